Source: an optimization exercise on an open RTL-to-GDS flow (aim: small area). Production flows keep margins and buffers that such runs may drop.
Where RTL was checked, it was by simulation tests only, not by an equivalence proof against the original.
Order is by start time. A run may have started before the one above it ended, and the first run may already hold edits.
Some runs may be left out. An edit can pass the tests and still lose a function that they never use.
No functional check of the RTL was part of runs 1, 2 and 11. The clock port is modelled as an ideal driver; clocking choices that lean on that would not hold on a real chip.

[design/flow/run.sh]
#!/bin/bash
# synth_recipe.tcl (not shown) runs the flow's synth.tcl, then flattens the netlist and writes it again
# the make line also repeats each setting of config.mk as NAME=value (left out here)
make -C /OpenROAD-flow-scripts/flow DESIGN_CONFIG=/design/flow/config.mk WORK_HOME=/design/flow/orfs CLKGATE_MAP_FILE= SYNTH_SCRIPT=/design/flow/synth_recipe.tcl finish
[design/flow/config.mk]
export PLATFORM = sky130hd
export DESIGN_NAME = motu_p2_rx
export DESIGN_NICKNAME = motu_p2_rx
export VERILOG_FILES = /design/flow/design.v
export SDC_FILE = /design/flow/constraint.sdc
export NUM_CORES = 4
export LEC_CHECK = 0
export CAP_MARGIN = 20
export CORE_MARGIN = 2
export CORE_UTILIZATION = 30
export CTS_BUF_LIST = sky130_fd_sc_hd__clkbuf_4
export PLACE_DENSITY = 0.4
export SLEW_MARGIN = 20
[design/flow/constraint.sdc]
create_clock -name core_clock -period 12.0 [get_ports {clk}]
set_input_delay 2.4000 -clock core_clock [delete_from_list [all_inputs] [get_ports {clk}]]
set_output_delay 2.4000 -clock core_clock [all_outputs]
set_load 0.01 [all_outputs]
[design/flow/design.v]
module motu_p2_rx (
    input  wire       clk,
    input  wire       rst,         
    input  wire [3:0] cfg_nin,     
    input  wire       in_valid,
    output reg        in_ready,
    input  wire [7:0] in_data,
    input  wire       in_sop,      
    output wire       dl_valid,
    input  wire       dl_ready,
    output wire [3:0] dl_port,
    output wire [7:0] dl_data,
    output wire       dl_last,
    output reg        rp_valid,
    output wire [1:0] rp_code,     
    output wire [7:0] rp_arg
);
    localparam [2:0] S_CLR   = 3'd0,    
                     S_WAIT  = 3'd1,
                     S_SEL   = 3'd2,
                     S_DATA  = 3'd3,
                     S_RS2   = 3'd4,    
                     S_FIXED = 3'd5,
                     S_SYSEX = 3'd6,
                     S_DLV   = 3'd7;    
    reg  [2:0] state;
    reg  [3:0] sel_port;
    reg  [6:0] len;         
    reg  [1:0] rem;         
    reg  [3:0] ph;          
    reg  [3:0] ph9;         
    reg        rp_kind;     
    reg  [7:0] b_q;         
    reg        obv;
    reg  [7:0] ob;
    reg  [7:0] mr0 [0:15];
    reg  [7:0] mr1 [0:15];
    reg  [7:0] mr2 [0:15];
    reg  [7:0] mr3 [0:15];
    reg  [6:0] lr  [0:8];
    wire [6:0] lr_tap = lr[8];
    wire [7:0] cur_last = (lr_tap == 7'd0) ? 8'h00 : {1'b1, ~lr_tap};
    wire [7:0] b      = in_data;
    wire       ign    = in_sop || (b == 8'hFF);
    wire       al9    = (ph9 == sel_port);
    wire       al16   = (ph == len[3:0]);    
    function [1:0] cls;
        input [7:0] c;
        begin
            if (c == 8'hF0)                               cls = 2'd0;
            else if (c == 8'hF5)                          cls = 2'd1;
            else if (c[7] == 1'b0 || c[6] == 1'b0 || c[7:4] == 4'hE) cls = 2'd3;
            else                                          cls = 2'd2;
        end
    endfunction
    function [1:0] slen;
        input [7:0] c;
        begin
            if (c[7:4] == 4'hC || c[7:4] == 4'hD)         slen = 2'd2;
            else if (c[7:4] != 4'hF)                      slen = 2'd3;
            else if (c == 8'hF1 || c == 8'hF2 || c == 8'hF3) slen = 2'd2;
            else                                          slen = 2'd1;
        end
    endfunction
    always @(*) begin
        case (state)
            S_WAIT, S_SEL:           in_ready = 1'b1;
            S_DATA:                  in_ready = al9 && !(in_valid && !in_sop && !b[7]);
            S_RS2, S_FIXED, S_SYSEX: in_ready = al16;
            default:                 in_ready = 1'b0;
        endcase
    end
    wire take   = in_valid && in_ready;
    wire feed   = take && !ign;
    wire start  = (state == S_DATA) && in_valid && al9 && !ign;
    wire app    = start || (feed && (state == S_RS2 || state == S_FIXED ||
                                     (state == S_SYSEX && !len[6])));
    wire [7:0] wdata = (start && !b[7]) ? cur_last : b;
    wire [1:0] wring = start ? 2'd0 : len[5:4];
    wire       lwe  = start && b[7];
    wire [6:0] lins = (state == S_CLR) ? 7'd0 : (lwe ? ~b[6:0] : lr_tap);
    wire       xfer  = obv && dl_ready;
    wire       ld    = (state == S_DLV) && al16 && (!obv || (dl_ready && !dl_last));
    reg  [7:0] tap;
    always @(*) begin
        case (len[5:4])
            2'd0: tap = mr0[15];
            2'd1: tap = mr1[15];
            2'd2: tap = mr2[15];
            default: tap = mr3[15];
        endcase
    end
    integer i;
    always @(posedge clk) begin
        mr0[0] <= (app && wring == 2'd0) ? wdata : mr0[15];
        mr1[0] <= (app && wring == 2'd1) ? wdata : mr1[15];
        mr2[0] <= (app && wring == 2'd2) ? wdata : mr2[15];
        mr3[0] <= (app && wring == 2'd3) ? wdata : mr3[15];
        for (i = 1; i < 16; i = i + 1) begin
            mr0[i] <= mr0[i-1];
            mr1[i] <= mr1[i-1];
            mr2[i] <= mr2[i-1];
            mr3[i] <= mr3[i-1];
        end
        lr[0] <= lins;
        for (i = 1; i < 9; i = i + 1)
            lr[i] <= lr[i-1];
    end
    always @(posedge clk) begin
        if (rst) begin
            state    <= S_CLR;
            ph9      <= 4'd0;
            obv      <= 1'b0;
            rp_valid <= 1'b0;
        end else begin
            ph9      <= (ph9 == 4'd8) ? 4'd0 : ph9 + 4'd1;
            rp_valid <= 1'b0;
            case (state)
                S_CLR: if (ph9 == 4'd8) state <= S_WAIT;
                S_WAIT: if (feed && b == 8'hF5) state <= S_SEL;
                S_SEL: if (feed) begin
                    if (b >= {4'd0, cfg_nin}) begin
                        rp_valid <= 1'b1;
                        rp_kind  <= 1'b1;
                        state    <= S_WAIT;
                    end else begin
                        sel_port <= b[3:0];
                        state    <= S_DATA;
                    end
                end
                S_DATA: if (start) begin
                    len <= 7'd1;
                    if (!b[7]) begin
                        rem   <= cls(cur_last);
                        state <= S_RS2;
                    end else if (b == 8'hF5) begin
                        state <= S_SEL;
                    end else if (b == 8'hF0) begin
                        rem   <= 2'd0;
                        state <= S_SYSEX;
                    end else begin
                        rem <= slen(b);
                        if (slen(b) == 2'd1) begin
                            len   <= 7'd0;
                            state <= S_DLV;
                        end else begin
                            state <= S_FIXED;
                        end
                    end
                end
                S_RS2: if (feed) begin
                    len <= 7'd2;
                    case (rem)
                        2'd0: state <= S_SYSEX;
                        2'd1: state <= S_SEL;
                        2'd2: begin len <= 7'd0; state <= S_DLV; end
                        default: state <= S_FIXED;
                    endcase
                end
                S_FIXED: if (feed) begin
                    len <= len + 7'd1;
                    if (len[1:0] + 2'd1 == rem) begin
                        len   <= 7'd0;
                        state <= S_DLV;
                    end
                end
                S_SYSEX: if (feed) begin
                    if (len[6]) begin
                        rp_valid <= 1'b1;
                        rp_kind  <= 1'b0;
                        state    <= S_WAIT;
                    end else begin
                        len <= len + 7'd1;
                        if (b == 8'hF7) begin
                            len   <= 7'd0;
                            state <= S_DLV;
                        end
                    end
                end
                S_DLV: begin
                    if (ld) begin
                        obv <= 1'b1;
                        len <= len + 7'd1;
                    end else if (xfer) begin
                        obv <= 1'b0;
                        if (dl_last) state <= S_DATA;
                    end
                end
                default: ;
            endcase
        end
        ph   <= start ? 4'd1 : ph + 4'd1;
        b_q  <= b;
        if (ld) ob <= tap;
    end
    assign dl_valid = obv;
    assign dl_port  = sel_port;
    assign dl_data  = ob;
    assign dl_last  = (rem == 2'd0) ? (ob == 8'hF7) : (len[1:0] == rem);
    assign rp_code  = {rp_kind, !rp_kind};
    assign rp_arg   = rp_kind ? b_q : {4'd0, sel_port};
endmodule
==> flow_metrics.py, run 1 <==
metrics = {
    "synth": {
        "synth-simple-area-share_pct": 5.229,
        "synth_edf_count": 22,
        "syn_avg_cell_area_um2": 15.81,
        "yosysSeqAreaShare_pct": 83.67,
        "netlist.top_cell.by_area": "dfxtp_1",
        "synth_nets": 977,
        "yosysMostFrequentCell": "dfxtp_1",
        "ys_seq_elements": 618,
        "syn_inst": 952,
        "synth_compound_area_share_pct": 4.390,
        "synth_comb_area_leader": "simple AND/OR/NAND/NOR gates",
        "yosys_warnings": 6,
        "synthMuxAreaShare_pct": 3.434,
        "synth_fa_ha_area_share_pct": 0.6651,
        "ys_types": 77,
        "ys.flop_type": "dfxtp_1",
        "synthXorXnorAreaFrac_pct": 1.164,
        "netlist_area_um2": 15050,
        "synthArstFlopShare_pct": 0,
        "synthTopCellsByCount": "dfxtp_1, nor2_1, nand2_1",
        "synth_top_cell_area_share_pct": 79.28,
        "synth.area.top_cells": "dfxtp_1, edfxtp_1, mux2_1",
    },
    "detailed_routing": {
        "vias": 7382,
        "drc": 0,
        "routedWlPerCell_um": 13.32,
        "drt-vias-per-instance": 3.879,
        "wl_um": 25350,
        "drtPass1Iterations": 4,
        "antenna_left": 0,
        "drt_iter0_markers": 365,
    },
    "clock_network": {
        "insertion_delay_ns": 0.90,
        "cts_tree": "done",
        "cts_buffers": 153,
        "clockBufferDepth": 3,
        "h-tree-depth": 4,
        "root_buffer": "clkbuf_4",
        "post_cts_resized": 0,
        "clk_pin_slew_ns": 0.06,
        "ctsHoldBuffers": 0,
        "numClockSinks": 618,
        "cts_setup_buffers": 0,
    },
    "global_routing": {
        "overflow": 0,
        "antenna_found_initial": 1,
        "grt_pass1_vias": 7486,
        "grt_pass1_wl_um": 40470,
        "grt_use_total_pct": 10.39,
        "grt_max_degree": 24,
    },
    "placement": {
        "hpwl_um": 15260,
        "gp_congestion": 0.8143,
        "port_buffers": 42,
    },
    "sta": {
        "fin_skew_ns": 0.05107,
        "slew_headroom_pct": 32.26,
        "period_share_pct": 56.77,
        "setup_viol": 0,
        "min_period_ns": 6.812,
        "rsz0062_at_grt": "false",
        "fmax_ghz": 0.1468,
        "hold_viol_final": 0,
        "fin_setup_tns_ns": 0,
        "tightest_slew_ns": 1.009,
        "drv_slew": 0,
    },
    "worst_setup_path": {
        "cp_max_fo": 4,
        "crit-reg2reg-launch": "sel_port[1]",
        "path_class": "in2out",
        "cp-startpoint": "in_sop",
        "worstPathRequired_ns": 9.60,
        "startpoint_type": "primary input",
        "cp.arrival_ns": 4.41,
        "end_kind": "primary output",
    },
    "floorplanning": {
        "io-pin-count": 43,
        "fp.dieH_um": 228.0,
        "rows": 82,
        "initial_core_util_pct": 30.18,
        "core_um2": 49860,
        "die_area_um2": 51970,
        "fp.dieW_um": 228.0,
    },
    "run_status": {
        "status": "no timing/DRC/antenna violations",
    },
    "final_layout": {
        "fin_nets": 1150,
        "drive_gt1_share_pct": 22.60,
        "area_delta_synth_final_pct": 20.15,
    },
    "min_path": {
        "hp-start": "mr0[4][0]",
        "min_path_type": "reg2reg",
    },
    "flow_run": {
        "maxCapViolations": 0,
    },
}
[worst paths after layout]
check	endpoint	slack, ns	depth (start not counted)
worst max register to register	len[0]	8.88	4
worst min-delay path	mr0[5][0]	0.29	0
worst max-delay path	in_ready	5.19	6
worst min register to register	mr0[5][0]	0.29	0
[layout make-up]
cell class              count  area, µm²
flip-flops and latches    618      12590
diodes                      1      2.502
clock inverters            47      294.0
clock buffers             213       1599
repair buffers             46      450.4
well taps                 672      840.8
multi-input cells         289       2240
inverters                  17      63.81
fillers                  4891      31780
[critical path, stage by stage]
cell and delay, ns:
clkdlybuf4s50_1 0.39, nand2b_1 0.24, or2_2 0.33, a31o_2 0.27, and2_1 0.22, clkdlybuf4s50_1 0.56
[logic make-up after synthesis]
family,Yosys count
multiplexers,38
flip-flops,618
buffers and inverters,45
AND/OR/NAND/NOR,141
XOR/XNOR,20
adder cells (fa/ha/maj),8
AO/OA/AOI/OAI,82
[metal layers]
metal | wire length, µm | up-vias | share of wire, % | global-route usage (%)
li1 | - | 3658 | - | -
met1 | 12090 | 3480 | 48 | 12.84
met2 | 10840 | 186 | 43 | 14.27
met3 | 1619 | 58 | 6.4 | 5.200
met4 | 801 | 0 | 3.2 | 6.597
met5 | 0 | - | 0 | 0
[stage by stage]
stage	cells	utilization (%)	hold WS [ns]	area, µm²	setup WS, ns
2_1_floorplan	952	-	0.3096	15050	6.191
3_3_place_gp	1642	32.46	0.3095	16190	5.187
3_5_place_dp	1642	32.46	0.3121	16190	5.165
4_1_cts	1902	36.26	0.2731	18080	5.170
5_1_grt	1903	36.26	0.2878	18080	5.097
6_report	1903	36.26	0.2931	18080	5.188
[registers in the layout, indices dropped and copies added (netlist names), 2 cells and up]
register  count
ob            8
ph            4
mr2         128
mr3         128
sel_port      4
ph9           4
mr0         128
len           7
lr           63
b_q           8
mr1         128
rem           2
state         3
[cell usage in the layout, fill, tap and decap left out, drive strengths merged, types with 3 or more instances in the layout]
cell type	count
nor2	35
o221ai	7
xnor2	7
a21oi	18
clkinv	34
nor4	6
nand3	15
inv	23
and3	5
and2	10
mux2	29
dfxtp	596
clkdlybuf4s50	42
o31ai	4
xor2	13
clkbuf	213
nand2b	5
nand4	8
o311ai	3
buf	4
nor3	7
nand2	33
edfxtp	22
nand3b	5
a31oi	4
o211ai	3
mux4	8
bufinv	3
ha	8
clkinvlp	4
o21ai	16
a221o	7
Power of run 1 is not shown: the default activity estimate is doubtful for this run.
==> run 2: changes to the inputs <==
--- a/design/flow/config.mk
+++ b/design/flow/config.mk
@@ -7,7 +7,8 @@
 export LEC_CHECK = 0
 export CAP_MARGIN = 20
 export CORE_MARGIN = 2
-export CORE_UTILIZATION = 30
-export CTS_BUF_LIST = sky130_fd_sc_hd__clkbuf_4
-export PLACE_DENSITY = 0.4
+export CORE_UTILIZATION = 60
+export CTS_BUF_LIST = sky130_fd_sc_hd__clkbuf_8
+export CTS_CLUSTER_SIZE = 30
+export PLACE_DENSITY = 0.7
 export SLEW_MARGIN = 20
==> run 2 against run 1 <==
Effect of this change:
- register-to-register slack improved by 0.08 ns
- non-clock buffer count fell by 2
- flip-flop and latch count did not move
- critical path depth fell by 1
- global-route usage rose by 7.9 points
- still clean
- synthesized area did not move
- final cell count fell by 24%
- design area fell by 3.1%
- clock skew fell by 0.018 ns
- sequential share of layout area rose by 2.2 points
- die area fell by 49%
==> flow_metrics.py, run 2 <==
metrics = {
    "run_status": {
        "status": "no timing/DRC/antenna violations",
    },
    "placement": {
        "pre_cts_ws_ns": 4.814,
        "port_buffers": 42,
        "hpwl_um": 13770,
        "gp_congestion": 0.8624,
    },
    "final_layout": {
        "drive_gt1_share_pct": 15.69,
        "layout_commonest_cell": "dfxtp_1",
        "layout_common_cells": "dfxtp_1, clkbuf_8, inv_1, clkdlybuf4s50_1, nor2_1",
        "area_delta_synth_final_pct": 16.49,
        "fin_nets": 1081,
        "antennaDiodeCount": 0,
        "final_util_pct": 71.66,
    },
    "synth": {
        "ys_seq_elements": 618,
        "synthArstFlopShare_pct": 0,
        "synth_edf_count": 22,
        "syn_avg_cell_area_um2": 15.81,
        "synth_nets": 977,
        "ys.flop_type": "dfxtp_1",
        "synth_compound_area_share_pct": 4.390,
        "synth_fa_ha_area_share_pct": 0.6651,
        "netlist_area_um2": 15050,
        "ys_types": 77,
        "yosysMostFrequentCell": "dfxtp_1",
        "synth-simple-area-share_pct": 5.229,
        "synthXorXnorAreaFrac_pct": 1.164,
        "syn_inst": 952,
        "synthTopCellsByCount": "dfxtp_1, nor2_1, nand2_1",
        "synth_top_cell_area_share_pct": 79.28,
        "yosysSeqAreaShare_pct": 83.67,
        "synthMuxAreaShare_pct": 3.434,
        "yosys_warnings": 6,
        "synth_comb_area_leader": "simple AND/OR/NAND/NOR gates",
        "netlist.top_cell.by_area": "dfxtp_1",
        "synth.area.top_cells": "dfxtp_1, edfxtp_1, mux2_1",
    },
    "detailed_routing": {
        "drt_iter0_markers": 429,
        "drt-vias-per-instance": 4.804,
        "antenna_left": 0,
        "drtPass1Iterations": 4,
        "drc": 0,
        "routedWlPerCell_um": 15.75,
        "vias": 6976,
        "wl_um": 22870,
    },
    "floorplanning": {
        "rows": 57,
        "die_area_um2": 26370,
        "fp.dieH_um": 162.4,
        "fp.dieW_um": 162.4,
        "core_um2": 24460,
        "initial_core_util_pct": 61.52,
        "io-pin-count": 43,
    },
    "min_path": {
        "holdPathStages": 0,
        "min_path_type": "reg2reg",
    },
    "global_routing": {
        "grt_pass1_vias": 7051,
        "overflow": 0,
        "grt_use_total_pct": 18.30,
        "grt_pass1_wl_um": 36780,
        "grt_max_degree": 24,
        "antenna_found_initial": 0,
    },
    "worst_setup_path": {
        "cpMostUsedCell": "clkdlybuf4s50_1",
        "ff2ff_path_depth": 4,
        "worstPathRequired_ns": 9.60,
        "cp_max_fo": 23,
        "slowest_delay_ns": 0.85,
        "startpoint_type": "primary input",
        "path_cells": "clkdlybuf4s50_1 -> or2_2 -> a31o_2 -> and2_1 -> clkdlybuf4s50_1",
        "cp.arrival_ns": 4.80,
        "cpMaxStageDelayCell": "clkdlybuf4s50_1",
        "path_class": "in2out",
        "end_kind": "primary output",
    },
    "clock_network": {
        "ctsHoldBuffers": 0,
        "cts_buffers": 86,
        "root_buffer": "clkbuf_8",
        "insertion_delay_ns": 0.62,
        "h-tree-depth": 3,
        "cts_tree": "done",
        "cts_setup_buffers": 0,
        "clockBufferDepth": 3,
        "numClockSinks": 618,
        "clk_pin_slew_ns": 0.07,
        "post_cts_resized": 0,
    },
    "flow_run": {
        "maxCapViolations": 0,
    },
    "sta": {
        "period_share_pct": 60.02,
        "hold_viol_final": 0,
        "drv_slew": 0,
        "fin_hold_ws_ns": 0.2943,
        "rsz0062_at_grt": "false",
        "fin_skew_ns": 0.03341,
        "setup_viol": 0,
        "setup_slack_ns": 4.798,
        "tightest_slew_ns": 1.059,
        "min_period_ns": 7.202,
        "fin_setup_tns_ns": 0,
        "slew_headroom_pct": 28.92,
        "fmax_ghz": 0.1388,
    },
}
## run 2: cell counts after synthesis
Identical to the previous run, type by type.
## run 2: kinds of logic (layout without fill, tap and decap cells)
| kind of cell | Yosys count | after routing |
|---|---|---|
| XOR/XNOR | 20 | 20 |
| buffers and inverters | 45 | 221 |
| AO/OA/AOI/OAI | 82 | 82 |
| adder cells (fa/ha/maj) | 8 | 8 |
| flip-flops | 618 | 618 |
| multiplexers | 38 | 38 |
| AND/OR/NAND/NOR | 141 | 141 |
## run 2: area by class of cell
class | instances | area [µm²]
clock buffers | 104 | 1431
clock inverters | 56 | 362.8
fillers | 1582 | 6932
inverters | 17 | 63.81
multi-input cells | 289 | 2240
flip-flops and latches | 618 | 12590
well taps | 324 | 405.4
repair buffers | 44 | 435.4
## run 2: final timing paths
kind,slack [ns],start,end
worst max-delay path,4.80,in_data[7],in_ready
worst min-delay path,0.29,mr0[4][3],mr0[5][3]
worst max register to register,8.96,sel_port[1],len[5]
worst min register to register,0.29,mr0[4][3],mr0[5][3]
## run 2: per-stage QoR
step	cells	cell area, µm²
after floorplan	952	15050
after global placement	1292	15740
after detailed placement	1292	15740
after CTS	1452	17530
after global routing	1452	17530
final	1452	17530
## run 2: critical path, delay by kind of cell
| family | cells | cell delay, ns |
|---|---|---|
| AO/OA/AOI/OAI | 1 | 0.28 |
| buffers and inverters | 2 | 1.39 |
| AND/OR/NAND/NOR | 2 | 0.72 |
## run 2: routing by layer
layer  vias to the layer above  global-route usage, %  share of wire (%)
met4                         0                  9.252                3.1
met5                         -                      0                  0
met3                        56                  4.456                4.1
met1                      3337                  24.94                 48
met2                       161                  27.56                 45
li1                       3422                      -                  -
Power of run 2 is not shown: the default activity estimate is doubtful for this run.
==> run 3: changes to the inputs <==
--- a/design/flow/design.v
+++ b/design/flow/design.v
@@ -27,23 +27,22 @@
     reg  [3:0] sel_port;
     reg  [6:0] len;         
     reg  [1:0] rem;         
-    reg  [3:0] ph;          
+    reg  [4:0] ph;          
     reg  [3:0] ph9;         
     reg        rp_kind;     
     reg  [7:0] b_q;         
     reg        obv;
     reg  [7:0] ob;
-    reg  [7:0] mr0 [0:15];
-    reg  [7:0] mr1 [0:15];
-    reg  [7:0] mr2 [0:15];
-    reg  [7:0] mr3 [0:15];
+    reg  [7:0] mr0 [0:31];
+    reg  [7:0] mr1 [0:31];
     reg  [6:0] lr  [0:8];
     wire [6:0] lr_tap = lr[8];
     wire [7:0] cur_last = (lr_tap == 7'd0) ? 8'h00 : {1'b1, ~lr_tap};
     wire [7:0] b      = in_data;
     wire       ign    = in_sop || (b == 8'hFF);
     wire       al9    = (ph9 == sel_port);
-    wire       al16   = (ph == len[3:0]);    
+    wire       alw    = (ph == len[4:0]);             
+    wire       alr    = (ph[3:0] == len[3:0]);        
     function [1:0] cls;
         input [7:0] c;
         begin
@@ -66,7 +65,7 @@
         case (state)
             S_WAIT, S_SEL:           in_ready = 1'b1;
             S_DATA:                  in_ready = al9 && !(in_valid && !in_sop && !b[7]);
-            S_RS2, S_FIXED, S_SYSEX: in_ready = al16;
+            S_RS2, S_FIXED, S_SYSEX: in_ready = alw;
             default:                 in_ready = 1'b0;
         endcase
     end
@@ -76,31 +75,27 @@
     wire app    = start || (feed && (state == S_RS2 || state == S_FIXED ||
                                      (state == S_SYSEX && !len[6])));
     wire [7:0] wdata = (start && !b[7]) ? cur_last : b;
-    wire [1:0] wring = start ? 2'd0 : len[5:4];
+    wire       wring = !start && len[5];
     wire       lwe  = start && b[7];
     wire [6:0] lins = (state == S_CLR) ? 7'd0 : (lwe ? ~b[6:0] : lr_tap);
     wire       xfer  = obv && dl_ready;
-    wire       ld    = (state == S_DLV) && al16 && (!obv || (dl_ready && !dl_last));
+    wire       ld    = (state == S_DLV) && alr && (!obv || (dl_ready && !dl_last));
     reg  [7:0] tap;
     always @(*) begin
-        case (len[5:4])
-            2'd0: tap = mr0[15];
-            2'd1: tap = mr1[15];
-            2'd2: tap = mr2[15];
-            default: tap = mr3[15];
+        case ({len[5], ph[4] ^ len[4]})
+            2'd0: tap = mr0[31];
+            2'd1: tap = mr0[15];
+            2'd2: tap = mr1[31];
+            default: tap = mr1[15];
         endcase
     end
     integer i;
     always @(posedge clk) begin
-        mr0[0] <= (app && wring == 2'd0) ? wdata : mr0[15];
-        mr1[0] <= (app && wring == 2'd1) ? wdata : mr1[15];
-        mr2[0] <= (app && wring == 2'd2) ? wdata : mr2[15];
-        mr3[0] <= (app && wring == 2'd3) ? wdata : mr3[15];
-        for (i = 1; i < 16; i = i + 1) begin
+        mr0[0] <= (app && !wring) ? wdata : mr0[31];
+        mr1[0] <= (app &&  wring) ? wdata : mr1[31];
+        for (i = 1; i < 32; i = i + 1) begin
             mr0[i] <= mr0[i-1];
             mr1[i] <= mr1[i-1];
-            mr2[i] <= mr2[i-1];
-            mr3[i] <= mr3[i-1];
         end
         lr[0] <= lins;
         for (i = 1; i < 9; i = i + 1)
@@ -189,7 +184,7 @@
                 default: ;
             endcase
         end
-        ph   <= start ? 4'd1 : ph + 4'd1;
+        ph   <= start ? 5'd1 : ph + 5'd1;
         b_q  <= b;
         if (ld) ob <= tap;
     end
==> run 3 against run 2 <==
Effect of this change:
- still clean on timing, DRC and antenna
- synthesized cell count is 6.1% lower
- non-clock buffer count is 1 lower
- synthesized area is 2.7% lower
- sequential share of layout area is 1.6 points higher
- register-to-register slack worse by 0.13 ns
- die area is 2.7% lower
- design area is 2.0% lower
- clock skew is 0.0067 ns lower
- hold slack better by 0.0035 ns
- global-route usage is 1.5 points lower
- critical path type unchanged
- largest cell class unchanged
==> flow_metrics.py, run 3 <==
metrics = {
    "synth": {
        "synth_top_cell_area_share_pct": 81.65,
        "netlist_area_um2": 14640,
        "yosysSeqAreaShare_pct": 86.16,
        "ys.flop_type": "dfxtp_1",
        "yosys_warnings": 4,
        "synth_nets": 919,
        "yosysMostFrequentCell": "dfxtp_1",
        "synthArstFlopShare_pct": 0,
        "synthTopCellsByCount": "dfxtp_1, nor2_1, nand2_1",
        "synth.area.top_cells": "dfxtp_1, edfxtp_1, mux2_2",
        "syn_avg_cell_area_um2": 16.37,
        "netlist.top_cell.by_area": "dfxtp_1",
        "synth_edf_count": 22,
        "ys_types": 64,
        "ys_seq_elements": 619,
        "syn_inst": 894,
    },
    "final_layout": {
        "area_delta_synth_final_pct": 17.41,
        "finalInstanceArea_um2": 17190,
        "top_regs": "mr0: 256 flops, mr1: 256 flops, lr: 63 flops",
        "fin_nets": 1038,
        "fill_cells": 1622,
        "final_cells": 1402,
        "drive_gt1_share_pct": 15.58,
        "layout_commonest_cell": "dfxtp_1",
        "antennaDiodeCount": 0,
        "multi_input_comb_area_um2": 1912,
        "layout_common_cells": "dfxtp_1, clkbuf_8, clkdlybuf4s50_1, inv_1, nor2_1",
        "seq_area_um2": 12610,
    },
    "clock_network": {
        "cts_setup_buffers": 0,
        "cts_buffers": 86,
        "clk_pin_slew_ns": 0.07,
        "post_cts_resized": 0,
        "root_buffer": "clkbuf_8",
        "ctsHoldBuffers": 0,
        "h-tree-depth": 3,
        "insertion_delay_ns": 0.60,
        "numClockSinks": 619,
        "cts_tree": "done",
        "clockBufferDepth": 3,
    },
    "placement": {
        "port_buffers": 42,
        "gp_congestion": 0.8813,
        "placed_area_um2": 15410,
        "dpl.cell_count": 1249,
        "hpwl_um": 12210,
    },
    "worst_setup_path": {
        "cp_max_fo": 12,
        "cpMaxStageDelayCell": "clkdlybuf4s50_1",
        "path_class": "in2out",
        "slowest_delay_ns": 0.78,
        "startpoint_type": "primary input",
        "cpMostUsedCell": "clkdlybuf4s50_1",
        "cp_top_family": "buffers and inverters",
        "cp.arrival_ns": 4.54,
        "crit_buf_inv": 2,
        "end_kind": "primary output",
        "worstPathRequired_ns": 9.60,
        "path_cells": "clkdlybuf4s50_1 -> nor2_1 -> or4_4 -> nand2_1 -> clkdlybuf4s50_1",
    },
    "detailed_routing": {
        "antenna_left": 0,
        "drt_iter0_markers": 377,
        "vias": 6395,
        "drt-vias-per-instance": 4.561,
        "drc": 0,
        "wl_um": 20690,
        "routedWlPerCell_um": 14.75,
        "drtPass1Iterations": 4,
    },
    "floorplanning": {
        "rows": 57,
        "io-pin-count": 43,
        "core_um2": 24110,
        "fp.dieW_um": 160.2,
        "die_area_um2": 25660,
        "fp.dieH_um": 160.2,
        "initial_core_util_pct": 60.72,
    },
    "sta": {
        "rsz0062_at_grt": "false",
        "slew_headroom_pct": 44.57,
        "fmax_ghz": 0.1441,
        "fin_setup_tns_ns": 0,
        "fin_hold_ws_ns": 0.2977,
        "setup_viol": 0,
        "tightest_slew_ns": 0.8238,
        "drv_slew": 0,
        "fin_skew_ns": 0.02676,
        "hold_viol_final": 0,
        "min_period_ns": 6.938,
        "period_share_pct": 57.82,
    },
    "global_routing": {
        "overflow": 0,
        "grt_max_degree": 21,
        "grt_pass1_wl_um": 33320,
        "grt_use_total_pct": 16.79,
        "grt_pass1_vias": 6495,
        "antenna_found_initial": 0,
    },
    "min_path": {
        "min_path_type": "reg2reg",
    },
    "run_status": {
        "status": "no timing/DRC/antenna violations",
    },
    "flow_run": {
        "maxCapViolations": 0,
    },
}
==> run 3: cell types whose count changed in the layout (fill, tap and decap cells not counted), moves of 6 or more <==
cell / previous run / this run
o21ai_1: 7 / 0
clkbuf_8: 104 / 110
mux2_2: 12 / 25
mux2_1: 17 / 2
mux4_2: 8 / 0
clkinv_2: 16 / 10
a221o_1: 7 / 0
mux4_1: 0 / 8
inv_1: 46 / 40
==> run 3: cell type report <==
class / count / share of cell area (%)
Sequential cell: 619 / 73.38
Multi-Input combinational cell: 247 / 11.12
Clock buffer: 110 / 8.809
Timing Repair Buffer: 43 / 2.490
Tap cell: 324 / 2.359
Clock inverter: 43 / 1.485
Inverter: 16 / 0.3494
==> run 3: layer usage <==
layer	routed length, µm	share of wire (%)	up-vias	track usage (%)
met5	0	0	-	0
met4	529	2.6	0	8.354
met3	923	4.5	40	4.442
met2	8893	43	145	24.12
met1	10340	50	2999	23.76
li1	-	-	3211	-
==> run 3: final timing paths <==
kind / startpoint / endpoint / slack [ns] / depth (start not counted)
hold / removal: lr[2][4] / lr[3][4] / 0.30 / 0
hold reg to reg: lr[2][4] / lr[3][4] / 0.30 / 0
setup reg to reg: state[2] / len[5] / 8.83 / 6
setup / recovery: in_data[7] / in_ready / 5.06 / 5
==> run 3: cells by family after synthesis <==
| kind of cell | count (synthesis) | synth area share, % |
|---|---|---|
| flops | 619 | 86.16 |
| simple gates | 122 | 4.282 |
| compound gates | 53 | 2.753 |
| mux | 41 | 3.923 |
| buf+inv | 28 | 0.8205 |
| xor+xnor | 23 | 1.376 |
| fa+ha+maj | 8 | 0.6838 |
==> run 3: stage by stage <==
| step | worst slack [ns] | utilization (%) |
|---|---|---|
| after global routing | 4.983 | 71.30 |
| after global placement | 5.054 | 63.93 |
| after detailed placement | 5.060 | 63.93 |
| after CTS | 5.072 | 71.27 |
| final | 5.062 | 71.30 |
| after floorplan | 6.285 | - |
Power of run 3 is not shown: the default activity estimate is doubtful for this run.
==> run 4: changes to the inputs <==
==> design/flow/flow/run.sh (new file) <==
#!/bin/bash
# Own layout flow: the standard flow (standard synthesis, floorplan, placement,
# routing) with a leaner clock tree: larger sink clusters driven by clkbuf_16 and no
# dummy loads, and the smallest buffer on the ports. All tool output goes to
# flow_make.log here; ORFS's per-step logs stay under orfs/logs/.
set -euo pipefail
bash standard.sh \
  "CTS_ARGS=-sink_clustering_enable -repair_clock_nets -dont_use_dummy_load -buf_list sky130_fd_sc_hd__clkbuf_16 -sink_clustering_size 24 -sink_clustering_max_diameter 60" \
  "BUFFER_PORTS_ARGS=-buffer_cell sky130_fd_sc_hd__buf_1" \
  finish > flow_make.log 2>&1
==> design/flow/standard.sh (new file) <==
#!/bin/bash
# synth_recipe.tcl (not shown) runs the flow's synth.tcl, then flattens the netlist and writes it again
# the make line also repeats each setting of config.mk as NAME=value (left out here)
make -C /OpenROAD-flow-scripts/flow DESIGN_CONFIG=/design/flow/config.mk WORK_HOME=/design/flow/orfs CLKGATE_MAP_FILE= SYNTH_SCRIPT=/design/flow/synth_recipe.tcl "${@:-finish}"
==> design/flow/config.mk (replaced) <==
export PLATFORM = sky130hd
export DESIGN_NAME = motu_p2_rx
export DESIGN_NICKNAME = motu_p2_rx
export VERILOG_FILES = /design/flow/design.v
export SDC_FILE = /design/flow/constraint.sdc
export NUM_CORES = 4
export LEC_CHECK = 0
export ABC_AREA = 1
export CAP_MARGIN = 20
export CORE_MARGIN = 2
export CORE_UTILIZATION = 60
export PLACE_DENSITY = 0.7
export SLEW_MARGIN = 20
removed: design/flow/run.sh
==> run 4 against run 3 <==
Effect of this change:
- count of clock-buffer cells in the layout shrank 76
- final cell count grew 2.4%
- still clean on timing, DRC and antenna
- die area grew 0.22%
- utilization is 5.0 points lower
- clock skew increased by 0.026 ns
- critical path depth rose by 3
- first-iteration DRC count grew 40%
- sequential share of layout area rose by 5.3 points
- worst setup slack improved by 0.94 ns
- register-to-register slack better by 0.62 ns
- flip-flop and latch count is the same
- synthesized area is 0.23% higher
==> flow_metrics.py, run 4 <==
metrics = {
    "run_status": {
        "status": "no timing/DRC/antenna violations",
    },
    "global_routing": {
        "grt_max_degree": 25,
        "grt_use_total_pct": 16.40,
        "grt_pass1_wl_um": 33110,
        "overflow": 0,
        "grt_pass1_vias": 6466,
        "antenna_found_initial": 0,
    },
    "sta": {
        "rsz0062_at_grt": "false",
        "slew_headroom_pct": 38.25,
        "fin_setup_tns_ns": 0,
        "setup_viol": 0,
        "period_share_pct": 49.95,
        "min_period_ns": 5.994,
        "fin_skew_ns": 0.05313,
        "fmax_ghz": 0.1668,
        "hold_viol_final": 0,
        "drv_slew": 0,
        "tightest_slew_ns": 0.9229,
    },
    "min_path": {
        "min_to": "mr1[3][3]",
        "hp-start": "mr1[2][3]",
        "min_path_type": "reg2reg",
        "holdPathStages": 0,
    },
    "worst_setup_path": {
        "cp_max_fo": 9,
        "cpMaxStageDelayCell": "buf_1",
        "r2r_end": "len[1]",
        "path_class": "in2out",
        "crit-reg2reg-launch": "ob[5]",
        "ff2ff_path_depth": 9,
        "cp.arrival_ns": 3.59,
        "startpoint_type": "primary input",
        "end_kind": "primary output",
        "slowest_delay_ns": 0.49,
        "ff2ff_setup_slack_ns": 9.45,
        "worstPathRequired_ns": 9.60,
        "path_cells": "buf_1 -> inv_2 -> nand3_1 -> nand2_1 -> inv_1 -> nand3_1 -> nand3_2 -> buf_1",
    },
    "clock_network": {
        "cts_buffers": 34,
        "post_cts_resized": 0,
        "clockBufferDepth": 3,
        "root_buffer": "clkbuf_16",
        "clk_pin_slew_ns": 0.07,
        "cts_tree": "done",
        "numClockSinks": 619,
        "cts_setup_buffers": 0,
        "insertion_delay_ns": 0.52,
        "h-tree-depth": 2,
        "ctsHoldBuffers": 0,
    },
    "flow_run": {
        "maxCapViolations": 0,
    },
    "synth": {
        "yosys_warnings": 4,
        "netlist_area_um2": 14670,
        "synthTopCellsByCount": "dfxtp_1, nand2_1, inv_1",
        "yosysMostFrequentCell": "dfxtp_1",
        "synth_top_cell_area_share_pct": 81.46,
        "yosysSeqAreaShare_pct": 85.96,
        "ys_types": 40,
        "netlist.top_cell.by_area": "dfxtp_1",
        "synth_nets": 1066,
        "ys_seq_elements": 619,
        "synth.area.top_cells": "dfxtp_1, edfxtp_1, nand2_1",
        "synth_edf_count": 22,
        "syn_inst": 1041,
        "synthArstFlopShare_pct": 0,
        "ys.flop_type": "dfxtp_1",
        "syn_avg_cell_area_um2": 14.09,
    },
    "placement": {
        "hpwl_um": 13350,
        "port_buffers": 42,
        "gp_congestion": 0.8866,
    },
    "detailed_routing": {
        "drt-vias-per-instance": 4.626,
        "drtPass1Iterations": 4,
        "routedWlPerCell_um": 14.34,
        "drt_iter0_markers": 528,
        "antenna_left": 0,
        "vias": 6638,
        "drc": 0,
        "wl_um": 20570,
    },
    "floorplanning": {
        "fp.dieW_um": 160.4,
        "rows": 57,
        "initial_core_util_pct": 60.68,
        "fp.dieH_um": 160.4,
        "die_area_um2": 25720,
        "io-pin-count": 43,
        "core_um2": 24180,
    },
    "final_layout": {
        "drive_gt1_share_pct": 5.311,
        "fin_nets": 1138,
        "multi_input_comb_area_um2": 1705,
        "antennaDiodeCount": 0,
        "seq_area_um2": 12610,
        "fill_cells": 1743,
        "layout_commonest_cell": "dfxtp_1",
        "layout_common_cells": "dfxtp_1, nand2_1, inv_1, nor2_1, buf_1",
        "top_regs": "mr0: 256 flops, mr1: 256 flops, lr: 63 flops",
        "area_delta_synth_final_pct": 9.296,
    },
}
[run 4: changes by cell type after synthesis, sizes merged, moves of 7 or more]
cell / delta
inv: +65
nand4: +7
o22ai: +7
mux2: -27
xnor2: -9
nand3: +13
o21ai: +32
nand2: +112
mux4: -8
nor2: +17
[run 4: worst max path at each step]
| stage | startpoint | endpoint | slack (ns) | cells past startpoint |
|---|---|---|---|---|
| after CTS | in_data[7] | in_ready | 6.02 | 8 |
| after detailed placement | in_data[7] | in_ready | 6.01 | 8 |
| after floorplan | in_data[7] | in_ready | 6.68 | 7 |
| after global routing | in_data[7] | in_ready | 5.88 | 8 |
| after global placement | in_data[7] | in_ready | 6.05 | 8 |
| final | in_data[7] | in_ready | 6.01 | 8 |
[run 4: cell type report]
type	instances	share of cell area [%]
Sequential cell	619	78.65
Multi-Input combinational cell	335	10.64
Clock buffer	34	5.306
Tap cell	324	2.528
Inverter	81	1.896
Timing Repair Buffer	42	0.9831
[run 4: cells by family (layout without fill, tap and decap cells)]
logic type | Yosys count | count (layout) | share of synthesized area, %
buffers and inverters | 87 | 157 | 2.413
XOR/XNOR | 9 | 9 | 0.5373
AO/OA/AOI/OAI | 72 | 72 | 2.848
AND/OR/NAND/NOR | 246 | 246 | 7.556
flip-flops | 619 | 619 | 85.96
adder cells (fa/ha/maj) | 8 | 8 | 0.6823
[run 4: through the flow]
stage,setup slack [ns],cell area (µm²),util (%),hold slack (ns),cells
after floorplan,6.684,14670,-,0.3096,1041
after global placement,6.053,15180,62.81,0.3099,1401
after detailed placement,6.008,15180,62.81,0.3121,1401
after CTS,6.016,16040,66.33,0.2969,1435
after global routing,5.881,16040,66.33,0.2930,1435
final,6.006,16040,66.33,0.2989,1435
[run 4: metal layers]
layer	wire length, µm	GRT usage, %
met1	10180	23.61
met2	8837	25.44
met3	1083	3.177
met4	473	5.242
met5	0	0
[run 4: worst max-delay path, delay by kind of cell]
family                 cells  cell delay (ns)
buffers and inverters      4             0.86
and+or+nand+nor            4             0.32
Power of run 4 is not shown: the default activity estimate is doubtful for this run.
==> run 5: changes to the inputs <==
==> design/flow/flow/run.sh (replaced) <==
#!/bin/bash
# Own layout flow: the standard flow (standard synthesis, floorplan, placement,
# routing) with a leaner clock tree: larger sink clusters driven by clkbuf_16 and no
# dummy loads, and the smallest buffer on the ports. All tool output goes to
# flow_make.log here; ORFS's per-step logs stay under orfs/logs/.
set -euo pipefail
bash standard.sh \
  "CTS_ARGS=-sink_clustering_enable -repair_clock_nets -dont_use_dummy_load -buf_list sky130_fd_sc_hd__clkbuf_16 -sink_clustering_size 30 -sink_clustering_max_diameter 80" \
  "BUFFER_PORTS_ARGS=-buffer_cell sky130_fd_sc_hd__buf_1" \
  finish > flow_make.log 2>&1
--- a/design/flow/config.mk
+++ b/design/flow/config.mk
@@ -5,7 +5,6 @@
 export SDC_FILE = /design/flow/constraint.sdc
 export NUM_CORES = 4
 export LEC_CHECK = 0
-export ABC_AREA = 1
 export CAP_MARGIN = 20
 export CORE_MARGIN = 2
 export CORE_UTILIZATION = 60
==> run 5 against run 4 <==
Effect of this change:
- still clean on timing, DRC and antenna
- design area down 1.8%
- flip-flop and latch count is the same
- final cell count shrank 11%
- sequential share of layout area grew 1.4 points
- die area shrank 0.22%
- count of clock-buffer cells in the layout fell by 10
- clock skew down 0.027 ns
- critical endpoint unchanged
- largest cell class unchanged
==> flow_metrics.py, run 5 <==
metrics = {
    "worst_setup_path": {
        "worstPathRequired_ns": 9.60,
        "startpoint_type": "primary input",
        "end_kind": "primary output",
        "cp.arrival_ns": 3.86,
        "cp-startpoint": "in_data[7]",
        "cp_max_fo": 12,
        "crit-reg2reg-launch": "state[2]",
        "path_class": "in2out",
        "ff2ff_path_depth": 6,
    },
    "final_layout": {
        "fin_nets": 976,
        "layout_commonest_cell": "dfxtp_1",
        "top_regs": "mr0: 256 flops, mr1: 256 flops, lr: 63 flops",
        "layout_common_cells": "dfxtp_1, buf_1, nor2_1, nand2_1, mux2_2",
        "drive_gt1_share_pct": 6.639,
        "finalInstanceArea_um2": 15750,
        "multi_input_comb_area_um2": 1906,
        "seq_area_um2": 12610,
        "antennaDiodeCount": 0,
        "area_delta_synth_final_pct": 7.591,
        "final_cells": 1273,
        "fill_cells": 1722,
    },
    "synth": {
        "ys_types": 64,
        "yosys_warnings": 4,
        "synth_edf_count": 22,
        "yosysMostFrequentCell": "dfxtp_1",
        "syn_avg_cell_area_um2": 16.37,
        "synthTopCellsByCount": "dfxtp_1, nor2_1, nand2_1",
        "syn_inst": 894,
        "yosysSeqAreaShare_pct": 86.16,
        "synthArstFlopShare_pct": 0,
        "ys.flop_type": "dfxtp_1",
        "synth_top_cell_area_share_pct": 81.65,
        "synth_nets": 919,
        "netlist.top_cell.by_area": "dfxtp_1",
        "ys_seq_elements": 619,
        "netlist_area_um2": 14640,
        "synth.area.top_cells": "dfxtp_1, edfxtp_1, mux2_2",
    },
    "detailed_routing": {
        "met3_wirelength_um": 921,
        "routedWlPerCell_um": 15.09,
        "drt_iter0_markers": 356,
        "drtPass1Iterations": 4,
        "vias": 6037,
        "antenna_left": 0,
        "drc": 0,
        "dr_wl_met2_um": 8055,
        "wl_um": 19210,
        "drt-vias-per-instance": 4.742,
        "routed.top_layer": "met4",
        "wl_met1_um": 9830,
    },
    "global_routing": {
        "grt_max_degree": 31,
        "antenna_found_initial": 0,
        "overflow": 0,
        "grt_pass1_wl_um": 30360,
        "grt_pass1_vias": 5775,
        "grt_use_total_pct": 15.12,
    },
    "clock_network": {
        "root_buffer": "clkbuf_16",
        "cts_setup_buffers": 0,
        "clockBufferDepth": 3,
        "cts_tree": "done",
        "h-tree-depth": 1,
        "cts_buffers": 24,
        "ctsHoldBuffers": 0,
        "post_cts_resized": 0,
        "clk_pin_slew_ns": 0.10,
        "numClockSinks": 619,
        "insertion_delay_ns": 0.54,
    },
    "sta": {
        "drv_slew": 0,
        "fmax_ghz": 0.1598,
        "period_share_pct": 52.16,
        "fin_setup_tns_ns": 0,
        "rsz0062_at_grt": "false",
        "slew_headroom_pct": 28.53,
        "setup_viol": 0,
        "tightest_slew_ns": 1.065,
        "hold_viol_final": 0,
        "fin_hold_ws_ns": 0.3037,
        "fin_skew_ns": 0.02639,
        "min_period_ns": 6.260,
    },
    "placement": {
        "placed_area_um2": 15150,
        "dpl.cell_count": 1249,
        "gp_congestion": 0.8731,
        "hpwl_um": 12240,
        "port_buffers": 42,
    },
    "floorplanning": {
        "fp.dieW_um": 160.2,
        "die_area_um2": 25660,
        "core_um2": 24110,
        "io-pin-count": 43,
        "rows": 57,
        "initial_core_util_pct": 60.72,
        "fp.dieH_um": 160.2,
    },
    "min_path": {
        "min_path_type": "reg2reg",
        "hp-start": "mr0[8][5]",
        "holdPathStages": 0,
    },
    "run_status": {
        "status": "no timing/DRC/antenna violations",
    },
    "flow_run": {
        "maxCapViolations": 0,
    },
}
-- run 5: cell types whose count changed after synthesis, sizes merged, moves of 9 or more --
| cell | delta |
|---|---|
| nand3 | -13 |
| nand2 | -112 |
| nor2 | -17 |
| xnor2 | +9 |
| mux2 | +27 |
| o21ai | -32 |
| inv | -65 |
-- run 5: per-stage QoR --
stage	util (%)	setup slack, ns
2_1_floorplan	-	6.285
3_3_place_gp	62.84	5.761
3_5_place_dp	62.84	5.750
6_report	65.33	5.740
5_1_grt	65.33	5.668
4_1_cts	65.33	5.745
-- run 5: cell type report --
| class | count | area share (%) |
|---|---|---|
| inverter | 16 | 0.3813 |
| multi-input combinational | 247 | 12.10 |
| timing repair buffer | 43 | 1.049 |
| tap | 324 | 2.574 |
| clock buffer | 24 | 3.813 |
| sequential | 619 | 80.08 |
-- run 5: worst paths after layout --
kind | endpoint | slack [ns]
setup reg to reg | len[2] | 8.51
hold reg to reg | mr0[9][5] | 0.30
hold / removal | mr0[9][5] | 0.30
setup / recovery | in_ready | 5.74
-- run 5: worst max-delay path, stage by stage --
cell and delay, ns:
buf_1 0.48, nor2_1 0.11, or4_4 0.59, nand2_1 0.11, buf_1 0.16
-- run 5: layer usage --
layer	track usage, %	vias up
met4	4.054	0
met1	22.86	2850
met3	2.727	32
met2	22.77	130
li1	-	3025
met5	0	-
-- run 5: logic make-up after synthesis --
logic type      Yosys count  synth area share (%)
flops                   619                 86.16
simple gates            122                 4.282
compound gates           53                 2.753
mux                      41                 3.923
buf+inv                  28                0.8205
xor+xnor                 23                 1.376
fa+ha+maj                 8                0.6838
Power of run 5 is not shown: the default activity estimate is doubtful for this run.
==> run 6: changes to the inputs <==
==> design/flow/flow/run.sh (replaced) <==
#!/bin/bash
# Own layout flow: the standard flow (standard synthesis, floorplan, placement,
# routing) with a leaner clock tree: larger sink clusters driven by clkbuf_16 and no
# dummy loads, and the smallest buffer on the ports. All tool output goes to
# flow_make.log here; ORFS's per-step logs stay under orfs/logs/.
set -euo pipefail
bash standard.sh \
  "CTS_ARGS=-sink_clustering_enable -repair_clock_nets -dont_use_dummy_load -buf_list sky130_fd_sc_hd__clkbuf_16 -sink_clustering_size 33 -sink_clustering_max_diameter 60" \
  "BUFFER_PORTS_ARGS=-buffer_cell sky130_fd_sc_hd__buf_1" \
  finish > flow_make.log 2>&1
==> run 6 against run 5 <==
Effect of this change:
- clock skew increased by 0.019 ns
- sequential share of layout area fell by 0.38 points
- synthesized cell count unchanged
- first-iteration DRC count rose by 12%
- maximum frequency grew 0.20%
- design area is 0.48% higher
- global-route usage is essentially flat
- utilization grew 0.31 points
- hold slack got worse by 0.030 ns
- via count is 0.56% higher
- final cell count up 0.24%
- critical path type unchanged
==> flow_metrics.py, run 6 <==
metrics = {
    "detailed_routing": {
        "routedWlPerCell_um": 15.14,
        "antenna_left": 0,
        "drc": 0,
        "drt-vias-per-instance": 4.758,
        "drtPass1Iterations": 5,
        "drt_iter0_markers": 397,
        "wl_um": 19320,
        "vias": 6071,
    },
    "global_routing": {
        "grt.met2_usage_pct": 22.27,
        "grt_busiest_layer": "met1",
        "grt_pass1_wl_um": 30420,
        "antenna_found_initial": 0,
        "overflow": 0,
        "grt_max_degree": 34,
        "use_met3_pct": 2.727,
        "use_met1_pct": 23.19,
        "grt_use_total_pct": 15.16,
        "grt_pass1_vias": 5765,
    },
    "clock_network": {
        "cts_setup_buffers": 0,
        "clockBufferDepth": 3,
        "numClockSinks": 619,
        "cts_buffers": 27,
        "cts_tree": "done",
        "clk_pin_slew_ns": 0.11,
        "ctsHoldBuffers": 0,
        "post_cts_resized": 0,
        "insertion_delay_ns": 0.57,
        "h-tree-depth": 1,
        "root_buffer": "clkbuf_16",
    },
    "worst_setup_path": {
        "cpMaxStageDelayCell": "or4_4",
        "r2r_end": "len[1]",
        "path_cells": "buf_1 -> nor2_1 -> or4_4 -> nand2_1 -> buf_1",
        "path_class": "in2out",
        "cp_max_fo": 12,
        "crit-reg2reg-launch": "state[2]",
        "slowest_delay_ns": 0.59,
        "ff2ff_path_depth": 6,
        "cp.arrival_ns": 3.85,
        "cpMostUsedCell": "buf_1",
        "ff2ff_setup_slack_ns": 8.53,
        "worstPathRequired_ns": 9.60,
        "end_kind": "primary output",
        "startpoint_type": "primary input",
    },
    "floorplanning": {
        "fp.dieH_um": 160.2,
        "fp.dieW_um": 160.2,
        "core_um2": 24110,
        "io-pin-count": 43,
        "die_area_um2": 25660,
        "rows": 57,
        "initial_core_util_pct": 60.72,
    },
    "synth": {
        "synth_nets": 919,
        "syn_inst": 894,
        "synthArstFlopShare_pct": 0,
        "synth.area.top_cells": "dfxtp_1, edfxtp_1, mux2_2",
        "syn_avg_cell_area_um2": 16.37,
        "ys_types": 64,
        "netlist.top_cell.by_area": "dfxtp_1",
        "synthTopCellsByCount": "dfxtp_1, nor2_1, nand2_1",
        "yosys_warnings": 4,
        "netlist_area_um2": 14640,
        "ys_seq_elements": 619,
        "synth_top_cell_area_share_pct": 81.65,
        "ys.flop_type": "dfxtp_1",
        "yosysSeqAreaShare_pct": 86.16,
        "yosysMostFrequentCell": "dfxtp_1",
        "synth_edf_count": 22,
    },
    "sta": {
        "hold_viol_final": 0,
        "rsz0062_at_grt": "false",
        "fin_hold_ws_ns": 0.2741,
        "period_share_pct": 52.06,
        "fin_skew_ns": 0.04563,
        "min_period_ns": 6.247,
        "setup_slack_ns": 5.753,
        "fin_setup_tns_ns": 0,
        "tightest_slew_ns": 1.071,
        "drv_slew": 0,
        "setup_viol": 0,
        "slew_headroom_pct": 28.09,
        "fmax_ghz": 0.1601,
    },
    "min_path": {
        "hp-start": "mr1[3][0]",
        "min_path_type": "reg2reg",
        "min_to": "mr1[4][0]",
        "holdPathStages": 0,
    },
    "flow_run": {
        "maxCapViolations": 0,
    },
    "placement": {
        "port_buffers": 42,
        "pre_cts_ws_ns": 5.750,
        "hpwl_um": 12240,
        "gp_congestion": 0.8731,
    },
    "final_layout": {
        "layout_commonest_cell": "dfxtp_1",
        "area_delta_synth_final_pct": 8.103,
        "drive_gt1_share_pct": 6.933,
        "fin_nets": 979,
        "top_regs": "mr0: 256 flops, mr1: 256 flops, lr: 63 flops",
        "layout_common_cells": "dfxtp_1, buf_1, nor2_1, nand2_1, clkbuf_16",
        "antennaDiodeCount": 0,
    },
    "run_status": {
        "status": "no timing/DRC/antenna violations",
    },
}
==> run 6: cell types whose count changed in the layout (fill, tap and decap cells not counted) <==
cell,change
clkbuf_16,+3
==> run 6: metrics by stage <==
stage	instances	area [µm²]	util (%)
2_1_floorplan	894	14640	-
5_1_grt	1276	15820	65.64
6_report	1276	15820	65.64
3_5_place_dp	1249	15150	62.84
4_1_cts	1276	15820	65.64
3_3_place_gp	1249	15150	62.84
==> run 6: worst max-delay path by stage <==
stage | from | end | slack (ns)
6_report | in_data[7] | in_ready | 5.75
5_1_grt | in_data[7] | in_ready | 5.67
4_1_cts | in_data[7] | in_ready | 5.75
3_5_place_dp | in_data[7] | in_ready | 5.75
3_3_place_gp | in_data[7] | in_ready | 5.76
2_1_floorplan | in_data[7] | in_ready | 6.29
==> run 6: kinds of logic after synthesis <==
family / share of synthesized area (%)
buf+inv: 0.8205
compound gates: 2.753
flops: 86.16
fa+ha+maj: 0.6838
xor+xnor: 1.376
mux: 3.923
simple gates: 4.282
==> run 6: critical path: cells and delay by family <==
family                 cells  cell delay, ns
buffers and inverters      2            0.63
AND/OR/NAND/NOR            3            0.81
==> run 6: area by class of cell <==
| cell class | count | area, µm² |
|---|---|---|
| Sequential cell | 619 | 12610 |
| Fill cell | 1720 | 8282 |
| Multi-Input combinational cell | 247 | 1906 |
| Clock buffer | 27 | 675.6 |
| Tap cell | 324 | 405.4 |
| Timing Repair Buffer | 43 | 165.2 |
| Inverter | 16 | 60.06 |
==> run 6: layer usage <==
layer	wire length, µm	vias to the layer above
li1	-	3022
met1	9888	2887
met2	8139	127
met3	874	35
met4	420	0
met5	0	-
Power of run 6 is not shown: the default activity estimate is doubtful for this run.
==> run 7: changes to the inputs <==
==> design/flow/flow/run.sh (replaced) <==
#!/bin/bash
# Own layout flow: the standard flow (standard synthesis, floorplan, placement,
# routing) with a leaner clock tree: larger sink clusters driven by clkbuf_16 and no
# dummy loads, and the smallest buffer on the ports. All tool output goes to
# flow_make.log here; ORFS's per-step logs stay under orfs/logs/.
set -euo pipefail
bash standard.sh \
  "CTS_ARGS=-sink_clustering_enable -repair_clock_nets -dont_use_dummy_load -buf_list sky130_fd_sc_hd__clkbuf_16 -sink_clustering_size 35 -sink_clustering_max_diameter 80" \
  "BUFFER_PORTS_ARGS=-buffer_cell sky130_fd_sc_hd__buf_1" \
  finish > flow_make.log 2>&1
==> run 7 against run 6 <==
Effect of this change:
- register-to-register slack hardly changed
- non-clock buffer count is the same
- worst setup slack lost 0.0084 ns
- still clean
- final cell count shrank 0.47%
- sequential share of layout area is 0.76 points higher
- wire length down 0.37%
- via count shrank 1.8%
- die area unchanged
- synthesized cell count unchanged
- flip-flop and latch count unchanged
- hold slack improved by 0.052 ns
==> flow_metrics.py, run 7 <==
metrics = {
    "flow_run": {
        "maxCapViolations": 0,
    },
    "floorplanning": {
        "rows": 57,
        "fp.dieH_um": 160.2,
        "die_area_um2": 25660,
        "initial_core_util_pct": 60.72,
        "core_um2": 24110,
        "io-pin-count": 43,
        "fp.dieW_um": 160.2,
    },
    "clock_network": {
        "cts_setup_buffers": 0,
        "root_buffer": "clkbuf_16",
        "ctsHoldBuffers": 0,
        "cts_tree": "done",
        "insertion_delay_ns": 0.54,
        "clockBufferDepth": 3,
        "numClockSinks": 619,
        "clk_pin_slew_ns": 0.12,
        "h-tree-depth": 1,
        "post_cts_resized": 0,
        "cts_buffers": 21,
    },
    "worst_setup_path": {
        "cp.arrival_ns": 3.86,
        "crit_buf_inv": 2,
        "startpoint_type": "primary input",
        "ff2ff_path_depth": 6,
        "slowest_delay_ns": 0.59,
        "path_depth": 5,
        "cpMostUsedCell": "buf_1",
        "cpMaxStageDelayCell": "or4_4",
        "worstPathRequired_ns": 9.60,
        "crit-reg2reg-launch": "state[2]",
        "cp_top_family": "simple AND/OR/NAND/NOR gates",
        "cp_max_fo": 12,
        "r2r_end": "len[5]",
        "ff2ff_setup_slack_ns": 8.54,
        "path_cells": "buf_1 -> nor2_1 -> or4_4 -> nand2_1 -> buf_1",
        "end_kind": "primary output",
        "path_class": "in2out",
    },
    "detailed_routing": {
        "wl_um": 19250,
        "routedWlPerCell_um": 15.16,
        "drc": 0,
        "drtPass1Iterations": 5,
        "antenna_left": 0,
        "drt-vias-per-instance": 4.692,
        "vias": 5959,
        "drt_iter0_markers": 363,
    },
    "global_routing": {
        "grt_pass1_vias": 5654,
        "grt_busiest_layer": "met1",
        "overflow": 0,
        "antenna_found_initial": 0,
        "grt.met2_usage_pct": 22.00,
        "grt_max_degree": 36,
        "use_met3_pct": 2.519,
        "grt_pass1_wl_um": 30130,
        "use_met1_pct": 23.12,
        "grt_use_total_pct": 15.00,
    },
    "final_layout": {
        "drive_gt1_share_pct": 6.342,
        "layout_common_cells": "dfxtp_1, buf_1, nor2_1, nand2_1, mux2_2",
        "finalInstanceArea_um2": 15670,
        "fin_nets": 973,
        "layout_commonest_cell": "dfxtp_1",
        "area_delta_synth_final_pct": 7.078,
        "top_regs": "mr0: 256 flops, mr1: 256 flops, lr: 63 flops",
        "antennaDiodeCount": 0,
    },
    "synth": {
        "synth.area.top_cells": "dfxtp_1, edfxtp_1, mux2_2",
        "synth_top_cell_area_share_pct": 81.65,
        "synthTopCellsByCount": "dfxtp_1, nor2_1, nand2_1",
        "synthArstFlopShare_pct": 0,
        "syn_avg_cell_area_um2": 16.37,
        "synth_fa_ha_area_share_pct": 0.6838,
        "netlist.top_cell.by_area": "dfxtp_1",
        "synthXorXnorAreaFrac_pct": 1.376,
        "syn_inst": 894,
        "ys.flop_type": "dfxtp_1",
        "synth_compound_area_share_pct": 2.752,
        "ys_types": 64,
        "ys_seq_elements": 619,
        "yosysSeqAreaShare_pct": 86.16,
        "synthMuxAreaShare_pct": 3.923,
        "synth-simple-area-share_pct": 4.282,
        "yosysMostFrequentCell": "dfxtp_1",
        "synth_comb_area_leader": "simple AND/OR/NAND/NOR gates",
        "netlist_area_um2": 14640,
        "yosys_warnings": 4,
        "synth_edf_count": 22,
        "synth_nets": 919,
    },
    "sta": {
        "period_share_pct": 52.13,
        "tightest_slew_ns": 1.060,
        "rsz0062_at_grt": "false",
        "setup_slack_ns": 5.744,
        "fin_skew_ns": 0.02379,
        "slew_headroom_pct": 28.89,
        "min_period_ns": 6.256,
        "hold_viol_final": 0,
        "setup_viol": 0,
        "fin_setup_tns_ns": 0,
        "drv_slew": 0,
        "fmax_ghz": 0.1599,
        "fin_hold_ws_ns": 0.3262,
    },
    "min_path": {
        "hp-start": "mr1[21][2]",
        "min_to": "mr1[22][2]",
        "min_path_type": "reg2reg",
        "holdPathStages": 0,
    },
    "placement": {
        "pre_cts_ws_ns": 5.750,
        "hpwl_um": 12240,
        "gp_congestion": 0.8731,
        "placed_area_um2": 15150,
        "port_buffers": 42,
    },
    "run_status": {
        "status": "no timing/DRC/antenna violations",
    },
}
[run 7: cell counts after synthesis]
No cell type changed its count.
[run 7: metrics by stage]
step / instances / util [%]
after floorplan: 894 / -
after global placement: 1249 / 62.84
after detailed placement: 1249 / 62.84
after CTS: 1270 / 65.02
after global routing: 1270 / 65.02
final: 1270 / 65.02
[run 7: logic make-up (layout without fill, tap and decap cells)]
logic type,after synthesis,after routing
AOI/OAI and AO/OA,53,53
xor gates and xnor gates,23,23
adders and majority gates,8,8
buffers and inverters,28,80
DFF,619,619
muxes,41,41
and+or+nand+nor,122,122
[run 7: worst max-delay path by stage]
| stage | endpoint | startpoint |
|---|---|---|
| 6_report | in_ready | in_data[7] |
| 5_1_grt | in_ready | in_data[7] |
| 4_1_cts | in_ready | in_data[7] |
| 3_5_place_dp | in_ready | in_data[7] |
| 3_3_place_gp | in_ready | in_data[7] |
| 2_1_floorplan | in_ready | in_data[7] |
[run 7: final cells by class]
cell class                      instances  area, µm²
Clock buffer                           21      525.5
Fill cell                            1740       8432
Inverter                               16      60.06
Multi-Input combinational cell        247       1906
Sequential cell                       619      12610
Tap cell                              324      405.4
Timing Repair Buffer                   43      165.2
[run 7: per-layer routing]
| layer | up-vias | routed length [µm] |
|---|---|---|
| li1 | 3020 | - |
| met1 | 2814 | 10190 |
| met2 | 96 | 7846 |
| met3 | 29 | 673 |
| met4 | 0 | 542 |
| met5 | - | 0 |
Power of run 7 is not shown: the default activity estimate is doubtful for this run.
==> run 8: changes to the inputs <==
==> design/flow/flow/run.sh (replaced) <==
#!/bin/bash
# Own layout flow: the standard flow (standard synthesis, floorplan, placement,
# routing) with a leaner clock tree: larger sink clusters driven by clkbuf_16 and no
# dummy loads, and the smallest buffer on the ports. All tool output goes to
# flow_make.log here; ORFS's per-step logs stay under orfs/logs/.
set -euo pipefail
bash standard.sh \
  "CTS_ARGS=-sink_clustering_enable -repair_clock_nets -dont_use_dummy_load -buf_list sky130_fd_sc_hd__clkbuf_8 -sink_clustering_size 20 -sink_clustering_max_diameter 60" \
  "BUFFER_PORTS_ARGS=-buffer_cell sky130_fd_sc_hd__buf_1" \
  finish > flow_make.log 2>&1
==> run 8 against run 7 <==
Effect of this change:
- highest routed layer unchanged
- still clean
- via count is 1.7% higher
- sequential share of layout area is 0.084 points higher
- wire length up 0.20%
- flip-flop and latch count did not move
- final cell count up 1.3%
- hold slack worse by 0.030 ns
- non-clock buffer count did not move
- maximum frequency is 0.26% higher
- count of clock-buffer cells in the layout increased by 16
- clock skew up 0.020 ns
- synthesized cell count is the same
- design area shrank 0.10%
- critical endpoint unchanged
- critical path type unchanged
==> flow_metrics.py, run 8 <==
metrics = {
    "floorplanning": {
        "fp.dieH_um": 160.2,
        "io-pin-count": 43,
        "rows": 57,
        "fp.dieW_um": 160.2,
        "initial_core_util_pct": 60.72,
        "die_area_um2": 25660,
        "core_um2": 24110,
    },
    "synth": {
        "yosysSeqAreaShare_pct": 86.16,
        "synth_top_cell_area_share_pct": 81.65,
        "synthTopCellsByCount": "dfxtp_1, nor2_1, nand2_1",
        "synthXorXnorAreaFrac_pct": 1.376,
        "synth_compound_area_share_pct": 2.752,
        "syn_inst": 894,
        "synthArstFlopShare_pct": 0,
        "synth_edf_count": 22,
        "synth-simple-area-share_pct": 4.282,
        "ys.flop_type": "dfxtp_1",
        "ys_types": 64,
        "ys_seq_elements": 619,
        "synthMuxAreaShare_pct": 3.923,
        "synth_comb_area_leader": "simple AND/OR/NAND/NOR gates",
        "synth.area.top_cells": "dfxtp_1, edfxtp_1, mux2_2",
        "syn_avg_cell_area_um2": 16.37,
        "yosys_warnings": 4,
        "netlist.top_cell.by_area": "dfxtp_1",
        "synth_nets": 919,
        "netlist_area_um2": 14640,
        "yosysMostFrequentCell": "dfxtp_1",
        "synth_fa_ha_area_share_pct": 0.6838,
    },
    "worst_setup_path": {
        "cp_max_fo": 12,
        "path_cells": "buf_1 -> nor2_1 -> or4_4 -> nand2_1 -> buf_1",
        "cpMaxStageDelayCell": "or4_4",
        "startpoint_type": "primary input",
        "cp_top_family": "simple AND/OR/NAND/NOR gates",
        "crit_buf_inv": 2,
        "path_class": "in2out",
        "cpMostUsedCell": "buf_1",
        "end_kind": "primary output",
        "slowest_delay_ns": 0.59,
        "ff2ff_setup_slack_ns": 8.50,
        "ff2ff_path_depth": 6,
        "cp.arrival_ns": 3.84,
        "worstPathRequired_ns": 9.60,
        "r2r_end": "len[5]",
        "crit-reg2reg-launch": "state[2]",
    },
    "detailed_routing": {
        "drt_iter0_markers": 396,
        "routedWlPerCell_um": 15.00,
        "drt-vias-per-instance": 4.711,
        "drtPass1Iterations": 5,
        "vias": 6058,
        "drc": 0,
        "antenna_left": 0,
        "wl_um": 19290,
    },
    "sta": {
        "tightest_slew_ns": 1.054,
        "drv_slew": 0,
        "fin_setup_tns_ns": 0,
        "slew_headroom_pct": 29.24,
        "fin_skew_ns": 0.04350,
        "fmax_ghz": 0.1603,
        "min_period_ns": 6.239,
        "setup_slack_ns": 5.761,
        "fin_hold_ws_ns": 0.2961,
        "rsz0062_at_grt": "false",
        "period_share_pct": 52.00,
        "hold_viol_final": 0,
        "setup_viol": 0,
    },
    "clock_network": {
        "cts_buffers": 37,
        "numClockSinks": 619,
        "insertion_delay_ns": 0.56,
        "clk_pin_slew_ns": 0.11,
        "h-tree-depth": 2,
        "root_buffer": "clkbuf_8",
        "clockBufferDepth": 3,
        "ctsHoldBuffers": 0,
        "post_cts_resized": 0,
        "cts_setup_buffers": 0,
        "cts_tree": "done",
    },
    "final_layout": {
        "layout_common_cells": "dfxtp_1, buf_1, clkbuf_8, nor2_1, nand2_1",
        "antennaDiodeCount": 0,
        "fill_cells": 1739,
        "layout_commonest_cell": "dfxtp_1",
        "area_delta_synth_final_pct": 6.966,
        "drive_gt1_share_pct": 7.900,
        "top_regs": "mr0: 256 flops, mr1: 256 flops, lr: 63 flops",
        "fin_nets": 989,
        "final_cells": 1286,
    },
    "min_path": {
        "holdPathStages": 0,
        "min_to": "mr1[4][0]",
        "min_path_type": "reg2reg",
        "hp-start": "mr1[3][0]",
    },
    "global_routing": {
        "grt_use_total_pct": 15.39,
        "grt_max_degree": 21,
        "overflow": 0,
        "antenna_found_initial": 0,
        "grt_pass1_wl_um": 30680,
        "grt_pass1_vias": 5833,
    },
    "placement": {
        "pre_cts_ws_ns": 5.750,
        "hpwl_um": 12240,
        "gp_congestion": 0.8731,
        "dpl.cell_count": 1249,
        "port_buffers": 42,
    },
    "flow_run": {
        "maxCapViolations": 0,
    },
    "run_status": {
        "status": "no timing/DRC/antenna violations",
    },
}
==> run 8: kinds of logic (layout without fill, tap and decap cells) <==
group	Yosys count	after routing
fa+ha+maj	8	8
buf+inv	28	96
compound gates	53	53
simple gates	122	122
xor+xnor	23	23
flops	619	619
mux	41	41
==> run 8: cell type report <==
type / count / area (µm²) / share of cell area [%]
Clock buffer: 37 / 509.2 / 3.252
Multi-Input combinational cell: 247 / 1906 / 12.17
Inverter: 16 / 60.06 / 0.3836
Tap cell: 324 / 405.4 / 2.589
Sequential cell: 619 / 12610 / 80.55
Timing Repair Buffer: 43 / 165.2 / 1.055
==> run 8: per-stage QoR <==
step                util [%]  area [µm²]
detailed placement     62.84       15150
CTS                    64.95       15660
global placement       62.84       15150
floorplan                  -       14640
global route           64.95       15660
finish                 64.95       15660
==> run 8: worst register-to-register path, delay by kind of cell (launching register included) <==
| family | cells | cell delay (ns) |
|---|---|---|
| AND/OR/NAND/NOR | 4 | 1.25 |
| AO/OA/AOI/OAI | 2 | 1.00 |
| flip-flops | 1 | 0.85 |
==> run 8: worst max path at each step <==
stage | slack, ns | startpoint | depth (start not counted) | to
floorplan | 6.29 | in_data[7] | 4 | in_ready
global route | 5.67 | in_data[7] | 5 | in_ready
detailed placement | 5.75 | in_data[7] | 5 | in_ready
global placement | 5.76 | in_data[7] | 5 | in_ready
finish | 5.76 | in_data[7] | 5 | in_ready
CTS | 5.75 | in_data[7] | 5 | in_ready
==> run 8: per-layer routing <==
metal	up-vias	track usage, %	share of wire (%)
met2	119	22.31	42
met1	2865	23.14	51
met4	0	5.160	2.5
met5	-	0	0
met3	33	3.403	4.3
li1	3041	-	-
Power of run 8 is not shown: the default activity estimate is doubtful for this run.
==> run 9: changes to the inputs <==
==> design/flow/flow/run.sh (replaced) <==
#!/bin/bash
# Own layout flow: the standard flow (standard synthesis, floorplan, placement,
# routing) with a leaner clock tree: larger sink clusters driven by clkbuf_16 and no
# dummy loads, and the smallest buffer on the ports. All tool output goes to
# flow_make.log here; ORFS's per-step logs stay under orfs/logs/.
set -euo pipefail
bash standard.sh \
  "CTS_ARGS=-sink_clustering_enable -repair_clock_nets -dont_use_dummy_load -buf_list sky130_fd_sc_hd__clkbuf_4 -sink_clustering_size 10 -sink_clustering_max_diameter 40" \
  "BUFFER_PORTS_ARGS=-buffer_cell sky130_fd_sc_hd__buf_1" \
  finish > flow_make.log 2>&1
==> run 9 against run 8 <==
Effect of this change:
- still clean
- synthesized cell count is the same
- via count is 4.0% higher
- critical path depth unchanged
- design area is 0.26% higher
- non-clock buffer count unchanged
- hold slack better by 0.0018 ns
- clock skew rose by 0.017 ns
- sequential share of layout area down 0.21 points
- register-to-register slack hardly changed
- flip-flop and latch count stayed put
- wire length grew 1.3%
- final cell count is 2.9% higher
- critical path type unchanged
- critical endpoint unchanged
==> flow_metrics.py, run 9 <==
metrics = {
    "global_routing": {
        "grt_use_total_pct": 15.71,
        "grt_pass1_wl_um": 31140,
        "grt_max_degree": 21,
        "antenna_found_initial": 1,
        "overflow": 0,
        "grt_pass1_vias": 6180,
    },
    "worst_setup_path": {
        "crit-reg2reg-launch": "state[2]",
        "worstPathRequired_ns": 9.60,
        "cpMaxStageDelayCell": "or4_4",
        "r2r_end": "len[0]",
        "path_class": "in2out",
        "cp-startpoint": "in_data[7]",
        "end_kind": "primary output",
        "cpMostUsedCell": "buf_1",
        "slowest_delay_ns": 0.59,
        "endpoint": "in_ready",
        "ff2ff_path_depth": 6,
        "startpoint_type": "primary input",
        "ff2ff_setup_slack_ns": 8.51,
        "path_cells": "buf_1 -> nor2_1 -> or4_4 -> nand2_1 -> buf_1",
        "cp_max_fo": 12,
        "cp.arrival_ns": 3.85,
    },
    "clock_network": {
        "ctsHoldBuffers": 0,
        "numClockSinks": 619,
        "root_buffer": "clkbuf_4",
        "insertion_delay_ns": 0.66,
        "h-tree-depth": 3,
        "post_cts_resized": 0,
        "cts_tree": "done",
        "cts_setup_buffers": 0,
        "clockBufferDepth": 3,
        "cts_buffers": 73,
        "clk_pin_slew_ns": 0.10,
    },
    "synth": {
        "synth.area.top_cells": "dfxtp_1, edfxtp_1, mux2_2",
        "synthXorXnorAreaFrac_pct": 1.376,
        "synth_comb_area_leader": "simple AND/OR/NAND/NOR gates",
        "synth_compound_area_share_pct": 2.752,
        "synthTopCellsByCount": "dfxtp_1, nor2_1, nand2_1",
        "ys_types": 64,
        "yosysMostFrequentCell": "dfxtp_1",
        "synthMuxAreaShare_pct": 3.923,
        "synth_nets": 919,
        "synth_edf_count": 22,
        "syn_avg_cell_area_um2": 16.37,
        "synth_fa_ha_area_share_pct": 0.6838,
        "synthArstFlopShare_pct": 0,
        "ys_seq_elements": 619,
        "synth-simple-area-share_pct": 4.282,
        "synth_top_cell_area_share_pct": 81.65,
        "yosys_warnings": 4,
        "netlist_area_um2": 14640,
        "yosysSeqAreaShare_pct": 86.16,
        "ys.flop_type": "dfxtp_1",
        "syn_inst": 894,
        "netlist.top_cell.by_area": "dfxtp_1",
    },
    "detailed_routing": {
        "drt_iter0_markers": 353,
        "routedWlPerCell_um": 14.77,
        "vias": 6300,
        "drtPass1Iterations": 4,
        "wl_um": 19550,
        "drc": 0,
        "drt-vias-per-instance": 4.762,
        "antenna_left": 0,
    },
    "final_layout": {
        "fill_cells": 1771,
        "layout_commonest_cell": "dfxtp_1",
        "fin_nets": 1025,
        "area_delta_synth_final_pct": 7.248,
        "layout_common_cells": "dfxtp_1, clkbuf_4, buf_1, nor2_1, nand2_1",
        "top_regs": "mr0: 256 flops, mr1: 256 flops, lr: 63 flops",
        "drive_gt1_share_pct": 11.22,
    },
    "sta": {
        "period_share_pct": 52.09,
        "fmax_ghz": 0.1600,
        "fin_skew_ns": 0.06018,
        "rsz0062_at_grt": "false",
        "setup_viol": 0,
        "fin_setup_tns_ns": 0,
        "hold_viol_final": 0,
        "drv_slew": 0,
        "slew_headroom_pct": 28.41,
        "tightest_slew_ns": 1.067,
        "min_period_ns": 6.251,
    },
    "floorplanning": {
        "fp.dieW_um": 160.2,
        "rows": 57,
        "initial_core_util_pct": 60.72,
        "io-pin-count": 43,
        "fp.dieH_um": 160.2,
        "die_area_um2": 25660,
        "core_um2": 24110,
    },
    "placement": {
        "gp_congestion": 0.8731,
        "port_buffers": 42,
        "hpwl_um": 12240,
    },
    "min_path": {
        "min_path_type": "reg2reg",
    },
    "run_status": {
        "status": "no timing/DRC/antenna violations",
    },
    "flow_run": {
        "maxCapViolations": 0,
    },
}
run 9: cell types whose count changed in the layout (fill, tap and decap cells not counted), sizes merged:
cell,previous run,this run
diode,0,1
clkbuf,37,73
run 9: cells by family after synthesis:
family / count (synthesis)
AO/OA/AOI/OAI: 53
adder cells (fa/ha/maj): 8
AND/OR/NAND/NOR: 122
XOR/XNOR: 23
multiplexers: 41
buffers and inverters: 28
flip-flops: 619
run 9: worst max-delay path: cells and delay by family:
family | cells | cell delay, ns
AND/OR/NAND/NOR | 3 | 0.81
buffers and inverters | 2 | 0.64
run 9: cell type report:
cell class                 instances  area (µm²)  area share, %
antenna                            1       2.502        0.01594
inverter                          16       60.06         0.3826
timing repair buffer              43       165.2          1.052
tap                              324       405.4          2.582
clock buffer                      73       548.0          3.491
sequential                       619       12610          80.34
multi-input combinational        247        1906          12.14
run 9: through the flow:
step                hold slack (ns)  worst slack (ns)  utilization (%)  std cells  cell area [µm²]
floorplan                    0.3096             6.285                -        894            14640
global placement             0.3098             5.761            62.84       1249            15150
detailed placement           0.3121             5.750            62.84       1249            15150
CTS                          0.2920             5.745            65.11       1322            15700
global route                 0.3038             5.668            65.13       1323            15700
finish                       0.2979             5.749            65.13       1323            15700
run 9: how the worst min path moves through the flow:
| stage | to | slack [ns] | start | cells after the start |
|---|---|---|---|---|
| 5_1_grt | mr0[24][0] | 0.30 | mr0[23][0] | 0 |
| 4_1_cts | mr0[24][0] | 0.29 | mr0[23][0] | 0 |
| 6_report | mr0[14][4] | 0.30 | mr0[13][4] | 0 |
| 2_1_floorplan | lr[1][0] | 0.31 | lr[0][0] | 0 |
| 3_5_place_dp | mr1[17][4] | 0.31 | mr1[16][4] | 0 |
| 3_3_place_gp | mr1[15][7] | 0.31 | mr1[14][7] | 0 |
run 9: metal layers:
metal / share of wire (%) / track usage, % / up-vias
li1: - / - / 3142
met1: 50 / 22.55 / 2961
met2: 42 / 22.65 / 152
met3: 5.4 / 4.078 / 45
met4: 2.5 / 7.084 / 0
met5: 0 / 0 / -
Power of run 9 is not shown: the default activity estimate is doubtful for this run.
==> run 10: changes to the inputs <==
==> design/flow/flow/run.sh (replaced) <==
#!/bin/bash
# Own layout flow: the standard flow (standard synthesis, floorplan, placement,
# routing) with a leaner clock tree: larger sink clusters driven by clkbuf_16 and no
# dummy loads, and the smallest buffer on the ports. All tool output goes to
# flow_make.log here; ORFS's per-step logs stay under orfs/logs/.
set -euo pipefail
bash standard.sh \
  "CTS_ARGS=-sink_clustering_enable -repair_clock_nets -dont_use_dummy_load -buf_list sky130_fd_sc_hd__clkbuf_8 -sink_clustering_size 24 -sink_clustering_max_diameter 50" \
  "BUFFER_PORTS_ARGS=-buffer_cell sky130_fd_sc_hd__buf_1" \
  finish > flow_make.log 2>&1
--- a/design/flow/config.mk
+++ b/design/flow/config.mk
@@ -7,6 +7,6 @@
 export LEC_CHECK = 0
 export CAP_MARGIN = 20
 export CORE_MARGIN = 2
-export CORE_UTILIZATION = 60
-export PLACE_DENSITY = 0.7
+export CORE_UTILIZATION = 80
+export PLACE_DENSITY = 0.9
 export SLEW_MARGIN = 20
==> run 10 against run 9 <==
Effect of this change:
- the run now fails in 3_5_place_dp
- synthesized cell count did not move
- synthesized area did not move
==> flow_metrics.py, run 10 <==
metrics = {
    "synth": {
        "synth_edf_count": 22,
        "synth-simple-area-share_pct": 4.282,
        "synth_compound_area_share_pct": 2.752,
        "ys_types": 64,
        "synth_nets": 919,
        "synthMuxAreaShare_pct": 3.923,
        "synthArstFlopShare_pct": 0,
        "yosysSeqAreaShare_pct": 86.16,
        "syn_avg_cell_area_um2": 16.37,
        "synth_top_cell_area_share_pct": 81.65,
        "synthTopCellsByCount": "dfxtp_1, nor2_1, nand2_1",
        "yosysMostFrequentCell": "dfxtp_1",
        "synth_comb_area_leader": "simple AND/OR/NAND/NOR gates",
        "ys.flop_type": "dfxtp_1",
        "yosys_warnings": 4,
        "synth.area.top_cells": "dfxtp_1, edfxtp_1, mux2_2",
        "syn_inst": 894,
        "netlist_area_um2": 14640,
        "netlist.top_cell.by_area": "dfxtp_1",
        "synth_fa_ha_area_share_pct": 0.6838,
        "synthXorXnorAreaFrac_pct": 1.376,
        "ys_seq_elements": 619,
    },
    "floorplanning": {
        "rows": 49,
        "initial_core_util_pct": 81.49,
        "fp.dieW_um": 139.3,
        "io-pin-count": 43,
        "fp.dieH_um": 139.3,
    },
    "run_status": {
        "failed_stage": "3_5_place_dp",
        "status": "did not finish",
        "firstError": "[ERROR DPL-0033] detailed placement checks failed during check placement.",
    },
    "placement": {
        "gp_congestion": 0.8630,
        "hpwl_um": 17210,
        "port_buffers": 42,
    },
}
## run 10: cell families after synthesis
family / count (synthesis)
AOI/OAI and AO/OA: 53
xor gates and xnor gates: 23
adders and majority gates: 8
buffers and inverters: 28
DFF: 619
muxes: 41
and+or+nand+nor: 122
## run 10: worst min-delay path by stage
stage	endpoint	slack, ns	cells past startpoint
floorplan	lr[1][0]	0.31	0
global placement	mr0[17][7]	0.31	0
## run 10: stage by stage
stage	setup WS [ns]	instances	hold WS (ns)	area, µm²
after global placement	5.769	1154	0.3098	15030
after floorplan	6.285	894	0.3096	14640
==> run 11: changes to the inputs <==
--- a/design/flow/design.v
+++ b/design/flow/design.v
@@ -27,21 +27,20 @@
     reg  [3:0] sel_port;
     reg  [6:0] len;         
     reg  [1:0] rem;         
-    reg  [4:0] ph;          
+    reg  [5:0] ph;          
     reg  [3:0] ph9;         
     reg        rp_kind;     
     reg  [7:0] b_q;         
     reg        obv;
     reg  [7:0] ob;
-    reg  [7:0] mr0 [0:31];
-    reg  [7:0] mr1 [0:31];
+    reg  [7:0] mr  [0:63];
     reg  [6:0] lr  [0:8];
     wire [6:0] lr_tap = lr[8];
     wire [7:0] cur_last = (lr_tap == 7'd0) ? 8'h00 : {1'b1, ~lr_tap};
     wire [7:0] b      = in_data;
     wire       ign    = in_sop || (b == 8'hFF);
     wire       al9    = (ph9 == sel_port);
-    wire       alw    = (ph == len[4:0]);             
+    wire       alw    = (ph == len[5:0]);             
     wire       alr    = (ph[3:0] == len[3:0]);        
     function [1:0] cls;
         input [7:0] c;
@@ -75,28 +74,24 @@
     wire app    = start || (feed && (state == S_RS2 || state == S_FIXED ||
                                      (state == S_SYSEX && !len[6])));
     wire [7:0] wdata = (start && !b[7]) ? cur_last : b;
-    wire       wring = !start && len[5];
     wire       lwe  = start && b[7];
     wire [6:0] lins = (state == S_CLR) ? 7'd0 : (lwe ? ~b[6:0] : lr_tap);
     wire       xfer  = obv && dl_ready;
     wire       ld    = (state == S_DLV) && alr && (!obv || (dl_ready && !dl_last));
     reg  [7:0] tap;
     always @(*) begin
-        case ({len[5], ph[4] ^ len[4]})
-            2'd0: tap = mr0[31];
-            2'd1: tap = mr0[15];
-            2'd2: tap = mr1[31];
-            default: tap = mr1[15];
+        case (len[5:4] - ph[5:4])
+            2'd0: tap = mr[63];
+            2'd1: tap = mr[47];
+            2'd2: tap = mr[31];
+            default: tap = mr[15];
         endcase
     end
     integer i;
     always @(posedge clk) begin
-        mr0[0] <= (app && !wring) ? wdata : mr0[31];
-        mr1[0] <= (app &&  wring) ? wdata : mr1[31];
-        for (i = 1; i < 32; i = i + 1) begin
-            mr0[i] <= mr0[i-1];
-            mr1[i] <= mr1[i-1];
-        end
+        mr[0] <= app ? wdata : mr[63];
+        for (i = 1; i < 64; i = i + 1)
+            mr[i] <= mr[i-1];
         lr[0] <= lins;
         for (i = 1; i < 9; i = i + 1)
             lr[i] <= lr[i-1];
@@ -184,7 +179,7 @@
                 default: ;
             endcase
         end
-        ph   <= start ? 5'd1 : ph + 5'd1;
+        ph   <= start ? 6'd1 : ph + 6'd1;
         b_q  <= b;
         if (ld) ob <= tap;
     end
==> design/flow/flow/run.sh (replaced) <==
#!/bin/bash
# Own layout flow: the standard flow (standard synthesis, floorplan, placement,
# routing) with a leaner clock tree: larger sink clusters driven by clkbuf_16 and no
# dummy loads, and the smallest buffer on the ports. All tool output goes to
# flow_make.log here; ORFS's per-step logs stay under orfs/logs/.
set -euo pipefail
bash standard.sh \
  "CTS_ARGS=-sink_clustering_enable -repair_clock_nets -dont_use_dummy_load -buf_list sky130_fd_sc_hd__clkbuf_16 -sink_clustering_size 35 -sink_clustering_max_diameter 80" \
  "BUFFER_PORTS_ARGS=-buffer_cell sky130_fd_sc_hd__buf_1" \
  finish > flow_make.log 2>&1
--- a/design/flow/config.mk
+++ b/design/flow/config.mk
@@ -7,6 +7,6 @@
 export LEC_CHECK = 0
 export CAP_MARGIN = 20
 export CORE_MARGIN = 2
-export CORE_UTILIZATION = 80
-export PLACE_DENSITY = 0.9
+export CORE_UTILIZATION = 60
+export PLACE_DENSITY = 0.7
 export SLEW_MARGIN = 20
==> run 11 against run 10 <==
Effect of this change:
- synthesized cell count rose by 2.1%
- synthesized area fell by 0.50%
- the run now finishes clean
==> flow_metrics.py, run 11 <==
metrics = {
    "final_layout": {
        "regMostFlops": "mr",
        "top_regs": "mr: 512 flops, lr: 63 flops",
        "fin_nets": 989,
        "drive_gt1_share_pct": 5.099,
        "layout_common_cells": "dfxtp_1, nor2_1, buf_1, nand2_1, a21oi_1",
        "area_delta_synth_final_pct": 7.276,
        "layout_commonest_cell": "dfxtp_1",
        "largest_reg_flops": 512,
        "fill_cells": 1796,
        "seq_area_um2": 12630,
        "multi_input_comb_area_um2": 1807,
        "antennaDiodeCount": 0,
    },
    "clock_network": {
        "post_cts_resized": 0,
        "clockBufferDepth": 3,
        "h-tree-depth": 1,
        "insertion_delay_ns": 0.53,
        "cts_setup_buffers": 0,
        "ctsHoldBuffers": 0,
        "cts_tree": "done",
        "numClockSinks": 620,
        "root_buffer": "clkbuf_16",
        "cts_buffers": 22,
        "clk_pin_slew_ns": 0.11,
    },
    "floorplanning": {
        "rows": 57,
        "die_area_um2": 25540,
        "fp.dieH_um": 159.8,
        "fp.dieW_um": 159.8,
        "io-pin-count": 43,
        "core_um2": 24110,
        "initial_core_util_pct": 60.42,
    },
    "detailed_routing": {
        "drtPass1Iterations": 5,
        "drt_iter0_markers": 487,
        "antenna_left": 0,
        "drt-vias-per-instance": 4.646,
        "vias": 5970,
        "routedWlPerCell_um": 14.53,
        "drc": 0,
        "wl_um": 18670,
    },
    "synth": {
        "yosys_warnings": 3,
        "synthArstFlopShare_pct": 0,
        "yosysSeqAreaShare_pct": 86.74,
        "synthTopCellsByCount": "dfxtp_1, nor2_1, nand2_1",
        "synth_edf_count": 22,
        "ys_seq_elements": 620,
        "synth.area.top_cells": "dfxtp_1, edfxtp_1, nor2_1",
        "synth_nets": 939,
        "syn_avg_cell_area_um2": 15.95,
        "yosysMostFrequentCell": "dfxtp_1",
        "ys_types": 56,
        "synth_top_cell_area_share_pct": 82.20,
        "netlist.top_cell.by_area": "dfxtp_1",
        "ys.flop_type": "dfxtp_1",
        "netlist_area_um2": 14560,
        "syn_inst": 913,
    },
    "worst_setup_path": {
        "cp.arrival_ns": 3.35,
        "crit-reg2reg-launch": "state[1]",
        "path_cells": "buf_1 -> nor2_1 -> o21a_1 -> inv_1 -> buf_1",
        "cpMaxStageDelayCell": "buf_1",
        "cpMostUsedCell": "buf_1",
        "slowest_delay_ns": 0.43,
        "cp_max_fo": 13,
        "path_class": "in2out",
        "end_kind": "primary output",
        "crit_buf_inv": 3,
        "startpoint_type": "primary input",
        "cp-startpoint": "in_data[7]",
        "worstPathRequired_ns": 9.60,
        "cp_top_family": "buffers and inverters",
    },
    "sta": {
        "fmax_ghz": 0.1740,
        "setup_viol": 0,
        "rsz0062_at_grt": "false",
        "fin_setup_tns_ns": 0,
        "min_period_ns": 5.747,
        "hold_viol_final": 0,
        "slew_headroom_pct": 44.12,
        "fin_skew_ns": 0.06401,
        "drv_slew": 0,
        "period_share_pct": 47.89,
        "tightest_slew_ns": 0.8323,
    },
    "global_routing": {
        "grt_max_degree": 36,
        "grt_use_total_pct": 14.57,
        "grt_pass1_wl_um": 29670,
        "grt_pass1_vias": 5611,
        "overflow": 0,
        "antenna_found_initial": 0,
    },
    "flow_run": {
        "maxCapViolations": 0,
    },
    "placement": {
        "hpwl_um": 11560,
        "port_buffers": 42,
        "gp_congestion": 0.8456,
    },
    "min_path": {
        "hp-start": "mr[23][6]",
        "min_path_type": "reg2reg",
    },
    "run_status": {
        "status": "no timing/DRC/antenna violations",
    },
}
==> run 11: metrics by stage <==
stage          instance area [µm²]  hold slack (ns)  setup WS, ns  utilization, %  cells
5_1_grt                      15620           0.2399         6.127           64.81   1285
4_1_cts                      15620           0.2483         6.244           64.78   1285
3_3_place_gp                 15060           0.3098         6.275           62.49   1263
2_1_floorplan                14560           0.3096         6.711               -    913
3_5_place_dp                 15060           0.3121         6.256           62.49   1263
6_report                     15620           0.2491         6.253           64.81   1285
==> run 11: layout make-up <==
class	instances	area share, %
Multi-Input combinational cell	260	11.56
Tap cell	324	2.595
Timing Repair Buffer	44	1.105
Clock buffer	22	3.524
Sequential cell	620	80.85
Inverter	15	0.3604
==> run 11: per-layer routing <==
layer  share of wire (%)  global-route usage, %  up-vias
li1                    -                      -     3039
met1                  52                  22.68     2801
met2                  42                  21.61       98
met3                 4.1                  2.286       32
met4                 1.9                  3.604        0
met5                   0                      0        -
==> run 11: final timing paths <==
kind | depth (start not counted) | end | slack (ns)
worst max-delay path | 5 | in_ready | 6.25
worst min-delay path | 0 | mr[24][6] | 0.25
worst max register to register | 6 | sel_port[0] | 8.92
worst min register to register | 0 | mr[24][6] | 0.25
==> run 11: cells by family (layout without fill, tap and decap cells) <==
logic type	after synthesis	count (layout)	share of synthesized area (%)
XOR/XNOR	25	25	1.503
flip-flops	620	620	86.74
multiplexers	22	22	2.320
buffers and inverters	33	81	0.9278
adder cells (fa/ha/maj)	9	9	0.7732
AO/OA/AOI/OAI	61	61	2.732
AND/OR/NAND/NOR	143	143	5.009
Power of run 11 is not shown: the default activity estimate is doubtful for this run.
==> run 12: changes to the inputs <==
--- a/design/flow/design.v
+++ b/design/flow/design.v
@@ -30,7 +30,6 @@
     reg  [5:0] ph;          
     reg  [3:0] ph9;         
     reg        rp_kind;     
-    reg  [7:0] b_q;         
     reg        obv;
     reg  [7:0] ob;
     reg  [7:0] mr  [0:63];
@@ -71,7 +70,7 @@
     wire take   = in_valid && in_ready;
     wire feed   = take && !ign;
     wire start  = (state == S_DATA) && in_valid && al9 && !ign;
-    wire app    = start || (feed && (state == S_RS2 || state == S_FIXED ||
+    wire app    = start || (feed && (state == S_RS2 || state == S_FIXED || state == S_SEL ||
                                      (state == S_SYSEX && !len[6])));
     wire [7:0] wdata = (start && !b[7]) ? cur_last : b;
     wire       lwe  = start && b[7];
@@ -180,7 +179,6 @@
             endcase
         end
         ph   <= start ? 6'd1 : ph + 6'd1;
-        b_q  <= b;
         if (ld) ob <= tap;
     end
     assign dl_valid = obv;
@@ -188,5 +186,5 @@
     assign dl_data  = ob;
     assign dl_last  = (rem == 2'd0) ? (ob == 8'hF7) : (len[1:0] == rem);
     assign rp_code  = {rp_kind, !rp_kind};
-    assign rp_arg   = rp_kind ? b_q : {4'd0, sel_port};
+    assign rp_arg   = rp_kind ? mr[0] : {4'd0, sel_port};
 endmodule
==> run 12 against run 11 <==
Effect of this change:
- design area down 0.86%
- still clean
- die area shrank 0.43%
- utilization grew 0.78 points
- register-to-register slack worse by 0.15 ns
- maximum frequency down 5.4%
- largest cell class unchanged
- non-clock buffer count shrank 2
- critical path type unchanged
==> flow_metrics.py, run 12 <==
metrics = {
    "placement": {
        "hpwl_um": 12280,
        "pre_cts_ws_ns": 5.941,
        "gp_congestion": 0.8149,
        "port_buffers": 42,
    },
    "synth": {
        "yosysSeqAreaShare_pct": 86.01,
        "syn_avg_cell_area_um2": 16.02,
        "synthTopCellsByCount": "dfxtp_1, nor2_1, nand2_1",
        "synthArstFlopShare_pct": 0,
        "synth.area.top_cells": "dfxtp_1, edfxtp_1, nor2_1",
        "synth_top_cell_area_share_pct": 81.46,
        "syn_inst": 905,
        "yosys_warnings": 3,
        "yosysMostFrequentCell": "dfxtp_1",
        "ys_types": 67,
        "synth_edf_count": 22,
        "synth_nets": 931,
        "ys_seq_elements": 612,
        "netlist_area_um2": 14500,
        "netlist.top_cell.by_area": "dfxtp_1",
        "ys.flop_type": "dfxtp_1",
    },
    "flow_run": {
        "maxCapViolations": 0,
    },
    "final_layout": {
        "drive_gt1_share_pct": 4.522,
        "multi_input_comb_area_um2": 1886,
        "antennaDiodeCount": 0,
        "fin_nets": 979,
        "largest_reg_flops": 512,
        "regMostFlops": "mr",
        "layout_commonest_cell": "dfxtp_1",
        "top_regs": "mr: 512 flops, lr: 63 flops, ob: 8 flops",
        "area_delta_synth_final_pct": 6.817,
        "layout_common_cells": "dfxtp_1, nor2_1, buf_1, nand2_1, edfxtp_1",
        "seq_area_um2": 12470,
        "fill_cells": 1711,
        "final_util_pct": 65.59,
    },
    "clock_network": {
        "clockBufferDepth": 3,
        "cts_tree": "done",
        "insertion_delay_ns": 0.55,
        "h-tree-depth": 1,
        "ctsHoldBuffers": 0,
        "clk_pin_slew_ns": 0.12,
        "root_buffer": "clkbuf_16",
        "post_cts_resized": 0,
        "cts_buffers": 21,
        "cts_setup_buffers": 0,
        "numClockSinks": 612,
    },
    "min_path": {
        "holdPathStages": 0,
        "hp-start": "mr[54][4]",
        "min_path_type": "reg2reg",
    },
    "floorplanning": {
        "fp.dieW_um": 159.5,
        "io-pin-count": 43,
        "core_um2": 23610,
        "rows": 56,
        "fp.dieH_um": 159.5,
        "die_area_um2": 25430,
        "initial_core_util_pct": 61.41,
    },
    "worst_setup_path": {
        "worstPathRequired_ns": 9.60,
        "startpoint_type": "primary input",
        "crit-reg2reg-launch": "len[4]",
        "path_class": "in2out",
        "ff2ff_path_depth": 9,
        "cp_max_fo": 13,
        "cp-startpoint": "in_data[7]",
        "end_kind": "primary output",
        "cp.arrival_ns": 3.68,
    },
    "detailed_routing": {
        "drt-vias-per-instance": 4.687,
        "vias": 5953,
        "dr_wl_met2_um": 8003,
        "antenna_left": 0,
        "wl_met1_um": 10180,
        "drtPass1Iterations": 4,
        "drc": 0,
        "drt_iter0_markers": 386,
        "wl_um": 19470,
        "routed.top_layer": "met4",
        "met3_wirelength_um": 898,
        "routedWlPerCell_um": 15.33,
    },
    "sta": {
        "setup_slack_ns": 5.923,
        "hold_viol_final": 0,
        "slew_headroom_pct": 34.73,
        "rsz0062_at_grt": "false",
        "tightest_slew_ns": 0.9755,
        "period_share_pct": 50.64,
        "setup_viol": 0,
        "fin_skew_ns": 0.03754,
        "fin_setup_tns_ns": 0,
        "drv_slew": 0,
        "min_period_ns": 6.077,
        "fmax_ghz": 0.1646,
    },
    "global_routing": {
        "overflow": 0,
        "grt_pass1_vias": 5835,
        "grt_pass1_wl_um": 31090,
        "grt_use_total_pct": 15.44,
        "grt_max_degree": 36,
        "antenna_found_initial": 0,
    },
    "run_status": {
        "status": "no timing/DRC/antenna violations",
    },
}
[run 12: worst paths after layout]
path | to | slack [ns]
setup / recovery | in_ready | 5.92
hold / removal | mr[55][4] | 0.31
setup reg to reg | len[2] | 8.77
hold reg to reg | mr[55][4] | 0.31
[run 12: cells by family (layout without fill, tap and decap cells)]
| logic type | after synthesis | in the layout | synth area share (%) |
|---|---|---|---|
| xor gates and xnor gates | 24 | 24 | 1.450 |
| muxes | 22 | 22 | 2.451 |
| buffers and inverters | 30 | 76 | 1.035 |
| DFF | 612 | 612 | 86.01 |
| adders and majority gates | 9 | 9 | 0.7766 |
| AOI/OAI and AO/OA | 66 | 66 | 3.417 |
| and+or+nand+nor | 142 | 142 | 4.858 |
[run 12: cell type report]
type / count / area share (%)
repair buffers: 42 / 1.018
flip-flops and latches: 612 / 80.52
inverters: 13 / 0.3150
well taps: 319 / 2.577
clock buffers: 21 / 3.393
multi-input cells: 263 / 12.17
[run 12: through the flow]
step | hold WS (ns) | cell area (µm²) | std cells
after floorplan | 0.3096 | 14500 | 905
after global placement | 0.3097 | 14960 | 1249
after detailed placement | 0.3121 | 14960 | 1249
after CTS | 0.3142 | 15490 | 1270
after global routing | 0.3169 | 15490 | 1270
final | 0.3075 | 15490 | 1270
[run 12: per-layer routing]
layer	up-vias	track usage (%)
met3	29	3.048
met5	-	0
li1	3027	-
met2	90	22.77
met1	2807	23.80
met4	0	3.512
[run 12: worst max-delay path: stages]
cell and delay, ns:
buf_1 0.50, o2111ai_2 0.28, o211ai_1 0.27, buf_1 0.22
Power of run 12 is not shown: the default activity estimate is doubtful for this run.
==> run 13: changes to the inputs <==
--- a/design/flow/config.mk
+++ b/design/flow/config.mk
@@ -7,6 +7,6 @@
 export LEC_CHECK = 0
 export CAP_MARGIN = 20
 export CORE_MARGIN = 2
-export CORE_UTILIZATION = 60
-export PLACE_DENSITY = 0.7
+export CORE_UTILIZATION = 70
+export PLACE_DENSITY = 0.8
 export SLEW_MARGIN = 20
==> run 13 against run 12 <==
Effect of this change:
- still clean
- final cell count decreased by 3.8%
- utilization increased by 10 points
- register-to-register slack got worse by 0.09 ns
- maximum frequency decreased by 0.19%
- design area decreased by 0.40%
- clock skew about the same
- count of clock-buffer cells in the layout unchanged
- worst setup slack got worse by 0.011 ns
- synthesized cell count unchanged
- flip-flop and latch count unchanged
- critical path type unchanged
- critical endpoint unchanged
- largest cell class unchanged
==> flow_metrics.py, run 13 <==
metrics = {
    "sta": {
        "drv_slew": 0,
        "slew_headroom_pct": 33.93,
        "period_share_pct": 50.74,
        "hold_viol_final": 0,
        "setup_viol": 0,
        "setup_slack_ns": 5.912,
        "fin_skew_ns": 0.03716,
        "fin_setup_tns_ns": 0,
        "rsz0062_at_grt": "false",
        "min_period_ns": 6.088,
        "tightest_slew_ns": 0.9874,
        "fmax_ghz": 0.1642,
    },
    "clock_network": {
        "cts_buffers": 21,
        "insertion_delay_ns": 0.54,
        "clk_pin_slew_ns": 0.11,
        "cts_tree": "done",
        "post_cts_resized": 0,
        "ctsHoldBuffers": 0,
        "clockBufferDepth": 3,
        "root_buffer": "clkbuf_16",
        "h-tree-depth": 1,
        "cts_setup_buffers": 0,
        "numClockSinks": 612,
    },
    "synth": {
        "syn_inst": 905,
        "synthArstFlopShare_pct": 0,
        "synth_comb_area_leader": "simple AND/OR/NAND/NOR gates",
        "ys.flop_type": "dfxtp_1",
        "synthTopCellsByCount": "dfxtp_1, nor2_1, nand2_1",
        "yosysMostFrequentCell": "dfxtp_1",
        "synth_compound_area_share_pct": 3.417,
        "synthXorXnorAreaFrac_pct": 1.450,
        "synth-simple-area-share_pct": 4.858,
        "synth_top_cell_area_share_pct": 81.46,
        "yosys_warnings": 3,
        "yosysSeqAreaShare_pct": 86.01,
        "synth_edf_count": 22,
        "ys_seq_elements": 612,
        "netlist_area_um2": 14500,
        "synth_nets": 931,
        "syn_avg_cell_area_um2": 16.02,
        "synth_fa_ha_area_share_pct": 0.7766,
        "synth.area.top_cells": "dfxtp_1, edfxtp_1, nor2_1",
        "ys_types": 67,
        "netlist.top_cell.by_area": "dfxtp_1",
        "synthMuxAreaShare_pct": 2.451,
    },
    "final_layout": {
        "layout_commonest_cell": "dfxtp_1",
        "area_delta_synth_final_pct": 6.394,
        "finalInstanceArea_um2": 15430,
        "top_regs": "mr: 512 flops, lr: 63 flops, ob: 8 flops",
        "regMostFlops": "mr",
        "drive_gt1_share_pct": 4.517,
        "fill_cells": 1238,
        "antennaDiodeCount": 0,
        "final_util_pct": 76.00,
        "largest_reg_flops": 512,
        "layout_common_cells": "dfxtp_1, nor2_1, buf_1, nand2_1, edfxtp_1",
        "fin_nets": 980,
    },
    "worst_setup_path": {
        "worstPathRequired_ns": 9.60,
        "cp_max_fo": 13,
        "end_kind": "primary output",
        "startpoint_type": "primary input",
        "cp.arrival_ns": 3.69,
        "path_class": "in2out",
    },
    "detailed_routing": {
        "vias": 6089,
        "routedWlPerCell_um": 17.13,
        "drc": 0,
        "antenna_left": 0,
        "drt_iter0_markers": 377,
        "wl_um": 20930,
        "drtPass1Iterations": 5,
        "drt-vias-per-instance": 4.983,
    },
    "placement": {
        "pre_cts_ws_ns": 5.928,
        "port_buffers": 42,
        "placed_area_um2": 14900,
        "gp_congestion": 0.8822,
        "hpwl_um": 12940,
    },
    "global_routing": {
        "antenna_found_initial": 0,
        "overflow": 0,
        "grt_pass1_wl_um": 32530,
        "grt_max_degree": 36,
        "grt_use_total_pct": 19.38,
        "grt_pass1_vias": 5985,
    },
    "floorplanning": {
        "fp.dieH_um": 147.9,
        "core_um2": 20300,
        "rows": 52,
        "fp.dieW_um": 147.9,
        "io-pin-count": 43,
        "initial_core_util_pct": 71.43,
        "die_area_um2": 21880,
    },
    "min_path": {
        "min_path_type": "reg2reg",
    },
    "run_status": {
        "status": "no timing/DRC/antenna violations",
    },
    "flow_run": {
        "maxCapViolations": 0,
    },
}
==> run 13: cell counts after synthesis <==
No cell type changed its count.
==> run 13: area by class of cell <==
| type | instances | area [µm²] | area share (%) |
|---|---|---|---|
| repair buffers | 43 | 165.2 | 1.071 |
| inverters | 13 | 48.80 | 0.3163 |
| clock buffers | 21 | 525.5 | 3.406 |
| well taps | 270 | 337.8 | 2.190 |
| flip-flops and latches | 612 | 12470 | 80.84 |
| multi-input cells | 263 | 1878 | 12.17 |
==> run 13: per-stage QoR <==
| stage | hold slack (ns) | instances |
|---|---|---|
| 5_1_grt | 0.3085 | 1222 |
| 2_1_floorplan | 0.3096 | 905 |
| 3_3_place_gp | 0.3097 | 1201 |
| 6_report | 0.3102 | 1222 |
| 3_5_place_dp | 0.3121 | 1201 |
| 4_1_cts | 0.3097 | 1222 |
==> run 13: final timing paths <==
path | startpoint | endpoint | slack, ns | cells past startpoint
worst max-delay path | in_data[7] | in_ready | 5.91 | 4
worst min-delay path | mr[32][0] | mr[33][0] | 0.31 | 0
worst max register to register | len[4] | len[0] | 8.68 | 9
worst min register to register | mr[32][0] | mr[33][0] | 0.31 | 0
==> run 13: routing by layer <==
metal | share of wire [%] | GRT usage [%] | vias up
met2 | 44 | 30.19 | 180
met3 | 5.1 | 2.994 | 31
met5 | 0 | 0 | -
met4 | 2.1 | 5.238 | 0
li1 | - | - | 3032
met1 | 48 | 28.98 | 2846
==> run 13: critical path: stages <==
cell and delay [ns]:
buf_1 0.52, o2111ai_2 0.28, o211ai_1 0.28, buf_1 0.20
==> run 13: cells by family (layout without fill, tap and decap cells) <==
kind of cell	count (synthesis)	in the layout
flops	612	612
xor+xnor	24	24
compound gates	66	66
simple gates	142	142
buf+inv	30	77
fa+ha+maj	9	9
mux	22	22
Power of run 13 is not shown: the default activity estimate is doubtful for this run.
==> run 14: changes to the inputs <==
==> design/flow/flow/run.sh (replaced) <==
#!/bin/bash
# Own layout flow: the standard flow (standard synthesis, floorplan, placement,
# routing) with a leaner clock tree: larger sink clusters driven by clkbuf_16 and no
# dummy loads, and the smallest buffer on the ports. All tool output goes to
# flow_make.log here; ORFS's per-step logs stay under orfs/logs/.
set -euo pipefail
bash standard.sh \
  "CTS_ARGS=-sink_clustering_enable -repair_clock_nets -dont_use_dummy_load -buf_list sky130_fd_sc_hd__clkbuf_16 -sink_clustering_size 38 -sink_clustering_max_diameter 45" \
  "BUFFER_PORTS_ARGS=-buffer_cell sky130_fd_sc_hd__buf_1" \
  finish > flow_make.log 2>&1
--- a/design/flow/config.mk
+++ b/design/flow/config.mk
@@ -8,5 +8,5 @@
 export CAP_MARGIN = 20
 export CORE_MARGIN = 2
 export CORE_UTILIZATION = 70
-export PLACE_DENSITY = 0.8
+export PLACE_DENSITY = 0.9
 export SLEW_MARGIN = 20
==> run 14 against run 13 <==
Effect of this change:
- still clean
- non-clock buffer count is the same
- sequential share of layout area shrank 1.9 points
- maximum frequency is essentially flat
- design area grew 2.4%
- count of clock-buffer cells in the layout grew 15
- die area unchanged
- worst setup slack got worse by 0.0018 ns
- flip-flop and latch count did not move
- wire length rose by 12%
- first-iteration DRC count increased by 40%
- synthesized cell count unchanged
- utilization grew 1.8 points
- critical path type unchanged
- critical endpoint unchanged
- highest routed layer unchanged
==> flow_metrics.py, run 14 <==
metrics = {
    "run_status": {
        "status": "no timing/DRC/antenna violations",
    },
    "final_layout": {
        "layout_commonest_cell": "dfxtp_1",
        "largest_reg_flops": 512,
        "top_regs": "mr: 512 flops, lr: 63 flops, ob: 8 flops",
        "drive_gt1_share_pct": 5.998,
        "area_delta_synth_final_pct": 8.983,
        "antennaDiodeCount": 0,
        "layout_common_cells": "dfxtp_1, nor2_1, buf_1, clkbuf_16, nand2_1",
        "regMostFlops": "mr",
        "fin_nets": 995,
    },
    "synth": {
        "netlist_area_um2": 14500,
        "ys_seq_elements": 612,
        "yosysMostFrequentCell": "dfxtp_1",
        "synthArstFlopShare_pct": 0,
        "syn_avg_cell_area_um2": 16.02,
        "syn_inst": 905,
        "netlist.top_cell.by_area": "dfxtp_1",
        "yosysSeqAreaShare_pct": 86.01,
        "yosys_warnings": 3,
        "ys_types": 67,
        "synth_edf_count": 22,
        "ys.flop_type": "dfxtp_1",
        "synthTopCellsByCount": "dfxtp_1, nor2_1, nand2_1",
        "synth_nets": 931,
        "synth.area.top_cells": "dfxtp_1, edfxtp_1, nor2_1",
        "synth_top_cell_area_share_pct": 81.46,
    },
    "sta": {
        "drv_slew": 0,
        "rsz0062_at_grt": "false",
        "slew_headroom_pct": 31.65,
        "min_period_ns": 6.090,
        "tightest_slew_ns": 1.021,
        "setup_viol": 0,
        "period_share_pct": 50.75,
        "hold_viol_final": 0,
        "fmax_ghz": 0.1642,
        "fin_setup_tns_ns": 0,
        "fin_skew_ns": 0.06729,
    },
    "detailed_routing": {
        "wl_um": 23510,
        "routedWlPerCell_um": 19.01,
        "vias": 6417,
        "drt-vias-per-instance": 5.188,
        "antenna_left": 0,
        "drc": 0,
        "drtPass1Iterations": 5,
        "drt_iter0_markers": 528,
    },
    "worst_setup_path": {
        "path_class": "in2out",
        "cp_max_fo": 13,
        "end_kind": "primary output",
        "slowest_delay_ns": 0.48,
        "worstPathRequired_ns": 9.60,
        "cp.arrival_ns": 3.69,
        "path_cells": "buf_1 -> o2111ai_2 -> o211ai_1 -> buf_1",
        "cpMaxStageDelayCell": "buf_1",
        "cpMostUsedCell": "buf_1",
        "startpoint_type": "primary input",
    },
    "clock_network": {
        "cts_setup_buffers": 0,
        "insertion_delay_ns": 0.54,
        "h-tree-depth": 2,
        "numClockSinks": 612,
        "cts_tree": "done",
        "clockBufferDepth": 3,
        "root_buffer": "clkbuf_16",
        "cts_buffers": 36,
        "post_cts_resized": 0,
        "ctsHoldBuffers": 0,
        "clk_pin_slew_ns": 0.09,
    },
    "floorplanning": {
        "initial_core_util_pct": 71.43,
        "io-pin-count": 43,
        "rows": 52,
        "fp.dieW_um": 147.9,
        "fp.dieH_um": 147.9,
        "die_area_um2": 21880,
        "core_um2": 20300,
    },
    "global_routing": {
        "grt_pass1_vias": 6657,
        "antenna_found_initial": 1,
        "grt_use_total_pct": 22.11,
        "grt_pass1_wl_um": 36440,
        "overflow": 0,
        "grt_max_degree": 31,
    },
    "placement": {
        "port_buffers": 42,
        "hpwl_um": 13490,
        "gp_congestion": 0.8353,
    },
    "flow_run": {
        "maxCapViolations": 0,
    },
    "min_path": {
        "min_path_type": "reg2reg",
    },
}
==> run 14: cell counts after synthesis <==
No cell type changed its count.
==> run 14: metrics by stage <==
step                      std cells  hold slack [ns]  setup WS (ns)  instance area [µm²]  util (%)
after CTS                      1237           0.2971          5.956                15800     77.85
after global routing           1237           0.2966          5.808                15800     77.85
final                          1237           0.2967          5.910                15800     77.85
after detailed placement       1201           0.3121          5.961                14900     73.41
after floorplan                 905           0.3096          6.492                14500         -
after global placement         1201           0.3096          5.982                14900     73.41
==> run 14: final cells by class <==
cell class                      instances  area (µm²)
Clock buffer                           36       900.9
Fill cell                            1138        4497
Inverter                               13       48.80
Multi-Input combinational cell        263        1878
Sequential cell                       612       12470
Tap cell                              270       337.8
Timing Repair Buffer                   43       165.2
==> run 14: critical path: cells and delay by family <==
family	cells	cell delay, ns
AOI/OAI and AO/OA	2	0.57
buffers and inverters	2	0.71
==> run 14: logic make-up after synthesis <==
logic type	Yosys count	share of synthesized area [%]
muxes	22	2.451
adders and majority gates	9	0.7766
DFF	612	86.01
xor gates and xnor gates	24	1.450
and+or+nand+nor	142	4.858
AOI/OAI and AO/OA	66	3.417
buffers and inverters	30	1.035
==> run 14: routing by layer <==
| layer | vias up | global-route usage [%] | wire, µm |
|---|---|---|---|
| li1 | 3066 | - | - |
| met4 | 0 | 9.429 | 722 |
| met1 | 3057 | 30.16 | 10410 |
| met2 | 231 | 35.70 | 10980 |
| met3 | 63 | 3.642 | 1396 |
| met5 | - | 0 | 0 |
==> run 14: worst paths after layout <==
| check | cells after the start | start | slack (ns) | to |
|---|---|---|---|---|
| hold reg to reg | 0 | mr[56][6] | 0.30 | mr[57][6] |
| hold / removal | 0 | mr[56][6] | 0.30 | mr[57][6] |
| setup reg to reg | 9 | len[4] | 8.61 | len[4] |
| setup / recovery | 4 | in_data[7] | 5.91 | in_ready |
Power of run 14 is not shown: the default activity estimate is doubtful for this run.
==> run 15: changes to the inputs <==
==> design/flow/flow/run.sh (replaced) <==
#!/bin/bash
# Own layout flow: the standard flow (standard synthesis, floorplan, placement,
# routing) with a leaner clock tree: larger sink clusters driven by clkbuf_16 and no
# dummy loads, and the smallest buffer on the ports. All tool output goes to
# flow_make.log here; ORFS's per-step logs stay under orfs/logs/.
set -euo pipefail
bash standard.sh \
  "CTS_ARGS=-sink_clustering_enable -repair_clock_nets -dont_use_dummy_load -buf_list {sky130_fd_sc_hd__clkbuf_8 sky130_fd_sc_hd__clkbuf_16} -sink_clustering_size 28 -sink_clustering_max_diameter 70" \
  "BUFFER_PORTS_ARGS=-buffer_cell sky130_fd_sc_hd__buf_1" \
  finish > flow_make.log 2>&1
--- a/design/flow/config.mk
+++ b/design/flow/config.mk
@@ -7,6 +7,6 @@
 export LEC_CHECK = 0
 export CAP_MARGIN = 20
 export CORE_MARGIN = 2
-export CORE_UTILIZATION = 70
-export PLACE_DENSITY = 0.9
+export CORE_UTILIZATION = 60
+export PLACE_DENSITY = 0.7
 export SLEW_MARGIN = 20
==> run 15 against run 14 <==
Effect of this change:
- worst setup slack better by 0.023 ns
- clock skew up 0.0017 ns
- synthesized cell count unchanged
- flip-flop and latch count did not move
- still clean on timing, DRC and antenna
- critical path depth stayed put
- register-to-register slack better by 0.20 ns
- design area is 1.2% lower
- first-iteration DRC count fell by 30%
- utilization down 12 points
- non-clock buffer count down 1
- synthesized area did not move
- sequential share of layout area rose by 0.96 points
==> flow_metrics.py, run 15 <==
metrics = {
    "worst_setup_path": {
        "crit-reg2reg-launch": "len[4]",
        "startpoint_type": "primary input",
        "ff2ff_path_depth": 9,
        "path_class": "in2out",
        "cp.arrival_ns": 3.67,
        "worstPathRequired_ns": 9.60,
        "ff2ff_setup_slack_ns": 8.81,
        "endpoint": "in_ready",
        "end_kind": "primary output",
        "cp_max_fo": 13,
        "r2r_end": "len[2]",
        "cp-startpoint": "in_data[7]",
    },
    "global_routing": {
        "overflow": 0,
        "use_met1_pct": 24.37,
        "grt.met2_usage_pct": 23.81,
        "grt_pass1_wl_um": 32070,
        "use_met3_pct": 3.100,
        "grt_max_degree": 29,
        "grt_use_total_pct": 15.99,
        "antenna_found_initial": 1,
        "grt_pass1_vias": 5946,
        "grt_busiest_layer": "met1",
    },
    "placement": {
        "port_buffers": 42,
        "hpwl_um": 12280,
        "gp_congestion": 0.8149,
    },
    "min_path": {
        "min_path_type": "reg2reg",
    },
    "clock_network": {
        "h-tree-depth": 1,
        "post_cts_resized": 0,
        "clockBufferDepth": 3,
        "cts_tree": "done",
        "cts_setup_buffers": 0,
        "ctsHoldBuffers": 0,
        "numClockSinks": 612,
        "clk_pin_slew_ns": 0.10,
        "cts_buffers": 26,
        "insertion_delay_ns": 0.57,
        "root_buffer": "clkbuf_16",
    },
    "final_layout": {
        "fin_nets": 984,
        "final_util_pct": 66.12,
        "layout_common_cells": "dfxtp_1, nor2_1, buf_1, nand2_1, clkbuf_16",
        "largest_reg_flops": 512,
        "antennaDiodeCount": 0,
        "fill_cells": 1702,
        "regMostFlops": "mr",
        "drive_gt1_share_pct": 5.021,
        "area_delta_synth_final_pct": 7.680,
        "layout_commonest_cell": "dfxtp_1",
        "top_regs": "mr: 512 flops, lr: 63 flops, ob: 8 flops",
    },
    "floorplanning": {
        "io-pin-count": 43,
        "rows": 56,
        "initial_core_util_pct": 61.41,
        "die_area_um2": 25430,
        "fp.dieW_um": 159.5,
        "fp.dieH_um": 159.5,
        "core_um2": 23610,
    },
    "sta": {
        "fmax_ghz": 0.1648,
        "slew_headroom_pct": 32.33,
        "drv_slew": 0,
        "setup_viol": 0,
        "min_period_ns": 6.067,
        "hold_viol_final": 0,
        "fin_hold_ws_ns": 0.2680,
        "tightest_slew_ns": 1.011,
        "fin_skew_ns": 0.06897,
        "rsz0062_at_grt": "false",
        "period_share_pct": 50.56,
        "fin_setup_tns_ns": 0,
    },
    "run_status": {
        "status": "no timing/DRC/antenna violations",
    },
    "detailed_routing": {
        "drc": 0,
        "wl_um": 19990,
        "vias": 5981,
        "drt_iter0_markers": 368,
        "drtPass1Iterations": 4,
        "drt-vias-per-instance": 4.691,
        "antenna_left": 0,
        "routedWlPerCell_um": 15.68,
    },
    "synth": {
        "netlist_area_um2": 14500,
        "synth.area.top_cells": "dfxtp_1, edfxtp_1, nor2_1",
        "syn_avg_cell_area_um2": 16.02,
        "ys_seq_elements": 612,
        "synthTopCellsByCount": "dfxtp_1, nor2_1, nand2_1",
        "syn_inst": 905,
        "synth_nets": 931,
        "yosys_warnings": 3,
        "synthArstFlopShare_pct": 0,
        "synth_edf_count": 22,
        "synth_top_cell_area_share_pct": 81.46,
        "yosysMostFrequentCell": "dfxtp_1",
        "ys.flop_type": "dfxtp_1",
        "netlist.top_cell.by_area": "dfxtp_1",
        "yosysSeqAreaShare_pct": 86.01,
        "ys_types": 67,
    },
    "flow_run": {
        "maxCapViolations": 0,
    },
}
[run 15: cell counts after synthesis]
Identical to the previous run, type by type.
[run 15: through the flow]
stage / std cells / setup slack (ns) / area [µm²]
6_report: 1275 / 5.933 / 15610
5_1_grt: 1275 / 5.808 / 15610
4_1_cts: 1275 / 5.928 / 15610
3_5_place_dp: 1249 / 5.941 / 14960
3_3_place_gp: 1249 / 5.977 / 14960
2_1_floorplan: 905 / 6.492 / 14500
[run 15: final cells by class]
type	instances	area, µm²	share of cell area (%)
clock buffers	26	650.6	4.167
inverters	13	48.80	0.3125
multi-input cells	263	1886	12.08
flip-flops and latches	612	12470	79.88
well taps	319	399.1	2.556
repair buffers	42	157.7	1.010
[run 15: layer usage]
| metal | vias up | part of all wire (%) |
|---|---|---|
| met5 | - | 0 |
| met3 | 30 | 4.3 |
| met1 | 2827 | 52 |
| li1 | 3036 | - |
| met2 | 88 | 42 |
| met4 | 0 | 1.9 |
[run 15: critical path, cell delays in order]
cell,delay [ns]
buf_1,0.49
o2111ai_2,0.29
o211ai_1,0.27
buf_1,0.21
[run 15: cells by family (layout without fill, tap and decap cells)]
| family | count (synthesis) | after routing | synth area share, % |
|---|---|---|---|
| flops | 612 | 612 | 86.01 |
| compound gates | 66 | 66 | 3.417 |
| simple gates | 142 | 142 | 4.858 |
| mux | 22 | 22 | 2.451 |
| fa+ha+maj | 9 | 9 | 0.7766 |
| xor+xnor | 24 | 24 | 1.450 |
| buf+inv | 30 | 81 | 1.035 |
[run 15: how the worst min path moves through the flow]
stage | start | to | cells past startpoint
after floorplan | lr[0][0] | lr[1][0] | 0
after global placement | mr[33][7] | mr[34][7] | 0
final | mr[4][7] | mr[5][7] | 0
after CTS | mr[4][7] | mr[5][7] | 0
after detailed placement | lr[2][2] | lr[3][2] | 0
after global routing | mr[4][7] | mr[5][7] | 0
Power of run 15 is not shown: the default activity estimate is doubtful for this run.
==> run 16: changes to the inputs <==
==> design/flow/flow/run.sh (replaced) <==
#!/bin/bash
# Own layout flow: the standard flow (standard.sh) with
#  - synthesis: the standard synthesis script with an area-oriented ABC
#    recipe (flow/my_synth.tcl) and no adder-cell mapping, so adders are
#    mapped by ABC with the rest of the logic; registers are unchanged;
#  - a leaner clock tree: sink clusters of up to 35 flip-flops driven by
#    clkbuf_16 and no dummy loads;
#  - the smallest buffer (buf_1) on the ports.
# All make/tool output goes to flow_make.log here; ORFS's per-step logs stay
# under orfs/logs/.
set -euo pipefail
export FLOW_SYNTH_TCL="$PWD/synth_recipe.tcl"
bash standard.sh \
  "SYNTH_SCRIPT=$PWD/flow/my_synth.tcl" \
  "ADDER_MAP_FILE=" \
  "CTS_ARGS=-sink_clustering_enable -repair_clock_nets -dont_use_dummy_load -buf_list sky130_fd_sc_hd__clkbuf_16 -sink_clustering_size 35 -sink_clustering_max_diameter 80" \
  "BUFFER_PORTS_ARGS=-buffer_cell sky130_fd_sc_hd__buf_1" \
  finish > flow_make.log 2>&1
==> design/flow/flow/my_synth.tcl (new file) <==
# The standard synthesis (synth_recipe.tcl, sourced unchanged), with only the
# combinational mapping changed: ABC maps for area (two rounds of choice
# networks and area-oriented mapping) instead of ORFS's delay-oriented script
# with buffering and upsizing. Registers are mapped and named exactly as in the
# standard synthesis, since ABC only sees the logic between them.
proc abc {args} {
  set i [lsearch -exact $args -script]
  if { $i >= 0 } {
    set args [lreplace $args $i [expr { $i + 1 }] \
      -script "+strash;dch,-f;map,-a;strash;dch,-f;map,-a;topo"]
  }
  yosys abc {*}$args
}
source $::env(FLOW_SYNTH_TCL)
==> run 16 against run 15 <==
Effect of this change:
- still clean on timing, DRC and antenna
- critical path type unchanged
- synthesized area decreased by 3.3%
- critical endpoint unchanged
- worst setup slack better by 0.50 ns
- highest routed layer unchanged
- clock skew shrank 0.048 ns
==> flow_metrics.py, run 16 <==
metrics = {
    "sta": {
        "period_share_pct": 46.41,
        "setup_viol": 0,
        "rsz0062_at_grt": "false",
        "slew_headroom_pct": 26.80,
        "min_period_ns": 5.569,
        "setup_slack_ns": 6.431,
        "tightest_slew_ns": 1.090,
        "fmax_ghz": 0.1796,
        "hold_viol_final": 0,
        "fin_skew_ns": 0.02092,
        "fin_setup_tns_ns": 0,
        "drv_slew": 0,
    },
    "synth": {
        "synth_compound_area_share_pct": 4.088,
        "synthMuxAreaShare_pct": 0,
        "synth_fa_ha_area_share_pct": 0,
        "synth_top_cell_area_share_pct": 84.26,
        "synth-simple-area-share_pct": 4.739,
        "synth.area.top_cells": "dfxtp_1, edfxtp_1, nor2_1",
        "ys_seq_elements": 612,
        "synthXorXnorAreaFrac_pct": 0.6248,
        "synthArstFlopShare_pct": 0,
        "synth_edf_count": 22,
        "synth_comb_area_leader": "simple AND/OR/NAND/NOR gates",
        "ys.flop_type": "dfxtp_1",
        "netlist.top_cell.by_area": "dfxtp_1",
        "syn_avg_cell_area_um2": 15.01,
        "yosysMostFrequentCell": "dfxtp_1",
        "ys_types": 29,
        "yosysSeqAreaShare_pct": 88.97,
        "synth_nets": 951,
        "syn_inst": 934,
        "netlist_area_um2": 14020,
        "synthTopCellsByCount": "dfxtp_1, nor2_1, clkinv_1",
        "yosys_warnings": 3,
    },
    "detailed_routing": {
        "antenna_left": 0,
        "vias": 6144,
        "routedWlPerCell_um": 14.77,
        "wl_um": 19330,
        "drtPass1Iterations": 5,
        "drt_iter0_markers": 411,
        "drt-vias-per-instance": 4.694,
        "drc": 0,
    },
    "floorplanning": {
        "die_area_um2": 24600,
        "initial_core_util_pct": 61.54,
        "io-pin-count": 43,
        "fp.dieW_um": 156.9,
        "fp.dieH_um": 156.9,
        "rows": 55,
        "core_um2": 22780,
    },
    "final_layout": {
        "fill_cells": 1612,
        "final_util_pct": 66.26,
        "area_delta_synth_final_pct": 7.667,
        "antennaDiodeCount": 0,
        "seq_area_um2": 12470,
        "final_cells": 1309,
        "layout_common_cells": "dfxtp_1, nor2_1, clkinv_1, nand2_1, buf_1",
        "multi_input_comb_area_um2": 1329,
        "regMostFlops": "mr",
        "top_regs": "mr: 512 flops, lr: 63 flops, ob: 8 flops",
        "layout_commonest_cell": "dfxtp_1",
        "fin_nets": 1015,
        "largest_reg_flops": 512,
        "drive_gt1_share_pct": 2.410,
    },
    "worst_setup_path": {
        "path_cells": "buf_1 -> o21ai_0 -> nand4_1 -> buf_1",
        "cpMaxStageDelayCell": "o21ai_0",
        "cp_top_family": "buffers and inverters",
        "end_kind": "primary output",
        "crit_buf_inv": 2,
        "slowest_delay_ns": 0.25,
        "cp_max_fo": 8,
        "startpoint_type": "primary input",
        "cp.arrival_ns": 3.17,
        "cpMostUsedCell": "buf_1",
        "worstPathRequired_ns": 9.60,
        "path_class": "in2out",
        "ff2ff_setup_slack_ns": 8.40,
    },
    "global_routing": {
        "grt_pass1_vias": 5903,
        "grt_pass1_wl_um": 30630,
        "grt_use_total_pct": 16.10,
        "antenna_found_initial": 0,
        "grt_max_degree": 36,
        "overflow": 0,
    },
    "clock_network": {
        "cts_tree": "done",
        "post_cts_resized": 0,
        "clockBufferDepth": 3,
        "cts_buffers": 21,
        "ctsHoldBuffers": 0,
        "cts_setup_buffers": 0,
        "h-tree-depth": 1,
        "insertion_delay_ns": 0.54,
        "numClockSinks": 612,
        "root_buffer": "clkbuf_16",
        "clk_pin_slew_ns": 0.11,
    },
    "placement": {
        "port_buffers": 42,
        "dpl.cell_count": 1288,
        "pre_cts_ws_ns": 6.461,
        "gp_congestion": 0.8743,
        "hpwl_um": 12650,
    },
    "flow_run": {
        "maxCapViolations": 0,
    },
    "min_path": {
        "min_path_type": "reg2reg",
    },
    "run_status": {
        "status": "no timing/DRC/antenna violations",
    },
}
==> run 16: changes by cell type after synthesis, moves of 7 or more <==
cell	previous run	this run
o21ai_1	9	0
mux2i_1	7	0
ha_1	9	0
clkinv_1	0	56
a211oi_1	0	9
inv_1	12	0
o21ai_0	6	33
nor2_1	54	70
a22oi_1	0	14
nand2_1	28	54
mux4_1	7	0
xnor2_1	16	6
==> run 16: cell type report <==
cell class	instances	share of cell area [%]
clock buffer	21	3.482
inverter	56	1.393
multi-input combinational	264	8.804
sequential	612	82.63
tap	313	2.595
timing repair buffer	43	1.094
==> run 16: final timing paths <==
path / cells after the start / start / endpoint
setup / recovery: 4 / in_data[7] / in_ready
hold / removal: 0 / mr[37][7] / mr[38][7]
setup reg to reg: 14 / len[4] / state[1]
hold reg to reg: 0 / mr[37][7] / mr[38][7]
==> run 16: metal layers <==
metal	track usage, %	part of all wire (%)
met1	24.59	52
met2	24.19	41
met3	2.825	5.0
met4	3.582	1.7
met5	0	0
==> run 16: kinds of logic after synthesis <==
group / Yosys count
XOR/XNOR: 10
flip-flops: 612
AO/OA/AOI/OAI: 94
buffers and inverters: 58
AND/OR/NAND/NOR: 160
==> run 16: through the flow <==
step / area [µm²] / hold WS (ns)
global route: 15090 / 0.3233
detailed placement: 14560 / 0.3121
floorplan: 14020 / 0.3096
finish: 15090 / 0.3092
CTS: 15090 / 0.3167
global placement: 14560 / 0.3097
Power of run 16 is not shown: the default activity estimate is doubtful for this run.
==> run 17: changes to the inputs <==
==> design/flow/flow/my_synth.tcl (replaced) <==
# The standard synthesis (synth_recipe.tcl, sourced unchanged), with only the
# combinational mapping changed: ABC restructures the logic for size
# (&deepsyn, 240 s) and maps it for area (two rounds of choice networks and
# area-oriented mapping) instead of ORFS's delay-oriented script with
# buffering and upsizing. Registers are mapped and named exactly as in the
# standard synthesis, since ABC only sees the logic between them.
proc abc {args} {
  set i [lsearch -exact $args -script]
  if { $i >= 0 } {
    set args [lreplace $args $i [expr { $i + 1 }] \
      -script "+strash;&get,-n;&deepsyn,-T,240;&put;dch,-f;map,-a;strash;dch,-f;map,-a;topo"]
  }
  yosys abc {*}$args
}
source $::env(FLOW_SYNTH_TCL)
==> run 17 against run 16 <==
Effect of this change:
- still clean on timing, DRC and antenna
- global-route usage fell by 0.29 points
- wire length is 1.4% lower
- non-clock buffer count is the same
- flip-flop and latch count did not move
- clock skew up 0.014 ns
- design area decreased by 0.85%
- synthesized cell count down 1.5%
- final cell count decreased by 3.2%
- register-to-register slack improved by 0.02 ns
- critical path depth is the same
- utilization fell by 0.37 points
- critical path type unchanged
==> flow_metrics.py, run 17 <==
metrics = {
    "final_layout": {
        "final_cells": 1267,
        "fill_cells": 1621,
        "top_regs": "mr: 512 flops, lr: 63 flops, ob: 8 flops",
        "drive_gt1_share_pct": 2.648,
        "finalInstanceArea_um2": 14960,
        "layout_commonest_cell": "dfxtp_1",
        "regMostFlops": "mr",
        "antennaDiodeCount": 0,
        "fin_nets": 1001,
        "layout_common_cells": "dfxtp_1, nand2_1, clkinv_1, nor2_1, buf_1",
        "largest_reg_flops": 512,
        "area_delta_synth_final_pct": 7.438,
    },
    "synth": {
        "yosysSeqAreaShare_pct": 89.54,
        "synth_nets": 937,
        "synthXorXnorAreaFrac_pct": 0.4402,
        "yosysMostFrequentCell": "dfxtp_1",
        "synth_comb_area_leader": "simple AND/OR/NAND/NOR gates",
        "synth_top_cell_area_share_pct": 84.80,
        "synth-simple-area-share_pct": 4.501,
        "ys_types": 29,
        "synthTopCellsByCount": "dfxtp_1, nand2_1, clkinv_1",
        "synthMuxAreaShare_pct": 0,
        "synthArstFlopShare_pct": 0,
        "netlist_area_um2": 13930,
        "syn_avg_cell_area_um2": 15.14,
        "ys_seq_elements": 612,
        "ys.flop_type": "dfxtp_1",
        "synth_compound_area_share_pct": 3.791,
        "netlist.top_cell.by_area": "dfxtp_1",
        "synth_fa_ha_area_share_pct": 0,
        "synth.area.top_cells": "dfxtp_1, edfxtp_1, nand2_1",
        "yosys_warnings": 3,
        "synth_edf_count": 22,
        "syn_inst": 920,
    },
    "worst_setup_path": {
        "cp_max_fo": 9,
        "cpMostUsedCell": "buf_1",
        "cp.arrival_ns": 3.28,
        "startpoint_type": "primary input",
        "slowest_delay_ns": 0.31,
        "path_class": "in2out",
        "cpMaxStageDelayCell": "buf_1",
        "end_kind": "primary output",
        "worstPathRequired_ns": 9.60,
        "path_cells": "buf_1 -> o21ai_0 -> o31ai_1 -> buf_1",
    },
    "detailed_routing": {
        "drtPass1Iterations": 5,
        "routedWlPerCell_um": 15.04,
        "drt_iter0_markers": 390,
        "vias": 6033,
        "drt-vias-per-instance": 4.762,
        "antenna_left": 0,
        "wl_um": 19050,
        "drc": 0,
    },
    "sta": {
        "min_period_ns": 5.679,
        "drv_slew": 0,
        "fmax_ghz": 0.1761,
        "fin_setup_tns_ns": 0,
        "setup_viol": 0,
        "fin_skew_ns": 0.03499,
        "tightest_slew_ns": 0.8739,
        "slew_headroom_pct": 41.39,
        "hold_viol_final": 0,
        "rsz0062_at_grt": "false",
        "period_share_pct": 47.32,
    },
    "placement": {
        "port_buffers": 42,
        "placed_area_um2": 14440,
        "hpwl_um": 12590,
        "gp_congestion": 0.8669,
        "dpl.cell_count": 1246,
    },
    "global_routing": {
        "antenna_found_initial": 0,
        "grt_max_degree": 36,
        "overflow": 0,
        "grt_pass1_vias": 5608,
        "grt_use_total_pct": 15.81,
        "grt_pass1_wl_um": 29470,
    },
    "floorplanning": {
        "fp.dieW_um": 156.4,
        "initial_core_util_pct": 61.33,
        "fp.dieH_um": 156.4,
        "die_area_um2": 24450,
        "core_um2": 22710,
        "io-pin-count": 43,
        "rows": 55,
    },
    "clock_network": {
        "clk_pin_slew_ns": 0.11,
        "numClockSinks": 612,
        "h-tree-depth": 1,
        "cts_buffers": 21,
        "cts_setup_buffers": 0,
        "clockBufferDepth": 3,
        "cts_tree": "done",
        "post_cts_resized": 0,
        "root_buffer": "clkbuf_16",
        "ctsHoldBuffers": 0,
        "insertion_delay_ns": 0.53,
    },
    "run_status": {
        "status": "no timing/DRC/antenna violations",
    },
    "min_path": {
        "min_path_type": "reg2reg",
    },
    "flow_run": {
        "maxCapViolations": 0,
    },
}
## run 17: per-layer routing
layer / track usage [%] / part of all wire (%) / up-vias
met3: 2.659 / 4.9 / 29
met4: 3.844 / 2.1 / 0
met2: 23.49 / 41 / 137
met5: 0 / 0 / -
li1: - / - / 3053
met1: 24.41 / 52 / 2814
## run 17: kinds of logic (layout without fill, tap and decap cells)
kind of cell              count (synthesis)  in the layout
xor gates and xnor gates                  7              7
DFF                                     612            612
AOI/OAI and AO/OA                        85             85
and+or+nand+nor                         153            153
buffers and inverters                    63            125
## run 17: final cells by class
type                       count  area (µm²)  area share (%)
clock buffer                  21       525.5           3.512
tap                          285       356.6           2.383
multi-input combinational    245        1216           8.127
timing repair buffer          43       165.2           1.104
inverter                      61       229.0           1.530
sequential                   612       12470           83.34
## run 17: worst paths after layout
| kind | startpoint | to | slack [ns] | cells past startpoint |
|---|---|---|---|---|
| max | in_data[7] | in_ready | 6.32 | 4 |
| min | mr[3][0] | mr[4][0] | 0.29 | 0 |
| max reg2reg | len[0] | len[5] | 8.42 | 10 |
| min reg2reg | mr[3][0] | mr[4][0] | 0.29 | 0 |
## run 17: stage by stage
stage | worst slack [ns] | utilization (%) | hold WS, ns
detailed placement | 6.387 | 63.58 | 0.3121
finish | 6.321 | 65.90 | 0.2942
global placement | 6.448 | 63.58 | 0.3098
CTS | 6.370 | 65.90 | 0.2962
global route | 6.236 | 65.90 | 0.2954
floorplan | 6.859 | - | 0.3096
## run 17: worst max-delay path, delay by kind of cell
kind	cells	cell delay, ns
buffers and inverters	2	0.53
AO/OA/AOI/OAI	2	0.35
Power of run 17 is not shown: the default activity estimate is doubtful for this run.
==> run 18: changes to the inputs <==
--- a/design/flow/design.v
+++ b/design/flow/design.v
@@ -25,7 +25,7 @@
                      S_DLV   = 3'd7;    
     reg  [2:0] state;
     reg  [3:0] sel_port;
-    reg  [6:0] len;         
+    reg  [5:0] len;         
     reg  [1:0] rem;         
     reg  [5:0] ph;          
     reg  [3:0] ph9;         
@@ -35,11 +35,11 @@
     reg  [7:0] mr  [0:63];
     reg  [6:0] lr  [0:8];
     wire [6:0] lr_tap = lr[8];
-    wire [7:0] cur_last = (lr_tap == 7'd0) ? 8'h00 : {1'b1, ~lr_tap};
+    wire [7:0] cur_last = (lr_tap == 6'd0) ? 8'h00 : {1'b1, ~lr_tap};
     wire [7:0] b      = in_data;
     wire       ign    = in_sop || (b == 8'hFF);
     wire       al9    = (ph9 == sel_port);
-    wire       alw    = (ph == len[5:0]);             
+    wire       alw    = (ph == len);                  
     wire       alr    = (ph[3:0] == len[3:0]);        
     function [1:0] cls;
         input [7:0] c;
@@ -71,10 +71,10 @@
     wire feed   = take && !ign;
     wire start  = (state == S_DATA) && in_valid && al9 && !ign;
     wire app    = start || (feed && (state == S_RS2 || state == S_FIXED || state == S_SEL ||
-                                     (state == S_SYSEX && !len[6])));
+                                     (state == S_SYSEX && len != 6'd0)));
     wire [7:0] wdata = (start && !b[7]) ? cur_last : b;
     wire       lwe  = start && b[7];
-    wire [6:0] lins = (state == S_CLR) ? 7'd0 : (lwe ? ~b[6:0] : lr_tap);
+    wire [6:0] lins = (state == S_CLR) ? 6'd0 : (lwe ? ~b[6:0] : lr_tap);
     wire       xfer  = obv && dl_ready;
     wire       ld    = (state == S_DLV) && alr && (!obv || (dl_ready && !dl_last));
     reg  [7:0] tap;
@@ -118,7 +118,7 @@
                     end
                 end
                 S_DATA: if (start) begin
-                    len <= 7'd1;
+                    len <= 6'd1;
                     if (!b[7]) begin
                         rem   <= cls(cur_last);
                         state <= S_RS2;
@@ -130,7 +130,7 @@
                     end else begin
                         rem <= slen(b);
                         if (slen(b) == 2'd1) begin
-                            len   <= 7'd0;
+                            len   <= 6'd0;
                             state <= S_DLV;
                         end else begin
                             state <= S_FIXED;
@@ -138,30 +138,30 @@
                     end
                 end
                 S_RS2: if (feed) begin
-                    len <= 7'd2;
+                    len <= 6'd2;
                     case (rem)
                         2'd0: state <= S_SYSEX;
                         2'd1: state <= S_SEL;
-                        2'd2: begin len <= 7'd0; state <= S_DLV; end
+                        2'd2: begin len <= 6'd0; state <= S_DLV; end
                         default: state <= S_FIXED;
                     endcase
                 end
                 S_FIXED: if (feed) begin
-                    len <= len + 7'd1;
+                    len <= len + 6'd1;
                     if (len[1:0] + 2'd1 == rem) begin
-                        len   <= 7'd0;
+                        len   <= 6'd0;
                         state <= S_DLV;
                     end
                 end
                 S_SYSEX: if (feed) begin
-                    if (len[6]) begin
+                    if (len == 6'd0) begin    
                         rp_valid <= 1'b1;
                         rp_kind  <= 1'b0;
                         state    <= S_WAIT;
                     end else begin
-                        len <= len + 7'd1;
+                        len <= len + 6'd1;
                         if (b == 8'hF7) begin
-                            len   <= 7'd0;
+                            len   <= 6'd0;
                             state <= S_DLV;
                         end
                     end
@@ -169,7 +169,7 @@
                 S_DLV: begin
                     if (ld) begin
                         obv <= 1'b1;
-                        len <= len + 7'd1;
+                        len <= len + 6'd1;
                     end else if (xfer) begin
                         obv <= 1'b0;
                         if (dl_last) state <= S_DATA;
==> run 18 against run 17 <==
Effect of this change:
- maximum frequency up 1.2%
- synthesized area is 0.37% lower
- worst setup slack improved by 0.065 ns
- final cell count fell by 0.39%
- global-route usage fell by 0.16 points
- die area fell by 0.36%
- synthesized cell count decreased by 0.54%
- count of clock-buffer cells in the layout is the same
- clock skew is 0.0068 ns higher
- sequential share of layout area increased by 0.085 points
- critical path depth stayed put
- critical path type unchanged
==> flow_metrics.py, run 18 <==
metrics = {
    "floorplanning": {
        "io-pin-count": 43,
        "die_area_um2": 24360,
        "fp.dieW_um": 156.1,
        "initial_core_util_pct": 61.29,
        "rows": 55,
        "core_um2": 22640,
        "fp.dieH_um": 156.1,
    },
    "final_layout": {
        "layout_common_cells": "dfxtp_1, nor2_1, clkinv_1, buf_1, nand2_1",
        "regMostFlops": "mr",
        "largest_reg_flops": 512,
        "layout_commonest_cell": "dfxtp_1",
        "fill_cells": 1617,
        "top_regs": "mr: 512 flops, lr: 63 flops, ob: 8 flops",
        "antennaDiodeCount": 0,
        "drive_gt1_share_pct": 2.456,
        "fin_nets": 996,
        "area_delta_synth_final_pct": 7.466,
    },
    "worst_setup_path": {
        "r2r_end": "len[3]",
        "ff2ff_setup_slack_ns": 8.49,
        "end_kind": "primary output",
        "worstPathRequired_ns": 9.60,
        "cpMaxStageDelayCell": "buf_1",
        "path_class": "in2out",
        "path_cells": "buf_1 -> o21ai_0 -> o21ai_0 -> buf_1",
        "cp_max_fo": 8,
        "startpoint_type": "primary input",
        "ff2ff_path_depth": 14,
        "cp.arrival_ns": 3.21,
        "crit-reg2reg-launch": "len[5]",
        "slowest_delay_ns": 0.33,
    },
    "sta": {
        "fin_skew_ns": 0.04179,
        "fin_setup_tns_ns": 0,
        "fmax_ghz": 0.1781,
        "period_share_pct": 46.78,
        "rsz0062_at_grt": "false",
        "setup_slack_ns": 6.386,
        "tightest_slew_ns": 0.9814,
        "drv_slew": 0,
        "hold_viol_final": 0,
        "setup_viol": 0,
        "min_period_ns": 5.614,
        "slew_headroom_pct": 33.88,
    },
    "clock_network": {
        "clk_pin_slew_ns": 0.11,
        "cts_tree": "done",
        "h-tree-depth": 1,
        "clockBufferDepth": 3,
        "root_buffer": "clkbuf_16",
        "insertion_delay_ns": 0.52,
        "ctsHoldBuffers": 0,
        "cts_setup_buffers": 0,
        "cts_buffers": 21,
        "post_cts_resized": 0,
        "numClockSinks": 611,
    },
    "global_routing": {
        "grt_pass1_vias": 5584,
        "grt_pass1_wl_um": 29300,
        "antenna_found_initial": 0,
        "grt_max_degree": 36,
        "overflow": 0,
        "grt_use_total_pct": 15.65,
    },
    "synth": {
        "ys_seq_elements": 611,
        "yosys_warnings": 3,
        "ys.flop_type": "dfxtp_1",
        "syn_avg_cell_area_um2": 15.17,
        "synth_top_cell_area_share_pct": 85.11,
        "synthArstFlopShare_pct": 0,
        "yosysMostFrequentCell": "dfxtp_1",
        "synth_edf_count": 21,
        "synth.area.top_cells": "dfxtp_1, edfxtp_1, nor2_1",
        "ys_types": 27,
        "synth_nets": 932,
        "netlist_area_um2": 13880,
        "synthTopCellsByCount": "dfxtp_1, nor2_1, clkinv_1",
        "netlist.top_cell.by_area": "dfxtp_1",
        "syn_inst": 915,
        "yosysSeqAreaShare_pct": 89.66,
    },
    "detailed_routing": {
        "drt-vias-per-instance": 4.774,
        "wl_um": 18820,
        "vias": 6025,
        "drt_iter0_markers": 434,
        "routedWlPerCell_um": 14.91,
        "antenna_left": 0,
        "drtPass1Iterations": 5,
        "drc": 0,
    },
    "min_path": {
        "min_to": "mr[24][0]",
        "min_path_type": "reg2reg",
        "holdPathStages": 0,
        "hp-start": "mr[23][0]",
    },
    "placement": {
        "hpwl_um": 12570,
        "pre_cts_ws_ns": 6.410,
        "gp_congestion": 0.8670,
        "port_buffers": 42,
    },
    "run_status": {
        "status": "no timing/DRC/antenna violations",
    },
    "flow_run": {
        "maxCapViolations": 0,
    },
}
run 18: cell count changes in the layout (fill, tap and decap cells not counted), sizes merged, moves of 3 or more:
cell | before | now
clkinv | 61 | 68
nor2 | 58 | 71
a211oi | 2 | 5
a21oi | 8 | 14
a22oi | 19 | 8
nand2 | 62 | 39
nor3 | 14 | 17
a221oi | 1 | 4
nand3 | 11 | 5
o22ai | 14 | 18
run 18: per-stage QoR:
step	instance area (µm²)	hold slack, ns	cells	utilization (%)
floorplan	13880	0.3096	915	-
global placement	14390	0.3095	1241	63.55
detailed placement	14390	0.3121	1241	63.55
CTS	14910	0.2822	1262	65.87
global route	14910	0.2872	1262	65.87
finish	14910	0.2817	1262	65.87
run 18: layout make-up:
class	instances	area, µm²	area share [%]
sequential	611	12440	83.43
multi-input combinational	234	1169	7.836
clock buffer	21	525.5	3.524
tap	285	356.6	2.391
inverter	68	255.2	1.712
timing repair buffer	43	165.2	1.107
run 18: worst max-delay path, delay by kind of cell:
family | cells | cell delay, ns
AO/OA/AOI/OAI | 2 | 0.29
buffers and inverters | 2 | 0.52
run 18: how the worst max path moves through the flow:
| stage | startpoint | to | slack, ns | cells after the start |
|---|---|---|---|---|
| after CTS | in_data[7] | in_ready | 6.41 | 4 |
| after detailed placement | in_data[7] | in_ready | 6.41 | 4 |
| after global placement | in_data[7] | in_ready | 6.42 | 4 |
| after floorplan | in_valid | in_ready | 6.72 | 5 |
| final | in_data[7] | in_ready | 6.39 | 4 |
| after global routing | in_data[7] | in_ready | 6.36 | 4 |
run 18: per-layer routing:
metal,vias to the layer above,global-route usage [%],share of wire [%]
li1,3036,-,-
met1,2830,24.17,52
met2,132,22.69,41
met3,27,2.667,5.6
met4,0,4.937,2.1
met5,-,0,0
run 18: logic make-up (layout without fill, tap and decap cells):
logic type / count (synthesis) / count (layout) / share of synthesized area (%)
AOI/OAI and AO/OA: 92 / 92 / 4.112
xor gates and xnor gates: 5 / 5 / 0.3156
buffers and inverters: 70 / 132 / 1.920
DFF: 611 / 611 / 89.66
and+or+nand+nor: 137 / 137 / 3.994
Power of run 18 is not shown: the default activity estimate is doubtful for this run.
==> run 19: changes to the inputs <==
==> design/flow/flow/run.sh (replaced) <==
#!/bin/bash
# Own layout flow: the standard flow (standard.sh) with
#  - synthesis: the standard synthesis script with an area-oriented ABC
#    recipe (flow/my_synth.tcl) and no adder-cell mapping, so adders are
#    mapped by ABC with the rest of the logic; registers are unchanged;
#  - a leaner clock tree: sink clusters of up to 20 flip-flops driven by
#    clkbuf_8 and no dummy loads;
#  - the smallest buffer (buf_1) on the ports.
# All make/tool output goes to flow_make.log here; ORFS's per-step logs stay
# under orfs/logs/.
set -euo pipefail
export FLOW_SYNTH_TCL="$PWD/synth_recipe.tcl"
bash standard.sh \
  "SYNTH_SCRIPT=$PWD/flow/my_synth.tcl" \
  "ADDER_MAP_FILE=" \
  "CTS_ARGS=-sink_clustering_enable -repair_clock_nets -dont_use_dummy_load -buf_list sky130_fd_sc_hd__clkbuf_8 -sink_clustering_size 20 -sink_clustering_max_diameter 60" \
  "BUFFER_PORTS_ARGS=-buffer_cell sky130_fd_sc_hd__buf_1" \
  finish > flow_make.log 2>&1
==> run 19 against run 18 <==
Effect of this change:
- still clean
- flip-flop and latch count unchanged
- global-route usage up 0.26 points
- maximum frequency about the same
- die area unchanged
- final cell count up 1.2%
==> flow_metrics.py, run 19 <==
metrics = {
    "final_layout": {
        "seq_area_um2": 12440,
        "area_delta_synth_final_pct": 7.249,
        "finalInstanceArea_um2": 14880,
        "top_regs": "mr: 512 flops, lr: 63 flops, ob: 8 flops",
        "layout_commonest_cell": "dfxtp_1",
        "fin_nets": 1011,
        "antennaDiodeCount": 0,
        "regMostFlops": "mr",
        "final_util_pct": 65.74,
        "layout_common_cells": "dfxtp_1, nor2_1, clkinv_1, buf_1, nand2_1",
        "fill_cells": 1617,
        "multi_input_comb_area_um2": 1169,
        "drive_gt1_share_pct": 3.931,
        "largest_reg_flops": 512,
    },
    "floorplanning": {
        "core_um2": 22640,
        "fp.dieW_um": 156.1,
        "fp.dieH_um": 156.1,
        "die_area_um2": 24360,
        "rows": 55,
        "io-pin-count": 43,
        "initial_core_util_pct": 61.29,
    },
    "synth": {
        "netlist.top_cell.by_area": "dfxtp_1",
        "yosys_warnings": 3,
        "synthArstFlopShare_pct": 0,
        "synth_top_cell_area_share_pct": 85.11,
        "syn_avg_cell_area_um2": 15.17,
        "synth.area.top_cells": "dfxtp_1, edfxtp_1, nor2_1",
        "netlist_area_um2": 13880,
        "syn_inst": 915,
        "yosysSeqAreaShare_pct": 89.66,
        "synth_nets": 932,
        "yosysMostFrequentCell": "dfxtp_1",
        "ys.flop_type": "dfxtp_1",
        "synth_edf_count": 21,
        "ys_seq_elements": 611,
        "ys_types": 27,
        "synthTopCellsByCount": "dfxtp_1, nor2_1, clkinv_1",
    },
    "detailed_routing": {
        "drc": 0,
        "vias": 6111,
        "routedWlPerCell_um": 14.81,
        "wl_um": 18920,
        "drt-vias-per-instance": 4.785,
        "antenna_left": 0,
        "drtPass1Iterations": 5,
        "drt_iter0_markers": 444,
    },
    "sta": {
        "drv_slew": 0,
        "min_period_ns": 5.608,
        "tightest_slew_ns": 1.000,
        "hold_viol_final": 0,
        "fin_hold_ws_ns": 0.3191,
        "slew_headroom_pct": 32.61,
        "rsz0062_at_grt": "false",
        "fmax_ghz": 0.1783,
        "fin_setup_tns_ns": 0,
        "fin_skew_ns": 0.02515,
        "setup_viol": 0,
        "period_share_pct": 46.73,
    },
    "worst_setup_path": {
        "cpMaxStageDelayCell": "buf_1",
        "cp_max_fo": 8,
        "path_cells": "buf_1 -> o21ai_0 -> o21ai_0 -> buf_1",
        "worstPathRequired_ns": 9.60,
        "end_kind": "primary output",
        "path_class": "in2out",
        "ff2ff_setup_slack_ns": 8.52,
        "ff2ff_path_depth": 14,
        "r2r_end": "len[1]",
        "startpoint_type": "primary input",
        "slowest_delay_ns": 0.33,
        "crit-reg2reg-launch": "len[5]",
        "cp.arrival_ns": 3.21,
    },
    "global_routing": {
        "grt_busiest_layer": "met1",
        "use_met3_pct": 3.556,
        "use_met1_pct": 24.25,
        "grt_use_total_pct": 15.91,
        "antenna_found_initial": 0,
        "grt_pass1_wl_um": 29590,
        "grt_pass1_vias": 5704,
        "grt.met2_usage_pct": 22.52,
        "grt_max_degree": 21,
        "overflow": 0,
    },
    "placement": {
        "hpwl_um": 12570,
        "port_buffers": 42,
        "gp_congestion": 0.8670,
        "placed_area_um2": 14390,
    },
    "clock_network": {
        "h-tree-depth": 2,
        "clk_pin_slew_ns": 0.11,
        "cts_buffers": 36,
        "insertion_delay_ns": 0.54,
        "cts_tree": "done",
        "numClockSinks": 611,
        "root_buffer": "clkbuf_8",
        "ctsHoldBuffers": 0,
        "cts_setup_buffers": 0,
        "clockBufferDepth": 3,
        "post_cts_resized": 0,
    },
    "min_path": {
        "min_to": "mr[28][1]",
        "holdPathStages": 0,
        "min_path_type": "reg2reg",
        "hp-start": "mr[27][1]",
    },
    "run_status": {
        "status": "no timing/DRC/antenna violations",
    },
    "flow_run": {
        "maxCapViolations": 0,
    },
}
run 19: critical path: cells and delay by family:
family                 cells  cell delay, ns
buffers and inverters      2            0.52
AO/OA/AOI/OAI              2            0.29
run 19: final cells by class:
type | instances | share of cell area (%)
Inverter | 68 | 1.715
Clock buffer | 36 | 3.329
Tap cell | 285 | 2.396
Sequential cell | 611 | 83.60
Timing Repair Buffer | 43 | 1.110
Multi-Input combinational cell | 234 | 7.852
run 19: worst max-delay path by stage:
stage,start,endpoint,slack (ns),cells past startpoint
finish,in_data[7],in_ready,6.39,4
global route,in_data[7],in_ready,6.34,4
CTS,in_data[7],in_ready,6.41,4
detailed placement,in_data[7],in_ready,6.41,4
global placement,in_data[7],in_ready,6.42,4
floorplan,in_valid,in_ready,6.72,5
run 19: stage by stage:
stage                     setup WS (ns)  std cells
after floorplan                   6.721        915
after global placement            6.425       1241
after detailed placement          6.410       1241
after CTS                         6.408       1277
after global routing              6.341       1277
final                             6.392       1277
run 19: routing by layer:
metal / vias to the layer above / wire (µm) / part of all wire, %
met5: - / 0 / 0
met4: 0 / 487 / 2.6
met3: 40 / 1074 / 5.7
met2: 150 / 7596 / 40
met1: 2858 / 9760 / 52
li1: 3063 / - / -
run 19: cells by family after synthesis:
family | share of synthesized area, %
buf+inv | 1.920
compound gates | 4.112
flops | 89.66
simple gates | 3.994
xor+xnor | 0.3156
Power of run 19 is not shown: the default activity estimate is doubtful for this run.

[afterwards: timing with drivers on the ports]
No port has a modelled driver above. Below, the same layouts with a new extraction and two added sets of constraints. Step 1 sets driving cells, clkbuf_16 on the clock port and buf_2 on the other inputs (assumed; they add their load-dependent delay and slew). Step 2, shift: input delay + t, output delay - t, t = (earliest + latest rising clock arrival at the registers) / 2. This alone moves slack from input paths to output paths. a / b / c = ideal / step 1 / step 2; a / b = the first two.
| run | t (ns) | setup WS [ns] | latest minus earliest clock arrival (ns) | slew at the worst register clock pin (ns) | worst data-port slew with drivers (ns) |
|---|---|---|---|---|---|
| run 1 | 0.906 | 5.188 / 5.166 / 5.166 | 0.071 / 0.072 | 0.07 / 0.07 | 0.04 |
| run 2 | 0.647 | 4.798 / 4.764 / 4.764 | 0.034 / 0.034 | 0.07 / 0.07 | 0.05 |
| run 3 | 0.625 | 5.062 / 5.027 / 5.027 | 0.028 / 0.029 | 0.07 / 0.07 | 0.04 |
| run 4 | 0.539 | 6.006 / 5.980 / 5.980 | 0.054 / 0.053 | 0.09 / 0.09 | 0.03 |
| run 5 | 0.578 | 5.740 / 5.712 / 5.712 | 0.038 / 0.038 | 0.11 / 0.11 | 0.04 |
| run 6 | 0.587 | 5.753 / 5.724 / 5.724 | 0.046 / 0.046 | 0.11 / 0.11 | 0.04 |
| run 7 | 0.576 | 5.744 / 5.716 / 5.716 | 0.026 / 0.026 | 0.12 / 0.12 | 0.04 |
| run 8 | 0.576 | 5.761 / 5.732 / 5.732 | 0.045 / 0.044 | 0.12 / 0.12 | 0.04 |
| run 9 | 0.670 | 5.749 / 5.720 / 5.720 | 0.060 / 0.060 | 0.11 / 0.11 | 0.04 |
| run 11 | 0.552 | 6.253 / 6.226 / 6.226 | 0.079 / 0.080 | 0.12 / 0.12 | 0.05 |
| run 12 | 0.572 | 5.923 / 5.888 / 5.888 | 0.048 / 0.048 | 0.12 / 0.12 | 0.09 |
| run 13 | 0.571 | 5.912 / 5.887 / 5.887 | 0.038 / 0.038 | 0.12 / 0.12 | 0.07 |
| run 14 | 0.558 | 5.910 / 5.874 / 5.874 | 0.073 / 0.073 | 0.10 / 0.10 | 0.08 |
| run 15 | 0.581 | 5.933 / 5.899 / 5.899 | 0.069 / 0.069 | 0.10 / 0.10 | 0.08 |
| run 16 | 0.575 | 6.431 / 6.407 / 6.407 | 0.027 / 0.028 | 0.12 / 0.12 | 0.06 |
| run 17 | 0.566 | 6.321 / 6.299 / 6.299 | 0.041 / 0.041 | 0.12 / 0.12 | 0.04 |
| run 18 | 0.560 | 6.386 / 6.365 / 6.365 | 0.074 / 0.074 | 0.12 / 0.12 | 0.03 |
| run 19 | 0.573 | 6.392 / 6.371 / 6.371 | 0.034 / 0.034 | 0.12 / 0.12 | 0.03 |
After both steps every run listed still meets setup and hold. For run 14, which loses most, drivers alone change the setup slack by -0.036 ns; drivers and shift together by -0.036 ns.
